Background: an optimization exercise with open tools, aiming at small area, a short achievable clock period and few clock cycles per item. Do not read the settings as production practice.
Where RTL was checked, it was by simulation tests only, not by an equivalence proof against the original.
Order is by start time. A run may have started before the one above it ended, and the first run may already hold edits.
Not every run is shown, and edits may drop behaviour that the tests do not exercise.
The RTL of runs 2, 4, 5, 7 to 10, 12, 13 and 16 was laid out without a check of its function.
Power figures rest on the tool's default switching activity, not on a simulated workload. The flow treats the clock pin as an ideal source, which a real chip does not have.

==> flow/design.v <==
module blackcat_ts (
    input  wire        clk,
    input  wire        rst,             
    input  wire        mode_capture,    
    input  wire        coarse_only_en,  
    input  wire        session_start,   
    input  wire        hist_clear,      
    input  wire        cal_build,       
    input  wire        cal_wr,          
    input  wire [3:0]  cal_ch,
    input  wire        cal_set,         
    input  wire [8:0]  cal_lo,
    input  wire [8:0]  cal_hi,
    input  wire        in_valid,
    input  wire [31:0] in_word,
    output wire        in_ready,
    output wire        busy,
    output reg         ts_valid,
    output reg  [3:0]  ts_ch,
    output reg  [27:0] ts_epoch,
    output reg  [11:0] ts_coarse,
    output reg         ts_fine_valid,
    output reg  [11:0] ts_fine,
    output reg         ts_edge,
    output reg         diag_valid,
    output reg  [1:0]  diag_kind,
    output reg  [27:0] diag_info0,
    output reg  [31:0] diag_info1
);
    localparam [1:0] DIAG_HIT_BEFORE_EPOCH = 2'd0,
                     DIAG_EPOCH_DECREASE   = 2'd1,
                     DIAG_MISSING_CAL      = 2'd2,
                     DIAG_DEGENERATE_CAL   = 2'd3;
    localparam [11:0] FINE_MAX = 12'd2940;
    localparam S_IDLE = 1'b0,
               S_DIV  = 1'b1;
    reg        state;
    reg        have_epoch;    
    reg [27:0] epoch;
    reg        cal_valid [0:15];
    reg [8:0]  cal_low   [0:15];
    reg [8:0]  cal_high  [0:15];
    reg        cap_valid [0:15];
    reg [8:0]  cap_low   [0:15];
    reg [8:0]  cap_high  [0:15];
    reg [21:0] div_num;
    reg [9:0]  div_den;
    reg [21:0] div_quo;
    reg [10:0] div_rem;
    reg [4:0]  div_cnt;
    wire        accept    = in_valid && in_ready;
    wire        is_hit    = in_word[31];
    wire [27:0] w_epoch   = in_word[27:0];
    wire [3:0]  w_ch      = in_word[25:22];
    wire [11:0] w_coarse  = {in_word[10:0], in_word[21]};
    wire [8:0]  w_fine    = in_word[20:12];
    wire        w_edge    = in_word[11];
    wire        c_valid   = cal_valid[w_ch];
    wire [8:0]  c_low     = cal_low[w_ch];
    wire [8:0]  c_high    = cal_high[w_ch];
    wire [9:0]  c_span    = {1'b0, c_high} - {1'b0, c_low};
    wire [9:0]  c_off     = {1'b0, w_fine} - {1'b0, c_low};
    wire [21:0] c_num     = (c_off * 22'd5882) + {12'd0, c_span};
    wire [9:0]  c_den     = {c_span[8:0], 1'b0};
    wire [10:0] rem_sh    = {div_rem[9:0], div_num[21]};
    wire        rem_ge    = rem_sh >= {1'b0, div_den};
    wire [10:0] rem_nx    = rem_ge ? (rem_sh - {1'b0, div_den}) : rem_sh;
    assign in_ready = (state == S_IDLE);
    assign busy     = (state != S_IDLE);
    integer i;
    always @(posedge clk) begin
        if (rst) begin
            state      <= S_IDLE;
            have_epoch <= 1'b0;
            ts_valid   <= 1'b0;
            diag_valid <= 1'b0;
            for (i = 0; i < 16; i = i + 1) begin
                cal_valid[i] <= 1'b0;
                cap_valid[i] <= 1'b0;
            end
        end else begin
            ts_valid   <= 1'b0;
            diag_valid <= 1'b0;
            if (session_start)
                have_epoch <= 1'b0;
            if (hist_clear)
                for (i = 0; i < 16; i = i + 1)
                    cap_valid[i] <= 1'b0;
            if (cal_build)
                for (i = 0; i < 16; i = i + 1) begin
                    cal_valid[i] <= cap_valid[i];
                    cal_low[i]   <= cap_low[i];
                    cal_high[i]  <= cap_high[i];
                end
            if (cal_wr) begin
                cal_valid[cal_ch] <= cal_set;
                cal_low[cal_ch]   <= cal_lo;
                cal_high[cal_ch]  <= cal_hi;
            end
            case (state)
            S_IDLE: begin
                if (accept) begin
                    if (mode_capture) begin
                        if (is_hit) begin
                            cap_valid[w_ch] <= 1'b1;
                            if (!cap_valid[w_ch] || w_fine < cap_low[w_ch])
                                cap_low[w_ch] <= w_fine;
                            if (!cap_valid[w_ch] || w_fine > cap_high[w_ch])
                                cap_high[w_ch] <= w_fine;
                        end
                    end else if (!is_hit) begin
                        if (have_epoch && w_epoch < epoch) begin
                            diag_valid <= 1'b1;
                            diag_kind  <= DIAG_EPOCH_DECREASE;
                            diag_info0 <= epoch;
                            diag_info1 <= {4'd0, w_epoch};
                        end
                        have_epoch <= 1'b1;
                        epoch      <= w_epoch;
                    end else begin
                        ts_ch     <= w_ch;
                        ts_epoch  <= epoch;
                        ts_coarse <= w_coarse;
                        ts_edge   <= w_edge;
                        if (!have_epoch) begin
                            diag_valid <= 1'b1;
                            diag_kind  <= DIAG_HIT_BEFORE_EPOCH;
                            diag_info0 <= {24'd0, w_ch};
                            diag_info1 <= in_word;
                        end else if (!c_valid || c_low == c_high) begin
                            diag_valid <= 1'b1;
                            diag_kind  <= c_valid ? DIAG_DEGENERATE_CAL : DIAG_MISSING_CAL;
                            diag_info0 <= {24'd0, w_ch};
                            diag_info1 <= in_word;
                            if (coarse_only_en) begin
                                ts_valid      <= 1'b1;
                                ts_fine_valid <= 1'b0;
                                ts_fine       <= 12'd0;
                            end
                        end else if (w_fine <= c_low) begin
                            ts_valid      <= 1'b1;
                            ts_fine_valid <= 1'b1;
                            ts_fine       <= 12'd0;
                        end else if (w_fine >= c_high) begin
                            ts_valid      <= 1'b1;
                            ts_fine_valid <= 1'b1;
                            ts_fine       <= FINE_MAX;
                        end else begin
                            div_num <= c_num;
                            div_den <= c_den;
                            div_quo <= 22'd0;
                            div_rem <= 11'd0;
                            div_cnt <= 5'd21;
                            state   <= S_DIV;
                        end
                    end
                end
            end
            S_DIV: begin
                div_rem <= rem_nx;
                div_num <= {div_num[20:0], 1'b0};
                div_quo <= {div_quo[20:0], rem_ge};
                if (div_cnt == 5'd0) begin
                    ts_valid      <= 1'b1;
                    ts_fine_valid <= 1'b1;
                    ts_fine       <= {div_quo[10:0], rem_ge};  
                    state         <= S_IDLE;
                end else begin
                    div_cnt <= div_cnt - 5'd1;
                end
            end
            endcase
        end
    end
endmodule
==> flow/run.sh <==
#!/bin/bash
# synth_recipe.tcl (not shown) runs the flow's synth.tcl, then flattens the netlist and writes it again
# the make line also repeats each setting of config.mk as NAME=value (left out here)
make -C /OpenROAD-flow-scripts/flow DESIGN_CONFIG=/design/flow/config.mk WORK_HOME=/design/flow/orfs CLKGATE_MAP_FILE= SYNTH_SCRIPT=/design/flow/synth_recipe.tcl finish
==> flow/config.mk <==
export PLATFORM = sky130hd
export DESIGN_NAME = blackcat_ts
export DESIGN_NICKNAME = blackcat_ts
export VERILOG_FILES = /design/flow/design.v
export SDC_FILE = /design/flow/constraint.sdc
export NUM_CORES = 4
export LEC_CHECK = 0
export CAP_MARGIN = 20
export CORE_MARGIN = 2
export CORE_UTILIZATION = 40
export SLEW_MARGIN = 20
==> flow/constraint.sdc <==
create_clock -name core_clock -period 12.0 [get_ports {clk}]
set_input_delay 2.4000 -clock core_clock [delete_from_list [all_inputs] [get_ports {clk}]]
set_output_delay 2.4000 -clock core_clock [all_outputs]
set_load 0.01 [all_outputs]
==> qor.yml, run 1 <==
sta:
  rsz0062_at_grt: "no"
  tns_ps: 0
  report.final.slew_viol_count: 0
  fmax_mhz: 95.75
  worst_pin_slew_ps: 1098
  timing.final.hold_violations: 0
  timing.final.crit_share: 0.8703
  finClkSkew_ps: 27.59
  setup_viol: 0
  fin_crit_ps: 10440
  relSlewSlack: 0.2656
synth:
  synth_seq_area_share: 0.6142
  synth-adder-area-share: 0.07105
  synth_mux_area_frac: 0.1920
  synthDistinctLibCells: 66
  netlist_instances: 2480
  synth.ff_latch_count: 817
  synth_xor_area_frac: 0.01083
  async_flop_share: 0
  synthTopCellsByArea: "edfxtp_1 60%, mux4_2 11%, mux2_2 8.2%"
  ys_warn_count: 1
  avgSynthCellArea_um2: 15.98
  yosysTopAreaCell: "edfxtp_1"
  synthesis.nets: 2742
  synthSimpleGateAreaFrac: 0.04996
  synth_compound_area_frac: 0.03275
  synth_comb_area_leader: "multiplexers"
  synth_top_area_share: 0.6041
  syn-cell-area_um2: 39620
  synth_edf_count: 797
  synth_flop_cell: "edfxtp_1"
cts:
  clk_pin_slew_ps: 50
  cts_tree: "built"
  clockBufferDepth: 3
  worst_skew_pair.late_latency_ps: 650
  cts_sinks: 817
  numCtsBuffers: 86
  root_buffer: "clkbuf_16"
  cts-hold-fix-buffers: 0
  cts_resized: 0
  post_cts_buffers: 0
  ctsHtreeMaxLevel: 3
critical_path:
  worst_setup_path_start_kind: "primary input"
  arrival_ps: 10820
  cp_top_family: "adder cells"
  slowest_stage: "fa_1"
  timing.rr.start: "cal_low[7][1]$_DFFE_PP_"
  crit_top_cell: "fa_1"
  slowest_delay_ps: 620
  worst_ep_required_time_ps: 12380
  cp.depth: 28
  rrSetupSlack_ps: 3510
  cp_max_fo: 53
  rr_worst_depth: 27
  crit_type: "primary input to flop"
  cp-end-kind: "flop"
  crit_buf_inv: 4
  rr_endpoint: "div_num[20]$_DFFE_PP_"
floorplanning:
  die-area_um2: 101600
  die_x_um: 318.7
  die_h_um: 318.7
  io_pins: 188
  coreArea_um2: 98280
  start_util: 0.4032
  rows: 115
finish:
  drive_gt1_frac: 0.2633
  fin_area_um2: 46010
  layout_common_cells: "797 x edfxtp_1, 290 x mux2_2, 189 x mux4_2, 178 x inv_1, 174 x clkdlybuf4s50_1"
  final_common_cell: "edfxtp_1"
  finalNonFillerCells: 4071
  area_delta_synth_final_pct: 16.13
  nets: 2975
  antenna_cells: 0
route:
  drtPass1Iterations: 7
  viasPerCell: 5.638
  via_count: 22950
  drtAntennaViolNets: 0
  route.detailed.wl_per_inst_um: 26.67
  drtIter0Drc: 2429
  drcViolationCount: 0
  totalWireLength_um: 108600
global_route:
  antenna_found_initial: 5
  grt_max_degree: 74
  grt_pass1_vias: 23700
  grt_pass1_wl_um: 160400
  grt-ovfl-total: 0
  track_usage: 0.2141
placement:
  dp.cells: 3910
  port_buffers: 187
  gp_congestion: 0.8805
  dp_hpwl_um: 74600
  post_dp_cell_area_um2: 43240
worst_hold_path:
  hp-class: "flop to flop"
  min_to: "ts_epoch[2]$_DFFE_PP_"
  holdPathStages: 0
  hp-start: "epoch[2]$_DFFE_PP_"
job:
  max-cap-violations: 0
outcome:
  status: "no timing/DRC/antenna violations"
-- cells in the mapped netlist (6+ instances only) --
cell,number
a2111oi_0,6
a21o_1,20
a21oi_1,46
and2_1,13
buf_1,31
buf_2,15
clkbuf_1,69
dfxtp_1,20
edfxtp_1,797
fa_1,45
ha_1,153
inv_1,178
mux2_2,290
mux2i_1,6
mux4_2,189
nand2_1,171
nand2b_1,26
nand3_1,19
nand4_1,17
nor2_1,106
nor2b_1,24
nor3_1,18
o21ai_0,70
o21bai_1,7
o31ai_1,7
xnor2_1,32
xor2_1,17
-- sequential cells by signal (all words and copies together) (netlist names), 16 cells and up --
signal / cells
diag_info0: 28
cap_low: 144
cap_valid: 16
cal_low: 144
ts_epoch: 28
cal_high: 144
diag_info1: 32
cap_high: 144
epoch: 28
cal_valid: 16
div_num: 22
-- layer usage --
| metal | vias up | wire (um) | track usage |
|---|---|---|---|
| li1 | 9986 | - | - |
| met1 | 11960 | 46620 | 0.2926 |
| met2 | 844 | 52480 | 0.3551 |
| met3 | 156 | 6733 | 0.03135 |
| met4 | 4 | 2727 | 0.06424 |
| met5 | - | 27 | 0 |
-- logic make-up (layout without fill, tap and decap cells) --
logic type      after synthesis  after routing
mux                         486            486
fa+ha+maj                   198            198
xor+xnor                     49             49
buf+inv                     297            601
compound gates              206            206
simple gates                427            427
flops                       817            817
-- layout make-up --
cell class | count | area (um^2)
clock buffer | 109 | 2321
fill | 8406 | 52270
timing repair buffer | 264 | 2404
tap | 1287 | 1610
clock inverter | 50 | 425.4
inverter | 178 | 668.1
sequential | 817 | 24330
multi-input combinational | 1366 | 14250
-- worst max-delay path by stage --
stage	start	to	slack [ps]
after floorplan	in_word[23]	div_num[20]$_DFFE_PP_	1200
after global placement	in_word[22]	div_num[20]$_DFFE_PP_	1060
after detailed placement	in_word[22]	div_num[20]$_DFFE_PP_	970
after CTS	in_word[22]	div_num[20]$_DFFE_PP_	1640
after global routing	in_word[22]	div_num[20]$_DFFE_PP_	970
final	in_word[22]	div_num[20]$_DFFE_PP_	1560
-- through the flow --
step,hold slack [ps],util,setup slack (ps)
finish,445.2,0.4682,1556
global route,453.9,0.4682,967.8
CTS,445.5,0.4679,1639
detailed placement,433.0,0.4400,965.6
global placement,432.5,0.4396,1056
floorplan,426.4,-,1199
Testbench counts, summed over its fixed seeds: cycles 387,088, items 24,000.
Power of run 1 is not shown: the default activity estimate is doubtful for this run.
==> inputs of run 2 (changes only) <==
==> flow/design.v (replaced) <==
module blackcat_ts (
    input  wire        clk,
    input  wire        rst,             
    input  wire        mode_capture,    
    input  wire        coarse_only_en,  
    input  wire        session_start,   
    input  wire        hist_clear,      
    input  wire        cal_build,       
    input  wire        cal_wr,          
    input  wire [3:0]  cal_ch,
    input  wire        cal_set,         
    input  wire [8:0]  cal_lo,
    input  wire [8:0]  cal_hi,
    input  wire        in_valid,
    input  wire [31:0] in_word,
    output wire        in_ready,
    output wire        busy,
    output reg         ts_valid,
    output reg  [3:0]  ts_ch,
    output reg  [27:0] ts_epoch,
    output reg  [11:0] ts_coarse,
    output reg         ts_fine_valid,
    output reg  [11:0] ts_fine,
    output reg         ts_edge,
    output reg         diag_valid,
    output reg  [1:0]  diag_kind,
    output reg  [27:0] diag_info0,
    output reg  [31:0] diag_info1
);
    localparam [1:0] DIAG_HIT_BEFORE_EPOCH = 2'd0,
                     DIAG_EPOCH_DECREASE   = 2'd1,
                     DIAG_MISSING_CAL      = 2'd2,
                     DIAG_DEGENERATE_CAL   = 2'd3;
    localparam [1:0] C_DIV  = 2'd0,    
                     C_ZERO = 2'd1,    
                     C_MAX  = 2'd2,    
                     C_CO   = 2'd3;    
    localparam [11:0] FINE_MAX = 12'd2940;
    localparam integer NDIV = 6;    
    integer i, k;
    function [20:0] r4step;
        input [8:0]  rem;
        input [11:0] sh;
        input [8:0]  d;
        reg   [10:0] t;
        reg   [12:0] a, b, c, cs_s, cs_c, s3;
        reg   [8:0]  s1, s2, r;
        reg          g1, g2, g3;
        begin
            t    = {rem, sh[11:10]};
            a    = {2'b0, t};
            b    = ~{4'b0, d};
            c    = ~{3'b0, d, 1'b0};
            cs_s = a ^ b ^ c;
            cs_c = {(a[11:0] & b[11:0]) | (a[11:0] & c[11:0]) | (b[11:0] & c[11:0]), 1'b0};
            s3   = cs_s + cs_c + 13'd2;
            g3   = ~s3[12];
            g2   = (t >= {1'b0, d, 1'b0});
            g1   = (t >= {2'b0, d});
            s1   = t[8:0] - d;
            s2   = t[8:0] - {d[7:0], 1'b0};
            if (g3)      r = s3[8:0];
            else if (g2) r = s2;
            else if (g1) r = s1;
            else         r = t[8:0];
            r4step = {r, sh[9:0], g2, g3 | (g1 & ~g2)};
        end
    endfunction
    reg        rdy_r;
    reg        busy_r;
    reg        mode_r;        
    reg        co_r;          
    reg        brd;           
    reg        cw_r;          
    reg        cw_all;        
    reg [3:0]  cw_ch;
    reg        cw_set;
    reg [8:0]  cw_lo;
    reg [8:0]  cw_hi;
    assign in_ready = rdy_r;
    assign busy     = busy_r;
    wire accept = in_valid & rdy_r;
    reg [8:0]  cal_low  [0:15];
    reg [8:0]  cal_high [0:15];
    reg        cap_valid [0:15];
    reg [8:0]  cap_low   [0:15];
    reg [8:0]  cap_high  [0:15];
    wire       cw_tab = cw_set & ~cw_all;
    wire [8:0] cw_blo = cw_lo | {9{~cw_tab}};
    wire [8:0] cw_bhi = cw_hi & {9{cw_tab}};
    reg        v0;
    reg [31:0] w0;
    wire        is_hit  = w0[31];
    wire [27:0] w_epoch = w0[27:0];
    wire [3:0]  w_ch    = w0[25:22];
    wire [8:0]  w_raw   = w0[20:12];
    wire        brd_nx  = cal_build | (brd & (w_ch != 4'd15));
    reg        have_epoch;
    reg [27:0] epoch;
    wire       sel_cap = mode_r | brd;
    wire [8:0] c_lo  = sel_cap ? cap_low[w_ch]  : cal_low[w_ch];
    wire [8:0] c_hi  = sel_cap ? cap_high[w_ch] : cal_high[w_ch];
    wire       k_val = cap_valid[w_ch];
    wire [9:0] c_d   = {1'b0, c_hi} - {1'b0, c_lo};
    wire [9:0] c_off = {1'b0, w_raw} - {1'b0, c_lo};
    wire       c_empty = c_d[9];
    wire       c_degen = (c_lo == c_hi);
    wire       c_le_lo = (w_raw <= c_lo);
    wire       c_ge_hi = (w_raw >= c_hi);
    wire       c_lt_lo = (w_raw < c_lo);
    wire       c_gt_hi = (w_raw > c_hi);
    wire dec     = v0 & ~mode_r;
    wire dec_hit = dec & is_hit;
    wire dec_ep  = dec & ~is_hit;
    wire cap_hit = v0 & mode_r & is_hit;
    wire bad_cal = c_empty | c_degen;
    reg        p1_h, p1_e, p1_c;   
    reg [3:0]  p1_f;         
    reg [4:0]  p1_wa;        
    reg [11:0] p1_wb;        
    reg [8:0]  p1_d;         
    reg [8:0]  p1_off;
    wire       p1_bad = p1_f[3] | p1_f[2];
    reg  [1:0] p1_cls;
    always @(*) begin
        if (p1_e)         p1_cls = p1_f[1:0];
        else if (p1_bad)  p1_cls = C_CO;
        else if (p1_f[1]) p1_cls = C_ZERO;
        else if (p1_f[0]) p1_cls = C_MAX;
        else              p1_cls = C_DIV;
    end
    wire [3:0] p1_ch = p1_wa[4:1];
    wire [20:0] s2_m = ({p1_off, 11'd0} + {1'b0, p1_off, 10'd0})
                     - ({4'd0, p1_off, 7'd0} + {10'd0, p1_off, 1'b0} + {11'd0, p1_off})
                     + {13'd0, p1_d[8:1]};
    reg        pd_v   [0:NDIV-1];
    reg        pd_e   [0:NDIV-1];
    reg [1:0]  pd_cls [0:NDIV-1];
    reg [4:0]  pd_wa  [0:NDIV-1];
    reg [11:0] pd_wb  [0:NDIV-1];
    reg [8:0]  pd_d   [0:NDIV-1];
    reg [20:0] pd_q   [0:NDIV-1];    
    reg [20:0] st_q [0:NDIV-1];
    always @(*) begin
        for (k = 0; k < NDIV; k = k + 1) begin
            st_q[k] = r4step(pd_q[k][20:12], pd_q[k][11:0], pd_d[k]);
        end
    end
    wire [1:0] l_cls = pd_cls[NDIV-1];
    reg busy_nx;
    always @(*) begin
        busy_nx = accept | v0 | p1_h | brd_nx;
        for (k = 0; k < NDIV - 1; k = k + 1)
            busy_nx = busy_nx | pd_v[k];
    end
    always @(posedge clk) begin
        w0 <= in_word;
        if (cal_build)
            w0[25:22] <= 4'd0;
        else if (brd)
            w0[25:22] <= w_ch + 4'd1;
        mode_r <= mode_capture;
        co_r   <= coarse_only_en;
        if (brd) begin
            cw_ch  <= w_ch;
            cw_set <= k_val;
            cw_lo  <= c_lo;
            cw_hi  <= c_hi;
        end else begin
            cw_ch  <= cal_ch;
            cw_set <= cal_set;
            cw_lo  <= cal_lo;
            cw_hi  <= cal_hi;
        end
        p1_wa  <= w0[25:21];
        p1_wb  <= w0[11:0];
        p1_off <= c_off[8:0];
        if (mode_r)
            p1_f <= {2'b00, ~k_val | c_gt_hi, ~k_val | c_lt_lo};
        else if (is_hit)
            p1_f <= {c_empty, c_degen, c_le_lo, c_ge_hi};
        else
            p1_f <= {2'b00, w0[27:26]};
        p1_d   <= (is_hit & ~mode_r) ? c_d[8:0] : w0[20:12];
        pd_cls[0] <= p1_cls;
        pd_wa[0]  <= p1_wa;
        pd_wb[0]  <= p1_wb;
        pd_d[0]   <= p1_d;
        pd_q[0]   <= s2_m;
        for (k = 1; k < NDIV; k = k + 1) begin
            pd_cls[k] <= pd_cls[k-1];
            pd_wa[k]  <= pd_wa[k-1];
            pd_wb[k]  <= pd_wb[k-1];
            pd_d[k]   <= pd_d[k-1];
            pd_q[k]   <= st_q[k-1];
        end
        ts_ch         <= pd_wa[NDIV-1][4:1];
        ts_coarse     <= {pd_wb[NDIV-1][10:0], pd_wa[NDIV-1][0]};
        ts_edge       <= pd_wb[NDIV-1][11];
        ts_fine_valid <= (l_cls != C_CO);
        case (l_cls)
            C_DIV:   ts_fine <= st_q[NDIV-1][11:0];
            C_MAX:   ts_fine <= FINE_MAX;
            default: ts_fine <= 12'd0;
        endcase
        if (pd_e[NDIV-1])
            ts_epoch <= {l_cls, pd_wa[NDIV-1], pd_d[NDIV-1], pd_wb[NDIV-1]};
        diag_info1 <= {w0[31:28] & {4{is_hit}}, w0[27:0]};
        diag_info0 <= is_hit ? {24'd0, w_ch} : epoch;
        if (!is_hit)             diag_kind <= DIAG_EPOCH_DECREASE;
        else if (!have_epoch)    diag_kind <= DIAG_HIT_BEFORE_EPOCH;
        else if (c_empty)        diag_kind <= DIAG_MISSING_CAL;
        else                     diag_kind <= DIAG_DEGENERATE_CAL;
        if (dec_ep)
            epoch <= w_epoch;
        for (i = 0; i < 16; i = i + 1) begin
            if (p1_c && p1_ch == i) begin
                if (p1_f[0]) cap_low[i]  <= p1_d;
                if (p1_f[1]) cap_high[i] <= p1_d;
            end
        end
        for (i = 0; i < 16; i = i + 1) begin
            if (cw_all || (cw_r && cw_ch == i)) begin
                cal_low[i]  <= cw_blo;
                cal_high[i] <= cw_bhi;
            end
        end
        if (rst) begin
            rdy_r      <= 1'b0;
            busy_r     <= 1'b0;
            brd        <= 1'b0;
            v0         <= 1'b0;
            cw_r       <= 1'b0;
            cw_all     <= 1'b1;
            have_epoch <= 1'b0;
            p1_h       <= 1'b0;
            p1_e       <= 1'b0;
            p1_c       <= 1'b0;
            for (k = 0; k < NDIV; k = k + 1) begin
                pd_v[k] <= 1'b0;
                pd_e[k] <= 1'b0;
            end
            ts_valid   <= 1'b0;
            diag_valid <= 1'b0;
            for (i = 0; i < 16; i = i + 1)
                cap_valid[i] <= 1'b0;
        end else begin
            rdy_r  <= ~brd_nx & ~(accept & mode_r);
            busy_r <= busy_nx;
            brd    <= brd_nx;
            v0     <= accept;
            cw_r   <= cal_wr | brd;
            cw_all <= 1'b0;
            if (session_start)
                have_epoch <= 1'b0;
            else if (dec_ep)
                have_epoch <= 1'b1;
            if (hist_clear)
                for (i = 0; i < 16; i = i + 1)
                    cap_valid[i] <= 1'b0;
            else
                for (i = 0; i < 16; i = i + 1)
                    if (p1_c && p1_ch == i)
                        cap_valid[i] <= 1'b1;
            p1_h <= dec_hit & have_epoch;
            p1_e <= dec_ep;
            p1_c <= cap_hit;
            pd_v[0] <= p1_h & (~p1_bad | co_r);
            pd_e[0] <= p1_e;
            for (k = 1; k < NDIV; k = k + 1) begin
                pd_v[k] <= pd_v[k-1];
                pd_e[k] <= pd_e[k-1];
            end
            ts_valid   <= pd_v[NDIV-1];
            diag_valid <= (dec_ep & have_epoch & (w_epoch < epoch))
                        | (dec_hit & (~have_epoch | bad_cal));
        end
    end
endmodule
--- a/flow/config.mk
+++ b/flow/config.mk
@@ -6,4 +6,5 @@
 export NUM_CORES = 4
 export LEC_CHECK = 0
+export ABC_CLOCK_PERIOD_IN_PS = 3000
 export CAP_MARGIN = 20
 export CORE_MARGIN = 2
==> run 2 against run 1 <==
Against the previous run:
- global-route usage grew 0.26 points
- register-to-register slack gained 3000 ps
- first-iteration DRC count grew 35%
- sequential share of layout area shrank 0.90 points
- hold slack lost 170 ps
- highest routed layer unchanged
- sequential cell count grew 320
==> qor.yml, run 2 <==
outcome:
  status: "no timing/DRC/antenna violations"
placement:
  dp_hpwl_um: 90290  # +21%
  port_buffers: 187  # unchanged
  gp_congestion: 0.8868  # +0.72%
sta:
  report.final.slew_viol_count: 0  # unchanged
  fmax_mhz: 182.0  # +90%
  rsz0062_at_grt: "no"
  fin_crit_ps: 5494  # -4949 ps
  finClkSkew_ps: 81.54  # +53.95 ps
  tns_ps: 0  # unchanged
  relSlewSlack: 0.2664  # +0.0007870
  worst_pin_slew_ps: 1089  # -8.634 ps
  setup_viol: 0  # unchanged
  timing.final.crit_share: 0.4579  # -0.4124
  timing.final.hold_violations: 0  # unchanged
synth:
  synth_flop_cell: "edfxtp_1"
  synthTopCellsByArea: "edfxtp_1 40%, dfxtp_1 21%, ha_1 8.6%"
  synth.top_cells.by_count: "632 x edfxtp_1, 505 x dfxtp_1, 330 x ha_1"
  yosysMostFrequentCell: "edfxtp_1"
  synth_seq_area_share: 0.6061  # -0.008049
  synth_edf_count: 632  # -21%
  synth.ff_latch_count: 1137  # +39%
  synth_top_area_share: 0.3955  # -0.2086
  synthesis.nets: 4183  # +53%
  synthDistinctLibCells: 99  # +50%
  yosysTopAreaCell: "edfxtp_1"
  netlist_instances: 3701  # +49%
  syn-cell-area_um2: 47990  # +21%
  ys_warn_count: 14  # +13
  avgSynthCellArea_um2: 12.97  # -19%
  async_flop_share: 0  # unchanged
cts:
  clockBufferDepth: 3  # unchanged
  cts_tree: "built"
  cts_sinks: 1137  # +39%
  post_cts_buffers: 0  # unchanged
  numCtsBuffers: 114  # +33%
  ctsHtreeMaxLevel: 3  # unchanged
  cts-hold-fix-buffers: 0  # unchanged
  root_buffer: "clkbuf_16"
  cts_resized: 0  # unchanged
  worst_skew_pair.late_latency_ps: 770  # +120 ps
  clk_pin_slew_ps: 70  # +20 ps
critical_path:
  worst_setup_path_start_kind: "flop"
  rrSetupSlack_ps: 6510  # +3000 ps
  rr_endpoint: "p1_d[8]$_DFF_P_"
  cp_max_fo: 42  # -21%
  slowest_delay_ps: 680  # +60 ps
  crit_top_cell: "buf_4"
  rr_worst_depth: 16  # -41%
  timing.rr.start: "w0[22]$_SDFF_PP0_"
  path_cells: "inv_1 > ha_4 > buf_4 > nor3_1 > nand2_1 > buf_4 > a41oi_1 > mux2i_1 > fa_1 > a21o_1 > a21oi_1 > o21bai_1 > a211o_1 > a31oi_1 > xor2_1 > o21ai_0"
  worst_ep_required_time_ps: 12600  # +220 ps
  slowest_stage: "nor3_1"
  arrival_ps: 6100  # -4720 ps
  cp-end-kind: "flop"
  crit_type: "flop to flop"
floorplanning:
  die-area_um2: 122800  # +21%
  start_util: 0.4016  # -0.001541
  coreArea_um2: 119500  # +22%
  io_pins: 188  # unchanged
  die_x_um: 350.4  # +9.9%
  rows: 127  # +10%
  die_h_um: 350.4  # +9.9%
worst_hold_path:
  holdPathStages: 0  # unchanged
  hp-start: "pd_cls[3][0]$_DFF_P_"
  hp-class: "flop to flop"
  min_to: "pd_cls[4][0]$_DFF_P_"
pwr:
  p_int_mw: 9.835
  p_leak_nw: 21.09
  total_power_mw: 15.82
  p_sw_frac: 0.3785
  powerDensity_nw_per_um2: 282.7
  pwr-share-seq: 0.320
  clock_power_share: 0.225
  p_comb_frac: 0.455
  netSwitchingPower_mw: 5.988
  ir_worst_vdd_uv: 281.7
finish:
  final_common_cell: "edfxtp_1"
  drive_gt1_frac: 0.09237  # -0.1709
  post-route-util: 0.4684  # about the same
  layout_common_cells: "632 x edfxtp_1, 499 x dfxtp_1, 326 x ha_1, 221 x inv_1, 213 x nor2_1"
  nets: 4422  # +49%
  area_delta_synth_final_pct: 16.63
global_route:
  grt-ovfl-total: 0  # unchanged
  track_usage: 0.2167  # +0.002596
  grt_max_degree: 115  # +55%
  grt_pass1_vias: 30660  # +29%
  antenna_found_initial: 6  # +1
  grt_pass1_wl_um: 198700  # +24%
route:
  totalWireLength_um: 133500  # +23%
  via_count: 31430  # +37%
  drcViolationCount: 0  # unchanged
  viasPerCell: 5.560  # -1.4%
  route.detailed.wl_per_inst_um: 23.62  # -11%
  drtPass1Iterations: 8  # +1
  drtAntennaViolNets: 0  # unchanged
  drtIter0Drc: 3278  # +35%
job:
  max-cap-violations: 0  # unchanged
run 2: cell types whose count changed after synthesis, moves of 43 or more:
cell | before | now
a21oi_1 | 46 | 179
a22oi_1 | 0 | 79
dfxtp_1 | 20 | 505
edfxtp_1 | 797 | 632
fa_1 | 45 | 88
ha_1 | 153 | 330
inv_1 | 178 | 221
mux2_2 | 290 | 49
mux4_2 | 189 | 6
nor2_1 | 106 | 213
nor3_1 | 18 | 64
o21a_1 | 5 | 52
o21ai_0 | 70 | 140
run 2: critical path: cells and delay by family, from the launching register on:
kind                     cells  cell delay [ps]
flip-flops                   1              570
multiplexers                 1              320
AND/OR/NAND/NOR              2              880
AO/OA/AOI/OAI                7             1680
buffers and inverters        3              820
adder cells (fa/ha/maj)      2              830
XOR/XNOR                     1              160
run 2: cell families (layout without fill, tap and decap cells):
kind of cell / count (synthesis) / in the layout / synth area share
AOI/OAI and AO/OA: 857 / 857 / 0.1258
xor gates and xnor gates: 90 / 90 / 0.01643
adders and majority gates: 418 / 418 / 0.1227
buffers and inverters: 364 / 701 / 0.02993
DFF: 1137 / 1137 / 0.6061
muxes: 102 / 102 / 0.02425
other: 0 / 3 / 0
and+or+nand+nor: 733 / 733 / 0.07470
run 2: worst max-delay path by stage:
stage                 startpoint               to  slack, ps  depth (start not counted)
2_1_floorplan  w0[22]$_SDFF_PP0_  p1_d[8]$_DFF_P_       8090                         22
3_3_place_gp   w0[23]$_SDFF_PP0_  p1_d[8]$_DFF_P_       6710                         16
3_5_place_dp   w0[22]$_SDFF_PP0_  p1_d[8]$_DFF_P_       6620                         16
4_1_cts        w0[22]$_SDFF_PP0_  p1_d[8]$_DFF_P_       6580                         16
5_1_grt        w0[22]$_SDFF_PP0_  p1_d[8]$_DFF_P_       6260                         16
6_report       w0[22]$_SDFF_PP0_  p1_d[8]$_DFF_P_       6510                         16
run 2: final cells by class:
class	instances	area (um^2)
Fill cell	10570	63520
Sequential cell	1137	29100
Multi-Input combinational cell	2200	17770
Clock buffer	150	3120
Timing Repair Buffer	261	2440
Tap cell	1612	2017
Inverter	226	848.3
Clock inverter	64	665.6
Antenna cell	3	7.507
run 2: stage by stage:
stage / cells / worst slack (ps) / hold WS [ps] / cell area (um^2)
2_1_floorplan: 3701 / 8089 / 309.6 / 47990
3_3_place_gp: 5436 / 6710 / 310.1 / 52160
3_5_place_dp: 5436 / 6624 / 312.1 / 52160
4_1_cts: 5650 / 6582 / 285.5 / 55950
5_1_grt: 5650 / 6255 / 286.8 / 55960
6_report: 5653 / 6506 / 276.6 / 55970
run 2: per-layer routing:
metal	up-vias	part of all wire	global-route usage	wire length [um]
met3	216	0.10	0.04819	13690
met5	-	0.00016	0	21
met2	1484	0.44	0.3325	58520
met4	4	0.027	0.06639	3646
met1	15440	0.43	0.3058	57660
li1	14290	-	-	-
run 2: power by group through the flow:
stage	clock (mW)	sequential, mW	combinational, mW
6_report	3.55	5.07	7.20
5_1_grt	3.77	5.12	8.17
4_1_cts	3.62	5.07	7.21
3_5_place_dp	0	5.15	7.12
3_3_place_gp	0	5.15	7.05
2_1_floorplan	0	5.02	5.42
==> inputs of run 3 (changes only) <==
--- a/flow/design.v
+++ b/flow/design.v
@@ -43,22 +43,17 @@
         input [11:0] sh;
         input [8:0]  d;
+        input [10:0] d3;
         reg   [10:0] t;
-        reg   [12:0] a, b, c, cs_s, cs_c, s3;
-        reg   [8:0]  s1, s2, r;
+        reg   [8:0]  s1, s2, s3, r;
         reg          g1, g2, g3;
         begin
-            t    = {rem, sh[11:10]};
-            a    = {2'b0, t};
-            b    = ~{4'b0, d};
-            c    = ~{3'b0, d, 1'b0};
-            cs_s = a ^ b ^ c;
-            cs_c = {(a[11:0] & b[11:0]) | (a[11:0] & c[11:0]) | (b[11:0] & c[11:0]), 1'b0};
-            s3   = cs_s + cs_c + 13'd2;
-            g3   = ~s3[12];
-            g2   = (t >= {1'b0, d, 1'b0});
-            g1   = (t >= {2'b0, d});
-            s1   = t[8:0] - d;
-            s2   = t[8:0] - {d[7:0], 1'b0};
-            if (g3)      r = s3[8:0];
+            t  = {rem, sh[11:10]};
+            g3 = (t >= d3);
+            g2 = (t >= {1'b0, d, 1'b0});
+            g1 = (t >= {2'b0, d});
+            s1 = t[8:0] - d;
+            s2 = t[8:0] - {d[7:0], 1'b0};
+            s3 = t[8:0] - d3[8:0];
+            if (g3)      r = s3;
             else if (g2) r = s2;
             else if (g1) r = s1;
@@ -82,5 +77,5 @@
     wire accept = in_valid & rdy_r;
     reg [8:0]  cal_low  [0:15];
-    reg [8:0]  cal_high [0:15];
+    reg [8:0]  cal_dif  [0:15];    
     reg        cap_valid [0:15];
     reg [8:0]  cap_low   [0:15];
@@ -88,7 +83,8 @@
     wire       cw_tab = cw_set & ~cw_all;
     wire [8:0] cw_blo = cw_lo | {9{~cw_tab}};
-    wire [8:0] cw_bhi = cw_hi & {9{cw_tab}};
+    wire [8:0] cw_bd  = (cw_hi - cw_lo) | {9{~cw_tab}};
     reg        v0;
     reg [31:0] w0;
+    reg [15:0] w0_oh;      
     wire        is_hit  = w0[31];
     wire [27:0] w_epoch = w0[27:0];
@@ -96,18 +92,32 @@
     wire [8:0]  w_raw   = w0[20:12];
     wire        brd_nx  = cal_build | (brd & (w_ch != 4'd15));
+    wire [3:0]  ch_nx   = cal_build ? 4'd0 : brd ? w_ch + 4'd1 : in_word[25:22];
     reg        have_epoch;
     reg [27:0] epoch;
     wire       sel_cap = mode_r | brd;
-    wire [8:0] c_lo  = sel_cap ? cap_low[w_ch]  : cal_low[w_ch];
-    wire [8:0] c_hi  = sel_cap ? cap_high[w_ch] : cal_high[w_ch];
-    wire       k_val = cap_valid[w_ch];
-    wire [9:0] c_d   = {1'b0, c_hi} - {1'b0, c_lo};
+    reg  [8:0] r_cal_lo, r_cal_d, r_cap_lo, r_cap_hi;
+    reg        k_val;
+    always @(*) begin
+        r_cal_lo = 9'd0;
+        r_cal_d  = 9'd0;
+        r_cap_lo = 9'd0;
+        r_cap_hi = 9'd0;
+        k_val    = 1'b0;
+        for (i = 0; i < 16; i = i + 1) begin
+            r_cal_lo = r_cal_lo | ({9{w0_oh[i]}} & cal_low[i]);
+            r_cal_d  = r_cal_d  | ({9{w0_oh[i]}} & cal_dif[i]);
+            r_cap_lo = r_cap_lo | ({9{w0_oh[i]}} & cap_low[i]);
+            r_cap_hi = r_cap_hi | ({9{w0_oh[i]}} & cap_high[i]);
+            k_val    = k_val    | (w0_oh[i] & cap_valid[i]);
+        end
+    end
+    wire [8:0] c_lo  = sel_cap ? r_cap_lo : r_cal_lo;
+    wire [8:0] c_f2  = sel_cap ? r_cap_hi : r_cal_d;
     wire [9:0] c_off = {1'b0, w_raw} - {1'b0, c_lo};
-    wire       c_empty = c_d[9];
-    wire       c_degen = (c_lo == c_hi);
-    wire       c_le_lo = (w_raw <= c_lo);
-    wire       c_ge_hi = (w_raw >= c_hi);
-    wire       c_lt_lo = (w_raw < c_lo);
-    wire       c_gt_hi = (w_raw > c_hi);
+    wire       c_empty = (&c_lo) & c_f2[0];
+    wire       c_degen = ~|c_f2;
+    wire       c_le_lo = c_off[9] | (w_raw == c_lo);
+    wire       c_lt_lo = c_off[9];
+    wire       c_gt_hi = (w_raw > c_f2);
     wire dec     = v0 & ~mode_r;
     wire dec_hit = dec & is_hit;
@@ -122,4 +132,5 @@
     reg [8:0]  p1_off;
     wire       p1_bad = p1_f[3] | p1_f[2];
+    wire       p1_ge_hi = (p1_off >= p1_d);    
     reg  [1:0] p1_cls;
     always @(*) begin
@@ -127,11 +138,11 @@
         else if (p1_bad)  p1_cls = C_CO;
         else if (p1_f[1]) p1_cls = C_ZERO;
-        else if (p1_f[0]) p1_cls = C_MAX;
+        else if (p1_ge_hi) p1_cls = C_MAX;
         else              p1_cls = C_DIV;
     end
     wire [3:0] p1_ch = p1_wa[4:1];
-    wire [20:0] s2_m = ({p1_off, 11'd0} + {1'b0, p1_off, 10'd0})
-                     - ({4'd0, p1_off, 7'd0} + {10'd0, p1_off, 1'b0} + {11'd0, p1_off})
-                     + {13'd0, p1_d[8:1]};
+    wire [20:0] s2_m = {p1_off, 11'd0} + {1'b0, p1_off, 10'd0}
+                     + ~{4'd0, p1_off, 7'd0} + ~{10'd0, p1_off, 1'b0} + ~{11'd0, p1_off}
+                     + {13'd0, p1_d[8:1]} + 21'd3;
     reg        pd_v   [0:NDIV-1];
     reg        pd_e   [0:NDIV-1];
@@ -140,9 +151,10 @@
     reg [11:0] pd_wb  [0:NDIV-1];
     reg [8:0]  pd_d   [0:NDIV-1];
+    reg [10:0] pd_d3  [0:NDIV-1];    
     reg [20:0] pd_q   [0:NDIV-1];    
     reg [20:0] st_q [0:NDIV-1];
     always @(*) begin
         for (k = 0; k < NDIV; k = k + 1) begin
-            st_q[k] = r4step(pd_q[k][20:12], pd_q[k][11:0], pd_d[k]);
+            st_q[k] = r4step(pd_q[k][20:12], pd_q[k][11:0], pd_d[k], pd_d3[k]);
         end
     end
@@ -156,8 +168,7 @@
     always @(posedge clk) begin
         w0 <= in_word;
-        if (cal_build)
-            w0[25:22] <= 4'd0;
-        else if (brd)
-            w0[25:22] <= w_ch + 4'd1;
+        w0[25:22] <= ch_nx;
+        for (i = 0; i < 16; i = i + 1)
+            w0_oh[i] <= (ch_nx == i);
         mode_r <= mode_capture;
         co_r   <= coarse_only_en;
@@ -166,5 +177,5 @@
             cw_set <= k_val;
             cw_lo  <= c_lo;
-            cw_hi  <= c_hi;
+            cw_hi  <= c_f2;
         end else begin
             cw_ch  <= cal_ch;
@@ -179,12 +190,13 @@
             p1_f <= {2'b00, ~k_val | c_gt_hi, ~k_val | c_lt_lo};
         else if (is_hit)
-            p1_f <= {c_empty, c_degen, c_le_lo, c_ge_hi};
+            p1_f <= {c_empty, c_degen, c_le_lo, 1'b0};
         else
             p1_f <= {2'b00, w0[27:26]};
-        p1_d   <= (is_hit & ~mode_r) ? c_d[8:0] : w0[20:12];
+        p1_d   <= (is_hit & ~mode_r) ? c_f2 : w0[20:12];
         pd_cls[0] <= p1_cls;
         pd_wa[0]  <= p1_wa;
         pd_wb[0]  <= p1_wb;
         pd_d[0]   <= p1_d;
+        pd_d3[0]  <= {1'b0, p1_d, 1'b0} + {2'b0, p1_d};
         pd_q[0]   <= s2_m;
         for (k = 1; k < NDIV; k = k + 1) begin
@@ -193,4 +205,5 @@
             pd_wb[k]  <= pd_wb[k-1];
             pd_d[k]   <= pd_d[k-1];
+            pd_d3[k]  <= pd_d3[k-1];
             pd_q[k]   <= st_q[k-1];
         end
@@ -223,5 +236,5 @@
             if (cw_all || (cw_r && cw_ch == i)) begin
                 cal_low[i]  <= cw_blo;
-                cal_high[i] <= cw_bhi;
+                cal_dif[i]  <= cw_bd;
             end
         end
==> flow/flow/run.sh (new file) <==
#!/bin/bash
# Layout flow: the standard ORFS flow (standard.sh) with these changes:
#  - synthesis leaves the adders to ABC (ADDER_MAP_FILE empty, so no
#    full/half-adder cell extraction); registers are the same as the
#    standard synthesis's,
#  - the timing repair steps aim for a setup slack of SETUP_MARGIN ns at
#    the design's clock period.
# Each step's output goes to a log file of its own in this folder.
set -euo pipefail
source flow/settings.sh
ARGS=(ADDER_MAP_FILE= SETUP_SLACK_MARGIN=$SETUP_MARGIN $EXTRA_ARGS)
for step in synth floorplan place cts route finish; do
  bash standard.sh "${ARGS[@]}" $step > log_$step.txt 2>&1
done
==> flow/flow/settings.sh (new file) <==
SETUP_MARGIN=8.5
EXTRA_ARGS=""
==> flow/standard.sh (new file) <==
#!/bin/bash
# synth_recipe.tcl (not shown) runs the flow's synth.tcl, then flattens the netlist and writes it again
# the make line also repeats each setting of config.mk as NAME=value (left out here)
make -C /OpenROAD-flow-scripts/flow DESIGN_CONFIG=/design/flow/config.mk WORK_HOME=/design/flow/orfs CLKGATE_MAP_FILE= SYNTH_SCRIPT=/design/flow/synth_recipe.tcl "${@:-finish}"
--- a/flow/config.mk
+++ b/flow/config.mk
@@ -6,5 +6,4 @@
 export NUM_CORES = 4
 export LEC_CHECK = 0
-export ABC_CLOCK_PERIOD_IN_PS = 3000
 export CAP_MARGIN = 20
 export CORE_MARGIN = 2
removed: flow/run.sh
==> run 3 against run 2 <==
Against the previous run:
- critical path type is now flop to output port
- first-iteration DRC count is the same
- non-clock buffer count grew 89
- global-route usage shrank 0.57 points
- still clean on timing, DRC and antenna
- clock-buffer cell count grew 14
- hold slack gained 25 ps
- combinational power shrank 44%
- synthesized area shrank 5.2%
- sequential power grew 5.5%
- via count shrank 4.2%
- wire length shrank 2.6%
- setup slack gained 1800 ps
- clock skew grew 14 ps
==> qor.yml, run 3 <==
pwr:
  ir_worst_vdd_uv: 126.3  # -55%
  p_leak_nw: 19.43  # -7.9%
  powerDensity_nw_per_um2: 238.2  # -16%
  total_power_mw: 13.19  # -17%
cts:
  ctsHtreeMaxLevel: 3  # unchanged
  root_buffer: "clkbuf_16"
  worst_skew_pair.late_latency_ps: 750  # -20 ps
  cts_tree: "built"
  cts_sinks: 1213  # +6.7%
  numCtsBuffers: 120  # +5.3%
  clockBufferDepth: 3  # unchanged
  clk_pin_slew_ps: 70  # about the same
  cts-hold-fix-buffers: 0  # unchanged
floorplanning:
  die-area_um2: 116400  # -5.2%
  die_h_um: 341.2  # -2.6%
  die_x_um: 341.2  # -2.6%
  io_pins: 188  # unchanged
  coreArea_um2: 112700  # -5.7%
  start_util: 0.4037  # +0.002111
  rows: 123  # -3.1%
synth:
  synth_edf_count: 632  # unchanged
  synthDistinctLibCells: 91  # -8.1%
  synthTopCellsByArea: "edfxtp_1 42%, dfxtp_1 26%, xnor2_1 3.8%"
  yosysMostFrequentCell: "edfxtp_1"
  synth_flop_cell: "edfxtp_1"
  synth.top_cells.by_count: "632 x edfxtp_1, 581 x dfxtp_1, 206 x nor2_1"
  synth_top_area_share: 0.4173  # +0.02182
  synth.ff_latch_count: 1213  # +6.7%
  synthesis.nets: 3578  # -14%
  synth_seq_area_share: 0.6730  # +0.06690
  ys_warn_count: 15  # +1
  syn-cell-area_um2: 45480  # -5.2%
  netlist_instances: 3514  # -5.1%
  yosysTopAreaCell: "edfxtp_1"
  async_flop_share: 0  # unchanged
  avgSynthCellArea_um2: 12.94  # -0.19%
global_route:
  busiest_layer: "met2"
  antenna_found_initial: 2  # -4
  grt_pass1_vias: 28490  # -7.1%
  grt-ovfl-total: 0  # unchanged
  grt_pass1_wl_um: 185300  # -6.8%
  grt_max_degree: 51  # -56%
  grt_use_met1: 0.2937  # -0.01211
  met3_usage: 0.04011  # -0.008081
  track_usage: 0.2110  # -0.005680
  use_met2: 0.3398  # +0.007216
critical_path:
  worst_ep_required_time_ps: 9600  # -3000 ps
  worst_setup_path_start_kind: "flop"
  crit_buf_inv: 2  # -1
  slowest_stage: "dfxtp_2"
  arrival_ps: 1330  # -4770 ps
  cp_max_fo: 2  # -95%
  rrSetupSlack_ps: 8550  # +2040 ps
  rr_worst_depth: 11  # -5
  cp-end-kind: "output port"
  timing.rr.start: "pd_d3[1][0]$_DFF_P_"
  crit_type: "flop to output port"
  path_cells: "buf_12 > buf_8"
  rr_endpoint: "pd_q[2][13]$_DFF_P_"
  slowest_delay_ps: 330  # -350 ps
  cp_top_family: "flip-flops"
sta:
  worst_pin_slew_ps: 1112  # +22.55 ps
  finClkSkew_ps: 95.90  # +14.36 ps
  fin_crit_ps: 3727  # -1768 ps
  tns_ps: 0  # unchanged
  relSlewSlack: 0.2563  # -0.01010
  report.final.slew_viol_count: 0  # unchanged
  timing.final.crit_share: 0.3105  # -0.1473
  fmax_mhz: 268.3  # +47%
  timing.final.hold_violations: 0  # unchanged
  rsz0062_at_grt: "yes"
  whs_ps: 301.7  # +25.03 ps
  setup_viol: 0  # unchanged
finish:
  area_delta_synth_final_pct: 21.72
  finalNonFillerCells: 5438  # -3.8%
  layout_common_cells: "632 x edfxtp_1, 474 x dfxtp_1, 202 x nor2_1, 192 x xnor2_1, 165 x nand2_1"
  nets: 3893  # -12%
  final_common_cell: "edfxtp_1"
  fin_area_um2: 55360  # -1.1%
  drive_gt1_frac: 0.1997  # +0.1073
route:
  drcViolationCount: 0  # unchanged
  drtIter0Drc: 3278  # unchanged
  viasPerCell: 5.534  # -0.46%
  drtPass1Iterations: 6  # -2
  route.detailed.wl_per_inst_um: 23.93  # +1.3%
  totalWireLength_um: 130100  # -2.6%
  drtAntennaViolNets: 0  # unchanged
  via_count: 30090  # -4.2%
worst_hold_path:
  min_to: "pd_wb[2][11]$_DFF_P_"
  hp-class: "flop to flop"
  holdPathStages: 0  # unchanged
  hp-start: "pd_wb[1][11]$_DFF_P_"
job:
  max-cap-violations: 0  # unchanged
placement:
  port_buffers: 187  # unchanged
  post_dp_cell_area_um2: 49310  # -5.5%
  gp_congestion: 0.8622  # -2.8%
  dp_hpwl_um: 78600  # -13%
  dp.cells: 5110  # -6.0%
outcome:
  status: "no timing/DRC/antenna violations"
run 3: kinds of logic after synthesis:
logic type | synth area share
AO/OA/AOI/OAI | 0.1194
flip-flops | 0.6730
adder cells (fa/ha/maj) | 0.03153
buffers and inverters | 0.02622
XOR/XNOR | 0.05576
AND/OR/NAND/NOR | 0.08525
multiplexers | 0.008803
run 3: final cells by class:
class	instances	area (um^2)
Fill cell	9785	57290
Sequential cell	1213	30800
Multi-Input combinational cell	1993	14510
Timing Repair Buffer	350	3566
Clock buffer	164	3392
Tap cell	1500	1877
Clock inverter	65	638.1
Inverter	151	580.6
Antenna cell	2	5.005
run 3: metal layers:
metal,wire [um],share of wire
met1,54890,0.42
met4,2805,0.022
met3,12620,0.097
met2,59800,0.46
met5,0,0
run 3: per-stage QoR:
stage                     utilization  setup WS, ps
after floorplan                     -          8511
after global placement         0.4377          7705
after detailed placement       0.4377          7660
after CTS                      0.4794          8228
after global routing           0.4914          8240
final                          0.4914          8273
run 3: worst max-delay path by stage:
stage | startpoint | to | slack (ps) | cells after the start
finish | p1_wa[1]$_DFF_P_ | diag_info1[22] | 8270 | 2
global route | p1_wa[1]$_DFF_P_ | diag_info1[22] | 8240 | 2
floorplan | mode_r$_DFF_P_ | diag_valid$_SDFF_PP0_ | 8510 | 5
global placement | brd$_SDFF_PP0_ | p1_f[1]$_DFF_P_ | 7710 | 12
CTS | p1_wa[1]$_DFF_P_ | diag_info1[22] | 8230 | 2
detailed placement | p1_off[2]$_DFF_P_ | pd_q[0][18]$_DFF_P_ | 7660 | 11
run 3: power breakdown:
group	switching (mW)	total [mW]	leakage, nW	internal [mW]
registers	0.438	5.35	10.3	4.92
clock network	1.63	3.77	1.94	2.14
logic	2.23	4.06	7.18	1.83
total	4.30	13.2	19.4	8.89
run 3: what timing repair did:
item,4_1_cts,5_1_grt
hold endpoints to repair,0,0
resized for setup,780,178
pin swaps,24,51
gates cloned,5,13
setup endpoints to repair,241,190
setup buffers,32,47
Testbench counts for the RTL of run 3, summed over its fixed seeds: cycles 24,064, items 24,000.
==> inputs of run 4 (changes only) <==
--- a/flow/design.v
+++ b/flow/design.v
@@ -63,4 +63,5 @@
     endfunction
     reg        rdy_r;
+    reg        rst_r;         
     reg        busy_r;
     reg        mode_r;        
@@ -219,5 +220,5 @@
         if (pd_e[NDIV-1])
             ts_epoch <= {l_cls, pd_wa[NDIV-1], pd_d[NDIV-1], pd_wb[NDIV-1]};
-        diag_info1 <= {w0[31:28] & {4{is_hit}}, w0[27:0]};
+        diag_info1 <= {w0[31:28] & {4{is_hit}}, w0[27:0]} & {32{dec}};   
         diag_info0 <= is_hit ? {24'd0, w_ch} : epoch;
         if (!is_hit)             diag_kind <= DIAG_EPOCH_DECREASE;
@@ -239,11 +240,23 @@
             end
         end
+        rst_r  <= rst;
+        cw_all <= rst;
+        v0     <= accept;           
+        cw_r   <= cal_wr | brd;     
         if (rst) begin
             rdy_r      <= 1'b0;
             busy_r     <= 1'b0;
             brd        <= 1'b0;
-            v0         <= 1'b0;
-            cw_r       <= 1'b0;
-            cw_all     <= 1'b1;
+            ts_valid   <= 1'b0;
+            diag_valid <= 1'b0;
+        end else begin
+            rdy_r      <= ~brd_nx & ~(accept & mode_r);
+            busy_r     <= busy_nx;
+            brd        <= brd_nx;
+            ts_valid   <= pd_v[NDIV-1] & ~rst_r;
+            diag_valid <= (dec_ep & have_epoch & (w_epoch < epoch))
+                        | (dec_hit & (~have_epoch | bad_cal));
+        end
+        if (rst_r) begin
             have_epoch <= 1'b0;
             p1_h       <= 1'b0;
@@ -254,15 +267,7 @@
                 pd_e[k] <= 1'b0;
             end
-            ts_valid   <= 1'b0;
-            diag_valid <= 1'b0;
             for (i = 0; i < 16; i = i + 1)
                 cap_valid[i] <= 1'b0;
         end else begin
-            rdy_r  <= ~brd_nx & ~(accept & mode_r);
-            busy_r <= busy_nx;
-            brd    <= brd_nx;
-            v0     <= accept;
-            cw_r   <= cal_wr | brd;
-            cw_all <= 1'b0;
             if (session_start)
                 have_epoch <= 1'b0;
@@ -285,7 +290,4 @@
                 pd_e[k] <= pd_e[k-1];
             end
-            ts_valid   <= pd_v[NDIV-1];
-            diag_valid <= (dec_ep & have_epoch & (w_epoch < epoch))
-                        | (dec_hit & (~have_epoch | bad_cal));
         end
     end
==> flow/flow/settings.sh (replaced) <==
SETUP_MARGIN=8.6
EXTRA_ARGS=""
--- a/flow/config.mk
+++ b/flow/config.mk
@@ -8,4 +8,6 @@
 export CAP_MARGIN = 20
 export CORE_MARGIN = 2
-export CORE_UTILIZATION = 40
+export CORE_UTILIZATION = 60
+export CTS_CLUSTER_DIAMETER = 100
+export CTS_CLUSTER_SIZE = 28
 export SLEW_MARGIN = 20
==> run 4 against run 3 <==
Against the previous run:
- fmax up 3.9%
- synthesized cell count up 5.8%
- largest cell class unchanged
- clock-buffer cell count down 81
- non-clock buffer count down 24
- critical path type unchanged
- wire length down 4.0%
- setup slack better by 140 ps
==> qor.yml, run 4 <==
outcome:
  status: "no timing/DRC/antenna violations"
global_route:
  grt_max_degree: 53  # +3.9%
  track_usage: 0.3014  # +0.09034
  grt_pass1_vias: 29250  # +2.7%
  grt-ovfl-total: 0  # unchanged
  antenna_found_initial: 2  # unchanged
  grt_pass1_wl_um: 180300  # -2.7%
route:
  via_count: 30780  # +2.3%
  drcViolationCount: 0  # unchanged
  viasPerCell: 6.170  # +11%
  drtPass1Iterations: 6  # unchanged
  totalWireLength_um: 124900  # -4.0%
  drtIter0Drc: 3224  # -1.6%
  route.detailed.wl_per_inst_um: 25.04  # +4.6%
  drtAntennaViolNets: 0  # unchanged
synth:
  synthSimpleGateAreaFrac: 0.09211  # +0.006853
  synthDistinctLibCells: 83  # -8.8%
  synth_mux_area_frac: 0.01082  # +0.002012
  synth_edf_count: 632  # unchanged
  synth_flop_cell: "edfxtp_1"
  synth_compound_area_frac: 0.1266  # +0.007225
  synth-adder-area-share: 0.02297  # -0.008554
  syn-cell-area_um2: 46620  # +2.5%
  synth_comb_area_leader: "compound AO/OA/AOI/OAI gates"
  yosysMostFrequentCell: "edfxtp_1"
  synthTopCellsByArea: "edfxtp_1 41%, dfxtp_1 26%, xnor2_1 4.3%"
  netlist_instances: 3717  # +5.8%
  yosysTopAreaCell: "edfxtp_1"
  synthesis.nets: 3781  # +5.7%
  async_flop_share: 0  # unchanged
  synth.ff_latch_count: 1230  # +1.4%
  ys_warn_count: 15  # unchanged
  synth_seq_area_share: 0.6639  # -0.009155
  synth_xor_area_frac: 0.05523  # -0.0005314
  synth.top_cells.by_count: "632 x edfxtp_1, 598 x dfxtp_1, 237 x nor2_1"
  synth_top_area_share: 0.4071  # -0.01020
  avgSynthCellArea_um2: 12.54  # -3.1%
cts:
  cts_sinks: 1230  # +1.4%
  clk_pin_slew_ps: 100  # +30 ps
  ctsHtreeMaxLevel: 2  # -1
  clockBufferDepth: 3  # unchanged
  cts-hold-fix-buffers: 0  # unchanged
  numCtsBuffers: 50  # -58%
  worst_skew_pair.late_latency_ps: 670  # -80 ps
  root_buffer: "clkbuf_16"
  cts_tree: "built"
floorplanning:
  die_h_um: 282.8  # -17%
  io_pins: 188  # unchanged
  coreArea_um2: 77210  # -31%
  die-area_um2: 79950  # -31%
  die_x_um: 282.8  # -17%
  start_util: 0.6038  # +0.2001
  rows: 102  # -17%
finish:
  final_common_cell: "edfxtp_1"
  drive_gt1_frac: 0.1586  # -0.04113
  fin_area_um2: 52820  # -4.6%
  nets: 3974  # +2.1%
  fill_cells: 5480  # -44%
  area_delta_synth_final_pct: 13.29
  layout_common_cells: "632 x edfxtp_1, 504 x dfxtp_1, 227 x xnor2_1, 227 x nor2_1, 171 x nand2_1"
critical_path:
  crit_type: "flop to output port"
  arrival_ps: 1190  # -140 ps
  worst_ep_required_time_ps: 9600  # about the same
  slowest_delay_ps: 400  # +70 ps
  crit_buf_inv: 1  # -1
  cp.depth: 1  # -1
  cp-end-kind: "output port"
  rr_worst_depth: 11  # unchanged
  cp_max_fo: 1  # -1
  path_cells: "buf_2"
  worst_setup_path_start_kind: "flop"
  slowest_stage: "edfxtp_1"
  cp_top_family: "flip-flops"
sta:
  report.final.slew_viol_count: 0  # unchanged
  fin_crit_ps: 3586  # -140.8 ps
  worst_pin_slew_ps: 1142  # +30.68 ps
  setup_viol: 0  # unchanged
  tns_ps: 0  # unchanged
  rsz0062_at_grt: "yes"
  fmax_mhz: 278.9  # +3.9%
  timing.final.crit_share: 0.2988  # -0.01173
  finClkSkew_ps: 44.80  # -51.10 ps
  timing.final.hold_violations: 0  # unchanged
  relSlewSlack: 0.2344  # -0.02186
pwr:
  ir_worst_vdd_uv: 211.8  # +68%
  p_leak_nw: 18.39  # -5.3%
  total_power_mw: 11.73  # -11%
  powerDensity_nw_per_um2: 222.0  # -6.8%
job:
  max-cap-violations: 0  # unchanged
worst_hold_path:
  hp-class: "flop to flop"
  holdPathStages: 0  # unchanged
placement:
  dp_hpwl_um: 78570  # about the same
  port_buffers: 187  # unchanged
  post_dp_cell_area_um2: 49810  # +1.0%
  gp_congestion: 0.8892  # +3.1%
==> run 4: cell count changes in the layout (fill, tap and decap cells not counted), moves of 24 or more <==
cell       previous run  this run
xnor2_1             192       227
xor2_1               91        62
clkbuf_16           135        53
maj3_1               95        69
a21oi_1              98       124
o21ai_0              68        94
dfxtp_1             474       504
a22oi_1             145       169
nor2_1              202       227
==> run 4: power breakdown <==
part | leakage (nW) | switching [mW] | internal (mW)
sequential | 10.5 | 0.483 | 4.96
clock | 0.712 | 1.23 | 0.847
combinational | 7.22 | 2.34 | 1.86
==> run 4: logic make-up (layout without fill, tap and decap cells) <==
group                      Yosys count  after routing
DFF                               1230           1230
and+or+nand+nor                    866            867
AOI/OAI and AO/OA                  826            826
buffers and inverters              348            578
xor gates and xnor gates           294            294
adders and majority gates          105            105
muxes                               48             48
other                                0              1
==> run 4: path summary, 6_finish.rpt <==
path / start / end / slack, ps
worst min register to register: pd_wa[2][2]$_DFF_P_ / pd_wa[3][2]$_DFF_P_ / 330
worst max register to register: epoch[0]$_DFFE_PP_ / diag_valid$_SDFF_PP0_ / 8560
worst max-delay path: ts_epoch[3]$_DFFE_PP_ / ts_epoch[3] / 8410
worst min-delay path: pd_wa[2][2]$_DFF_P_ / pd_wa[3][2]$_DFF_P_ / 330
==> run 4: layout make-up <==
type                    instances  area (um^2)  share of cell area
inverters                     162        631.9             0.01196
well taps                    1040         1301             0.02464
diodes                          1        2.502          0.00004738
flip-flops and latches       1230        31100              0.5889
repair buffers                326         3047             0.05768
multi-input cells            2140        15230              0.2884
clock buffers                  83         1375             0.02604
clock inverters                 7        121.4            0.002298
==> run 4: routing by layer <==
metal  GRT usage  vias up  wire length [um]
li1            -    13990                 -
met1      0.4314    15100             51670
met2      0.4774     1505             56930
met3     0.05401      190             12870
met4     0.08045        2              3422
met5           0        -                13
==> run 4: through the flow <==
stage,utilization,cells,hold WS (ps),setup WS [ps]
after floorplan,-,3717,309.6,8581
after global placement,0.6449,4830,310.3,7718
after detailed placement,0.6451,4831,312.1,7605
after CTS,0.6697,4948,327.8,8359
after global routing,0.6840,4988,334.1,8354
final,0.6840,4989,326.3,8414
==> run 4: what timing repair did <==
item | in CTS | in global routing
hold endpoints to repair | 0 | 0
setup buffers | 23 | 37
pin swaps | 29 | 50
cloned | 4 | 3
endpoints found under the setup margin | 222 | 207
resized for setup | 720 | 194
==> inputs of run 5 (changes only) <==
--- a/flow/config.mk
+++ b/flow/config.mk
@@ -10,4 +10,4 @@
 export CORE_UTILIZATION = 60
 export CTS_CLUSTER_DIAMETER = 100
-export CTS_CLUSTER_SIZE = 28
+export CTS_CLUSTER_SIZE = 22
 export SLEW_MARGIN = 20
==> run 5 against run 4 <==
Against the previous run:
- sequential share of layout area down 0.38 points
- combinational power about the same
- critical path depth unchanged
- hold slack worse by 5.0 ps
- sequential power about the same
- die area unchanged
- via count up 0.66%
- highest routed layer unchanged
==> qor.yml, run 5 <==
synth:
  synth.top_cells.by_count: "632 x edfxtp_1, 598 x dfxtp_1, 237 x nor2_1"
  synth_flop_cell: "edfxtp_1"
  synth_edf_count: 632  # unchanged
  async_flop_share: 0  # unchanged
  synth_top_area_share: 0.4071  # unchanged
  yosysMostFrequentCell: "edfxtp_1"
  synthDistinctLibCells: 83  # unchanged
  ys_warn_count: 15  # unchanged
  synth_seq_area_share: 0.6639  # unchanged
  netlist_instances: 3717  # unchanged
  yosysTopAreaCell: "edfxtp_1"
  syn-cell-area_um2: 46620  # unchanged
  synthesis.nets: 3781  # unchanged
  synth.ff_latch_count: 1230  # unchanged
  synthTopCellsByArea: "edfxtp_1 41%, dfxtp_1 26%, xnor2_1 4.3%"
  avgSynthCellArea_um2: 12.54  # unchanged
global_route:
  grt_pass1_vias: 29520  # +0.91%
  antenna_found_initial: 3  # +1
  track_usage: 0.3036  # +0.002212
  grt_max_degree: 53  # unchanged
  grt_pass1_wl_um: 181500  # +0.65%
  grt-ovfl-total: 0  # unchanged
route:
  drtIter0Drc: 3246  # +0.68%
  drtAntennaViolNets: 0  # unchanged
  route.detailed.wl_per_inst_um: 24.80  # -0.93%
  drtPass1Iterations: 6  # unchanged
  viasPerCell: 6.180  # +0.17%
  drcViolationCount: 0  # unchanged
  totalWireLength_um: 124300  # -0.45%
  via_count: 30980  # +0.66%
sta:
  finClkSkew_ps: 31.40  # -13.40 ps
  tns_ps: 0  # unchanged
  worst_pin_slew_ps: 1125  # -16.69 ps
  rsz0062_at_grt: "yes"
  fin_crit_ps: 3571  # -15.06 ps
  timing.final.crit_share: 0.2976  # -0.001255
  fmax_mhz: 280.1  # +0.42%
  timing.final.hold_violations: 0  # unchanged
  relSlewSlack: 0.2456  # +0.01119
  setup_viol: 0  # unchanged
  report.final.slew_viol_count: 0  # unchanged
placement:
  dp_hpwl_um: 78570  # unchanged
  port_buffers: 187  # unchanged
  gp_congestion: 0.8892  # unchanged
  dp.cells: 4831  # unchanged
critical_path:
  rr_worst_depth: 11  # unchanged
  arrival_ps: 1170  # -20 ps
  slowest_stage: "edfxtp_1"
  cp-end-kind: "output port"
  path_cells: "buf_2"
  crit_type: "flop to output port"
  cp_top_family: "flip-flops"
  rrSetupSlack_ps: 8540  # -20 ps
  crit_buf_inv: 1  # unchanged
  rr_endpoint: "diag_valid$_SDFF_PP0_"
  timing.rr.start: "epoch[0]$_DFFE_PP_"
  cp_max_fo: 1  # unchanged
  worst_setup_path_start_kind: "flop"
  slowest_delay_ps: 390  # about the same
  worst_ep_required_time_ps: 9600  # about the same
finish:
  final_common_cell: "edfxtp_1"
  layout_common_cells: "632 x edfxtp_1, 509 x dfxtp_1, 227 x xnor2_1, 227 x nor2_1, 171 x nand2_1"
  finalNonFillerCells: 5013  # +0.48%
  fill_cells: 5446  # -0.62%
  multiInputGateArea_um2: 15180  # -0.32%
  drive_gt1_frac: 0.1596  # +0.001056
  nets: 3989  # +0.38%
  area_delta_synth_final_pct: 13.97
  seqCellArea_um2: 31090  # about the same
cts:
  clk_pin_slew_ps: 80  # -20 ps
  clockBufferDepth: 3  # unchanged
  cts_tree: "built"
  root_buffer: "clkbuf_16"
  cts-hold-fix-buffers: 0  # unchanged
  cts_sinks: 1230  # unchanged
  ctsHtreeMaxLevel: 3  # +1
  numCtsBuffers: 66  # +32%
  worst_skew_pair.late_latency_ps: 640  # -30 ps
worst_hold_path:
  holdPathStages: 0  # unchanged
  min_to: "pd_q[5][4]$_DFF_P_"
  hp-class: "flop to flop"
  hp-start: "pd_q[4][2]$_DFF_P_"
floorplanning:
  coreArea_um2: 77210  # unchanged
  die_x_um: 282.8  # unchanged
  rows: 102  # unchanged
  die_h_um: 282.8  # unchanged
  io_pins: 188  # unchanged
  die-area_um2: 79950  # unchanged
  start_util: 0.6038  # unchanged
pwr:
  ir_worst_vdd_uv: 210.1  # -0.80%
  p_leak_nw: 18.56  # +0.92%
  powerDensity_nw_per_um2: 225.8  # +1.7%
job:
  max-cap-violations: 0  # unchanged
outcome:
  status: "no timing/DRC/antenna violations"
## run 5: worst max-delay path by stage
stage	depth (start not counted)	slack, ps	end	from
finish	1	8430	ts_epoch[3]	ts_epoch[3]$_DFFE_PP_
global placement	13	7720	p1_f[1]$_DFF_P_	w0_oh[1]$_DFF_P_
floorplan	11	8580	diag_valid$_SDFF_PP0_	w0[0]$_DFF_P_
CTS	1	8380	ts_epoch[3]	ts_epoch[3]$_DFFE_PP_
global route	1	8370	ts_epoch[3]	ts_epoch[3]$_DFFE_PP_
detailed placement	11	7610	pd_q[0][19]$_DFF_P_	p1_off[7]$_DFF_P_
## run 5: power breakdown
| part | internal (mW) | switching, mW |
|---|---|---|
| sequential | 4.96 | 0.488 |
| combinational | 1.85 | 2.31 |
| clock | 1.07 | 1.31 |
## run 5: metal layers
metal	GRT usage	wire, um
met1	0.4336	51340
met2	0.4771	56560
met3	0.05739	12620
met4	0.08642	3802
met5	0	22
## run 5: cells by family after synthesis
logic type / share of synthesized area
DFF: 0.6639
and+or+nand+nor: 0.09211
AOI/OAI and AO/OA: 0.1266
buffers and inverters: 0.02837
xor gates and xnor gates: 0.05523
adders and majority gates: 0.02297
muxes: 0.01082
## run 5: area by class of cell
cell class | instances | area share
flip-flops and latches | 1230 | 0.5852
multi-input cells | 2140 | 0.2858
repair buffers | 325 | 0.05635
inverters | 162 | 0.01189
well taps | 1040 | 0.02449
clock buffers | 108 | 0.03445
clock inverters | 7 | 0.001860
diodes | 1 | 0.00004710
## run 5: per-stage QoR
step | util | area (um^2) | hold WS, ps | total power, mW | setup WS, ps
3_3_place_gp | 0.6449 | 49790 | 310.3 | 9.097 | 7718
4_1_cts | 0.6753 | 52140 | 312.5 | 11.70 | 8381
5_1_grt | 0.6881 | 53130 | 327.8 | 12.62 | 8368
3_5_place_dp | 0.6451 | 49810 | 312.1 | 9.220 | 7605
2_1_floorplan | - | 46630 | 309.6 | 8.249 | 8581
6_report | 0.6882 | 53130 | 321.3 | 12.00 | 8429
## run 5: what timing repair did
action                     4_1_cts  5_1_grt
setup endpoints to repair      222      207
hold endpoints to repair         0        0
pin swaps                       27       39
setup buffers                   28       33
gates resized for setup        709      187
gates cloned                     4        1
==> inputs of run 6 (changes only) <==
--- a/flow/design.v
+++ b/flow/design.v
@@ -45,17 +45,18 @@
         input [10:0] d3;
         reg   [10:0] t;
-        reg   [8:0]  s1, s2, s3, r;
+        reg   [11:0] f1, f2, f3;
+        reg   [8:0]  r;
         reg          g1, g2, g3;
         begin
             t  = {rem, sh[11:10]};
-            g3 = (t >= d3);
-            g2 = (t >= {1'b0, d, 1'b0});
-            g1 = (t >= {2'b0, d});
-            s1 = t[8:0] - d;
-            s2 = t[8:0] - {d[7:0], 1'b0};
-            s3 = t[8:0] - d3[8:0];
-            if (g3)      r = s3;
-            else if (g2) r = s2;
-            else if (g1) r = s1;
+            f1 = {1'b0, t} - {3'b0, d};
+            f2 = {1'b0, t} - {2'b0, d, 1'b0};
+            f3 = {1'b0, t} - {1'b0, d3};
+            g1 = ~f1[11];
+            g2 = ~f2[11];
+            g3 = ~f3[11];
+            if (g3)      r = f3[8:0];
+            else if (g2) r = f2[8:0];
+            else if (g1) r = f1[8:0];
             else         r = t[8:0];
             r4step = {r, sh[9:0], g2, g3 | (g1 & ~g2)};
--- a/flow/config.mk
+++ b/flow/config.mk
@@ -10,4 +10,4 @@
 export CORE_UTILIZATION = 60
 export CTS_CLUSTER_DIAMETER = 100
-export CTS_CLUSTER_SIZE = 22
+export CTS_CLUSTER_SIZE = 28
 export SLEW_MARGIN = 20
==> run 6 against run 5 <==
Against the previous run:
- still clean
- final cell count fell by 2.7%
- power fell by 0.80%
- first-iteration DRC count rose by 6.7%
- die area fell by 0.95%
- hold slack improved by 4.7 ps
- global-route usage rose by 0.24 points
- sequential cell count did not move
- core utilization rose by 0.61 points
- register-to-register slack got worse by 20 ps
- clock skew fell by 2.4 ps
- cell area fell by 0.59%
- critical endpoint is now ts_epoch[16]
- highest routed layer is now met4
==> qor.yml, run 6 <==
outcome:
  status: "no timing/DRC/antenna violations"
critical_path:
  arrival_ps: 1170  # about the same
  worst_ep_required_time_ps: 9600  # about the same
  timing.rr.start: "p1_d[0]$_DFF_P_"
  startpoint: "ts_epoch[16]$_DFFE_PP_"
  cp_max_fo: 1  # unchanged
  worst_setup_path_start_kind: "flop"
  path_cells: "buf_2"
  cp_top_family: "flip-flops"
  slowest_stage: "edfxtp_1"
  cp-end-kind: "output port"
  rrSetupSlack_ps: 8520  # -20 ps
  cp.depth: 1  # unchanged
  crit_type: "flop to output port"
  slowest_delay_ps: 380  # about the same
  rr_worst_depth: 12  # +1
  crit_buf_inv: 1  # unchanged
synth:
  async_flop_share: 0  # unchanged
  synthTopCellsByArea: "edfxtp_1 41%, dfxtp_1 26%, xnor2_1 3.7%"
  synth_flop_cell: "edfxtp_1"
  synth_seq_area_share: 0.6703  # +0.006458
  netlist_instances: 3599  # -3.2%
  yosysMostFrequentCell: "edfxtp_1"
  synth.ff_latch_count: 1230  # unchanged
  synth_edf_count: 632  # unchanged
  ys_warn_count: 15  # unchanged
  synth.top_cells.by_count: "632 x edfxtp_1, 598 x dfxtp_1, 204 x nor2_1"
  yosysTopAreaCell: "edfxtp_1"
  synthDistinctLibCells: 94  # +13%
  syn-cell-area_um2: 46170  # -0.96%
  synth_top_area_share: 0.4110  # +0.003960
  avgSynthCellArea_um2: 12.83  # +2.3%
  synthesis.nets: 3663  # -3.1%
route:
  drtPass1Iterations: 8  # +2
  via_count: 30550  # -1.4%
  totalWireLength_um: 126500  # +1.8%
  viasPerCell: 6.261  # +1.3%
  route.detailed.wl_per_inst_um: 25.93  # +4.5%
  drtAntennaViolNets: 0  # unchanged
  drcViolationCount: 0  # unchanged
  drtIter0Drc: 3464  # +6.7%
global_route:
  grt-ovfl-total: 0  # unchanged
  grt_pass1_wl_um: 181100  # -0.18%
  antenna_found_initial: 2  # -1
  grt_pass1_vias: 28860  # -2.2%
  track_usage: 0.3059  # +0.002355
  grt_max_degree: 50  # -5.7%
pwr:
  ir_worst_vdd_uv: 270.6  # +29%
  powerDensity_nw_per_um2: 225.3  # -0.21%
  p_leak_nw: 18.48  # -0.43%
  total_power_mw: 11.90  # -0.80%
sta:
  timing.final.hold_violations: 0  # unchanged
  fin_crit_ps: 3575  # +4.140 ps
  rsz0062_at_grt: "yes"
  setup_viol: 0  # unchanged
  relSlewSlack: 0.1966  # -0.04894
  worst_pin_slew_ps: 1199  # +73.01 ps
  timing.final.crit_share: 0.2979  # +0.0003450
  finClkSkew_ps: 28.99  # -2.407 ps
  fmax_mhz: 279.7  # -0.12%
  report.final.slew_viol_count: 0  # unchanged
  tns_ps: 0  # unchanged
finish:
  layout_common_cells: "632 x edfxtp_1, 515 x dfxtp_1, 192 x nor2_1, 186 x xnor2_1, 185 x nand2_1"
  area_delta_synth_final_pct: 14.40
  nets: 3877  # -2.8%
  fill_cells: 5400  # -0.84%
  drive_gt1_frac: 0.1707  # +0.01108
  finalNonFillerCells: 4880  # -2.7%
  final_common_cell: "edfxtp_1"
  post-route-util: 0.6943  # +0.006149
worst_hold_path:
  hp-start: "pd_q[0][7]$_DFF_P_"
  hp-class: "flop to flop"
  holdPathStages: 0  # unchanged
placement:
  dp.cells: 4709  # -2.5%
  port_buffers: 187  # unchanged
  gp_congestion: 0.8979  # +0.98%
  dp_hpwl_um: 76450  # -2.7%
cts:
  clk_pin_slew_ps: 100  # +20 ps
  cts-hold-fix-buffers: 0  # unchanged
  root_buffer: "clkbuf_16"
  cts_sinks: 1230  # unchanged
  numCtsBuffers: 50  # -24%
  clockBufferDepth: 3  # unchanged
  ctsHtreeMaxLevel: 2  # -1
  worst_skew_pair.late_latency_ps: 650  # about the same
  cts_tree: "built"
floorplanning:
  die_h_um: 281.4  # -0.48%
  coreArea_um2: 76080  # -1.5%
  rows: 101  # -0.98%
  die_x_um: 281.4  # -0.48%
  io_pins: 188  # unchanged
  die-area_um2: 79190  # -0.95%
  start_util: 0.6069  # +0.003113
job:
  max-cap-violations: 0  # unchanged
-- run 6: cell types whose count changed after synthesis, sizes merged, moves of 15 or more --
| cell | change |
|---|---|
| buf | +15 |
| clkbuf | -35 |
| a21oi | -23 |
| nor2 | -33 |
| o21ai | -24 |
| inv | -24 |
| nand2 | +17 |
| xnor2 | -34 |
-- run 6: logic make-up (layout without fill, tap and decap cells) --
group / count (synthesis) / in the layout / share of synthesized area
buffers and inverters: 303 / 552 / 0.02572
xor gates and xnor gates: 260 / 260 / 0.04948
DFF: 1230 / 1230 / 0.6703
and+or+nand+nor: 881 / 882 / 0.09672
other: 0 / 1 / 0
AOI/OAI and AO/OA: 764 / 764 / 0.1213
adders and majority gates: 105 / 105 / 0.02355
muxes: 56 / 56 / 0.01293
-- run 6: final cells by class --
class | instances | area [um^2] | area share
repair buffers | 327 | 3127 | 0.05920
clock buffers | 82 | 1393 | 0.02637
diodes | 1 | 2.502 | 0.00004738
flip-flops and latches | 1230 | 31100 | 0.5888
well taps | 1030 | 1289 | 0.02440
inverters | 137 | 528.0 | 0.009996
clock inverters | 6 | 71.32 | 0.001350
multi-input cells | 2067 | 15310 | 0.2898
-- run 6: where the power goes --
part           total [mW]  switching, mW  internal (mW)
Clock                2.06           1.22          0.833
Sequential           5.41          0.441           4.97
Combinational        4.43           2.48           1.96
Total                11.9           4.14           7.76
-- run 6: per-stage QoR --
| step | setup WS (ps) | area (um^2) | hold WS, ps |
|---|---|---|---|
| 6_report | 8425 | 52820 | 326.0 |
| 5_1_grt | 8359 | 52820 | 337.6 |
| 3_5_place_dp | 7648 | 49350 | 312.1 |
| 2_1_floorplan | 8527 | 46190 | 309.6 |
| 3_3_place_gp | 7879 | 49330 | 309.8 |
| 4_1_cts | 8371 | 51280 | 329.4 |
-- run 6: timing repair --
action | CTS | global route
pin swaps | 31 | 68
gates cloned | 4 | 8
gates resized for setup | 711 | 218
setup endpoints to repair | 225 | 210
setup buffers | 18 | 51
-- run 6: final timing paths --
path,endpoint
worst max-delay path,ts_epoch[16]
worst min-delay path,pd_q[1][9]$_DFF_P_
worst max register to register,pd_cls[0][1]$_DFF_P_
worst min register to register,pd_q[1][9]$_DFF_P_
-- run 6: routing by layer --
| layer | share of wire | track usage | wire length (um) | vias up |
|---|---|---|---|---|
| li1 | - | - | - | 13660 |
| met1 | 0.41 | 0.4475 | 52210 | 15000 |
| met2 | 0.45 | 0.4794 | 56570 | 1655 |
| met3 | 0.11 | 0.04881 | 13710 | 245 |
| met4 | 0.032 | 0.08129 | 4059 | 0 |
| met5 | 0 | 0 | 0 | - |
Testbench counts for the RTL of run 6, summed over its fixed seeds: cycles 24,064, items 24,000.
==> inputs of run 7 (changes only) <==
--- a/flow/design.v
+++ b/flow/design.v
@@ -80,10 +80,11 @@
     reg [8:0]  cal_low  [0:15];
     reg [8:0]  cal_dif  [0:15];    
-    reg        cap_valid [0:15];
+    reg        hclr_r;        
     reg [8:0]  cap_low   [0:15];
     reg [8:0]  cap_high  [0:15];
-    wire       cw_tab = cw_set & ~cw_all;
+    wire [9:0] cw_d   = {1'b0, cw_hi} - {1'b0, cw_lo};
+    wire       cw_tab = cw_set & ~cw_all & ~cw_d[9];
     wire [8:0] cw_blo = cw_lo | {9{~cw_tab}};
-    wire [8:0] cw_bd  = (cw_hi - cw_lo) | {9{~cw_tab}};
+    wire [8:0] cw_bd  = cw_d[8:0] | {9{~cw_tab}};
     reg        v0;
     reg [31:0] w0;
@@ -99,5 +100,4 @@
     wire       sel_cap = mode_r | brd;
     reg  [8:0] r_cal_lo, r_cal_d, r_cap_lo, r_cap_hi;
-    reg        k_val;
     always @(*) begin
         r_cal_lo = 9'd0;
@@ -105,5 +105,4 @@
         r_cap_lo = 9'd0;
         r_cap_hi = 9'd0;
-        k_val    = 1'b0;
         for (i = 0; i < 16; i = i + 1) begin
             r_cal_lo = r_cal_lo | ({9{w0_oh[i]}} & cal_low[i]);
@@ -111,5 +110,4 @@
             r_cap_lo = r_cap_lo | ({9{w0_oh[i]}} & cap_low[i]);
             r_cap_hi = r_cap_hi | ({9{w0_oh[i]}} & cap_high[i]);
-            k_val    = k_val    | (w0_oh[i] & cap_valid[i]);
         end
     end
@@ -144,4 +142,7 @@
     end
     wire [3:0] p1_ch = p1_wa[4:1];
+    wire       cp_clr = hclr_r | rst_r;
+    wire [8:0] cp_blo = p1_d | {9{cp_clr}};
+    wire [8:0] cp_bhi = p1_d & {9{~cp_clr}};
     wire [20:0] s2_m = {p1_off, 11'd0} + {1'b0, p1_off, 10'd0}
                      + ~{4'd0, p1_off, 7'd0} + ~{10'd0, p1_off, 1'b0} + ~{11'd0, p1_off}
@@ -174,8 +175,9 @@
             w0_oh[i] <= (ch_nx == i);
         mode_r <= mode_capture;
+        hclr_r <= hist_clear;
         co_r   <= coarse_only_en;
         if (brd) begin
             cw_ch  <= w_ch;
-            cw_set <= k_val;
+            cw_set <= 1'b1;
             cw_lo  <= c_lo;
             cw_hi  <= c_f2;
@@ -190,5 +192,5 @@
         p1_off <= c_off[8:0];
         if (mode_r)
-            p1_f <= {2'b00, ~k_val | c_gt_hi, ~k_val | c_lt_lo};
+            p1_f <= {2'b00, c_gt_hi, c_lt_lo};
         else if (is_hit)
             p1_f <= {c_empty, c_degen, c_le_lo, 1'b0};
@@ -230,8 +232,8 @@
             epoch <= w_epoch;
         for (i = 0; i < 16; i = i + 1) begin
-            if (p1_c && p1_ch == i) begin
-                if (p1_f[0]) cap_low[i]  <= p1_d;
-                if (p1_f[1]) cap_high[i] <= p1_d;
-            end
+            if (cp_clr || (p1_c && p1_ch == i && p1_f[0]))
+                cap_low[i]  <= cp_blo;
+            if (cp_clr || (p1_c && p1_ch == i && p1_f[1]))
+                cap_high[i] <= cp_bhi;
         end
         for (i = 0; i < 16; i = i + 1) begin
@@ -268,6 +270,4 @@
                 pd_e[k] <= 1'b0;
             end
-            for (i = 0; i < 16; i = i + 1)
-                cap_valid[i] <= 1'b0;
         end else begin
             if (session_start)
@@ -275,11 +275,4 @@
             else if (dec_ep)
                 have_epoch <= 1'b1;
-            if (hist_clear)
-                for (i = 0; i < 16; i = i + 1)
-                    cap_valid[i] <= 1'b0;
-            else
-                for (i = 0; i < 16; i = i + 1)
-                    if (p1_c && p1_ch == i)
-                        cap_valid[i] <= 1'b1;
             p1_h <= dec_hit & have_epoch;
             p1_e <= dec_ep;
==> run 7 against run 6 <==
Against the previous run:
- wire length decreased by 6.2%
- synthesized cell count rose by 0.17%
- power shrank 4.2%
- still clean
- core utilization down 2.1 points
- critical endpoint is now p1_f[1]$_DFF_P_
- synthesized area is 0.59% lower
- largest cell class unchanged
- sequential cell count fell by 15
==> qor.yml, run 7 <==
critical_path:
  slowest_stage: "a222oi_1"
  cp.depth: 12  # +11
  worst_ep_required_time_ps: 12570  # +2970 ps
  timing.rr.start: "w0_oh[6]$_DFF_P_"
  crit_buf_inv: 2  # +1
  arrival_ps: 4180  # +3010 ps
  cp-end-kind: "flop"
  path_cells: "buf_6 > a222oi_1 > nand3_1 > a2111oi_4 > buf_4 > nor2_2 > maj3_2 > maj3_2 > maj3_2 > maj3_2 > o31a_1 > a311oi_1"
  crit_top_cell: "maj3_2"
  rr_worst_depth: 12  # unchanged
  rrSetupSlack_ps: 8390  # -130 ps
  slowest_delay_ps: 380  # about the same
  rr_endpoint: "p1_f[1]$_DFF_P_"
  cp_max_fo: 36  # +35
  worst_setup_path_start_kind: "flop"
  crit_type: "flop to flop"
  cp_top_family: "adder cells"
synth:
  synthesis.nets: 3669  # +0.16%
  synthDistinctLibCells: 90  # -4.3%
  yosysMostFrequentCell: "edfxtp_1"
  syn-cell-area_um2: 45900  # -0.59%
  synth.ff_latch_count: 1215  # -1.2%
  avgSynthCellArea_um2: 12.73  # -0.75%
  synth_edf_count: 632  # unchanged
  synth_flop_cell: "edfxtp_1"
  ys_warn_count: 14  # -1
  synth.top_cells.by_count: "632 x edfxtp_1, 583 x dfxtp_1, 216 x xnor2_1"
  synthTopCellsByArea: "edfxtp_1 41%, dfxtp_1 25%, xnor2_1 4.1%"
  synth_seq_area_share: 0.6677  # -0.002595
  yosysTopAreaCell: "edfxtp_1"
  synth_top_area_share: 0.4135  # +0.002420
  async_flop_share: 0  # unchanged
  netlist_instances: 3605  # +0.17%
finish:
  final_common_cell: "edfxtp_1"
  seqCellArea_um2: 30770  # -1.1%
  nets: 3839  # -0.98%
  layout_common_cells: "632 x edfxtp_1, 496 x dfxtp_1, 214 x xnor2_1, 207 x nor2_1, 190 x nand2_1"
  multiInputGateArea_um2: 14550  # -5.0%
  drive_gt1_frac: 0.1384  # -0.03233
  fill_cells: 5502  # +1.9%
  area_delta_synth_final_pct: 11.22
  post-route-util: 0.6733  # -0.02102
pwr:
  ir_worst_vdd_uv: 176.5  # -35%
  p_leak_nw: 17.89  # -3.2%
  total_power_mw: 11.40  # -4.2%
  powerDensity_nw_per_um2: 223.3  # -0.89%
global_route:
  grt_pass1_wl_um: 173500  # -4.2%
  busiest_layer: "met2"
  grt_use_met1: 0.3672  # -0.08023
  use_met2: 0.5206  # +0.04115
  track_usage: 0.2940  # -0.01194
  grt_max_degree: 44  # -12%
  met3_usage: 0.03447  # -0.01433
  grt_pass1_vias: 28380  # -1.6%
  antenna_found_initial: 3  # +1
  grt-ovfl-total: 0  # unchanged
worst_hold_path:
  holdPathStages: 0  # unchanged
  hp-start: "pd_wb[2][11]$_DFF_P_"
  min_to: "pd_wb[3][11]$_DFF_P_"
  hp-class: "flop to flop"
floorplanning:
  coreArea_um2: 75820  # -0.33%
  rows: 101  # unchanged
  die-area_um2: 78730  # -0.58%
  io_pins: 188  # unchanged
  die_h_um: 280.6  # -0.29%
  die_x_um: 280.6  # -0.29%
  start_util: 0.6054  # -0.001541
cts:
  cts_tree: "built"
  worst_skew_pair.late_latency_ps: 660  # about the same
  cts_sinks: 1215  # -1.2%
  clockBufferDepth: 3  # unchanged
  cts-hold-fix-buffers: 0  # unchanged
  clk_pin_slew_ps: 120  # +20 ps
  ctsHtreeMaxLevel: 2  # unchanged
  root_buffer: "clkbuf_16"
  numCtsBuffers: 50  # unchanged
placement:
  port_buffers: 187  # unchanged
  gp_congestion: 0.9041  # +0.69%
  dp_hpwl_um: 78630  # +2.8%
route:
  drtPass1Iterations: 6  # -2
  via_count: 29750  # -2.6%
  drcViolationCount: 0  # unchanged
  route.detailed.wl_per_inst_um: 24.75  # -4.6%
  drtAntennaViolNets: 0  # unchanged
  drtIter0Drc: 2617  # -24%
  viasPerCell: 6.205  # -0.90%
  totalWireLength_um: 118700  # -6.2%
sta:
  worst_pin_slew_ps: 1066  # -132.5 ps
  tns_ps: 0  # unchanged
  setup_viol: 0  # unchanged
  fmax_mhz: 277.3  # -0.87%
  fin_crit_ps: 3606  # +31.36 ps
  rsz0062_at_grt: "yes"
  timing.final.crit_share: 0.3005  # +0.002613
  finClkSkew_ps: 41.72  # +12.73 ps
  timing.final.hold_violations: 0  # unchanged
  relSlewSlack: 0.2866  # +0.08997
  report.final.slew_viol_count: 0  # unchanged
job:
  max-cap-violations: 0  # unchanged
outcome:
  status: "no timing/DRC/antenna violations"
run 7: changes by cell type in the layout (fill, tap and decap cells not counted), sizes merged, moves of 14 or more:
cell	previous run	this run
buf	251	217
a21oi	111	126
dfxtp	598	583
nor3	54	39
a22oi	178	148
nand2b	73	55
o21ai	89	136
nor2b	97	79
xnor2	197	216
o221ai	10	24
o21a	29	15
run 7: cells by family after synthesis:
kind of cell	Yosys count	share of synthesized area
multiplexers	46	0.01074
flip-flops	1215	0.6677
AND/OR/NAND/NOR	841	0.09107
AO/OA/AOI/OAI	809	0.1269
adder cells (fa/ha/maj)	94	0.02093
buffers and inverters	311	0.02753
XOR/XNOR	289	0.05514
run 7: report_power, final:
| part | internal [mW] | leakage, nW | total (mW) | switching, mW |
|---|---|---|---|---|
| Combinational | 1.69 | 6.69 | 3.85 | 2.16 |
| Sequential | 4.98 | 10.5 | 5.48 | 0.503 |
| Clock | 0.851 | 0.726 | 2.07 | 1.22 |
run 7: repair_timing:
item	in CTS	in global routing
gates cloned	0	1
gates resized for setup	692	83
setup endpoints to repair	415	414
pin swaps	5	13
setup buffers	9	6
run 7: area by class of cell:
| cell class | instances | share of cell area |
|---|---|---|
| antenna | 1 | 0.00004902 |
| clock buffer | 87 | 0.02784 |
| clock inverter | 6 | 0.002034 |
| inverter | 148 | 0.01096 |
| multi-input combinational | 2080 | 0.2849 |
| sequential | 1215 | 0.6028 |
| tap | 978 | 0.02397 |
| timing repair buffer | 280 | 0.04745 |
run 7: how the worst max path moves through the flow:
stage	from	end	slack [ps]
3_5_place_dp	brd$_SDFF_PP0_	p1_f[1]$_DFF_P_	7560
6_report	w0_oh[6]$_DFF_P_	p1_f[1]$_DFF_P_	8390
2_1_floorplan	cw_hi[0]$_DFF_P_	cal_dif[0][4]$_DFFE_PP_	8720
5_1_grt	w0_oh[6]$_DFF_P_	p1_f[1]$_DFF_P_	8320
4_1_cts	ts_epoch[2]$_DFFE_PP_	ts_epoch[2]	8360
3_3_place_gp	brd$_SDFF_PP0_	p1_f[1]$_DFF_P_	7670
run 7: per-layer routing:
metal,part of all wire,routed length (um)
met5,0.00011,13
met4,0.044,5265
met3,0.070,8341
met2,0.51,60420
met1,0.38,44640
run 7: worst register-to-register path, cell delays in order, from the launching register on:
cell,delay [ps]
dfxtp_1,320
buf_6,250
a222oi_1,420
nand3_1,190
a2111oi_4,290
buf_4,220
nor2_2,90
maj3_2,310
maj3_2,310
maj3_2,310
maj3_2,300
o31a_1,270
a311oi_1,240
run 7: stage by stage:
stage               hold slack (ps)  setup WS (ps)  instances  area, um^2
floorplan                     309.6           8718       3605       45900
global placement              309.8           7669       4684       48990
detailed placement            312.1           7561       4685       49020
CTS                           325.9           8360       4787       50630
global route                  332.0           8317       4794       51050
finish                        331.2           8394       4795       51050
==> inputs of run 8 (changes only) <==
--- a/flow/design.v
+++ b/flow/design.v
@@ -97,5 +97,6 @@
     wire [3:0]  ch_nx   = cal_build ? 4'd0 : brd ? w_ch + 4'd1 : in_word[25:22];
     reg        have_epoch;
-    reg [27:0] epoch;
+    reg [27:0] epoch;          
+    reg [27:0] epoch_b;        
     wire       sel_cap = mode_r | brd;
     reg  [8:0] r_cal_lo, r_cal_d, r_cap_lo, r_cap_hi;
@@ -117,7 +118,5 @@
     wire       c_empty = (&c_lo) & c_f2[0];
     wire       c_degen = ~|c_f2;
-    wire       c_le_lo = c_off[9] | (w_raw == c_lo);
     wire       c_lt_lo = c_off[9];
-    wire       c_gt_hi = (w_raw > c_f2);
     wire dec     = v0 & ~mode_r;
     wire dec_hit = dec & is_hit;
@@ -130,12 +129,14 @@
     reg [11:0] p1_wb;        
     reg [8:0]  p1_d;         
-    reg [8:0]  p1_off;
+    reg [8:0]  p1_off;       
     wire       p1_bad = p1_f[3] | p1_f[2];
-    wire       p1_ge_hi = (p1_off >= p1_d);    
+    wire       p1_le_lo = p1_f[1] | (p1_off == 9'd0);   
+    wire       p1_ge_hi = (p1_off >= p1_d);          
+    wire       p1_gt_hi = (p1_d > p1_off);           
     reg  [1:0] p1_cls;
     always @(*) begin
         if (p1_e)         p1_cls = p1_f[1:0];
         else if (p1_bad)  p1_cls = C_CO;
-        else if (p1_f[1]) p1_cls = C_ZERO;
+        else if (p1_le_lo) p1_cls = C_ZERO;
         else if (p1_ge_hi) p1_cls = C_MAX;
         else              p1_cls = C_DIV;
@@ -190,9 +191,9 @@
         p1_wa  <= w0[25:21];
         p1_wb  <= w0[11:0];
-        p1_off <= c_off[8:0];
+        p1_off <= mode_r ? c_f2 : c_off[8:0];
         if (mode_r)
-            p1_f <= {2'b00, c_gt_hi, c_lt_lo};
+            p1_f <= {3'b000, c_lt_lo};
         else if (is_hit)
-            p1_f <= {c_empty, c_degen, c_le_lo, 1'b0};
+            p1_f <= {c_empty, c_degen, c_lt_lo, 1'b0};
         else
             p1_f <= {2'b00, w0[27:26]};
@@ -221,6 +222,7 @@
             default: ts_fine <= 12'd0;
         endcase
-        if (pd_e[NDIV-1])
-            ts_epoch <= {l_cls, pd_wa[NDIV-1], pd_d[NDIV-1], pd_wb[NDIV-1]};
+        if (pd_e[NDIV-2])
+            epoch_b <= {pd_cls[NDIV-2], pd_wa[NDIV-2], pd_d[NDIV-2], pd_wb[NDIV-2]};
+        ts_epoch <= epoch_b;
         diag_info1 <= {w0[31:28] & {4{is_hit}}, w0[27:0]} & {32{dec}};   
         diag_info0 <= is_hit ? {24'd0, w_ch} : epoch;
@@ -234,5 +236,5 @@
             if (cp_clr || (p1_c && p1_ch == i && p1_f[0]))
                 cap_low[i]  <= cp_blo;
-            if (cp_clr || (p1_c && p1_ch == i && p1_f[1]))
+            if (cp_clr || (p1_c && p1_ch == i && p1_gt_hi))
                 cap_high[i] <= cp_bhi;
         end
==> flow/flow/run.sh (replaced) <==
#!/bin/bash
# Layout flow: the standard ORFS flow (standard.sh) with these changes,
# set in flow/settings.sh:
#  - synthesis leaves the adders to ABC (ADDER_MAP_FILE empty, so no
#    full/half-adder cell extraction); the registers are the same as the
#    standard synthesis's,
#  - the timing repair steps aim for a setup slack of SETUP_MARGIN ns at
#    the design's clock period,
#  - optional clock tree synthesis arguments (CTS_ARGS).
# Each step's output goes to a log file of its own in this folder.
set -euo pipefail
source flow/settings.sh
ARGS=(ADDER_MAP_FILE= SETUP_SLACK_MARGIN=$SETUP_MARGIN)
if [[ -n "${CTS_ARGS_SET:-}" ]]; then ARGS+=("CTS_ARGS=$CTS_ARGS_SET"); fi
for step in synth floorplan place cts route finish; do
  bash standard.sh "${ARGS[@]}" $step > log_$step.txt 2>&1
done
==> flow/flow/settings.sh (replaced) <==
SETUP_MARGIN=8.6
==> run 8 against run 7 <==
Against the previous run:
- register-to-register slack gained 96 ps
- sequential power is essentially flat
- critical path type is now flop to output port
- die area shrank 0.62%
- critical endpoint is now ts_valid
- hold slack lost 1.7 ps
- still clean
- synthesized area shrank 0.63%
==> qor.yml, run 8 <==
synth:
  syn-cell-area_um2: 45610  # -0.63%
  synth_compound_area_frac: 0.1146  # -0.01225
  ys_warn_count: 14  # unchanged
  synth.top_cells.by_count: "632 x edfxtp_1, 610 x dfxtp_1, 211 x xnor2_1"
  synthSimpleGateAreaFrac: 0.08720  # -0.003867
  synthesis.nets: 3588  # -2.2%
  synth_edf_count: 632  # unchanged
  netlist_instances: 3524  # -2.2%
  yosysTopAreaCell: "edfxtp_1"
  synth_mux_area_frac: 0.008312  # -0.002428
  synth_flop_cell: "edfxtp_1"
  synth.ff_latch_count: 1242  # +2.2%
  synth_comb_area_leader: "compound AO/OA/AOI/OAI gates"
  synth-adder-area-share: 0.02864  # +0.007704
  async_flop_share: 0  # unchanged
  avgSynthCellArea_um2: 12.94  # +1.7%
  yosysMostFrequentCell: "edfxtp_1"
  synthTopCellsByArea: "edfxtp_1 42%, dfxtp_1 27%, xnor2_1 4.1%"
  synth_xor_area_frac: 0.05204  # -0.003107
  synth_seq_area_share: 0.6838  # +0.01608
  synthDistinctLibCells: 84  # -6.7%
  synth_top_area_share: 0.4161  # +0.002620
sta:
  fin_crit_ps: 3550  # -55.78 ps
  setup_viol: 0  # unchanged
  worst_pin_slew_ps: 1263  # +196.6 ps
  report.final.slew_viol_count: 0  # unchanged
  tns_ps: 0  # unchanged
  timing.final.crit_share: 0.2959  # -0.004648
  rsz0062_at_grt: "yes"
  setup_slack_ps: 8450  # +55.78 ps
  fmax_mhz: 281.7  # +1.6%
  timing.final.hold_violations: 0  # unchanged
  finClkSkew_ps: 39.20  # -2.513 ps
  relSlewSlack: 0.1476  # -0.1391
pwr:
  ir_worst_vdd_uv: 173.5  # -1.7%
  p_int_mw: 7.768  # +3.4%
  p_leak_nw: 18.87  # +5.5%
  p_comb_frac: 0.349  # +0.012
  clock_power_share: 0.179  # -0.003
  netSwitchingPower_mw: 3.863  # -0.55%
  powerDensity_nw_per_um2: 217.2  # -2.7%
  p_sw_frac: 0.3321  # -0.008583
  pwr-share-seq: 0.473  # -0.008
cts:
  worst_skew_pair.late_latency_ps: 670  # about the same
  numCtsBuffers: 51  # +2.0%
  root_buffer: "clkbuf_16"
  cts_tree: "built"
  clk_pin_slew_ps: 110  # about the same
  cts_sinks: 1242  # +2.2%
  clockBufferDepth: 3  # unchanged
  ctsHtreeMaxLevel: 2  # unchanged
route:
  viasPerCell: 6.235  # +0.49%
  drtAntennaViolNets: 0  # unchanged
  topRoutingLayerUsed: "met5"
  route.detailed.wl_per_inst_um: 26.35  # +6.5%
  totalWireLength_um: 127700  # +7.6%
  via_count: 30220  # +1.6%
  wl_met2_um: 63230  # +4.7%
  m1WireLength_um: 47380  # +6.1%
  routed-wl-met3_um: 11310  # +36%
  drtIter0Drc: 3505  # +34%
  drtPass1Iterations: 8  # +2
  drcViolationCount: 0  # unchanged
critical_path:
  cp-end-kind: "output port"
  cp_top_family: "flip-flops"
  arrival_ps: 1150  # -3030 ps
  cp.depth: 1  # -11
  crit_buf_inv: 1  # -1
  crit_type: "flop to output port"
  worst_ep_required_time_ps: 9600  # -2970 ps
  worst_setup_path_start_kind: "flop"
  cp_max_fo: 1  # -97%
  slowest_delay_ps: 380  # about the same
  rrSetupSlack_ps: 8490  # +100 ps
  slowest_stage: "dfxtp_4"
  rr_worst_depth: 12  # unchanged
  path_cells: "buf_6"
global_route:
  grt_pass1_vias: 29160  # +2.7%
  antenna_found_initial: 3  # unchanged
  grt_pass1_wl_um: 183800  # +5.9%
  grt_max_degree: 39  # -11%
  track_usage: 0.3159  # +0.02192
  grt-ovfl-total: 0  # unchanged
floorplanning:
  die_h_um: 279.7  # -0.31%
  die_x_um: 279.7  # -0.31%
  die-area_um2: 78240  # -0.62%
  start_util: 0.6036  # -0.001800
  coreArea_um2: 75570  # -0.33%
  io_pins: 188  # unchanged
  rows: 101  # unchanged
outcome:
  status: "no timing/DRC/antenna violations"
finish:
  fill_cells: 5144  # -6.5%
  area_delta_synth_final_pct: 17.39
  drive_gt1_frac: 0.2165  # +0.07814
  layout_common_cells: "632 x edfxtp_1, 483 x dfxtp_1, 202 x xnor2_1, 175 x nand2_1, 168 x buf_4"
  nets: 3893  # +1.4%
  final_common_cell: "edfxtp_1"
worst_hold_path:
  holdPathStages: 0  # unchanged
  hp-class: "flop to flop"
placement:
  gp_congestion: 0.9106  # +0.72%
  port_buffers: 187  # unchanged
  pre_cts_slack_ps: 7556  # -4.610 ps
  dp_hpwl_um: 81440  # +3.6%
job:
  max-cap-violations: 0  # unchanged
## run 8: changes by cell type after synthesis, moves of 10 or more
| cell | delta |
|---|---|
| nand2b_1 | +16 |
| maj3_1 | +30 |
| nor2_1 | -33 |
| o21a_1 | -11 |
| nand2_1 | -10 |
| o21ai_0 | +12 |
| xor2_1 | -13 |
| dfxtp_1 | +27 |
| a22oi_1 | +17 |
| o221ai_1 | -16 |
| and2_1 | -14 |
| clkbuf_1 | +35 |
| a31oi_1 | -23 |
| buf_2 | -33 |
## run 8: worst paths after layout
kind,startpoint,to
min reg2reg,pd_wb[5][7]$_DFF_P_,ts_coarse[8]$_DFF_P_
max,ts_valid$_SDFF_PP0_,ts_valid
min,pd_wb[5][7]$_DFF_P_,ts_coarse[8]$_DFF_P_
max reg2reg,pd_d3[5][0]$_DFF_P_,ts_fine[0]$_DFF_P_
## run 8: what timing repair did
item	in CTS	in global routing
cloned	12	6
pin swaps	55	87
hold buffers	0	0
endpoints found under the setup margin	610	519
resized for setup	974	158
setup buffers	79	54
## run 8: area by class of cell
class / count / area (um^2) / area share
Antenna cell: 2 / 5.005 / 0.00009347
Clock buffer: 81 / 1389 / 0.02594
Clock inverter: 9 / 115.1 / 0.002150
Inverter: 141 / 559.3 / 0.01045
Multi-Input combinational cell: 1987 / 14790 / 0.2761
Sequential cell: 1242 / 31410 / 0.5867
Tap cell: 978 / 1224 / 0.02285
Timing Repair Buffer: 406 / 4053 / 0.07569
## run 8: per-layer routing
metal / global-route usage / up-vias
li1: - / 13500
met1: 0.4026 / 14720
met2: 0.5410 / 1679
met3: 0.04996 / 318
met4: 0.1289 / 4
met5: 0 / -
## run 8: through the flow
step           hold slack (ps)  instances  power (mW)  instance area (um^2)    util
6_report                 329.5       4846       11.63                 53540  0.7085
5_1_grt                  329.1       4845       12.20                 53540  0.7085
4_1_cts                  331.9       4783       11.29                 52330  0.6925
3_5_place_dp             312.1       4602       8.857                 48910  0.6472
3_3_place_gp             309.7       4602       8.773                 48880  0.6468
2_1_floorplan            309.6       3524       7.937                 45710       -
## run 8: logic make-up (layout without fill, tap and decap cells)
family,Yosys count,in the layout
xor+xnor,271,271
mux,35,35
buf+inv,302,637
other cells,0,2
fa+ha+maj,128,128
compound gates,752,755
flops,1242,1242
simple gates,794,798
## run 8: power groups by stage
stage	Sequential, mW	Combinational (mW)	Clock, mW
2_1_floorplan	5.37	2.56	0
6_report	5.50	4.05	2.08
4_1_cts	5.48	3.70	2.10
5_1_grt	5.56	4.39	2.25
3_3_place_gp	5.55	3.22	0
3_5_place_dp	5.56	3.29	0
==> inputs of run 9 (changes only) <==
==> flow/flow/settings.sh (replaced) <==
SETUP_MARGIN=8.5
CTS_ARGS_SET="-sink_clustering_enable -repair_clock_nets -sink_clustering_size 28 -sink_clustering_max_diameter 100 -dont_use_dummy_load"
--- a/flow/config.mk
+++ b/flow/config.mk
@@ -9,5 +9,3 @@
 export CORE_MARGIN = 2
 export CORE_UTILIZATION = 60
-export CTS_CLUSTER_DIAMETER = 100
-export CTS_CLUSTER_SIZE = 28
 export SLEW_MARGIN = 20
==> run 9 against run 8 <==
Against the previous run:
- cell area decreased by 0.93%
- power decreased by 1.5%
- clock power decreased by 5%
- still clean on timing, DRC and antenna
- hold slack got worse by 52 ps
- fmax decreased by 1.1%
- critical path depth increased by 9
- critical endpoint is now diag_valid$_SDFF_PP0_
- clock-buffer cell count decreased by 30
- clock skew increased by 96 ps
- sequential cell count unchanged
- global-route usage decreased by 0.50 points
==> qor.yml, run 9 <==
placement:
  gp_congestion: 0.9104  # about the same
  dp_hpwl_um: 80310  # -1.4%
  port_buffers: 187  # unchanged
critical_path:
  cp-end-kind: "flop"
  cp_max_fo: 36  # +35
  worst_setup_path_start_kind: "flop"
  worst_ep_required_time_ps: 12580  # +2980 ps
  arrival_ps: 4170  # +3020 ps
  crit_type: "flop to flop"
synth:
  synth_edf_count: 632  # unchanged
  synth_seq_area_share: 0.6838  # unchanged
  async_flop_share: 0  # unchanged
  yosysTopAreaCell: "edfxtp_1"
  synth.top_cells.by_count: "632 x edfxtp_1, 610 x dfxtp_1, 211 x xnor2_1"
  netlist_instances: 3524  # unchanged
  syn-cell-area_um2: 45610  # unchanged
  synth_top_area_share: 0.4161  # unchanged
  yosysMostFrequentCell: "edfxtp_1"
  avgSynthCellArea_um2: 12.94  # unchanged
  synthesis.nets: 3588  # unchanged
  synthDistinctLibCells: 84  # unchanged
  synth.ff_latch_count: 1242  # unchanged
  ys_warn_count: 14  # unchanged
  synth_flop_cell: "edfxtp_1"
  synthTopCellsByArea: "edfxtp_1 42%, dfxtp_1 27%, xnor2_1 4.1%"
pwr:
  p_int_mw: 7.669  # -1.3%
  netSwitchingPower_mw: 3.782  # -2.1%
  p_comb_frac: 0.349  # about the same
  p_leak_nw: 18.68  # -1.0%
  pwr-share-seq: 0.479  # +0.006
  p_sw_frac: 0.3303  # -0.001804
  ir_worst_vdd_uv: 151.3  # -13%
  powerDensity_nw_per_um2: 215.9  # -0.61%
  clock_power_share: 0.172  # -0.007
floorplanning:
  coreArea_um2: 75570  # unchanged
  io_pins: 188  # unchanged
  start_util: 0.6036  # unchanged
  rows: 101  # unchanged
  die_x_um: 279.7  # unchanged
  die-area_um2: 78240  # unchanged
  die_h_um: 279.7  # unchanged
global_route:
  grt_max_degree: 42  # +7.7%
  grt_pass1_vias: 28700  # -1.6%
  grt-ovfl-total: 0  # unchanged
  track_usage: 0.3109  # -0.005022
  antenna_found_initial: 3  # unchanged
  grt_pass1_wl_um: 181600  # -1.2%
route:
  drtIter0Drc: 3939  # +12%
  wl_met2_um: 61140  # -3.3%
  topRoutingLayerUsed: "met5"
  drcViolationCount: 0  # unchanged
  routed-wl-met3_um: 11210  # -0.86%
  drtAntennaViolNets: 0  # unchanged
  viasPerCell: 6.275  # +0.63%
  via_count: 30100  # -0.38%
  totalWireLength_um: 125700  # -1.6%
  m1WireLength_um: 47880  # +1.0%
  route.detailed.wl_per_inst_um: 26.19  # -0.60%
  drtPass1Iterations: 9  # +1
finish:
  fill_cells: 5181  # +0.72%
  post-route-util: 0.7019  # -0.006606
  multiInputGateArea_um2: 14740  # -0.34%
  nets: 3885  # -0.21%
  antenna_cells: 0  # -2
  drive_gt1_frac: 0.2071  # -0.009381
  layout_common_cells: "632 x edfxtp_1, 488 x dfxtp_1, 199 x xnor2_1, 178 x nand2_1, 167 x nor2_1"
  area_delta_synth_final_pct: 16.29
  seqCellArea_um2: 31410  # about the same
  final_common_cell: "edfxtp_1"
sta:
  timing.final.crit_share: 0.2993  # +0.003393
  tns_ps: 0  # unchanged
  rsz0062_at_grt: "yes"
  finClkSkew_ps: 134.7  # +95.54 ps
  setup_viol: 0  # unchanged
  fmax_mhz: 278.5  # -1.1%
  relSlewSlack: 0.2236  # +0.07600
  fin_crit_ps: 3591  # +40.72 ps
  report.final.slew_viol_count: 0  # unchanged
  worst_pin_slew_ps: 1150  # -112.6 ps
  timing.final.hold_violations: 0  # unchanged
cts:
  cts_sinks: 1242  # unchanged
  clk_pin_slew_ps: 110  # about the same
  cts_tree: "built"
  root_buffer: "clkbuf_16"
  worst_skew_pair.late_latency_ps: 680  # about the same
  clockBufferDepth: 3  # unchanged
  numCtsBuffers: 51  # unchanged
  cts-hold-fix-buffers: 0  # unchanged
  ctsHtreeMaxLevel: 2  # unchanged
job:
  max-cap-violations: 0  # unchanged
outcome:
  status: "no timing/DRC/antenna violations"
worst_hold_path:
  hp-class: "flop to flop"
[run 9: cell counts after synthesis]
Identical to the previous run, type by type.
[run 9: cell families (layout without fill, tap and decap cells)]
| kind of cell | count (synthesis) | count (layout) | synth area share |
|---|---|---|---|
| AO/OA/AOI/OAI | 752 | 757 | 0.1146 |
| XOR/XNOR | 271 | 271 | 0.05204 |
| adder cells (fa/ha/maj) | 128 | 128 | 0.02864 |
| buffers and inverters | 302 | 585 | 0.02540 |
| flip-flops | 1242 | 1242 | 0.6838 |
| multiplexers | 35 | 35 | 0.008312 |
| AND/OR/NAND/NOR | 794 | 801 | 0.08720 |
[run 9: per-stage QoR]
stage	power, mW	instances	area, um^2	setup WS (ps)	hold slack (ps)
2_1_floorplan	7.937	3524	45700	8508	309.6
3_3_place_gp	8.766	4618	48970	7493	309.9
3_5_place_dp	8.845	4618	48990	7475	312.1
4_1_cts	11.07	4724	51630	8384	261.8
5_1_grt	12.00	4797	53040	8374	268.8
6_report	11.45	4797	53040	8409	277.4
[run 9: worst paths after layout]
path | from | slack [ps] | depth (start not counted) | endpoint
max | w0_oh[11]$_DFF_P_ | 8410 | 10 | diag_valid$_SDFF_PP0_
min | pd_d3[4][4]$_DFF_P_ | 280 | 0 | pd_d3[5][4]$_DFF_P_
max reg2reg | w0_oh[11]$_DFF_P_ | 8410 | 10 | diag_valid$_SDFF_PP0_
min reg2reg | pd_d3[4][4]$_DFF_P_ | 280 | 0 | pd_d3[5][4]$_DFF_P_
[run 9: critical path, stage by stage (launching register included)]
cell      delay, ps
dfxtp_1         320
buf_6           240
a22oi_1         450
nand4_1         240
nor2_1          660
a21oi_1         290
nor4_1          290
nand2_1          80
nor4_1          520
o211ai_1        240
o31ai_1         120
[run 9: area by class of cell]
class                      instances  area share
clock buffer                      51     0.02406
multi-input combinational       1992      0.2778
sequential                      1242      0.5921
tap                              978     0.02307
timing repair buffer             393     0.07246
inverter                         141     0.01047
[run 9: what timing repair did]
action / CTS / global route
setup buffers: 41 / 66
endpoints found under the hold margin: 0 / 0
gates resized for setup: 899 / 207
setup endpoints to repair: 609 / 563
gates cloned: 14 / 7
pin swaps: 49 / 83
[run 9: power by group through the flow]
stage | sequential [mW] | clock, mW | combinational (mW)
after global placement | 5.55 | 0 | 3.22
after global routing | 5.55 | 2.13 | 4.32
after detailed placement | 5.56 | 0 | 3.29
after floorplan | 5.37 | 0 | 2.57
final | 5.48 | 1.97 | 4.00
after CTS | 5.48 | 1.98 | 3.61
[run 9: layer usage]
layer	GRT usage	vias up
met5	0	-
li1	-	13440
met3	0.05013	306
met4	0.1134	2
met1	0.4054	14820
met2	0.5276	1531
==> inputs of run 10 (changes only) <==
--- a/flow/config.mk
+++ b/flow/config.mk
@@ -8,4 +8,5 @@
 export CAP_MARGIN = 20
 export CORE_MARGIN = 2
-export CORE_UTILIZATION = 60
+export CORE_UTILIZATION = 70
 export SLEW_MARGIN = 20
+export TNS_END_PERCENT = 20
==> run 10 against run 9 <==
Against the previous run:
- register-to-register slack got worse by 30 ps
- power shrank 1.3%
- final cell count fell by 2.9%
- fmax shrank 0.83%
- cell area down 1.7%
- setup slack got worse by 30 ps
- hold slack worse by 0.83 ps
- wire length up 2.3%
- critical endpoint unchanged
- largest cell class unchanged
==> qor.yml, run 10 <==
cts:
  root_buffer: "clkbuf_16"
  clk_pin_slew_ps: 110  # about the same
  worst_skew_pair.late_latency_ps: 670  # about the same
  cts_tree: "built"
  ctsHtreeMaxLevel: 2  # unchanged
  cts-hold-fix-buffers: 0  # unchanged
  cts_sinks: 1242  # unchanged
  numCtsBuffers: 50  # -2.0%
  clockBufferDepth: 3  # unchanged
critical_path:
  arrival_ps: 4200  # +30 ps
  cp-end-kind: "flop"
  rr_worst_depth: 10  # unchanged
  rr_endpoint: "diag_valid$_SDFF_PP0_"
  cp_max_fo: 19  # -47%
  crit_type: "flop to flop"
  worst_setup_path_start_kind: "flop"
  worst_ep_required_time_ps: 12580  # about the same
  rrSetupSlack_ps: 8380  # -30 ps
  timing.rr.start: "w0_oh[7]$_DFF_P_"
sta:
  fin_crit_ps: 3621  # +30.05 ps
  fmax_mhz: 276.2  # -0.83%
  report.final.slew_viol_count: 0  # unchanged
  timing.final.crit_share: 0.3018  # +0.002504
  rsz0062_at_grt: "yes"
  timing.final.hold_violations: 0  # unchanged
  finClkSkew_ps: 91.53  # -43.21 ps
  worst_pin_slew_ps: 1167  # +17.43 ps
  relSlewSlack: 0.2165  # -0.007111
  tns_ps: 0  # unchanged
  setup_viol: 0  # unchanged
finish:
  fin_area_um2: 52130  # -1.7%
  final_common_cell: "edfxtp_1"
  fill_cells: 3568  # -31%
  drive_gt1_frac: 0.1840  # -0.02311
  area_delta_synth_final_pct: 14.28
  layout_common_cells: "632 x edfxtp_1, 542 x dfxtp_1, 204 x xnor2_1, 177 x nand2_1, 171 x nor2_1"
  finalNonFillerCells: 4660  # -2.9%
  nets: 3870  # -0.39%
synth:
  synth.top_cells.by_count: "632 x edfxtp_1, 610 x dfxtp_1, 211 x xnor2_1"
  ys_warn_count: 14  # unchanged
  async_flop_share: 0  # unchanged
  synth_edf_count: 632  # unchanged
  avgSynthCellArea_um2: 12.94  # unchanged
  synth_top_area_share: 0.4161  # unchanged
  syn-cell-area_um2: 45610  # unchanged
  netlist_instances: 3524  # unchanged
  yosysMostFrequentCell: "edfxtp_1"
  synth.ff_latch_count: 1242  # unchanged
  synth_seq_area_share: 0.6838  # unchanged
  synthDistinctLibCells: 84  # unchanged
  synthTopCellsByArea: "edfxtp_1 42%, dfxtp_1 27%, xnor2_1 4.1%"
  yosysTopAreaCell: "edfxtp_1"
  synthesis.nets: 3588  # unchanged
  synth_flop_cell: "edfxtp_1"
global_route:
  grt-ovfl-total: 0  # unchanged
  grt_max_degree: 42  # unchanged
  track_usage: 0.3646  # +0.05369
  grt_pass1_vias: 29720  # +3.6%
  antenna_found_initial: 6  # +3
  grt_pass1_wl_um: 182100  # +0.29%
route:
  drtIter0Drc: 4167  # +5.8%
  viasPerCell: 6.671  # +6.3%
  drcViolationCount: 0  # unchanged
  totalWireLength_um: 128600  # +2.3%
  route.detailed.wl_per_inst_um: 27.59  # +5.3%
  via_count: 31090  # +3.3%
  drtAntennaViolNets: 0  # unchanged
  drtPass1Iterations: 7  # -2
pwr:
  ir_worst_vdd_uv: 155.8  # +3.0%
  p_leak_nw: 18.36  # -1.7%
  powerDensity_nw_per_um2: 216.8  # +0.42%
placement:
  port_buffers: 187  # unchanged
  post_dp_cell_area_um2: 48720  # -0.54%
  gp_congestion: 1.017  # +12%
  dp_hpwl_um: 80990  # +0.85%
  dp.cells: 4480  # -3.0%
floorplanning:
  die_x_um: 259.3  # -7.3%
  die_h_um: 259.3  # -7.3%
  start_util: 0.7076  # +0.1040
  die-area_um2: 67220  # -14%
  rows: 93  # -7.9%
  coreArea_um2: 64460  # -15%
  io_pins: 188  # unchanged
worst_hold_path:
  hp-start: "pd_cls[3][0]$_DFF_P_"
  hp-class: "flop to flop"
  holdPathStages: 0  # unchanged
  min_to: "pd_cls[4][0]$_DFF_P_"
job:
  max-cap-violations: 0  # unchanged
outcome:
  status: "no timing/DRC/antenna violations"
## run 10: cell counts after synthesis
No cell type changed its count.
## run 10: report_power, final
part	internal, mW	switching, mW	total, mW
logic	1.73	2.08	3.82
registers	5.07	0.471	5.54
clock network	0.750	1.20	1.95
## run 10: area by class of cell
type,count,area [um^2],share of cell area
diodes,1,2.502,0.00004801
clock buffers,50,1251,0.02400
inverters,141,546.8,0.01049
multi-input cells,1986,14640,0.2808
flip-flops and latches,1242,31320,0.6009
well taps,855,1070,0.02052
repair buffers,385,3297,0.06325
## run 10: worst max path at each step
stage                             start                        to  slack [ps]  cells after the start
floorplan           pd_d3[5][0]$_DFF_P_        ts_fine[0]$_DFF_P_        8510                     12
global placement      p1_off[1]$_DFF_P_  cap_high[5][0]$_DFFE_PP_        7090                     12
detailed placement    p1_off[1]$_DFF_P_  cap_high[5][0]$_DFFE_PP_        6980                     12
CTS                 ts_fine[10]$_DFF_P_               ts_fine[10]        8400                      1
global route           w0_oh[9]$_DFF_P_        p1_f[1]$_SDFF_PP0_        8320                     17
finish                 w0_oh[7]$_DFF_P_     diag_valid$_SDFF_PP0_        8380                     10
## run 10: metal layers
layer,wire [um],global-route usage,up-vias
met3,14160,0.06317,532
met1,43410,0.4488,14930
met2,63150,0.6263,2230
li1,-,-,13390
met4,7772,0.1794,4
met5,75,0,-
## run 10: kinds of logic after synthesis
kind of cell               share of synthesized area
AOI/OAI and AO/OA                             0.1146
xor gates and xnor gates                     0.05204
muxes                                       0.008312
and+or+nand+nor                              0.08720
DFF                                           0.6838
adders and majority gates                    0.02864
buffers and inverters                        0.02540
## run 10: timing repair
| action | 4_1_cts | 5_1_grt |
|---|---|---|
| gates cloned | 8 | 5 |
| endpoints found under the setup margin | 607 | 585 |
| hold endpoints to repair | 0 | 0 |
| pin swaps | 28 | 65 |
| setup buffers | 26 | 89 |
| resized for setup | 686 | 206 |
## run 10: worst max-delay path, cell delays in order, from the launching register on
cell and delay (ps):
dfxtp_2 350, buf_12 150, buf_4 140, buf_4 230, a22oi_1 270, nand4_1 290, a2111oi_2 770, a21oi_1 380
nor4_1 630, o211ai_1 230, o31ai_1 110
## run 10: through the flow
stage / util / hold WS, ps / power (mW) / worst slack (ps)
global placement: 0.7553 / 309.6 / 8.657 / 7091
floorplan: - / 309.6 / 7.937 / 8508
CTS: 0.7841 / 282.5 / 10.82 / 8402
global route: 0.8086 / 284.3 / 11.79 / 8319
finish: 0.8086 / 276.6 / 11.30 / 8379
detailed placement: 0.7558 / 312.1 / 8.799 / 6984
==> inputs of run 11 (changes only) <==
==> flow/design.v: back to that of run 6 <==
--- a/flow/config.mk
+++ b/flow/config.mk
@@ -8,5 +8,4 @@
 export CAP_MARGIN = 20
 export CORE_MARGIN = 2
-export CORE_UTILIZATION = 70
+export CORE_UTILIZATION = 60
 export SLEW_MARGIN = 20
-export TNS_END_PERCENT = 20
==> run 11 against run 10 <==
Against the previous run:
- fmax rose by 0.90%
- final cell count rose by 2.6%
- synthesized area rose by 1.2%
- global-route usage fell by 5.9 points
- first-iteration DRC count fell by 21%
==> qor.yml, run 11 <==
floorplanning:
  start_util: 0.6069  # -0.1006
  io_pins: 188  # unchanged
  die-area_um2: 79190  # +18%
  coreArea_um2: 76080  # +18%
  die_h_um: 281.4  # +8.5%
  rows: 101  # +8.6%
  die_x_um: 281.4  # +8.5%
synth:
  yosysMostFrequentCell: "edfxtp_1"
  synthTopCellsByArea: "edfxtp_1 41%, dfxtp_1 26%, xnor2_1 3.7%"
  synth.top_cells.by_count: "632 x edfxtp_1, 598 x dfxtp_1, 204 x nor2_1"
  synth.ff_latch_count: 1230  # -0.97%
  yosysTopAreaCell: "edfxtp_1"
  netlist_instances: 3599  # +2.1%
  synth_seq_area_share: 0.6703  # -0.01349
  syn-cell-area_um2: 46170  # +1.2%
  ys_warn_count: 15  # +1
  synth_edf_count: 632  # unchanged
  async_flop_share: 0  # unchanged
  synthDistinctLibCells: 94  # +12%
  synth_flop_cell: "edfxtp_1"
  avgSynthCellArea_um2: 12.83  # -0.88%
  synthesis.nets: 3663  # +2.1%
  synth_top_area_share: 0.4110  # -0.005040
finish:
  area_delta_synth_final_pct: 11.49
  drive_gt1_frac: 0.1398  # -0.04425
  layout_common_cells: "632 x edfxtp_1, 530 x dfxtp_1, 197 x nor2_1, 189 x xnor2_1, 187 x nand2_1"
  nets: 3815  # -1.4%
  fill_cells: 5466  # +53%
  final_common_cell: "edfxtp_1"
critical_path:
  worst_setup_path_start_kind: "flop"
  cp-end-kind: "output port"
  crit_buf_inv: 1  # -2
  slowest_stage: "edfxtp_1"
  crit_type: "flop to output port"
  cp_max_fo: 1  # -18
  arrival_ps: 1190  # -3010 ps
  worst_ep_required_time_ps: 9600  # -2980 ps
  cp_top_family: "flip-flops"
  path_cells: "buf_2"
  rrSetupSlack_ps: 8480  # +100 ps
  slowest_delay_ps: 400  # -370 ps
cts:
  worst_skew_pair.late_latency_ps: 670  # about the same
  cts_tree: "built"
  root_buffer: "clkbuf_16"
  cts_sinks: 1230  # -0.97%
  cts-hold-fix-buffers: 0  # unchanged
  clk_pin_slew_ps: 100  # about the same
  ctsHtreeMaxLevel: 2  # unchanged
  numCtsBuffers: 51  # +2.0%
  clockBufferDepth: 3  # unchanged
route:
  drcViolationCount: 0  # unchanged
  drtPass1Iterations: 6  # -1
  route.detailed.wl_per_inst_um: 25.69  # -6.9%
  viasPerCell: 6.296  # -5.6%
  drtIter0Drc: 3310  # -21%
  drtAntennaViolNets: 0  # unchanged
  via_count: 30100  # -3.2%
  totalWireLength_um: 122800  # -4.5%
sta:
  fin_crit_ps: 3589  # -32.27 ps
  fmax_mhz: 278.6  # +0.90%
  whs_ps: 319.1  # +42.50 ps
  rsz0062_at_grt: "yes"
  relSlewSlack: 0.2033  # -0.01317
  timing.final.hold_violations: 0  # unchanged
  worst_pin_slew_ps: 1189  # +21.12 ps
  setup_viol: 0  # unchanged
  finClkSkew_ps: 80.44  # -11.09 ps
  tns_ps: 0  # unchanged
  setup_slack_ps: 8411  # +32.27 ps
  timing.final.crit_share: 0.2991  # -0.002689
  report.final.slew_viol_count: 0  # unchanged
placement:
  dp_hpwl_um: 76660  # -5.3%
  pre_cts_slack_ps: 7760  # +775.5 ps
  gp_congestion: 0.9030  # -11%
  port_buffers: 187  # unchanged
global_route:
  grt_pass1_wl_um: 180800  # -0.69%
  antenna_found_initial: 3  # -3
  track_usage: 0.3053  # -0.05930
  grt_max_degree: 49  # +17%
  grt-ovfl-total: 0  # unchanged
  grt_pass1_vias: 28970  # -2.5%
pwr:
  ir_worst_vdd_uv: 192.8  # +24%
  total_power_mw: 11.48  # +1.5%
  powerDensity_nw_per_um2: 222.9  # +2.8%
  p_leak_nw: 17.90  # -2.5%
outcome:
  status: "no timing/DRC/antenna violations"
worst_hold_path:
  hp-class: "flop to flop"
job:
  max-cap-violations: 0  # unchanged
[run 11: cell types whose count changed after synthesis, moves of 13 or more]
cell,delta
a22oi_1,+13
a31oi_1,+15
maj3_1,-32
mux2i_1,+18
nor2_1,+27
nor2b_1,+24
o21a_1,+25
o21ai_0,-63
xnor2_1,-15
[run 11: cells by family (layout without fill, tap and decap cells)]
| family | after synthesis | after routing | share of synthesized area |
|---|---|---|---|
| and+or+nand+nor | 881 | 882 | 0.09672 |
| DFF | 1230 | 1230 | 0.6703 |
| other | 0 | 2 | 0 |
| muxes | 56 | 56 | 0.01293 |
| AOI/OAI and AO/OA | 764 | 764 | 0.1213 |
| xor gates and xnor gates | 260 | 260 | 0.04948 |
| buffers and inverters | 303 | 452 | 0.02572 |
| adders and majority gates | 105 | 105 | 0.02355 |
[run 11: path summary, 6_finish.rpt]
check | start | to | depth (start not counted)
hold reg to reg | pd_q[0][4]$_DFF_P_ | pd_q[1][6]$_DFF_P_ | 0
setup / recovery | ts_epoch[3]$_DFFE_PP_ | ts_epoch[3] | 1
hold / removal | pd_q[0][4]$_DFF_P_ | pd_q[1][6]$_DFF_P_ | 0
setup reg to reg | p1_d[0]$_DFF_P_ | pd_cls[0][1]$_DFF_P_ | 12
[run 11: layer usage]
layer,global-route usage,vias to the layer above,part of all wire
met5,0,-,0.00022
met4,0.09861,4,0.030
met3,0.05336,226,0.099
met2,0.4713,1556,0.45
met1,0.4426,14800,0.42
li1,-,13510,-
[run 11: power by group]
part	internal [mW]	leakage, nW	switching (mW)
Sequential	4.97	10.5	0.443
Combinational	1.77	6.81	2.35
Clock	0.763	0.628	1.18
[run 11: area by class of cell]
type | count | area [um^2] | share of cell area
diodes | 2 | 5.005 | 0.00009722
clock buffers | 51 | 1276 | 0.02479
inverters | 137 | 519.2 | 0.01009
multi-input cells | 2067 | 14940 | 0.2902
flip-flops and latches | 1230 | 31050 | 0.6033
well taps | 1030 | 1289 | 0.02503
repair buffers | 264 | 2395 | 0.04652
[run 11: timing repair]
action	4_1_cts	5_1_grt
resized for setup	671	141
endpoints found under the setup margin	185	189
pin swaps	17	21
gates cloned	2	0
setup buffers	10	10
[run 11: metrics by stage]
stage                     area [um^2]  instances    util
after global placement          49280       4705  0.6477
after detailed placement        49280       4705  0.6477
after floorplan                 46180       3599       -
after CTS                       50700       4768  0.6665
after global routing            51470       4779  0.6766
final                           51480       4781  0.6767
Testbench counts for the RTL of run 11, summed over its fixed seeds: cycles 24,064, items 24,000.
==> inputs of run 12 (changes only) <==
--- a/flow/design.v
+++ b/flow/design.v
@@ -80,5 +80,5 @@
     reg [8:0]  cal_low  [0:15];
     reg [8:0]  cal_dif  [0:15];    
-    reg        cap_valid [0:15];
+    reg        hclr_r;        
     reg [8:0]  cap_low   [0:15];
     reg [8:0]  cap_high  [0:15];
@@ -88,5 +88,6 @@
     reg        v0;
     reg [31:0] w0;
-    reg [15:0] w0_oh;      
+    reg [15:0] w0_oh_cal;  
+    reg [15:0] w0_oh_cap;  
     wire        is_hit  = w0[31];
     wire [27:0] w_epoch = w0[27:0];
@@ -95,9 +96,9 @@
     wire        brd_nx  = cal_build | (brd & (w_ch != 4'd15));
     wire [3:0]  ch_nx   = cal_build ? 4'd0 : brd ? w_ch + 4'd1 : in_word[25:22];
+    wire        sel_cap_nx = mode_capture | brd_nx;    
     reg        have_epoch;
-    reg [27:0] epoch;
-    wire       sel_cap = mode_r | brd;
+    reg [27:0] epoch;          
+    reg [27:0] epoch_b;        
     reg  [8:0] r_cal_lo, r_cal_d, r_cap_lo, r_cap_hi;
-    reg        k_val;
     always @(*) begin
         r_cal_lo = 9'd0;
@@ -105,21 +106,17 @@
         r_cap_lo = 9'd0;
         r_cap_hi = 9'd0;
-        k_val    = 1'b0;
         for (i = 0; i < 16; i = i + 1) begin
-            r_cal_lo = r_cal_lo | ({9{w0_oh[i]}} & cal_low[i]);
-            r_cal_d  = r_cal_d  | ({9{w0_oh[i]}} & cal_dif[i]);
-            r_cap_lo = r_cap_lo | ({9{w0_oh[i]}} & cap_low[i]);
-            r_cap_hi = r_cap_hi | ({9{w0_oh[i]}} & cap_high[i]);
-            k_val    = k_val    | (w0_oh[i] & cap_valid[i]);
-        end
-    end
-    wire [8:0] c_lo  = sel_cap ? r_cap_lo : r_cal_lo;
-    wire [8:0] c_f2  = sel_cap ? r_cap_hi : r_cal_d;
+            r_cal_lo = r_cal_lo | ({9{w0_oh_cal[i]}} & cal_low[i]);
+            r_cal_d  = r_cal_d  | ({9{w0_oh_cal[i]}} & cal_dif[i]);
+            r_cap_lo = r_cap_lo | ({9{w0_oh_cap[i]}} & cap_low[i]);
+            r_cap_hi = r_cap_hi | ({9{w0_oh_cap[i]}} & cap_high[i]);
+        end
+    end
+    wire [8:0] c_lo  = r_cap_lo | r_cal_lo;    
+    wire [8:0] c_f2  = r_cap_hi | r_cal_d;
     wire [9:0] c_off = {1'b0, w_raw} - {1'b0, c_lo};
     wire       c_empty = (&c_lo) & c_f2[0];
     wire       c_degen = ~|c_f2;
-    wire       c_le_lo = c_off[9] | (w_raw == c_lo);
     wire       c_lt_lo = c_off[9];
-    wire       c_gt_hi = (w_raw > c_f2);
     wire dec     = v0 & ~mode_r;
     wire dec_hit = dec & is_hit;
@@ -132,12 +129,14 @@
     reg [11:0] p1_wb;        
     reg [8:0]  p1_d;         
-    reg [8:0]  p1_off;
+    reg [8:0]  p1_off;       
     wire       p1_bad = p1_f[3] | p1_f[2];
-    wire       p1_ge_hi = (p1_off >= p1_d);    
+    wire       p1_le_lo = p1_f[1] | (p1_off == 9'd0);   
+    wire       p1_ge_hi = (p1_off >= p1_d);          
+    wire       p1_gt_hi = (p1_d > p1_off);           
     reg  [1:0] p1_cls;
     always @(*) begin
         if (p1_e)         p1_cls = p1_f[1:0];
         else if (p1_bad)  p1_cls = C_CO;
-        else if (p1_f[1]) p1_cls = C_ZERO;
+        else if (p1_le_lo) p1_cls = C_ZERO;
         else if (p1_ge_hi) p1_cls = C_MAX;
         else              p1_cls = C_DIV;
@@ -155,4 +154,8 @@
     reg [10:0] pd_d3  [0:NDIV-1];    
     reg [20:0] pd_q   [0:NDIV-1];    
+    reg        pd0_c;                 
+    wire       cp_clr = hclr_r | rst_r;
+    wire [8:0] cp_blo = pd_d[0] | {9{cp_clr}};
+    wire [8:0] cp_bhi = pd_d[0] & {9{~cp_clr}};
     reg [20:0] st_q [0:NDIV-1];
     always @(*) begin
@@ -164,5 +167,5 @@
     reg busy_nx;
     always @(*) begin
-        busy_nx = accept | v0 | p1_h | brd_nx;
+        busy_nx = accept | v0 | p1_h | p1_c | brd_nx;
         for (k = 0; k < NDIV - 1; k = k + 1)
             busy_nx = busy_nx | pd_v[k];
@@ -172,10 +175,14 @@
         w0[25:22] <= ch_nx;
         for (i = 0; i < 16; i = i + 1)
-            w0_oh[i] <= (ch_nx == i);
+        begin
+            w0_oh_cal[i] <= (ch_nx == i) & ~sel_cap_nx;
+            w0_oh_cap[i] <= (ch_nx == i) & sel_cap_nx;
+        end
         mode_r <= mode_capture;
+        hclr_r <= hist_clear;
         co_r   <= coarse_only_en;
         if (brd) begin
             cw_ch  <= w_ch;
-            cw_set <= k_val;
+            cw_set <= ~(c_lo > c_f2);    
             cw_lo  <= c_lo;
             cw_hi  <= c_f2;
@@ -188,13 +195,13 @@
         p1_wa  <= w0[25:21];
         p1_wb  <= w0[11:0];
-        p1_off <= c_off[8:0];
+        p1_off <= mode_r ? c_f2 : c_off[8:0];
         if (mode_r)
-            p1_f <= {2'b00, ~k_val | c_gt_hi, ~k_val | c_lt_lo};
+            p1_f <= {3'b000, c_lt_lo};
         else if (is_hit)
-            p1_f <= {c_empty, c_degen, c_le_lo, 1'b0};
+            p1_f <= {c_empty, c_degen, c_lt_lo, 1'b0};
         else
             p1_f <= {2'b00, w0[27:26]};
         p1_d   <= (is_hit & ~mode_r) ? c_f2 : w0[20:12];
-        pd_cls[0] <= p1_cls;
+        pd_cls[0] <= p1_c ? {p1_gt_hi, p1_f[0]} : p1_cls;
         pd_wa[0]  <= p1_wa;
         pd_wb[0]  <= p1_wb;
@@ -219,6 +226,7 @@
             default: ts_fine <= 12'd0;
         endcase
-        if (pd_e[NDIV-1])
-            ts_epoch <= {l_cls, pd_wa[NDIV-1], pd_d[NDIV-1], pd_wb[NDIV-1]};
+        if (pd_e[NDIV-2])
+            epoch_b <= {pd_cls[NDIV-2], pd_wa[NDIV-2], pd_d[NDIV-2], pd_wb[NDIV-2]};
+        ts_epoch <= epoch_b;
         diag_info1 <= {w0[31:28] & {4{is_hit}}, w0[27:0]} & {32{dec}};   
         diag_info0 <= is_hit ? {24'd0, w_ch} : epoch;
@@ -230,8 +238,8 @@
             epoch <= w_epoch;
         for (i = 0; i < 16; i = i + 1) begin
-            if (p1_c && p1_ch == i) begin
-                if (p1_f[0]) cap_low[i]  <= p1_d;
-                if (p1_f[1]) cap_high[i] <= p1_d;
-            end
+            if (cp_clr || (pd0_c && pd_wa[0][4:1] == i && pd_cls[0][0]))
+                cap_low[i]  <= cp_blo;
+            if (cp_clr || (pd0_c && pd_wa[0][4:1] == i && pd_cls[0][1]))
+                cap_high[i] <= cp_bhi;
         end
         for (i = 0; i < 16; i = i + 1) begin
@@ -252,5 +260,5 @@
             diag_valid <= 1'b0;
         end else begin
-            rdy_r      <= ~brd_nx & ~(accept & mode_r);
+            rdy_r      <= ~brd_nx & ~((accept | v0) & mode_r);
             busy_r     <= busy_nx;
             brd        <= brd_nx;
@@ -264,10 +272,9 @@
             p1_e       <= 1'b0;
             p1_c       <= 1'b0;
+            pd0_c      <= 1'b0;
             for (k = 0; k < NDIV; k = k + 1) begin
                 pd_v[k] <= 1'b0;
                 pd_e[k] <= 1'b0;
             end
-            for (i = 0; i < 16; i = i + 1)
-                cap_valid[i] <= 1'b0;
         end else begin
             if (session_start)
@@ -275,14 +282,8 @@
             else if (dec_ep)
                 have_epoch <= 1'b1;
-            if (hist_clear)
-                for (i = 0; i < 16; i = i + 1)
-                    cap_valid[i] <= 1'b0;
-            else
-                for (i = 0; i < 16; i = i + 1)
-                    if (p1_c && p1_ch == i)
-                        cap_valid[i] <= 1'b1;
             p1_h <= dec_hit & have_epoch;
             p1_e <= dec_ep;
             p1_c <= cap_hit;
+            pd0_c <= p1_c;
             pd_v[0] <= p1_h & (~p1_bad | co_r);
             pd_e[0] <= p1_e;
--- a/flow/flow/run.sh
+++ b/flow/flow/run.sh
@@ -7,5 +7,6 @@
 #  - the timing repair steps aim for a setup slack of SETUP_MARGIN ns at
 #    the design's clock period,
-#  - optional clock tree synthesis arguments (CTS_ARGS).
+#  - optional clock tree synthesis arguments (CTS_ARGS) and port buffer
+#    cell (BUFFER_PORTS_ARGS); every port still gets its buffer.
 # Each step's output goes to a log file of its own in this folder.
 set -euo pipefail
@@ -13,4 +14,5 @@
 ARGS=(ADDER_MAP_FILE= SETUP_SLACK_MARGIN=$SETUP_MARGIN)
 if [[ -n "${CTS_ARGS_SET:-}" ]]; then ARGS+=("CTS_ARGS=$CTS_ARGS_SET"); fi
+if [[ -n "${BUFFER_PORTS_SET:-}" ]]; then ARGS+=("BUFFER_PORTS_ARGS=$BUFFER_PORTS_SET"); fi
 for step in synth floorplan place cts route finish; do
   bash standard.sh "${ARGS[@]}" $step > log_$step.txt 2>&1
==> flow/flow/settings.sh (replaced) <==
SETUP_MARGIN=8.5
CTS_ARGS_SET="-sink_clustering_enable -repair_clock_nets -sink_clustering_size 28 -sink_clustering_max_diameter 100 -dont_use_dummy_load"
BUFFER_PORTS_SET="-buffer_cell sky130_fd_sc_hd__buf_2"
==> run 12 against run 11 <==
Against the previous run:
- sequential share of layout area grew 1.0 points
- global-route usage rose by 2.8 points
- first-iteration DRC count is 31% higher
- critical path type unchanged
==> qor.yml, run 12 <==
outcome:
  status: "no timing/DRC/antenna violations"
sta:
  worst_pin_slew_ps: 1214  # +25.68 ps
  setup_viol: 0  # unchanged
  timing.final.crit_share: 0.2934  # -0.005660
  report.final.slew_viol_count: 0  # unchanged
  finClkSkew_ps: 78.73  # -1.709 ps
  fin_crit_ps: 3521  # -67.92 ps
  timing.final.hold_violations: 0  # unchanged
  setup_slack_ps: 8479  # +67.92 ps
  relSlewSlack: 0.1874  # -0.01587
  rsz0062_at_grt: "yes"
  tns_ps: 0  # unchanged
  fmax_mhz: 284.0  # +1.9%
route:
  via_count: 31060  # +3.2%
  totalWireLength_um: 134600  # +9.6%
  drtAntennaViolNets: 0  # unchanged
  drtIter0Drc: 4324  # +31%
  viasPerCell: 6.360  # +1.0%
  route.detailed.wl_per_inst_um: 27.56  # +7.3%
  drcViolationCount: 0  # unchanged
  drtPass1Iterations: 6  # unchanged
cts:
  clk_pin_slew_ps: 100  # about the same
  numCtsBuffers: 51  # unchanged
  clockBufferDepth: 3  # unchanged
  root_buffer: "clkbuf_16"
  cts-hold-fix-buffers: 0  # unchanged
  worst_skew_pair.late_latency_ps: 680  # about the same
  ctsHtreeMaxLevel: 2  # unchanged
  cts_sinks: 1259  # +2.4%
  cts_tree: "built"
synth:
  synthDistinctLibCells: 85  # -9.6%
  synth.ff_latch_count: 1259  # +2.4%
  synthesis.nets: 3703  # +1.1%
  yosysTopAreaCell: "edfxtp_1"
  synth_top_area_share: 0.4089  # -0.002094
  synth.top_cells.by_count: "632 x edfxtp_1, 627 x dfxtp_1, 262 x a22oi_1"
  synth_seq_area_share: 0.6794  # +0.009094
  yosysMostFrequentCell: "edfxtp_1"
  synth_edf_count: 632  # unchanged
  netlist_instances: 3639  # +1.1%
  async_flop_share: 0  # unchanged
  synth_flop_cell: "edfxtp_1"
  ys_warn_count: 14  # -1
  syn-cell-area_um2: 46410  # +0.51%
  avgSynthCellArea_um2: 12.75  # -0.59%
  synthTopCellsByArea: "edfxtp_1 41%, dfxtp_1 27%, a22oi_1 4.2%"
floorplanning:
  die_x_um: 282.1  # +0.25%
  die_h_um: 282.1  # +0.25%
  die-area_um2: 79590  # +0.51%
  io_pins: 188  # unchanged
  coreArea_um2: 76200  # +0.17%
  start_util: 0.6090  # +0.002097
  rows: 101  # unchanged
finish:
  layout_common_cells: "632 x edfxtp_1, 516 x dfxtp_1, 262 x a22oi_1, 226 x nor2_1, 192 x xnor2_1"
  area_delta_synth_final_pct: 11.33
  fill_cells: 5497  # +0.57%
  drive_gt1_frac: 0.1588  # +0.01907
  final_common_cell: "edfxtp_1"
  nets: 3919  # +2.7%
global_route:
  grt_pass1_wl_um: 192100  # +6.2%
  antenna_found_initial: 1  # -2
  grt-ovfl-total: 0  # unchanged
  grt_max_degree: 52  # +6.1%
  grt_pass1_vias: 29380  # +1.4%
  track_usage: 0.3330  # +0.02770
pwr:
  ir_worst_vdd_uv: 123.7  # -36%
  p_leak_nw: 18.42  # +2.9%
  p_int_mw: 7.503  # about the same
  pwr-share-seq: 0.500  # +0.029
  powerDensity_nw_per_um2: 218.6  # -2.0%
  netSwitchingPower_mw: 3.789  # -4.8%
  clock_power_share: 0.175  # +0.005
  p_comb_frac: 0.325  # -0.034
  p_sw_frac: 0.3355  # -0.01126
placement:
  dp_hpwl_um: 88200  # +15%
  port_buffers: 187  # unchanged
  gp_congestion: 0.9337  # +3.4%
  pre_cts_slack_ps: 7651  # -108.6 ps
critical_path:
  timing.rr.start: "w0_oh_cap[7]$_DFF_P_"
  path_cells: "buf_6"
  cp-end-kind: "output port"
  slowest_stage: "dfxtp_2"
  cp_top_family: "flip-flops"
  cp_max_fo: 1  # unchanged
  slowest_delay_ps: 340  # -60 ps
  worst_ep_required_time_ps: 9600  # about the same
  rr_worst_depth: 11  # -1
  crit_buf_inv: 1  # unchanged
  rr_endpoint: "diag_valid$_SDFF_PP0_"
  startpoint: "ts_ch[1]$_DFF_P_"
  arrival_ps: 1120  # -70 ps
  crit_type: "flop to output port"
  rrSetupSlack_ps: 8530  # +50 ps
  worst_setup_path_start_kind: "flop"
worst_hold_path:
  hp-start: "pd_wa[3][3]$_DFF_P_"
  hp-class: "flop to flop"
  holdPathStages: 0  # unchanged
  min_to: "pd_wa[4][3]$_DFF_P_"
job:
  max-cap-violations: 0  # unchanged
==> run 12: cell types whose count changed after synthesis, sizes merged, moves of 23 or more <==
| cell | previous run | this run |
|---|---|---|
| a22oi | 178 | 262 |
| o21ai | 89 | 133 |
| nand4 | 34 | 70 |
| dfxtp | 598 | 627 |
| a22o | 45 | 19 |
| nor2 | 204 | 230 |
| a222oi | 24 | 1 |
| buf | 56 | 33 |
==> run 12: logic make-up (layout without fill, tap and decap cells) <==
family,Yosys count,in the layout,synth area share
muxes,35,35,0.007765
other,0,1,0
AOI/OAI and AO/OA,761,761,0.1145
buffers and inverters,303,516,0.02480
xor gates and xnor gates,274,274,0.05171
adders and majority gates,110,110,0.02391
and+or+nand+nor,897,898,0.09789
DFF,1259,1259,0.6794
==> run 12: power groups by stage <==
stage / sequential [mW] / clock (mW) / combinational (mW)
final: 5.65 / 1.98 / 3.67
after global routing: 5.72 / 2.13 / 4.00
after CTS: 5.64 / 1.99 / 3.46
after detailed placement: 5.73 / 0 / 3.37
after global placement: 5.71 / 0 / 3.29
after floorplan: 5.47 / 0 / 2.68
==> run 12: area by class of cell <==
class / instances / area [um^2] / area share
multi-input cells: 2078 / 14250 / 0.2758
well taps: 1030 / 1289 / 0.02494
repair buffers: 326 / 2616 / 0.05064
diodes: 1 / 2.502 / 0.00004843
flip-flops and latches: 1259 / 31700 / 0.6135
clock buffers: 51 / 1276 / 0.02470
inverters: 139 / 536.8 / 0.01039
==> run 12: layer usage <==
metal,GRT usage,vias to the layer above,wire length [um]
li1,-,13630,-
met1,0.4607,15130,51090
met2,0.5057,1975,59500
met3,0.09994,326,18870
met4,0.1088,0,5136
met5,0,-,0
==> run 12: what timing repair did <==
action / 4_1_cts / 5_1_grt
resized for setup: 163 / 108
setup buffers: 8 / 25
setup endpoints to repair: 176 / 196
gates cloned: 1 / 0
pin swaps: 10 / 22
endpoints found under the hold margin: 0 / 0
==> run 12: worst max-delay path by stage <==
stage / end / slack (ps) / cells past startpoint
6_report: ts_ch[1] / 8480 / 1
3_3_place_gp: pd_q[0][18]$_DFF_P_ / 7760 / 11
3_5_place_dp: pd_q[0][18]$_DFF_P_ / 7650 / 11
5_1_grt: pd_q[0][19]$_DFF_P_ / 8410 / 12
2_1_floorplan: pd_q[5][14]$_DFF_P_ / 8680 / 11
4_1_cts: diag_info0[13] / 8450 / 1
==> run 12: through the flow <==
stage / power (mW) / instances / utilization / instance area [um^2] / hold slack (ps)
final: 11.29 / 4884 / 0.6780 / 51670 / 264.0
after global routing: 11.85 / 4883 / 0.6780 / 51660 / 284.2
after CTS: 11.09 / 4856 / 0.6695 / 51020 / 286.6
after detailed placement: 9.101 / 4796 / 0.6448 / 49130 / 312.1
after global placement: 9.000 / 4790 / 0.6426 / 48970 / 310.4
after floorplan: 8.148 / 3639 / - / 46410 / 309.6
==> inputs of run 13 (changes only) <==
==> flow/flow/settings.sh (replaced) <==
SETUP_MARGIN=8.42
CTS_ARGS_SET="-sink_clustering_enable -repair_clock_nets -sink_clustering_size 28 -sink_clustering_max_diameter 100 -dont_use_dummy_load"
BUFFER_PORTS_SET="-buffer_cell sky130_fd_sc_hd__buf_2"
--- a/flow/config.mk
+++ b/flow/config.mk
@@ -8,4 +8,4 @@
 export CAP_MARGIN = 20
 export CORE_MARGIN = 2
-export CORE_UTILIZATION = 60
+export CORE_UTILIZATION = 65
 export SLEW_MARGIN = 20
==> run 13 against run 12 <==
Against the previous run:
- global-route usage up 1.7 points
- fmax down 2.5%
- setup slack worse by 89 ps
==> qor.yml, run 13 <==
route:
  drcViolationCount: 0  # unchanged
  route.detailed.wl_per_inst_um: 27.48  # -0.28%
  wl_met2_um: 57920  # -2.6%
  drtIter0Drc: 4126  # -4.6%
  drtPass1Iterations: 7  # +1
  viasPerCell: 6.538  # +2.8%
  topRoutingLayerUsed: "met5"
  via_count: 31190  # +0.42%
  drtAntennaViolNets: 0  # unchanged
  totalWireLength_um: 131100  # -2.6%
  m1WireLength_um: 47810  # -6.4%
  routed-wl-met3_um: 19120  # +1.3%
worst_hold_path:
  hp-start: "pd_q[2][2]$_DFF_P_"
  hp-class: "flop to flop"
  min_to: "pd_q[3][4]$_DFF_P_"
  holdPathStages: 0  # unchanged
global_route:
  grt-ovfl-total: 0  # unchanged
  grt_pass1_vias: 30160  # +2.7%
  grt_pass1_wl_um: 190700  # -0.71%
  grt_max_degree: 52  # unchanged
  antenna_found_initial: 5  # +4
  track_usage: 0.3496  # +0.01655
sta:
  timing.final.hold_violations: 0  # unchanged
  finClkSkew_ps: 77.14  # -1.589 ps
  rsz0062_at_grt: "yes"
  timing.final.crit_share: 0.3008  # +0.007411
  fin_crit_ps: 3610  # +88.93 ps
  setup_viol: 0  # unchanged
  worst_pin_slew_ps: 1291  # +76.86 ps
  report.final.slew_viol_count: 0  # unchanged
  tns_ps: 0  # unchanged
  fmax_mhz: 277.0  # -2.5%
  relSlewSlack: 0.1360  # -0.05143
synth:
  avgSynthCellArea_um2: 12.75  # unchanged
  synth_edf_count: 632  # unchanged
  synth_flop_cell: "edfxtp_1"
  synth_top_area_share: 0.4089  # unchanged
  netlist_instances: 3639  # unchanged
  yosysTopAreaCell: "edfxtp_1"
  synthTopCellsByArea: "edfxtp_1 41%, dfxtp_1 27%, a22oi_1 4.2%"
  yosysMostFrequentCell: "edfxtp_1"
  ys_warn_count: 14  # unchanged
  synthesis.nets: 3703  # unchanged
  synth.ff_latch_count: 1259  # unchanged
  synth_seq_area_share: 0.6794  # unchanged
  syn-cell-area_um2: 46410  # unchanged
  async_flop_share: 0  # unchanged
  synth.top_cells.by_count: "632 x edfxtp_1, 627 x dfxtp_1, 262 x a22oi_1"
  synthDistinctLibCells: 85  # unchanged
critical_path:
  slowest_delay_ps: 940  # +600 ps
  timing.rr.start: "w0_oh_cal[8]$_DFF_P_"
  crit_buf_inv: 1  # unchanged
  path_cells: "a22oi_1 > nand4_1 > nor4_2 > buf_4 > or2_2 > maj3_1 > o211a_1 > o32ai_1 > a311oi_2 > a21oi_1 > nor2_1 > a211oi_1"
  rrSetupSlack_ps: 8390  # -140 ps
  cp_max_fo: 9  # +8
  arrival_ps: 4170  # +3050 ps
  crit_type: "flop to flop"
  cp_top_family: "compound AO/OA/AOI/OAI gates"
  slowest_stage: "dfxtp_1"
  rr_endpoint: "p1_f[1]$_SDFF_PP0_"
  cp-end-kind: "flop"
  worst_setup_path_start_kind: "flop"
  worst_ep_required_time_ps: 12560  # +2960 ps
  rr_worst_depth: 12  # +1
cts:
  cts_tree: "built"
  root_buffer: "clkbuf_16"
  cts-hold-fix-buffers: 0  # unchanged
  clockBufferDepth: 3  # unchanged
  cts_sinks: 1259  # unchanged
  numCtsBuffers: 51  # unchanged
  clk_pin_slew_ps: 100  # about the same
  ctsHtreeMaxLevel: 2  # unchanged
  worst_skew_pair.late_latency_ps: 660  # -20 ps
finish:
  fill_cells: 4754  # -14%
  final_common_cell: "edfxtp_1"
  nets: 3895  # -0.61%
  drive_gt1_frac: 0.1282  # -0.03061
  layout_common_cells: "632 x edfxtp_1, 587 x dfxtp_1, 262 x a22oi_1, 226 x nor2_1, 194 x xnor2_1"
  area_delta_synth_final_pct: 9.070
pwr:
  ir_worst_vdd_uv: 147.0  # +19%
  p_leak_nw: 18.11  # -1.7%
  total_power_mw: 11.14  # -1.3%
  powerDensity_nw_per_um2: 220.1  # +0.73%
placement:
  gp_congestion: 0.9147  # -2.0%
  port_buffers: 187  # unchanged
  dp_hpwl_um: 84700  # -4.0%
floorplanning:
  io_pins: 188  # unchanged
  die_x_um: 271.2  # -3.9%
  die-area_um2: 73550  # -7.6%
  coreArea_um2: 70390  # -7.6%
  die_h_um: 271.2  # -3.9%
  start_util: 0.6593  # +0.05026
  rows: 97  # -4.0%
outcome:
  status: "no timing/DRC/antenna violations"
job:
  max-cap-violations: 0  # unchanged
-- run 13: area by class of cell --
cell class | instances | area [um^2] | area share
multi-input combinational | 2078 | 14130 | 0.2792
clock buffer | 51 | 1276 | 0.02521
tap | 940 | 1176 | 0.02324
timing repair buffer | 302 | 1889 | 0.03733
inverter | 139 | 534.3 | 0.01055
sequential | 1259 | 31600 | 0.6243
antenna | 2 | 5.005 | 0.00009888
-- run 13: report_power, final --
group          leakage (nW)  switching (mW)  internal [mW]  total, mW
Combinational          6.57            2.01           1.51       3.51
Sequential             10.9           0.516           5.15       5.67
Clock                 0.628            1.20          0.763       1.96
Total                  18.1            3.72           7.42       11.1
-- run 13: timing repair --
action | in CTS | in global routing
pin swaps | 1 | 11
cloned | 0 | 1
hold endpoints to repair | 0 | 0
setup buffers | 0 | 15
resized for setup | 38 | 55
endpoints found under the setup margin | 62 | 102
-- run 13: logic make-up (layout without fill, tap and decap cells) --
kind of cell,count (synthesis),in the layout,share of synthesized area
flip-flops,1259,1259,0.6794
buffers and inverters,303,492,0.02480
multiplexers,35,35,0.007765
AO/OA/AOI/OAI,761,761,0.1145
AND/OR/NAND/NOR,897,897,0.09789
other,0,2,0
XOR/XNOR,274,274,0.05171
adder cells (fa/ha/maj),110,111,0.02391
-- run 13: routing by layer --
metal,GRT usage,vias up
met5,0,-
met4,0.1314,8
met3,0.1081,416
met2,0.5380,2170
met1,0.4707,15000
li1,-,13600
-- run 13: metrics by stage --
step	util	instance area (um^2)	worst slack, ps	hold slack [ps]	cells
after floorplan	-	46410	8679	309.6	3639
after detailed placement	0.6946	48890	7542	312.1	4701
after global placement	0.6938	48840	7729	309.9	4699
after global routing	0.7190	50610	8346	310.7	4769
after CTS	0.7139	50260	8402	306.6	4752
final	0.7191	50620	8390	277.7	4771
-- run 13: worst max path at each step --
stage / start / to / depth (start not counted)
6_report: w0_oh_cal[8]$_DFF_P_ / p1_f[1]$_SDFF_PP0_ / 12
5_1_grt: p1_off[3]$_DFF_P_ / pd_q[0][18]$_DFF_P_ / 12
4_1_cts: p1_off[2]$_DFF_P_ / pd_q[0][18]$_DFF_P_ / 11
3_5_place_dp: p1_off[7]$_DFF_P_ / pd_q[0][18]$_DFF_P_ / 11
3_3_place_gp: p1_off[7]$_DFF_P_ / pd_q[0][18]$_DFF_P_ / 11
2_1_floorplan: pd_d3[4][0]$_DFF_P_ / pd_q[5][14]$_DFF_P_ / 11
==> inputs of run 14 (changes only) <==
==> flow/design.v: back to that of run 6 <==
==> run 14 against run 13 <==
Against the previous run:
- critical endpoint is now pd_q[0][15]$_DFF_P_
- die area fell by 0.50%
- highest routed layer unchanged
- clock skew barely moved
- first-iteration DRC count decreased by 11%
- non-clock buffer count decreased by 37
==> qor.yml, run 14 <==
synth:
  yosysTopAreaCell: "edfxtp_1"
  synthTopCellsByArea: "edfxtp_1 41%, dfxtp_1 26%, xnor2_1 3.7%"
  synthDistinctLibCells: 94  # +11%
  syn-cell-area_um2: 46170  # -0.51%
  synth.ff_latch_count: 1230  # -2.3%
  synthesis.nets: 3663  # -1.1%
  netlist_instances: 3599  # -1.1%
  avgSynthCellArea_um2: 12.83  # +0.60%
  synth_edf_count: 632  # unchanged
  async_flop_share: 0  # unchanged
  synth_top_area_share: 0.4110  # +0.002094
  synth_seq_area_share: 0.6703  # -0.009094
  yosysMostFrequentCell: "edfxtp_1"
  ys_warn_count: 15  # +1
  synth_flop_cell: "edfxtp_1"
  synth.top_cells.by_count: "632 x edfxtp_1, 598 x dfxtp_1, 204 x nor2_1"
finish:
  nets: 3814  # -2.1%
  final_common_cell: "edfxtp_1"
  fin_area_um2: 50430  # -0.36%
  area_delta_synth_final_pct: 9.230
  drive_gt1_frac: 0.1382  # +0.009975
  seqCellArea_um2: 30990  # -1.9%
  multiInputGateArea_um2: 14730  # +4.2%
  fill_cells: 4853  # +2.1%
  post-route-util: 0.7189  # about the same
  layout_common_cells: "632 x edfxtp_1, 582 x dfxtp_1, 199 x nor2_1, 192 x xnor2_1"
floorplanning:
  coreArea_um2: 70150  # -0.34%
  start_util: 0.6582  # -0.001090
  die_h_um: 270.5  # -0.25%
  io_pins: 188  # unchanged
  die_x_um: 270.5  # -0.25%
  die-area_um2: 73180  # -0.50%
  rows: 97  # unchanged
sta:
  finClkSkew_ps: 77.18  # +0.04260 ps
  relSlewSlack: 0.2511  # +0.1151
  fin_crit_ps: 3588  # -22.37 ps
  fmax_mhz: 278.7  # +0.62%
  worst_pin_slew_ps: 1117  # -173.9 ps
  setup_viol: 0  # unchanged
  setup_slack_ps: 8412  # +22.37 ps
  rsz0062_at_grt: "yes"
  report.final.slew_viol_count: 0  # unchanged
  timing.final.hold_violations: 0  # unchanged
  timing.final.crit_share: 0.2990  # -0.001864
  tns_ps: 0  # unchanged
job:
  max-cap-violations: 0  # unchanged
route:
  totalWireLength_um: 117600  # -10%
  drtPass1Iterations: 8  # +1
  drcViolationCount: 0  # unchanged
  route.detailed.wl_per_inst_um: 25.06  # -8.8%
  via_count: 30040  # -3.7%
  viasPerCell: 6.403  # -2.1%
  drtAntennaViolNets: 0  # unchanged
  drtIter0Drc: 3652  # -11%
pwr:
  clock_power_share: 0.167  # -0.009
  p_comb_frac: 0.356  # +0.041
  p_leak_nw: 17.74  # -2.0%
  powerDensity_nw_per_um2: 225.1  # +2.2%
  p_int_mw: 7.423  # about the same
  ir_worst_vdd_uv: 342.6  # +130%
  p_sw_frac: 0.3460  # +0.01210
  pwr-share-seq: 0.478  # -0.031
  netSwitchingPower_mw: 3.927  # +5.6%
critical_path:
  cp_top_family: "XOR/XNOR gates"
  path_cells: "buf_8 > a211oi_1 > a21oi_1 > xnor2_1 > xor2_1 > or3b_2 > a31oi_2 > a211oi_4 > nor2_2 > o31ai_2 > buf_4 > buf_4 > xnor2_1"
  slowest_delay_ps: 530  # -410 ps
  crit_type: "flop to flop"
  arrival_ps: 4080  # -90 ps
  startpoint: "p1_off[7]$_DFF_P_"
  cp_max_fo: 25  # +16
  cp-end-kind: "flop"
  slowest_stage: "or3b_2"
  worst_ep_required_time_ps: 12490  # -70 ps
  timing.rr.start: "p1_off[7]$_DFF_P_"
  worst_setup_path_start_kind: "flop"
  crit_buf_inv: 3  # +2
cts:
  clk_pin_slew_ps: 110  # about the same
  root_buffer: "clkbuf_16"
  clockBufferDepth: 3  # unchanged
  worst_skew_pair.late_latency_ps: 660  # about the same
  cts_tree: "built"
  ctsHtreeMaxLevel: 2  # unchanged
  cts_sinks: 1230  # -2.3%
  cts-hold-fix-buffers: 0  # unchanged
  numCtsBuffers: 49  # -3.9%
global_route:
  track_usage: 0.3128  # -0.03676
  antenna_found_initial: 7  # +2
  grt_max_degree: 50  # -3.8%
  grt_pass1_vias: 28710  # -4.8%
  grt_pass1_wl_um: 174000  # -8.7%
  grt-ovfl-total: 0  # unchanged
placement:
  pre_cts_slack_ps: 7714  # +172.0 ps
  post_dp_cell_area_um2: 48240  # -1.3%
  gp_congestion: 0.9013  # -1.5%
  dp_hpwl_um: 73570  # -13%
  port_buffers: 187  # unchanged
worst_hold_path:
  hp-class: "flop to flop"
  hp-start: "pd_q[1][8]$_DFF_P_"
outcome:
  status: "no timing/DRC/antenna violations"
-- run 14: changes by cell type in the layout (fill, tap and decap cells not counted), moves of 19 or more --
cell	delta
a22oi_1	-84
buf_4	-62
o21ai_0	-48
nand4_1	-36
maj3_1	-30
nor2_1	-27
a22o_1	+26
dfxtp_2	-24
maj3_2	+24
a222oi_1	+23
nand3_1	+20
o21a_1	+19
-- run 14: area by class of cell --
cell class                 instances  area share
antenna                            4   0.0001985
tap                              940     0.02332
multi-input combinational       2067      0.2921
inverter                         137     0.01027
sequential                      1230      0.6145
clock buffer                      49     0.02431
timing repair buffer             265     0.03523
-- run 14: cells by family (layout without fill, tap and decap cells) --
logic type	after synthesis	count (layout)	share of synthesized area
simple gates	881	882	0.09672
compound gates	764	764	0.1213
other cells	0	4	0
fa+ha+maj	105	105	0.02355
xor+xnor	260	260	0.04948
mux	56	56	0.01293
buf+inv	303	451	0.02572
flops	1230	1230	0.6703
-- run 14: worst register-to-register path: cells and delay by family, from the launching register on --
kind                   cells  cell delay (ps)
flip-flops                 1              340
AND/OR/NAND/NOR            2              720
buffers and inverters      3              490
XOR/XNOR                   3              980
AO/OA/AOI/OAI              5              930
-- run 14: metal layers --
metal,track usage,wire (um)
met2,0.4964,53910
met3,0.05299,12700
met1,0.4514,47440
met4,0.08316,3507
met5,0,40
-- run 14: stage by stage --
| step | power (mW) | instances | hold WS [ps] |
|---|---|---|---|
| floorplan | 8.186 | 3599 | 309.6 |
| global placement | 9.008 | 4614 | 309.7 |
| detailed placement | 9.138 | 4615 | 312.1 |
| CTS | 11.06 | 4672 | 292.4 |
| global route | 11.93 | 4688 | 310.7 |
| finish | 11.35 | 4692 | 305.8 |
-- run 14: worst paths after layout --
kind | endpoint | slack (ps) | depth (start not counted)
max | pd_q[0][15]$_DFF_P_ | 8410 | 13
min | pd_q[2][10]$_DFF_P_ | 310 | 0
max reg2reg | pd_q[0][15]$_DFF_P_ | 8410 | 13
min reg2reg | pd_q[2][10]$_DFF_P_ | 310 | 0
-- run 14: power by group through the flow --
stage / Sequential [mW] / Combinational [mW] / Clock [mW]
3_5_place_dp: 5.49 / 3.65 / 0
6_report: 5.42 / 4.04 / 1.89
4_1_cts: 5.40 / 3.74 / 1.92
5_1_grt: 5.48 / 4.39 / 2.06
2_1_floorplan: 5.28 / 2.91 / 0
3_3_place_gp: 5.46 / 3.54 / 0
-- run 14: repair_timing --
action                                  CTS  global route
gates cloned                              2             2
gates resized for setup                  64           105
setup buffers                             6            14
endpoints found under the setup margin   59            93
pin swaps                                 6            17
Testbench counts for the RTL of run 14, summed over its fixed seeds: cycles 24,064, items 24,000.
==> inputs of run 15 (changes only) <==
==> flow/flow/settings.sh (replaced) <==
SETUP_MARGIN=8.5
CTS_ARGS_SET="-sink_clustering_enable -repair_clock_nets -sink_clustering_size 28 -sink_clustering_max_diameter 100 -dont_use_dummy_load"
BUFFER_PORTS_SET="-buffer_cell sky130_fd_sc_hd__buf_2"
--- a/flow/config.mk
+++ b/flow/config.mk
@@ -8,4 +8,4 @@
 export CAP_MARGIN = 20
 export CORE_MARGIN = 2
-export CORE_UTILIZATION = 65
+export CORE_UTILIZATION = 60
 export SLEW_MARGIN = 20
==> run 15 against run 14 <==
Against the previous run:
- sequential share of layout area shrank 0.66 points
- synthesized cell count is the same
- still clean
- via count shrank 0.12%
- cell area grew 1.2%
- first-iteration DRC count shrank 11%
- highest routed layer unchanged
- combinational power grew 1%
- die area grew 8.2%
- non-clock buffer count grew 1
- core utilization shrank 4.8 points
- hold slack gained 13 ps
- wire length grew 3.9%
==> qor.yml, run 15 <==
outcome:
  status: "no timing/DRC/antenna violations"
floorplanning:
  die-area_um2: 79190  # +8.2%
  rows: 101  # +4.1%
  start_util: 0.6069  # -0.05127
  coreArea_um2: 76080  # +8.4%
  die_x_um: 281.4  # +4.0%
  die_h_um: 281.4  # +4.0%
  io_pins: 188  # unchanged
cts:
  worst_skew_pair.late_latency_ps: 680  # +20 ps
  cts_sinks: 1230  # unchanged
  root_buffer: "clkbuf_16"
  cts_tree: "built"
  ctsHtreeMaxLevel: 2  # unchanged
  clockBufferDepth: 3  # unchanged
  clk_pin_slew_ps: 100  # about the same
  cts-hold-fix-buffers: 0  # unchanged
  numCtsBuffers: 50  # +2.0%
sta:
  timing.final.hold_violations: 0  # unchanged
  rsz0062_at_grt: "yes"
  fin_crit_ps: 3564  # -23.55 ps
  report.final.slew_viol_count: 0  # unchanged
  finClkSkew_ps: 89.15  # +11.96 ps
  timing.final.crit_share: 0.2970  # -0.001962
  worst_pin_slew_ps: 1182  # +65.12 ps
  tns_ps: 0  # unchanged
  setup_viol: 0  # unchanged
  whs_ps: 318.3  # +12.58 ps
  fmax_mhz: 280.6  # +0.66%
  relSlewSlack: 0.2075  # -0.04365
global_route:
  grt-ovfl-total: 0  # unchanged
  antenna_found_initial: 4  # -3
  grt_max_degree: 50  # unchanged
  track_usage: 0.3026  # -0.01023
  grt_pass1_wl_um: 179200  # +2.9%
  grt_pass1_vias: 28550  # -0.55%
route:
  route.detailed.wl_per_inst_um: 25.56  # +2.0%
  totalWireLength_um: 122200  # +3.9%
  drtIter0Drc: 3266  # -11%
  drtAntennaViolNets: 0  # unchanged
  drtPass1Iterations: 6  # -2
  via_count: 30010  # -0.12%
  drcViolationCount: 0  # unchanged
  viasPerCell: 6.275  # -2.0%
synth:
  avgSynthCellArea_um2: 12.83  # unchanged
  netlist_instances: 3599  # unchanged
  synth.ff_latch_count: 1230  # unchanged
  yosysMostFrequentCell: "edfxtp_1"
  synth_top_area_share: 0.4110  # unchanged
  synth.top_cells.by_count: "632 x edfxtp_1, 598 x dfxtp_1, 204 x nor2_1"
  syn-cell-area_um2: 46170  # unchanged
  synthTopCellsByArea: "edfxtp_1 41%, dfxtp_1 26%, xnor2_1 3.7%"
  synthDistinctLibCells: 94  # unchanged
  ys_warn_count: 15  # unchanged
  synth_flop_cell: "edfxtp_1"
  synth_edf_count: 632  # unchanged
  synthesis.nets: 3663  # unchanged
  async_flop_share: 0  # unchanged
  yosysTopAreaCell: "edfxtp_1"
  synth_seq_area_share: 0.6703  # unchanged
placement:
  port_buffers: 187  # unchanged
  dp_hpwl_um: 76640  # +4.2%
  post_dp_cell_area_um2: 48400  # +0.33%
  gp_congestion: 0.9276  # +2.9%
critical_path:
  path_cells: "buf_2"
  worst_setup_path_start_kind: "flop"
  cp-end-kind: "output port"
  slowest_delay_ps: 390  # -140 ps
  cp_max_fo: 1  # -96%
  cp_top_family: "flip-flops"
  crit_type: "flop to output port"
  worst_ep_required_time_ps: 9600  # -2890 ps
  crit_buf_inv: 1  # -2
  slowest_stage: "edfxtp_1"
  arrival_ps: 1160  # -2920 ps
finish:
  layout_common_cells: "632 x edfxtp_1, 536 x dfxtp_1, 195 x nor2_1, 189 x xnor2_1, 187 x nand2_1"
  fill_cells: 5594  # +15%
  fin_area_um2: 51060  # +1.2%
  final_common_cell: "edfxtp_1"
  area_delta_synth_final_pct: 10.58
  nets: 3817  # +0.079%
  drive_gt1_frac: 0.1562  # +0.01802
worst_hold_path:
  hp-class: "flop to flop"
job:
  max-cap-violations: 0  # unchanged
pwr:
  powerDensity_nw_per_um2: 223.9  # -0.50%
  p_leak_nw: 17.85  # +0.64%
  ir_worst_vdd_uv: 287.0  # -16%
==> run 15: cell count changes in the layout (fill, tap and decap cells not counted), moves of 5 or more <==
cell       delta
a2111oi_0     -5
a2111oi_2     +5
buf_2        -43
buf_4         -5
buf_6        +47
dfxtp_1      -46
dfxtp_2      +51
dfxtp_4       -5
==> run 15: layer usage <==
layer / wire length [um] / global-route usage / part of all wire
met4: 3516 / 0.08920 / 0.029
met3: 12220 / 0.05080 / 0.10
met2: 54960 / 0.4654 / 0.45
met5: 38 / 0 / 0.00031
met1: 51490 / 0.4448 / 0.42
==> run 15: repair_timing <==
item,CTS,global route
pin swaps,6,26
gates cloned,2,2
setup buffers,10,9
setup endpoints to repair,171,193
gates resized for setup,149,148
==> run 15: logic make-up (layout without fill, tap and decap cells) <==
family / Yosys count / after routing / share of synthesized area
multiplexers: 56 / 56 / 0.01293
XOR/XNOR: 260 / 260 / 0.04948
adder cells (fa/ha/maj): 105 / 105 / 0.02355
AO/OA/AOI/OAI: 764 / 764 / 0.1213
other: 0 / 1 / 0
flip-flops: 1230 / 1230 / 0.6703
buffers and inverters: 303 / 453 / 0.02572
AND/OR/NAND/NOR: 881 / 883 / 0.09672
==> run 15: area by class of cell <==
class | count | area (um^2) | share of cell area
timing repair buffer | 266 | 2059 | 0.04034
tap | 1030 | 1289 | 0.02524
sequential | 1230 | 31040 | 0.6079
inverter | 137 | 521.8 | 0.01022
clock buffer | 50 | 1251 | 0.02451
multi-input combinational | 2068 | 14900 | 0.2918
antenna | 1 | 2.502 | 0.00004901
==> run 15: report_power, final <==
part,leakage [nW],switching [mW],internal (mW)
combinational,6.78,2.36,1.75
clock,0.616,1.18,0.749
sequential,10.5,0.434,4.96
total,17.9,3.97,7.46
==> run 15: worst paths after layout <==
| kind | from | endpoint | slack [ps] | cells past startpoint |
|---|---|---|---|---|
| worst max register to register | p1_d[5]$_DFF_P_ | pd_q[0][19]$_DFF_P_ | 8490 | 12 |
| worst min register to register | pd_cls[4][1]$_DFF_P_ | pd_cls[5][1]$_DFF_P_ | 320 | 0 |
| worst max-delay path | ts_epoch[3]$_DFFE_PP_ | ts_epoch[3] | 8440 | 1 |
| worst min-delay path | pd_cls[4][1]$_DFF_P_ | pd_cls[5][1]$_DFF_P_ | 320 | 0 |
==> run 15: metrics by stage <==
step | std cells | total power, mW | setup WS [ps] | utilization
finish | 4782 | 11.43 | 8436 | 0.6711
global route | 4782 | 12.01 | 8354 | 0.6711
CTS | 4768 | 11.14 | 8387 | 0.6611
detailed placement | 4706 | 9.154 | 7871 | 0.6362
global placement | 4705 | 9.055 | 8025 | 0.6360
floorplan | 3599 | 8.186 | 8501 | -
==> inputs of run 16 (changes only) <==
--- a/flow/design.v
+++ b/flow/design.v
@@ -45,18 +45,17 @@
         input [10:0] d3;
         reg   [10:0] t;
-        reg   [11:0] f1, f2, f3;
-        reg   [8:0]  r;
+        reg   [8:0]  s1, s2, s3, r;
         reg          g1, g2, g3;
         begin
             t  = {rem, sh[11:10]};
-            f1 = {1'b0, t} - {3'b0, d};
-            f2 = {1'b0, t} - {2'b0, d, 1'b0};
-            f3 = {1'b0, t} - {1'b0, d3};
-            g1 = ~f1[11];
-            g2 = ~f2[11];
-            g3 = ~f3[11];
-            if (g3)      r = f3[8:0];
-            else if (g2) r = f2[8:0];
-            else if (g1) r = f1[8:0];
+            g3 = (t >= d3);
+            g2 = (t >= {1'b0, d, 1'b0});
+            g1 = (t >= {2'b0, d});
+            s1 = t[8:0] - d;
+            s2 = t[8:0] - {d[7:0], 1'b0};
+            s3 = t[8:0] - d3[8:0];
+            if (g3)      r = s3;
+            else if (g2) r = s2;
+            else if (g1) r = s1;
             else         r = t[8:0];
             r4step = {r, sh[9:0], g2, g3 | (g1 & ~g2)};
@@ -80,5 +79,5 @@
     reg [8:0]  cal_low  [0:15];
     reg [8:0]  cal_dif  [0:15];    
-    reg        cap_valid [0:15];
+    reg        hclr_r;        
     reg [8:0]  cap_low   [0:15];
     reg [8:0]  cap_high  [0:15];
@@ -88,5 +87,6 @@
     reg        v0;
     reg [31:0] w0;
-    reg [15:0] w0_oh;      
+    reg [15:0] w0_oh_cal;  
+    reg [15:0] w0_oh_cap;  
     wire        is_hit  = w0[31];
     wire [27:0] w_epoch = w0[27:0];
@@ -95,9 +95,9 @@
     wire        brd_nx  = cal_build | (brd & (w_ch != 4'd15));
     wire [3:0]  ch_nx   = cal_build ? 4'd0 : brd ? w_ch + 4'd1 : in_word[25:22];
+    wire        sel_cap_nx = mode_capture | brd_nx;    
     reg        have_epoch;
-    reg [27:0] epoch;
-    wire       sel_cap = mode_r | brd;
+    reg [27:0] epoch;          
+    reg [27:0] epoch_b;        
     reg  [8:0] r_cal_lo, r_cal_d, r_cap_lo, r_cap_hi;
-    reg        k_val;
     always @(*) begin
         r_cal_lo = 9'd0;
@@ -105,21 +105,17 @@
         r_cap_lo = 9'd0;
         r_cap_hi = 9'd0;
-        k_val    = 1'b0;
         for (i = 0; i < 16; i = i + 1) begin
-            r_cal_lo = r_cal_lo | ({9{w0_oh[i]}} & cal_low[i]);
-            r_cal_d  = r_cal_d  | ({9{w0_oh[i]}} & cal_dif[i]);
-            r_cap_lo = r_cap_lo | ({9{w0_oh[i]}} & cap_low[i]);
-            r_cap_hi = r_cap_hi | ({9{w0_oh[i]}} & cap_high[i]);
-            k_val    = k_val    | (w0_oh[i] & cap_valid[i]);
-        end
-    end
-    wire [8:0] c_lo  = sel_cap ? r_cap_lo : r_cal_lo;
-    wire [8:0] c_f2  = sel_cap ? r_cap_hi : r_cal_d;
+            r_cal_lo = r_cal_lo | ({9{w0_oh_cal[i]}} & cal_low[i]);
+            r_cal_d  = r_cal_d  | ({9{w0_oh_cal[i]}} & cal_dif[i]);
+            r_cap_lo = r_cap_lo | ({9{w0_oh_cap[i]}} & cap_low[i]);
+            r_cap_hi = r_cap_hi | ({9{w0_oh_cap[i]}} & cap_high[i]);
+        end
+    end
+    wire [8:0] c_lo  = r_cap_lo | r_cal_lo;    
+    wire [8:0] c_f2  = r_cap_hi | r_cal_d;
     wire [9:0] c_off = {1'b0, w_raw} - {1'b0, c_lo};
     wire       c_empty = (&c_lo) & c_f2[0];
     wire       c_degen = ~|c_f2;
-    wire       c_le_lo = c_off[9] | (w_raw == c_lo);
     wire       c_lt_lo = c_off[9];
-    wire       c_gt_hi = (w_raw > c_f2);
     wire dec     = v0 & ~mode_r;
     wire dec_hit = dec & is_hit;
@@ -132,12 +128,14 @@
     reg [11:0] p1_wb;        
     reg [8:0]  p1_d;         
-    reg [8:0]  p1_off;
+    reg [8:0]  p1_off;       
     wire       p1_bad = p1_f[3] | p1_f[2];
-    wire       p1_ge_hi = (p1_off >= p1_d);    
+    wire       p1_le_lo = p1_f[1] | (p1_off == 9'd0);   
+    wire       p1_ge_hi = (p1_off >= p1_d);          
+    wire       p1_gt_hi = (p1_d > p1_off);           
     reg  [1:0] p1_cls;
     always @(*) begin
         if (p1_e)         p1_cls = p1_f[1:0];
         else if (p1_bad)  p1_cls = C_CO;
-        else if (p1_f[1]) p1_cls = C_ZERO;
+        else if (p1_le_lo) p1_cls = C_ZERO;
         else if (p1_ge_hi) p1_cls = C_MAX;
         else              p1_cls = C_DIV;
@@ -155,4 +153,8 @@
     reg [10:0] pd_d3  [0:NDIV-1];    
     reg [20:0] pd_q   [0:NDIV-1];    
+    reg        pd0_c;                 
+    wire       cp_clr = hclr_r | rst_r;
+    wire [8:0] cp_blo = pd_d[0] | {9{cp_clr}};
+    wire [8:0] cp_bhi = pd_d[0] & {9{~cp_clr}};
     reg [20:0] st_q [0:NDIV-1];
     always @(*) begin
@@ -164,5 +166,5 @@
     reg busy_nx;
     always @(*) begin
-        busy_nx = accept | v0 | p1_h | brd_nx;
+        busy_nx = accept | v0 | p1_h | p1_c | brd_nx;
         for (k = 0; k < NDIV - 1; k = k + 1)
             busy_nx = busy_nx | pd_v[k];
@@ -172,10 +174,14 @@
         w0[25:22] <= ch_nx;
         for (i = 0; i < 16; i = i + 1)
-            w0_oh[i] <= (ch_nx == i);
+        begin
+            w0_oh_cal[i] <= (ch_nx == i) & ~sel_cap_nx;
+            w0_oh_cap[i] <= (ch_nx == i) & sel_cap_nx;
+        end
         mode_r <= mode_capture;
+        hclr_r <= hist_clear;
         co_r   <= coarse_only_en;
         if (brd) begin
             cw_ch  <= w_ch;
-            cw_set <= k_val;
+            cw_set <= ~(c_lo > c_f2);    
             cw_lo  <= c_lo;
             cw_hi  <= c_f2;
@@ -188,13 +194,13 @@
         p1_wa  <= w0[25:21];
         p1_wb  <= w0[11:0];
-        p1_off <= c_off[8:0];
+        p1_off <= mode_r ? c_f2 : c_off[8:0];
         if (mode_r)
-            p1_f <= {2'b00, ~k_val | c_gt_hi, ~k_val | c_lt_lo};
+            p1_f <= {3'b000, c_lt_lo};
         else if (is_hit)
-            p1_f <= {c_empty, c_degen, c_le_lo, 1'b0};
+            p1_f <= {c_empty, c_degen, c_lt_lo, 1'b0};
         else
             p1_f <= {2'b00, w0[27:26]};
         p1_d   <= (is_hit & ~mode_r) ? c_f2 : w0[20:12];
-        pd_cls[0] <= p1_cls;
+        pd_cls[0] <= p1_c ? {p1_gt_hi, p1_f[0]} : p1_cls;
         pd_wa[0]  <= p1_wa;
         pd_wb[0]  <= p1_wb;
@@ -219,6 +225,7 @@
             default: ts_fine <= 12'd0;
         endcase
-        if (pd_e[NDIV-1])
-            ts_epoch <= {l_cls, pd_wa[NDIV-1], pd_d[NDIV-1], pd_wb[NDIV-1]};
+        if (pd_e[NDIV-2])
+            epoch_b <= {pd_cls[NDIV-2], pd_wa[NDIV-2], pd_d[NDIV-2], pd_wb[NDIV-2]};
+        ts_epoch <= epoch_b;
         diag_info1 <= {w0[31:28] & {4{is_hit}}, w0[27:0]} & {32{dec}};   
         diag_info0 <= is_hit ? {24'd0, w_ch} : epoch;
@@ -230,8 +237,8 @@
             epoch <= w_epoch;
         for (i = 0; i < 16; i = i + 1) begin
-            if (p1_c && p1_ch == i) begin
-                if (p1_f[0]) cap_low[i]  <= p1_d;
-                if (p1_f[1]) cap_high[i] <= p1_d;
-            end
+            if (cp_clr || (pd0_c && pd_wa[0][4:1] == i && pd_cls[0][0]))
+                cap_low[i]  <= cp_blo;
+            if (cp_clr || (pd0_c && pd_wa[0][4:1] == i && pd_cls[0][1]))
+                cap_high[i] <= cp_bhi;
         end
         for (i = 0; i < 16; i = i + 1) begin
@@ -252,5 +259,5 @@
             diag_valid <= 1'b0;
         end else begin
-            rdy_r      <= ~brd_nx & ~(accept & mode_r);
+            rdy_r      <= ~brd_nx & ~((accept | v0) & mode_r);
             busy_r     <= busy_nx;
             brd        <= brd_nx;
@@ -264,10 +271,9 @@
             p1_e       <= 1'b0;
             p1_c       <= 1'b0;
+            pd0_c      <= 1'b0;
             for (k = 0; k < NDIV; k = k + 1) begin
                 pd_v[k] <= 1'b0;
                 pd_e[k] <= 1'b0;
             end
-            for (i = 0; i < 16; i = i + 1)
-                cap_valid[i] <= 1'b0;
         end else begin
             if (session_start)
@@ -275,14 +281,8 @@
             else if (dec_ep)
                 have_epoch <= 1'b1;
-            if (hist_clear)
-                for (i = 0; i < 16; i = i + 1)
-                    cap_valid[i] <= 1'b0;
-            else
-                for (i = 0; i < 16; i = i + 1)
-                    if (p1_c && p1_ch == i)
-                        cap_valid[i] <= 1'b1;
             p1_h <= dec_hit & have_epoch;
             p1_e <= dec_ep;
             p1_c <= cap_hit;
+            pd0_c <= p1_c;
             pd_v[0] <= p1_h & (~p1_bad | co_r);
             pd_e[0] <= p1_e;
==> flow/flow/settings.sh (replaced) <==
SETUP_MARGIN=8.55
CTS_ARGS_SET="-sink_clustering_enable -repair_clock_nets -sink_clustering_size 28 -sink_clustering_max_diameter 100 -dont_use_dummy_load"
BUFFER_PORTS_SET="-buffer_cell sky130_fd_sc_hd__buf_2"
==> run 16 against run 15 <==
Against the previous run:
- sequential power up 4.6%
- clock-buffer cell count up 1
- critical path depth unchanged
- sequential share of layout area up 0.059 points
- largest power group unchanged
- final cell count up 3.8%
- setup slack better by 27 ps
- first-iteration DRC count up 27%
- combinational power down 9.8%
- non-clock buffer count up 31
==> qor.yml, run 16 <==
sta:
  setup_slack_ps: 8463  # +27.32 ps
  timing.final.hold_violations: 0  # unchanged
  relSlewSlack: 0.1500  # -0.05749
  fin_crit_ps: 3537  # -27.32 ps
  whs_ps: 296.7  # -21.62 ps
  setup_viol: 0  # unchanged
  rsz0062_at_grt: "yes"
  report.final.slew_viol_count: 0  # unchanged
  timing.final.crit_share: 0.2947  # -0.002277
  worst_pin_slew_ps: 1269  # +86.93 ps
  fmax_mhz: 282.8  # +0.77%
  tns_ps: 0  # unchanged
  finClkSkew_ps: 73.53  # -15.62 ps
cts:
  worst_skew_pair.late_latency_ps: 670  # about the same
  cts_sinks: 1259  # +2.4%
  cts_tree: "built"
  clockBufferDepth: 3  # unchanged
  root_buffer: "clkbuf_16"
  numCtsBuffers: 51  # +2.0%
  ctsHtreeMaxLevel: 2  # unchanged
  cts-hold-fix-buffers: 0  # unchanged
  clk_pin_slew_ps: 100  # about the same
finish:
  finalNonFillerCells: 4966  # +3.8%
  post-route-util: 0.6694  # -0.001710
  area_delta_synth_final_pct: 10.04
  drive_gt1_frac: 0.1470  # -0.009256
  final_common_cell: "edfxtp_1"
  antenna_cells: 0  # -1
  fill_cells: 5653  # +1.1%
  nets: 3992  # +4.6%
  layout_common_cells: "632 x edfxtp_1, 532 x dfxtp_1, 276 x a22oi_1, 226 x nor2_1, 205 x xnor2_1"
critical_path:
  arrival_ps: 1140  # -20 ps
  crit_type: "flop to output port"
  worst_ep_required_time_ps: 9600  # about the same
  cp_top_family: "flip-flops"
  crit_buf_inv: 1  # unchanged
  slowest_delay_ps: 370  # -20 ps
  path_cells: "buf_6"
  slowest_stage: "dfxtp_2"
  worst_setup_path_start_kind: "flop"
  cp-end-kind: "output port"
  cp_max_fo: 1  # unchanged
synth:
  synth_flop_cell: "edfxtp_1"
  synth_seq_area_share: 0.6669  # -0.003455
  yosysTopAreaCell: "edfxtp_1"
  synth.top_cells.by_count: "632 x edfxtp_1, 627 x dfxtp_1, 277 x a22oi_1"
  synthesis.nets: 3818  # +4.2%
  synth_edf_count: 632  # unchanged
  yosysMostFrequentCell: "edfxtp_1"
  synth.ff_latch_count: 1259  # +2.4%
  ys_warn_count: 14  # -1
  synthTopCellsByArea: "edfxtp_1 40%, dfxtp_1 27%, a22oi_1 4.4%"
  netlist_instances: 3754  # +4.3%
  syn-cell-area_um2: 47280  # +2.4%
  synth_top_area_share: 0.4014  # -0.009648
  synthDistinctLibCells: 96  # +2.1%
  avgSynthCellArea_um2: 12.59  # -1.8%
  async_flop_share: 0  # unchanged
global_route:
  grt_pass1_vias: 30220  # +5.9%
  grt_pass1_wl_um: 194000  # +8.3%
  antenna_found_initial: 2  # -2
  track_usage: 0.3217  # +0.01917
  grt-ovfl-total: 0  # unchanged
  grt_max_degree: 52  # +4.0%
worst_hold_path:
  hp-class: "flop to flop"
pwr:
  p_leak_nw: 18.45  # +3.3%
  netSwitchingPower_mw: 3.807  # -4.2%
  ir_worst_vdd_uv: 162.4  # -43%
  p_int_mw: 7.521  # +0.81%
  pwr-share-seq: 0.499  # +0.027
  p_comb_frac: 0.327  # -0.032
  p_sw_frac: 0.3360  # -0.01143
  powerDensity_nw_per_um2: 217.7  # -2.8%
  clock_power_share: 0.174  # +0.005
route:
  via_count: 31550  # +5.1%
  drtAntennaViolNets: 0  # unchanged
  drtPass1Iterations: 8  # +2
  viasPerCell: 6.352  # +1.2%
  route.detailed.wl_per_inst_um: 26.90  # +5.2%
  totalWireLength_um: 133600  # +9.3%
  drtIter0Drc: 4164  # +27%
  drcViolationCount: 0  # unchanged
floorplanning:
  die_h_um: 284.7  # +1.2%
  die_x_um: 284.7  # +1.2%
  start_util: 0.6083  # +0.001421
  die-area_um2: 81070  # +2.4%
  rows: 102  # +0.99%
  io_pins: 188  # unchanged
  coreArea_um2: 77720  # +2.2%
placement:
  port_buffers: 187  # unchanged
  gp_congestion: 0.9087  # -2.0%
  dp_hpwl_um: 88090  # +15%
  pre_cts_slack_ps: 8280  # +409.9 ps
  dp.cells: 4904  # +4.2%
outcome:
  status: "no timing/DRC/antenna violations"
job:
  max-cap-violations: 0  # unchanged
==> run 16: changes by cell type in the layout (fill, tap and decap cells not counted), moves of 28 or more <==
| cell | before | now |
|---|---|---|
| a221oi_1 | 53 | 21 |
| a22o_1 | 45 | 17 |
| a22oi_1 | 178 | 276 |
| buf_2 | 144 | 110 |
| buf_4 | 42 | 91 |
| buf_6 | 62 | 90 |
| dfxtp_2 | 58 | 91 |
| nand4_1 | 34 | 72 |
| nor2_1 | 195 | 226 |
| o21ai_0 | 72 | 118 |
==> run 16: kinds of logic (layout without fill, tap and decap cells) <==
| group | after synthesis | after routing | synth area share |
|---|---|---|---|
| fa+ha+maj | 96 | 96 | 0.02091 |
| mux | 53 | 53 | 0.01156 |
| compound gates | 809 | 809 | 0.1201 |
| buf+inv | 329 | 500 | 0.02755 |
| flops | 1259 | 1259 | 0.6669 |
| xor+xnor | 283 | 283 | 0.05271 |
| simple gates | 925 | 926 | 0.1003 |
==> run 16: stage by stage <==
| step | power, mW | cell area, um^2 |
|---|---|---|
| 2_1_floorplan | 8.339 | 47280 |
| 3_3_place_gp | 9.180 | 49750 |
| 3_5_place_dp | 9.289 | 49790 |
| 4_1_cts | 11.23 | 51480 |
| 5_1_grt | 11.91 | 52030 |
| 6_report | 11.33 | 52030 |
==> run 16: area by class of cell <==
| class | instances | area, um^2 | area share |
|---|---|---|---|
| sequential | 1259 | 31660 | 0.6085 |
| multi-input combinational | 2167 | 14860 | 0.2856 |
| timing repair buffer | 297 | 2365 | 0.04545 |
| tap | 1040 | 1301 | 0.02501 |
| clock buffer | 51 | 1276 | 0.02453 |
| inverter | 152 | 570.5 | 0.01097 |
==> run 16: path summary, 6_finish.rpt <==
path | from | end | slack (ps) | cells after the start
setup / recovery | diag_info0[24]$_SDFF_PP0_ | diag_info0[24] | 8460 | 1
hold / removal | epoch_b[15]$_DFFE_PP_ | ts_epoch[15]$_DFF_P_ | 300 | 0
setup reg to reg | w0_oh_cal[3]$_DFF_P_ | p1_f[0]$_DFF_P_ | 8580 | 12
hold reg to reg | epoch_b[15]$_DFFE_PP_ | ts_epoch[15]$_DFF_P_ | 300 | 0
==> run 16: timing repair <==
action,in CTS,in global routing
gates cloned,1,0
setup buffers,2,6
resized for setup,117,114
pin swaps,3,8
setup endpoints to repair,152,208
==> run 16: power by group through the flow <==
stage	registers, mW	logic (mW)	clock network [mW]
final	5.65	3.70	1.97
after global routing	5.72	4.05	2.14
after CTS	5.64	3.59	1.99
after detailed placement	5.74	3.55	0
after global placement	5.71	3.47	0
after floorplan	5.48	2.86	0
==> run 16: layer usage <==
metal | vias up | GRT usage | part of all wire
met5 | - | 0 | 0
met4 | 0 | 0.09789 | 0.035
met3 | 300 | 0.07753 | 0.13
met2 | 1903 | 0.5039 | 0.45
met1 | 15400 | 0.4473 | 0.39
li1 | 13940 | - | -

[re-timing with driven ports]
The results above use ideal ports. As a check the final layouts listed here were re-extracted and re-timed, cells and wires unchanged. Step 1 assumes that a clkbuf_16 drives the clock port and a buf_2 every other input. Step 2 times the ports against the registers' clock, not the clock port: input delays grow and output delays shrink by t, the midpoint of the rising clock arrivals with the driver on. Three values: ideal, step 1, step 2; two values: the first two.
run | t (ns) | slack for setup (ns) | hold slack, ns | latest minus earliest clock arrival (ns) | cell pins on the clock port's net
run 1 | 0.701 | 1.556 / 1.567 / 0.866 | 0.445 / 0.445 / 0.445 | 0.028 / 0.028 | 1
run 2 | 0.811 | 6.506 / 6.506 / 6.506 | 0.277 / 0.277 / 0.277 | 0.086 / 0.085 | 1
run 3 | 0.781 | 8.273 / 8.201 / 8.002 | 0.302 / 0.302 / 0.302 | 0.102 / 0.102 | 1
run 4 | 0.723 | 8.414 / 8.343 / 8.002 | 0.326 / 0.326 / 0.326 | 0.046 / 0.046 | 1
run 5 | 0.694 | 8.429 / 8.361 / 7.976 | 0.321 / 0.321 / 0.321 | 0.038 / 0.038 | 1
run 6 | 0.711 | 8.425 / 8.353 / 8.068 | 0.326 / 0.326 / 0.326 | 0.030 / 0.030 | 1
run 7 | 0.706 | 8.394 / 8.344 / 7.916 | 0.331 / 0.331 / 0.331 | 0.050 / 0.050 | 1
run 8 | 0.716 | 8.450 / 8.382 / 7.887 | 0.329 / 0.329 / 0.329 | 0.045 / 0.045 | 1
run 9 | 0.680 | 8.409 / 8.350 / 8.035 | 0.277 / 0.277 / 0.277 | 0.137 / 0.137 | 1
run 10 | 0.692 | 8.379 / 8.351 / 7.756 | 0.277 / 0.277 / 0.277 | 0.096 / 0.097 | 1
run 11 | 0.698 | 8.411 / 8.341 / 8.082 | 0.319 / 0.319 / 0.319 | 0.082 / 0.081 | 1
run 12 | 0.705 | 8.479 / 8.411 / 8.270 | 0.264 / 0.264 / 0.264 | 0.083 / 0.084 | 1
run 13 | 0.691 | 8.390 / 8.390 / 8.240 | 0.278 / 0.278 / 0.278 | 0.085 / 0.085 | 1
run 14 | 0.688 | 8.412 / 8.377 / 8.364 | 0.306 / 0.306 / 0.306 | 0.077 / 0.078 | 1
run 15 | 0.704 | 8.436 / 8.364 / 8.442 | 0.318 / 0.318 / 0.318 | 0.105 / 0.104 | 1
run 16 | 0.701 | 8.463 / 8.398 / 8.213 | 0.297 / 0.297 / 0.297 | 0.085 / 0.084 | 1
After both steps every run listed still meets setup and hold. The setup slack of run 1, which loses most, moves by +0.011 ns with the drivers and by -0.690 ns with both steps.
